From an optimization exercise on the open Yosys and OpenROAD flow, aimed at small area, a short achievable clock period and few clock cycles; shortcuts taken in it are not production practice. Function was checked by simulation only, so behaviour that the tests miss may differ from the original. The runs stand in the order in which they began. Some may have run side by side, so a run need not build on the results above it, and the first need not be the original design. Not every run is shown, and edits may drop behaviour that the tests do not exercise. Power figures rest on the tool's default switching activity, not on a simulated workload.

--- run.sh ---
#!/bin/bash
# synth_recipe.tcl (not shown) runs the flow's synth.tcl, then flattens the netlist and writes it again
# the make line also repeats each setting of config.mk as NAME=value (left out here)
make -C /OpenROAD-flow-scripts/flow DESIGN_CONFIG=/design/flow/config.mk WORK_HOME=/design/flow/orfs CLKGATE_MAP_FILE= SYNTH_SCRIPT=/design/flow/synth_recipe.tcl finish
--- config.mk ---
export PLATFORM = sky130hd
export DESIGN_NAME = goertzel_filter
export DESIGN_NICKNAME = goertzel_filter
export VERILOG_FILES = /design/flow/design.v
export SDC_FILE = /design/flow/constraint.sdc
export NUM_CORES = 4
export LEC_CHECK = 0
export CAP_MARGIN = 20
export CORE_MARGIN = 2
export CORE_UTILIZATION = 40
export SLEW_MARGIN = 20
--- constraint.sdc ---
create_clock -name core_clock -period 22.0 [get_ports {clk}]
set_input_delay 4.4000 -clock core_clock [delete_from_list [all_inputs] [get_ports {clk}]]
set_output_delay 4.4000 -clock core_clock [all_outputs]
set_load 0.01 [all_outputs]
--- design.v ---
module gf_fmul (
    input  wire [31:0] a,
    input  wire [31:0] b,
    output reg  [31:0] y
);
    wire        sa = a[31];
    wire        sb = b[31];
    wire [7:0]  ea = a[30:23];
    wire [7:0]  eb = b[30:23];
    wire [22:0] ma = a[22:0];
    wire [22:0] mb = b[22:0];
    wire a_nan  = (ea == 8'hff) && (ma != 0);
    wire b_nan  = (eb == 8'hff) && (mb != 0);
    wire a_inf  = (ea == 8'hff) && (ma == 0);
    wire b_inf  = (eb == 8'hff) && (mb == 0);
    wire a_zero = (ea == 8'h00) && (ma == 0);
    wire b_zero = (eb == 8'h00) && (mb == 0);
    wire sy     = sa ^ sb;
    wire [23:0] siga = {ea != 0, ma};
    wire [23:0] sigb = {eb != 0, mb};
    wire [9:0]  expa = (ea == 0) ? 10'd1 : {2'b00, ea};
    wire [9:0]  expb = (eb == 0) ? 10'd1 : {2'b00, eb};
    wire [47:0] prod = siga * sigb;
    reg [5:0] lz;
    integer i;
    always @* begin
        lz = 6'd48;
        for (i = 0; i < 48; i = i + 1)
            if (prod[i]) lz = 6'd47 - i[5:0];
    end
    wire [47:0] norm = prod << lz;
    wire signed [11:0] e_norm = $signed({2'b00, expa}) + $signed({2'b00, expb})
                              - 12'sd126 - $signed({6'b0, lz});
    reg  [6:0]  sh;
    reg  [95:0] den;
    reg  [7:0]  ef;
    reg  [22:0] fr;
    reg         g, st, ru;
    always @* begin
        if (e_norm > 0) begin
            sh = 7'd0;
            ef = e_norm[7:0];
        end else begin
            sh = (e_norm < -12'sd48) ? 7'd50 : (7'd1 - e_norm[6:0]);
            ef = 8'd0;
        end
        den = {norm, 48'b0} >> sh;
        fr  = den[94:72];
        g   = den[71];
        st  = |den[70:0];
        ru  = g & (st | fr[0]);
        if (a_nan || b_nan || (a_inf && b_zero) || (a_zero && b_inf))
            y = 32'h7fc00000;
        else if (a_inf || b_inf)
            y = {sy, 8'hff, 23'b0};
        else if (a_zero || b_zero)
            y = {sy, 31'b0};
        else if (e_norm >= 12'sd255)
            y = {sy, 8'hff, 23'b0};
        else
            y = {sy, {ef, fr} + {30'b0, ru}};
    end
endmodule
module gf_fadd (
    input  wire [31:0] a,
    input  wire [31:0] b,
    output reg  [31:0] y
);
    wire a_nan = (a[30:23] == 8'hff) && (a[22:0] != 0);
    wire b_nan = (b[30:23] == 8'hff) && (b[22:0] != 0);
    wire a_inf = (a[30:23] == 8'hff) && (a[22:0] == 0);
    wire b_inf = (b[30:23] == 8'hff) && (b[22:0] == 0);
    wire        swap = (b[30:0] > a[30:0]);
    wire [31:0] x = swap ? b : a;
    wire [31:0] z = swap ? a : b;
    wire        sx = x[31];
    wire        sz = z[31];
    wire [7:0]  ex = x[30:23];
    wire [7:0]  ez = z[30:23];
    wire [23:0] sigx = {ex != 0, x[22:0]};
    wire [23:0] sigz = {ez != 0, z[22:0]};
    wire [7:0]  expx = (ex == 0) ? 8'd1 : ex;
    wire [7:0]  expz = (ez == 0) ? 8'd1 : ez;
    wire [7:0]  d = expx - expz;
    wire        sub = sx ^ sz;
    wire [26:0] fx = {sigx, 3'b000};
    reg  [26:0] fz;
    reg  [27:0] s;
    reg  [26:0] sn;
    reg  [4:0]  lz;
    reg  [4:0]  lzl;
    reg  [8:0]  er;
    reg  [7:0]  ef;
    reg  [22:0] fr;
    reg         g, st, ru;
    reg  [26:0] lost;
    integer i;
    always @* begin
        lost = 27'b0;
        lzl  = 5'd0;
        if (d >= 8'd27) begin
            fz = {26'b0, |sigz};
        end else begin
            fz   = {sigz, 3'b000} >> d;
            lost = {sigz, 3'b000} << (8'd27 - d);
            fz[0] = fz[0] | (|lost);
        end
        if (sub) s = {1'b0, fx} - {1'b0, fz};
        else     s = {1'b0, fx} + {1'b0, fz};
        lz = 5'd27;
        for (i = 0; i < 27; i = i + 1)
            if (s[i]) lz = 5'd26 - i[4:0];
        if (s[27]) begin
            sn = {s[27:2], s[1] | s[0]};
            er = {1'b0, expx} + 9'd1;
        end else begin
            if (expx - 8'd1 < {3'b0, lz}) lzl = expx[4:0] - 5'd1;
            else                           lzl = lz;
            sn = s[26:0] << lzl;
            er = {1'b0, expx} - {4'b0, lzl};
        end
        ef = sn[26] ? er[7:0] : 8'd0;
        fr = sn[25:3];
        g  = sn[2];
        st = sn[1] | sn[0];
        ru = g & (st | fr[0]);
        if (a_nan || b_nan || (a_inf && b_inf && (a[31] != b[31])))
            y = 32'h7fc00000;
        else if (a_inf || b_inf)
            y = a_inf ? a : b;
        else if (s == 0)
            y = {a[31] & b[31], 31'b0};
        else if (er >= 9'd255)
            y = {sx, 8'hff, 23'b0};
        else
            y = {sx, {ef, fr} + {30'b0, ru}};
    end
endmodule
module goertzel_filter (
    input  wire        clk,
    input  wire        rst,
    input  wire        in_valid,
    output wire        in_ready,
    input  wire [1:0]  in_op,
    input  wire [31:0] in_data,
    output reg         out_valid,
    output reg  [31:0] out_mag,
    output reg         out_nonfinite
);
    localparam OP_SAMPLE = 2'd0;
    localparam OP_BLKEND = 2'd1;
    localparam OP_COEFF  = 2'd2;
    localparam S_IDLE  = 4'd0;
    localparam S_SMUL  = 4'd1;    
    localparam S_SSUB  = 4'd2;    
    localparam S_SADD  = 4'd3;    
    localparam S_M11   = 4'd4;    
    localparam S_M22   = 4'd5;    
    localparam S_M12   = 4'd6;    
    localparam S_MC    = 4'd7;    
    localparam S_ADD   = 4'd8;    
    localparam S_SUB   = 4'd9;    
    localparam S_CHECK = 4'd10;   
    localparam S_SQRT  = 4'd11;   
    localparam S_ROUND = 4'd12;   
    reg  [3:0]  state;
    reg  [31:0] coeff;
    reg  [31:0] q1, q2;
    reg  [15:0] xs;           
    reg  [31:0] ta, tb, tc;   
    assign in_ready = (state == S_IDLE);
    reg  [31:0] mul_a, mul_b, add_a, add_b;
    wire [31:0] mul_y, add_y;
    gf_fmul u_mul (.a(mul_a), .b(mul_b), .y(mul_y));
    gf_fadd u_add (.a(add_a), .b(add_b), .y(add_y));
    wire        xneg = xs[15];
    wire [15:0] xabs = xneg ? (16'd0 - xs) : xs;
    reg  [3:0]  xpos;
    integer k;
    always @* begin
        xpos = 4'd0;
        for (k = 0; k < 16; k = k + 1)
            if (xabs[k]) xpos = k[3:0];
    end
    wire [22:0] xfrac = {xabs, 7'b0} << (5'd16 - {1'b0, xpos});
    wire [31:0] xf = (xabs == 0) ? 32'h0 : {xneg, 8'd127 + {4'b0, xpos}, xfrac};
    always @* begin
        mul_a = q1;
        mul_b = q1;
        add_a = ta;
        add_b = tb;
        case (state)
            S_SMUL: begin mul_a = coeff; mul_b = q1; end
            S_SSUB: begin add_a = ta;    add_b = {~q2[31], q2[30:0]}; end
            S_SADD: begin add_a = ta;    add_b = xf; end
            S_M11:  begin mul_a = q1;    mul_b = q1; end
            S_M22:  begin mul_a = q2;    mul_b = q2; end
            S_M12:  begin mul_a = q1;    mul_b = q2; end
            S_MC:   begin mul_a = tc;    mul_b = coeff; end
            S_ADD:  begin add_a = ta;    add_b = tb; end
            S_SUB:  begin add_a = ta;    add_b = {~tc[31], tc[30:0]}; end
            default: ;
        endcase
    end
    wire [23:0] m_sig = {ta[30:23] != 0, ta[22:0]};
    reg  [4:0]  m_lz;
    always @* begin
        m_lz = 5'd0;
        for (k = 0; k < 24; k = k + 1)
            if (m_sig[k]) m_lz = 5'd23 - k[4:0];
    end
    wire [23:0] m_norm = m_sig << m_lz;
    wire signed [9:0] m_exp = ((ta[30:23] == 0) ? 10'sd1 : $signed({2'b00, ta[30:23]}))
                            - 10'sd127 - $signed({5'b0, m_lz});
    reg  [51:0] rad;          
    reg  [27:0] rem;
    reg  [25:0] root;
    reg  [4:0]  cnt;
    reg  [7:0]  r_exp;        
    wire [29:0] rem_sh = {rem, rad[51:50]};
    wire [29:0] trial  = {2'b00, root, 2'b01};
    wire        take   = (rem_sh >= trial);
    wire        r_g  = root[1];
    wire        r_st = root[0] | (rem != 0);
    wire        r_up = r_g & (r_st | root[2]);
    always @(posedge clk) begin
        if (rst) begin
            state         <= S_IDLE;
            coeff         <= 32'h0;
            q1            <= 32'h0;
            q2            <= 32'h0;
            out_valid     <= 1'b0;
            out_mag       <= 32'h0;
            out_nonfinite <= 1'b0;
        end else begin
            out_valid <= 1'b0;
            case (state)
                S_IDLE: begin
                    if (in_valid) begin
                        case (in_op)
                            OP_SAMPLE: begin
                                xs    <= in_data[15:0];
                                state <= S_SMUL;
                            end
                            OP_BLKEND: state <= S_M11;
                            OP_COEFF: begin
                                if (in_data[30:23] == 8'hff && in_data[22:0] != 0)
                                    coeff <= coeff;
                                else if (in_data[30:0] > 31'h40000000)
                                    coeff <= {in_data[31], 31'h40000000};
                                else
                                    coeff <= in_data;
                            end
                            default: ;
                        endcase
                    end
                end
                S_SMUL: begin ta <= mul_y; state <= S_SSUB; end
                S_SSUB: begin ta <= add_y; state <= S_SADD; end
                S_SADD: begin
                    q2    <= q1;
                    q1    <= add_y;
                    state <= S_IDLE;
                end
                S_M11: begin ta <= mul_y; state <= S_M22; end
                S_M22: begin tb <= mul_y; state <= S_M12; end
                S_M12: begin tc <= mul_y; state <= S_MC; end
                S_MC:  begin tc <= mul_y; state <= S_ADD; end
                S_ADD: begin ta <= add_y; state <= S_SUB; end
                S_SUB: begin
                    ta    <= add_y;
                    q1    <= 32'h0;
                    q2    <= 32'h0;
                    state <= S_CHECK;
                end
                S_CHECK: begin
                    if (ta[30:23] == 8'hff) begin
                        out_valid     <= 1'b1;
                        out_nonfinite <= 1'b1;
                        out_mag       <= (ta[22:0] == 0 && !ta[31]) ? 32'h7f800000 : 32'h0;
                        state         <= S_IDLE;
                    end else if (ta[31] || ta[30:0] == 0) begin
                        out_valid     <= 1'b1;
                        out_nonfinite <= 1'b0;
                        out_mag       <= 32'h0;
                        state         <= S_IDLE;
                    end else begin
                        if (m_exp[0]) begin
                            rad   <= {m_norm, 28'b0};
                            r_exp <= m_exp[8:1] + 8'd127;
                        end else begin
                            rad   <= {1'b0, m_norm, 27'b0};
                            r_exp <= m_exp[8:1] + 8'd127;
                        end
                        rem   <= 28'd0;
                        root  <= 26'd0;
                        cnt   <= 5'd25;
                        state <= S_SQRT;
                    end
                end
                S_SQRT: begin
                    rad  <= {rad[49:0], 2'b00};
                    if (take) begin
                        rem  <= rem_sh[27:0] - trial[27:0];
                        root <= {root[24:0], 1'b1};
                    end else begin
                        rem  <= rem_sh[27:0];
                        root <= {root[24:0], 1'b0};
                    end
                    cnt <= cnt - 5'd1;
                    if (cnt == 0) state <= S_ROUND;
                end
                S_ROUND: begin
                    out_valid     <= 1'b1;
                    out_nonfinite <= 1'b0;
                    out_mag       <= {1'b0, {r_exp, root[24:2]} + {30'b0, r_up}};
                    state         <= S_IDLE;
                end
                default: state <= S_IDLE;
            endcase
        end
    end
endmodule
==> results of run 1 <==
[worst max-delay path by stage]
stage | startpoint | end | slack (ns)
after detailed placement | xs[0] | ta[13] | 0.54
after global placement | xs[0] | q1[0] | 0.92
final | xs[5] | ta[25] | 1.36
after CTS | xs[0] | ta[13] | 0.45
after floorplan | xs[0] | ta[25] | 1.92
after global routing | xs[1] | ta[25] | -0.02
[tightest hold or removal path: cells and delay by family, from the launching register on]
kind | cells | cell delay (ns)
AOI/OAI and AO/OA | 1 | 0.05
DFF | 1 | 0.33
and+or+nand+nor | 1 | 0.06
[area by class of cell]
| cell class | instances | area share [%] |
|---|---|---|
| repair buffers | 291 | 3.58 |
| clock inverters | 22 | 0.331 |
| flip-flops and latches | 337 | 13.4 |
| well taps | 2030 | 3.86 |
| multi-input cells | 6335 | 72.7 |
| clock buffers | 52 | 1.72 |
| inverters | 772 | 4.42 |
[layer usage]
layer / wire (um) / GRT usage [%]
met2: 110000 / 48.2
met1: 112000 / 46.4
met3: 26300 / 5.80
met4: 9130 / 9.80
met5: 46 / 0
[sequential cells by signal (all words and copies together) (netlist names), 16 cells and up]
name / flops
coeff: 32
q1: 32
q2: 32
ta: 32
tb: 32
tc: 32
out_mag: 31
rem: 28
root: 26
rad: 25
xs: 16
[placed cells by master, fill, tap and decap left out, types with 59 or more instances in the layout]
cell type and instances:
sky130_fd_sc_hd__a211oi_1 94, sky130_fd_sc_hd__a21o_1 96, sky130_fd_sc_hd__a21oi_1 426, sky130_fd_sc_hd__a22oi_1 78, sky130_fd_sc_hd__and2_1 68, sky130_fd_sc_hd__buf_4 217
sky130_fd_sc_hd__clkdlybuf4s50_1 69, sky130_fd_sc_hd__dfxtp_1 132, sky130_fd_sc_hd__edfxtp_1 204, sky130_fd_sc_hd__fa_1 487, sky130_fd_sc_hd__ha_1 354, sky130_fd_sc_hd__inv_1 760
sky130_fd_sc_hd__mux2_2 64, sky130_fd_sc_hd__mux2i_1 225, sky130_fd_sc_hd__nand2_1 714, sky130_fd_sc_hd__nand2b_1 106, sky130_fd_sc_hd__nand3_1 223, sky130_fd_sc_hd__nand4_1 97
sky130_fd_sc_hd__nor2_1 1105, sky130_fd_sc_hd__nor3_1 189, sky130_fd_sc_hd__nor4_1 76, sky130_fd_sc_hd__o211ai_1 90, sky130_fd_sc_hd__o21ai_0 320, sky130_fd_sc_hd__o22ai_1 59
sky130_fd_sc_hd__xnor2_1 142, sky130_fd_sc_hd__xor2_1 65
[kinds of logic (layout without fill, tap and decap cells)]
| logic type | Yosys count | in the layout | share of synthesized area [%] |
|---|---|---|---|
| other | 1 | 1 | 0.00617 |
| buffers and inverters | 1257 | 1137 | 7.94 |
| xor gates and xnor gates | 209 | 209 | 3.01 |
| and+or+nand+nor | 2937 | 2937 | 22.4 |
| DFF | 337 | 337 | 14.5 |
| adders and majority gates | 844 | 844 | 23.4 |
| muxes | 305 | 305 | 5.41 |
| AOI/OAI and AO/OA | 2038 | 2039 | 23.3 |
[synth_stat cells, drive strengths merged (87+ instances only)]
| cell type | number | area, um2 |
|---|---|---|
| nand4 | 97 | 607 |
| nor4 | 87 | 618 |
| nand3 | 228 | 1160 |
| nor2 | 1115 | 4190 |
| nor3 | 193 | 982 |
| inv | 768 | 2890 |
| nand2b | 106 | 663 |
| o21ai | 368 | 1860 |
| clkbuf | 406 | 1520 |
| nand2 | 721 | 2720 |
| a21o | 96 | 721 |
| dfxtp | 133 | 2660 |
| edfxtp | 204 | 6130 |
| xnor2 | 142 | 1240 |
| ha | 356 | 4450 |
| o211ai | 91 | 688 |
| a211oi | 98 | 746 |
| a21oi | 451 | 2280 |
| mux2i | 228 | 2300 |
| fa | 488 | 9770 |
[metrics by stage]
stage               power, uW  setup TNS, ns  worst slack (ns)
floorplan                5040              0              1.92
global placement         7130              0             0.922
detailed placement       7090              0             0.541
CTS                      7800              0             0.446
global route             8520        -0.0527           -0.0239
finish                   8070              0              1.36
[report_power, final]
| group | switching, uW | internal [uW] |
|---|---|---|
| Combinational | 4470 | 2110 |
| Sequential | 81.5 | 714 |
| Clock | 287 | 402 |
[repair_timing]
action | in CTS | in global routing
resized for setup | 0 | 34
endpoints found under the setup margin | 0 | 62
setup buffers | 0 | 10
==> results.txt, run 1 <==
The run finished with no timing, DRC or antenna violations. Slowest library cell on the worst path: sky130_fd_sc_hd__or4_4. Setup slack on the worst flop-to-flop path: 1.36 ns. The data required time of the worst path was 22.33 ns; the instance count along the most critical hold path was 2.

The tools report the fmax as 48.4 MHz. Count of pins on the block boundary: 72. In the synthesized netlist the dominant register cell turns out to be sky130_fd_sc_hd__edfxtp_1. Across the run, the number of max-cap violations was 0.

The static power due to leakage is 0.0257 uW, and the number of remaining DRC errors is 0. The proportion of synthesized chip area in sequential cells was 14.5%. Number of max-slew violations in the final report: 0. For this configuration, the core starts out at a cell density of 40.2%. The logs give 12.4% for the max-slew headroom at the worst pin and 9839 for the final cell count without fillers. Summing all multi-input logic gate instances after layout gives 0.0478 mm2. After detailed placement, the design holds a cell count of 9754. Counting cells, the worst reg-to-reg path comes to 84. The number of global-route vias before repair came out at 59.9k. The total number of nets in the final design is 8658. For the buffer depth of the longest clock path, the log shows 3. The run gives 0.151 mm2 as the floorplan core area. The tools report the number of H-tree branching levels as 2.

The CTS buffer count came out at 40. The root cell of the clock tree is sky130_fd_sc_hd__clkbuf_16. The setup-violating endpoint count in the final report was 0; the horizontal extent of the die was 394 um.

The routed layout has 62.6k vias. The die height works out to 394 um. The tools report the warning count from the yosys run as 3.

Clock skew on the completed layout was measured at 0.0289 ns. The tools report the destination of the worst register-to-register timing path as ta[25]. Among cell families on the critical path, the largest total delay comes from compound AO/OA/AOI/OAI gates. When the netlist entered floorplanning its net count stood at 8809. The shortest clock period the worst path allows after layout was 20.64 ns; the instance count of the mapped netlist was 7928. The number of antenna violations at the first check in global routing came out at 4. Number of synthesized register bits: 337. In this run the power density over the cells is 123 mW/mm2. Using the TritonRoute via totals, the vias-per-cell ratio works out to 6.37.

The tools report the number of detailed-routing iterations run before antenna repair as 10. Together, buffers and inverters on the worst path number 10. Entering global routing, the biggest net connects 74 pins. The placed instance area is 0.0642 mm2, and the global-route usage over all layers is 32.1%. Summed over all layers, the routed wires come to 257 mm. The tools report the total congestion overflow as 0. The tools report the floorplan row count as 143. TritonCTS built the clock tree. Counting buffers and inverters, the worst setup path is 84 cells deep. The tools report the hold path startpoint as q2[14]. The path class of the tightest hold or removal check is reg2reg. For the worst vdd rail ir drop, the log shows 0.000134 V. After clock tree synthesis, the clock-pin slew on the worst setup and hold paths is 0.06 ns. The count of flip-flops with a built-in enable after synthesis works out to 204. STA classifies the critical path endpoint as a register. The worst setup path is launched from a register.

Cells with a size suffix above 1 make up 7.97% of the layout. Clock latency on the worst-skew pair, taken at its later pin, is 0.58 ns. Buffers placed on the I/O ports in this run total 70.

The proportion of synthesized flip-flops having asynchronous set or reset is 0%. The area growth from synthesis to layout is 8.22%. Clock sink count: 337. For the worst setup path, the data arrival time is 20.97 ns.

The cell area after layout was 0.0658 mm2. Across the whole layout, storage elements account for 0.00879 mm2. The slew of the pin with the lowest slew margin was 1.30 ns. The first global-routing pass estimated 388 mm of wire. The logs give 133 for the post-synthesis cell type count and 0 for the number of hold buffers added after cts.

The wire length per cell after detailed routing was 26.1 um; the summed instance area of the synthesized netlist was 0.0608 mm2. The synthesized area per cell was 7.67 um2. The utilization after layout came out at 43.5%. The type of the worst setup path was reg2reg.

The startpoint of the most critical register-to-register path is xs[5]. The tools report the final RePlAce weighted congestion as 1.03. For this block, the initial DRC count from the detailed router was 7638. The floorplan step defined a die boundary enclosing 0.155 mm2. The worst-case hold slack was 0.492 ns; the post-route fraction of the period consumed by the critical path was 93.8%. The worst min-delay path endpoint is q2[14]. The wire-length estimate of the detail-placed layout is 203 mm. For the number of fill cells in the layout, the log shows 15.4k. Once detail routing completed, the nets flagged for antenna violations numbered 0.

In this run the worst path has a maximum fanout of 27. The tools report the antenna diode count as 0. The tools report the final-report hold violation count as 0.

The largest stage delay on the critical path was 0.67 ns.
Testbench counts, summed over its fixed seeds: cycles 60,976.
==> run 2, diff against run 1 <==
==> design.v (replaced) <==
module gf_fmul (
    input  wire [36:0] a,
    input  wire [36:0] b,
    output wire [36:0] y
);
    wire        an = a[36], ai = a[35], az = a[34], as_ = a[33];
    wire        bn = b[36], bi = b[35], bz = b[34], bs = b[33];
    wire [9:0]  ae = a[32:23], be = b[32:23];
    wire        yn = an | bn | (ai & bz) | (az & bi);
    wire        yi = ~yn & (ai | bi);
    wire        ys = as_ ^ bs;
    wire [47:0] prod;
    gf_mul24 u_mul (.a({1'b1, a[22:0]}), .b({1'b1, b[22:0]}), .p(prod));
    wire signed [10:0] es = $signed({ae[9], ae}) + $signed({be[9], be}) - 11'sd127;
    wire        tiny  = (es < -11'sd24);       
    wire        subn  = (es < 11'sd1);
    wire [4:0]  jsub  = 5'd1 - es[4:0];        
    wire [4:0]  j     = subn ? jsub : {4'b0, prod[47]};
    wire [25:0] u  = prod[47:22];
    wire        s0 = |prod[21:0];
    wire [25:0] lm = ~(26'h3ffffff << j);      
    wire [25:0] gm = 26'h1 << j;               
    wire        g   = |(u & gm);
    wire        st  = s0 | (|(u & lm));
    wire        lsb = |(u & (gm << 1));
    wire        ru  = g & (st | lsb);
    wire [25:0] km  = ~(lm | gm);              
    wire [26:0] inc = {1'b0, u | lm | gm} + 27'd1;
    wire [26:0] v   = ru ? (inc & {1'b1, km}) : {1'b0, u & km};
    reg  [22:0] fr;
    reg  [10:0] ev;
    always @* begin
        if (v[26])      begin fr = v[25:3]; ev = es + 11'sd2; end
        else if (v[25]) begin fr = v[24:2]; ev = es + 11'sd1; end
        else            begin fr = v[23:1]; ev = es;          end
    end
    wire vz   = ~(v[26] | v[25] | v[24]);
    wire ovf  = ~ev[10] & (ev[9:0] >= 10'd255);
    wire fz   = az | bz | tiny | vz;
    assign y = { yn,
                 yi | (~yn & ~fz & ovf),
                 ~yn & ~yi & fz,
                 ys,
                 ev[9:0],
                 fr };
endmodule
module gf_fadd (
    input  wire [36:0] a,
    input  wire [36:0] b,
    output reg  [36:0] y
);
    wire        an = a[36], ai = a[35], az = a[34], as_ = a[33];
    wire        bn = b[36], bi = b[35], bz = b[34], bs = b[33];
    wire [9:0]  ae = a[32:23], be = b[32:23];
    wire [32:0] ka = {~ae[9], ae[8:0], a[22:0]};
    wire [32:0] kb = {~be[9], be[8:0], b[22:0]};
    wire        swap = kb > ka;
    wire [9:0]  dab = ae - be;
    wire [9:0]  dba = be - ae;
    wire [9:0]  d   = swap ? dba : dab;
    wire [9:0]  ex  = swap ? be : ae;
    wire [22:0] mx  = swap ? b[22:0] : a[22:0];
    wire [22:0] mz  = swap ? a[22:0] : b[22:0];
    wire        sx  = swap ? bs : as_;
    wire        sub = as_ ^ bs;
    wire        dbig = (d[9:5] != 5'd0) || (d[4:0] >= 5'd27);
    wire [26:0] zf   = {1'b1, mz, 3'b000};
    wire [26:0] zsh  = zf >> d[4:0];
    wire        zst  = |(zf & ~(27'h7ffffff << d[4:0]));
    wire [26:0] fz   = dbig ? 27'd1 : {zsh[26:1], zsh[0] | zst};
    wire [26:0] fx   = {1'b1, mx, 3'b000};
    wire [27:0] s    = sub ? ({1'b0, fx} - {1'b0, fz}) : ({1'b0, fx} + {1'b0, fz});
    wire [31:0] sl = {s[26:0], 5'b11111};
    reg  [4:0]  lz;
    reg         v1 [0:15]; reg [0:0] c1 [0:15];
    reg         v2 [0:7];  reg [1:0] c2 [0:7];
    reg         v3 [0:3];  reg [2:0] c3 [0:3];
    reg         v4 [0:1];  reg [3:0] c4 [0:1];
    integer i;
    always @* begin
        for (i = 0; i < 16; i = i + 1) begin
            v1[i] = sl[31-2*i] | sl[30-2*i];
            c1[i] = ~sl[31-2*i];
        end
        for (i = 0; i < 8; i = i + 1) begin
            v2[i] = v1[2*i] | v1[2*i+1];
            c2[i] = v1[2*i] ? {1'b0, c1[2*i]} : {1'b1, c1[2*i+1]};
        end
        for (i = 0; i < 4; i = i + 1) begin
            v3[i] = v2[2*i] | v2[2*i+1];
            c3[i] = v2[2*i] ? {1'b0, c2[2*i]} : {1'b1, c2[2*i+1]};
        end
        for (i = 0; i < 2; i = i + 1) begin
            v4[i] = v3[2*i] | v3[2*i+1];
            c4[i] = v3[2*i] ? {1'b0, c3[2*i]} : {1'b1, c3[2*i+1]};
        end
        lz = v4[0] ? {1'b0, c4[0]} : {1'b1, c4[1]};
    end
    wire [26:0] sn  = s[27] ? {s[27:2], s[1] | s[0]} : (s[26:0] << lz);
    wire [9:0]  en  = s[27] ? ex + 10'd1 : ex - {5'b0, lz};
    wire        ru  = sn[2] & (sn[1] | sn[0] | sn[3]);
    wire [23:0] rr  = {1'b0, sn[25:3]} + {23'b0, ru};
    wire [9:0]  er  = rr[23] ? en + 10'd1 : en;
    wire        ovf = ~er[9] & (er >= 10'd255);
    wire        sz  = (s == 28'd0);
    always @* begin
        if (an | bn | (ai & bi & sub))
            y = {3'b100, 34'b0};
        else if (ai)
            y = {3'b010, as_, 33'b0};
        else if (bi)
            y = {3'b010, bs, 33'b0};
        else if (az)
            y = b;
        else if (bz)
            y = a;
        else if (sz)
            y = {3'b001, 34'b0};
        else if (ovf)
            y = {3'b010, sx, 33'b0};
        else
            y = {3'b000, sx, er, rr[22:0]};
    end
endmodule
module gf_mul24 (
    input  wire [23:0] a,
    input  wire [23:0] b,
    output wire [47:0] p
);
    wire [25:0] bx = {2'b00, b};
    wire [26:0] be = {bx, 1'b0};
    wire one0 = be[0] ^ be[1];
    wire two0 = (be[2] & ~be[1] & ~be[0]) | (~be[2] & be[1] & be[0]);
    wire neg0 = be[2] & ~(be[1] & be[0]);
    wire [25:0] t0;
    assign t0[0] = ((one0 & a[0]) | (two0 & 1'b0)) ^ neg0;
    assign t0[1] = ((one0 & a[1]) | (two0 & a[0])) ^ neg0;
    assign t0[2] = ((one0 & a[2]) | (two0 & a[1])) ^ neg0;
    assign t0[3] = ((one0 & a[3]) | (two0 & a[2])) ^ neg0;
    assign t0[4] = ((one0 & a[4]) | (two0 & a[3])) ^ neg0;
    assign t0[5] = ((one0 & a[5]) | (two0 & a[4])) ^ neg0;
    assign t0[6] = ((one0 & a[6]) | (two0 & a[5])) ^ neg0;
    assign t0[7] = ((one0 & a[7]) | (two0 & a[6])) ^ neg0;
    assign t0[8] = ((one0 & a[8]) | (two0 & a[7])) ^ neg0;
    assign t0[9] = ((one0 & a[9]) | (two0 & a[8])) ^ neg0;
    assign t0[10] = ((one0 & a[10]) | (two0 & a[9])) ^ neg0;
    assign t0[11] = ((one0 & a[11]) | (two0 & a[10])) ^ neg0;
    assign t0[12] = ((one0 & a[12]) | (two0 & a[11])) ^ neg0;
    assign t0[13] = ((one0 & a[13]) | (two0 & a[12])) ^ neg0;
    assign t0[14] = ((one0 & a[14]) | (two0 & a[13])) ^ neg0;
    assign t0[15] = ((one0 & a[15]) | (two0 & a[14])) ^ neg0;
    assign t0[16] = ((one0 & a[16]) | (two0 & a[15])) ^ neg0;
    assign t0[17] = ((one0 & a[17]) | (two0 & a[16])) ^ neg0;
    assign t0[18] = ((one0 & a[18]) | (two0 & a[17])) ^ neg0;
    assign t0[19] = ((one0 & a[19]) | (two0 & a[18])) ^ neg0;
    assign t0[20] = ((one0 & a[20]) | (two0 & a[19])) ^ neg0;
    assign t0[21] = ((one0 & a[21]) | (two0 & a[20])) ^ neg0;
    assign t0[22] = ((one0 & a[22]) | (two0 & a[21])) ^ neg0;
    assign t0[23] = ((one0 & a[23]) | (two0 & a[22])) ^ neg0;
    assign t0[24] = ((one0 & 1'b0) | (two0 & a[23])) ^ neg0;
    assign t0[25] = ((one0 & 1'b0) | (two0 & 1'b0)) ^ neg0;
    wire one1 = be[2] ^ be[3];
    wire two1 = (be[4] & ~be[3] & ~be[2]) | (~be[4] & be[3] & be[2]);
    wire neg1 = be[4] & ~(be[3] & be[2]);
    wire [25:0] t1;
    assign t1[0] = ((one1 & a[0]) | (two1 & 1'b0)) ^ neg1;
    assign t1[1] = ((one1 & a[1]) | (two1 & a[0])) ^ neg1;
    assign t1[2] = ((one1 & a[2]) | (two1 & a[1])) ^ neg1;
    assign t1[3] = ((one1 & a[3]) | (two1 & a[2])) ^ neg1;
    assign t1[4] = ((one1 & a[4]) | (two1 & a[3])) ^ neg1;
    assign t1[5] = ((one1 & a[5]) | (two1 & a[4])) ^ neg1;
    assign t1[6] = ((one1 & a[6]) | (two1 & a[5])) ^ neg1;
    assign t1[7] = ((one1 & a[7]) | (two1 & a[6])) ^ neg1;
    assign t1[8] = ((one1 & a[8]) | (two1 & a[7])) ^ neg1;
    assign t1[9] = ((one1 & a[9]) | (two1 & a[8])) ^ neg1;
    assign t1[10] = ((one1 & a[10]) | (two1 & a[9])) ^ neg1;
    assign t1[11] = ((one1 & a[11]) | (two1 & a[10])) ^ neg1;
    assign t1[12] = ((one1 & a[12]) | (two1 & a[11])) ^ neg1;
    assign t1[13] = ((one1 & a[13]) | (two1 & a[12])) ^ neg1;
    assign t1[14] = ((one1 & a[14]) | (two1 & a[13])) ^ neg1;
    assign t1[15] = ((one1 & a[15]) | (two1 & a[14])) ^ neg1;
    assign t1[16] = ((one1 & a[16]) | (two1 & a[15])) ^ neg1;
    assign t1[17] = ((one1 & a[17]) | (two1 & a[16])) ^ neg1;
    assign t1[18] = ((one1 & a[18]) | (two1 & a[17])) ^ neg1;
    assign t1[19] = ((one1 & a[19]) | (two1 & a[18])) ^ neg1;
    assign t1[20] = ((one1 & a[20]) | (two1 & a[19])) ^ neg1;
    assign t1[21] = ((one1 & a[21]) | (two1 & a[20])) ^ neg1;
    assign t1[22] = ((one1 & a[22]) | (two1 & a[21])) ^ neg1;
    assign t1[23] = ((one1 & a[23]) | (two1 & a[22])) ^ neg1;
    assign t1[24] = ((one1 & 1'b0) | (two1 & a[23])) ^ neg1;
    assign t1[25] = ((one1 & 1'b0) | (two1 & 1'b0)) ^ neg1;
    wire one2 = be[4] ^ be[5];
    wire two2 = (be[6] & ~be[5] & ~be[4]) | (~be[6] & be[5] & be[4]);
    wire neg2 = be[6] & ~(be[5] & be[4]);
    wire [25:0] t2;
    assign t2[0] = ((one2 & a[0]) | (two2 & 1'b0)) ^ neg2;
    assign t2[1] = ((one2 & a[1]) | (two2 & a[0])) ^ neg2;
    assign t2[2] = ((one2 & a[2]) | (two2 & a[1])) ^ neg2;
    assign t2[3] = ((one2 & a[3]) | (two2 & a[2])) ^ neg2;
    assign t2[4] = ((one2 & a[4]) | (two2 & a[3])) ^ neg2;
    assign t2[5] = ((one2 & a[5]) | (two2 & a[4])) ^ neg2;
    assign t2[6] = ((one2 & a[6]) | (two2 & a[5])) ^ neg2;
    assign t2[7] = ((one2 & a[7]) | (two2 & a[6])) ^ neg2;
    assign t2[8] = ((one2 & a[8]) | (two2 & a[7])) ^ neg2;
    assign t2[9] = ((one2 & a[9]) | (two2 & a[8])) ^ neg2;
    assign t2[10] = ((one2 & a[10]) | (two2 & a[9])) ^ neg2;
    assign t2[11] = ((one2 & a[11]) | (two2 & a[10])) ^ neg2;
    assign t2[12] = ((one2 & a[12]) | (two2 & a[11])) ^ neg2;
    assign t2[13] = ((one2 & a[13]) | (two2 & a[12])) ^ neg2;
    assign t2[14] = ((one2 & a[14]) | (two2 & a[13])) ^ neg2;
    assign t2[15] = ((one2 & a[15]) | (two2 & a[14])) ^ neg2;
    assign t2[16] = ((one2 & a[16]) | (two2 & a[15])) ^ neg2;
    assign t2[17] = ((one2 & a[17]) | (two2 & a[16])) ^ neg2;
    assign t2[18] = ((one2 & a[18]) | (two2 & a[17])) ^ neg2;
    assign t2[19] = ((one2 & a[19]) | (two2 & a[18])) ^ neg2;
    assign t2[20] = ((one2 & a[20]) | (two2 & a[19])) ^ neg2;
    assign t2[21] = ((one2 & a[21]) | (two2 & a[20])) ^ neg2;
    assign t2[22] = ((one2 & a[22]) | (two2 & a[21])) ^ neg2;
    assign t2[23] = ((one2 & a[23]) | (two2 & a[22])) ^ neg2;
    assign t2[24] = ((one2 & 1'b0) | (two2 & a[23])) ^ neg2;
    assign t2[25] = ((one2 & 1'b0) | (two2 & 1'b0)) ^ neg2;
    wire one3 = be[6] ^ be[7];
    wire two3 = (be[8] & ~be[7] & ~be[6]) | (~be[8] & be[7] & be[6]);
    wire neg3 = be[8] & ~(be[7] & be[6]);
    wire [25:0] t3;
    assign t3[0] = ((one3 & a[0]) | (two3 & 1'b0)) ^ neg3;
    assign t3[1] = ((one3 & a[1]) | (two3 & a[0])) ^ neg3;
    assign t3[2] = ((one3 & a[2]) | (two3 & a[1])) ^ neg3;
    assign t3[3] = ((one3 & a[3]) | (two3 & a[2])) ^ neg3;
    assign t3[4] = ((one3 & a[4]) | (two3 & a[3])) ^ neg3;
    assign t3[5] = ((one3 & a[5]) | (two3 & a[4])) ^ neg3;
    assign t3[6] = ((one3 & a[6]) | (two3 & a[5])) ^ neg3;
    assign t3[7] = ((one3 & a[7]) | (two3 & a[6])) ^ neg3;
    assign t3[8] = ((one3 & a[8]) | (two3 & a[7])) ^ neg3;
    assign t3[9] = ((one3 & a[9]) | (two3 & a[8])) ^ neg3;
    assign t3[10] = ((one3 & a[10]) | (two3 & a[9])) ^ neg3;
    assign t3[11] = ((one3 & a[11]) | (two3 & a[10])) ^ neg3;
    assign t3[12] = ((one3 & a[12]) | (two3 & a[11])) ^ neg3;
    assign t3[13] = ((one3 & a[13]) | (two3 & a[12])) ^ neg3;
    assign t3[14] = ((one3 & a[14]) | (two3 & a[13])) ^ neg3;
    assign t3[15] = ((one3 & a[15]) | (two3 & a[14])) ^ neg3;
    assign t3[16] = ((one3 & a[16]) | (two3 & a[15])) ^ neg3;
    assign t3[17] = ((one3 & a[17]) | (two3 & a[16])) ^ neg3;
    assign t3[18] = ((one3 & a[18]) | (two3 & a[17])) ^ neg3;
    assign t3[19] = ((one3 & a[19]) | (two3 & a[18])) ^ neg3;
    assign t3[20] = ((one3 & a[20]) | (two3 & a[19])) ^ neg3;
    assign t3[21] = ((one3 & a[21]) | (two3 & a[20])) ^ neg3;
    assign t3[22] = ((one3 & a[22]) | (two3 & a[21])) ^ neg3;
    assign t3[23] = ((one3 & a[23]) | (two3 & a[22])) ^ neg3;
    assign t3[24] = ((one3 & 1'b0) | (two3 & a[23])) ^ neg3;
    assign t3[25] = ((one3 & 1'b0) | (two3 & 1'b0)) ^ neg3;
    wire one4 = be[8] ^ be[9];
    wire two4 = (be[10] & ~be[9] & ~be[8]) | (~be[10] & be[9] & be[8]);
    wire neg4 = be[10] & ~(be[9] & be[8]);
    wire [25:0] t4;
    assign t4[0] = ((one4 & a[0]) | (two4 & 1'b0)) ^ neg4;
    assign t4[1] = ((one4 & a[1]) | (two4 & a[0])) ^ neg4;
    assign t4[2] = ((one4 & a[2]) | (two4 & a[1])) ^ neg4;
    assign t4[3] = ((one4 & a[3]) | (two4 & a[2])) ^ neg4;
    assign t4[4] = ((one4 & a[4]) | (two4 & a[3])) ^ neg4;
    assign t4[5] = ((one4 & a[5]) | (two4 & a[4])) ^ neg4;
    assign t4[6] = ((one4 & a[6]) | (two4 & a[5])) ^ neg4;
    assign t4[7] = ((one4 & a[7]) | (two4 & a[6])) ^ neg4;
    assign t4[8] = ((one4 & a[8]) | (two4 & a[7])) ^ neg4;
    assign t4[9] = ((one4 & a[9]) | (two4 & a[8])) ^ neg4;
    assign t4[10] = ((one4 & a[10]) | (two4 & a[9])) ^ neg4;
    assign t4[11] = ((one4 & a[11]) | (two4 & a[10])) ^ neg4;
    assign t4[12] = ((one4 & a[12]) | (two4 & a[11])) ^ neg4;
    assign t4[13] = ((one4 & a[13]) | (two4 & a[12])) ^ neg4;
    assign t4[14] = ((one4 & a[14]) | (two4 & a[13])) ^ neg4;
    assign t4[15] = ((one4 & a[15]) | (two4 & a[14])) ^ neg4;
    assign t4[16] = ((one4 & a[16]) | (two4 & a[15])) ^ neg4;
    assign t4[17] = ((one4 & a[17]) | (two4 & a[16])) ^ neg4;
    assign t4[18] = ((one4 & a[18]) | (two4 & a[17])) ^ neg4;
    assign t4[19] = ((one4 & a[19]) | (two4 & a[18])) ^ neg4;
    assign t4[20] = ((one4 & a[20]) | (two4 & a[19])) ^ neg4;
    assign t4[21] = ((one4 & a[21]) | (two4 & a[20])) ^ neg4;
    assign t4[22] = ((one4 & a[22]) | (two4 & a[21])) ^ neg4;
    assign t4[23] = ((one4 & a[23]) | (two4 & a[22])) ^ neg4;
    assign t4[24] = ((one4 & 1'b0) | (two4 & a[23])) ^ neg4;
    assign t4[25] = ((one4 & 1'b0) | (two4 & 1'b0)) ^ neg4;
    wire one5 = be[10] ^ be[11];
    wire two5 = (be[12] & ~be[11] & ~be[10]) | (~be[12] & be[11] & be[10]);
    wire neg5 = be[12] & ~(be[11] & be[10]);
    wire [25:0] t5;
    assign t5[0] = ((one5 & a[0]) | (two5 & 1'b0)) ^ neg5;
    assign t5[1] = ((one5 & a[1]) | (two5 & a[0])) ^ neg5;
    assign t5[2] = ((one5 & a[2]) | (two5 & a[1])) ^ neg5;
    assign t5[3] = ((one5 & a[3]) | (two5 & a[2])) ^ neg5;
    assign t5[4] = ((one5 & a[4]) | (two5 & a[3])) ^ neg5;
    assign t5[5] = ((one5 & a[5]) | (two5 & a[4])) ^ neg5;
    assign t5[6] = ((one5 & a[6]) | (two5 & a[5])) ^ neg5;
    assign t5[7] = ((one5 & a[7]) | (two5 & a[6])) ^ neg5;
    assign t5[8] = ((one5 & a[8]) | (two5 & a[7])) ^ neg5;
    assign t5[9] = ((one5 & a[9]) | (two5 & a[8])) ^ neg5;
    assign t5[10] = ((one5 & a[10]) | (two5 & a[9])) ^ neg5;
    assign t5[11] = ((one5 & a[11]) | (two5 & a[10])) ^ neg5;
    assign t5[12] = ((one5 & a[12]) | (two5 & a[11])) ^ neg5;
    assign t5[13] = ((one5 & a[13]) | (two5 & a[12])) ^ neg5;
    assign t5[14] = ((one5 & a[14]) | (two5 & a[13])) ^ neg5;
    assign t5[15] = ((one5 & a[15]) | (two5 & a[14])) ^ neg5;
    assign t5[16] = ((one5 & a[16]) | (two5 & a[15])) ^ neg5;
    assign t5[17] = ((one5 & a[17]) | (two5 & a[16])) ^ neg5;
    assign t5[18] = ((one5 & a[18]) | (two5 & a[17])) ^ neg5;
    assign t5[19] = ((one5 & a[19]) | (two5 & a[18])) ^ neg5;
    assign t5[20] = ((one5 & a[20]) | (two5 & a[19])) ^ neg5;
    assign t5[21] = ((one5 & a[21]) | (two5 & a[20])) ^ neg5;
    assign t5[22] = ((one5 & a[22]) | (two5 & a[21])) ^ neg5;
    assign t5[23] = ((one5 & a[23]) | (two5 & a[22])) ^ neg5;
    assign t5[24] = ((one5 & 1'b0) | (two5 & a[23])) ^ neg5;
    assign t5[25] = ((one5 & 1'b0) | (two5 & 1'b0)) ^ neg5;
    wire one6 = be[12] ^ be[13];
    wire two6 = (be[14] & ~be[13] & ~be[12]) | (~be[14] & be[13] & be[12]);
    wire neg6 = be[14] & ~(be[13] & be[12]);
    wire [25:0] t6;
    assign t6[0] = ((one6 & a[0]) | (two6 & 1'b0)) ^ neg6;
    assign t6[1] = ((one6 & a[1]) | (two6 & a[0])) ^ neg6;
    assign t6[2] = ((one6 & a[2]) | (two6 & a[1])) ^ neg6;
    assign t6[3] = ((one6 & a[3]) | (two6 & a[2])) ^ neg6;
    assign t6[4] = ((one6 & a[4]) | (two6 & a[3])) ^ neg6;
    assign t6[5] = ((one6 & a[5]) | (two6 & a[4])) ^ neg6;
    assign t6[6] = ((one6 & a[6]) | (two6 & a[5])) ^ neg6;
    assign t6[7] = ((one6 & a[7]) | (two6 & a[6])) ^ neg6;
    assign t6[8] = ((one6 & a[8]) | (two6 & a[7])) ^ neg6;
    assign t6[9] = ((one6 & a[9]) | (two6 & a[8])) ^ neg6;
    assign t6[10] = ((one6 & a[10]) | (two6 & a[9])) ^ neg6;
    assign t6[11] = ((one6 & a[11]) | (two6 & a[10])) ^ neg6;
    assign t6[12] = ((one6 & a[12]) | (two6 & a[11])) ^ neg6;
    assign t6[13] = ((one6 & a[13]) | (two6 & a[12])) ^ neg6;
    assign t6[14] = ((one6 & a[14]) | (two6 & a[13])) ^ neg6;
    assign t6[15] = ((one6 & a[15]) | (two6 & a[14])) ^ neg6;
    assign t6[16] = ((one6 & a[16]) | (two6 & a[15])) ^ neg6;
    assign t6[17] = ((one6 & a[17]) | (two6 & a[16])) ^ neg6;
    assign t6[18] = ((one6 & a[18]) | (two6 & a[17])) ^ neg6;
    assign t6[19] = ((one6 & a[19]) | (two6 & a[18])) ^ neg6;
    assign t6[20] = ((one6 & a[20]) | (two6 & a[19])) ^ neg6;
    assign t6[21] = ((one6 & a[21]) | (two6 & a[20])) ^ neg6;
    assign t6[22] = ((one6 & a[22]) | (two6 & a[21])) ^ neg6;
    assign t6[23] = ((one6 & a[23]) | (two6 & a[22])) ^ neg6;
    assign t6[24] = ((one6 & 1'b0) | (two6 & a[23])) ^ neg6;
    assign t6[25] = ((one6 & 1'b0) | (two6 & 1'b0)) ^ neg6;
    wire one7 = be[14] ^ be[15];
    wire two7 = (be[16] & ~be[15] & ~be[14]) | (~be[16] & be[15] & be[14]);
    wire neg7 = be[16] & ~(be[15] & be[14]);
    wire [25:0] t7;
    assign t7[0] = ((one7 & a[0]) | (two7 & 1'b0)) ^ neg7;
    assign t7[1] = ((one7 & a[1]) | (two7 & a[0])) ^ neg7;
    assign t7[2] = ((one7 & a[2]) | (two7 & a[1])) ^ neg7;
    assign t7[3] = ((one7 & a[3]) | (two7 & a[2])) ^ neg7;
    assign t7[4] = ((one7 & a[4]) | (two7 & a[3])) ^ neg7;
    assign t7[5] = ((one7 & a[5]) | (two7 & a[4])) ^ neg7;
    assign t7[6] = ((one7 & a[6]) | (two7 & a[5])) ^ neg7;
    assign t7[7] = ((one7 & a[7]) | (two7 & a[6])) ^ neg7;
    assign t7[8] = ((one7 & a[8]) | (two7 & a[7])) ^ neg7;
    assign t7[9] = ((one7 & a[9]) | (two7 & a[8])) ^ neg7;
    assign t7[10] = ((one7 & a[10]) | (two7 & a[9])) ^ neg7;
    assign t7[11] = ((one7 & a[11]) | (two7 & a[10])) ^ neg7;
    assign t7[12] = ((one7 & a[12]) | (two7 & a[11])) ^ neg7;
    assign t7[13] = ((one7 & a[13]) | (two7 & a[12])) ^ neg7;
    assign t7[14] = ((one7 & a[14]) | (two7 & a[13])) ^ neg7;
    assign t7[15] = ((one7 & a[15]) | (two7 & a[14])) ^ neg7;
    assign t7[16] = ((one7 & a[16]) | (two7 & a[15])) ^ neg7;
    assign t7[17] = ((one7 & a[17]) | (two7 & a[16])) ^ neg7;
    assign t7[18] = ((one7 & a[18]) | (two7 & a[17])) ^ neg7;
    assign t7[19] = ((one7 & a[19]) | (two7 & a[18])) ^ neg7;
    assign t7[20] = ((one7 & a[20]) | (two7 & a[19])) ^ neg7;
    assign t7[21] = ((one7 & a[21]) | (two7 & a[20])) ^ neg7;
    assign t7[22] = ((one7 & a[22]) | (two7 & a[21])) ^ neg7;
    assign t7[23] = ((one7 & a[23]) | (two7 & a[22])) ^ neg7;
    assign t7[24] = ((one7 & 1'b0) | (two7 & a[23])) ^ neg7;
    assign t7[25] = ((one7 & 1'b0) | (two7 & 1'b0)) ^ neg7;
    wire one8 = be[16] ^ be[17];
    wire two8 = (be[18] & ~be[17] & ~be[16]) | (~be[18] & be[17] & be[16]);
    wire neg8 = be[18] & ~(be[17] & be[16]);
    wire [25:0] t8;
    assign t8[0] = ((one8 & a[0]) | (two8 & 1'b0)) ^ neg8;
    assign t8[1] = ((one8 & a[1]) | (two8 & a[0])) ^ neg8;
    assign t8[2] = ((one8 & a[2]) | (two8 & a[1])) ^ neg8;
    assign t8[3] = ((one8 & a[3]) | (two8 & a[2])) ^ neg8;
    assign t8[4] = ((one8 & a[4]) | (two8 & a[3])) ^ neg8;
    assign t8[5] = ((one8 & a[5]) | (two8 & a[4])) ^ neg8;
    assign t8[6] = ((one8 & a[6]) | (two8 & a[5])) ^ neg8;
    assign t8[7] = ((one8 & a[7]) | (two8 & a[6])) ^ neg8;
    assign t8[8] = ((one8 & a[8]) | (two8 & a[7])) ^ neg8;
    assign t8[9] = ((one8 & a[9]) | (two8 & a[8])) ^ neg8;
    assign t8[10] = ((one8 & a[10]) | (two8 & a[9])) ^ neg8;
    assign t8[11] = ((one8 & a[11]) | (two8 & a[10])) ^ neg8;
    assign t8[12] = ((one8 & a[12]) | (two8 & a[11])) ^ neg8;
    assign t8[13] = ((one8 & a[13]) | (two8 & a[12])) ^ neg8;
    assign t8[14] = ((one8 & a[14]) | (two8 & a[13])) ^ neg8;
    assign t8[15] = ((one8 & a[15]) | (two8 & a[14])) ^ neg8;
    assign t8[16] = ((one8 & a[16]) | (two8 & a[15])) ^ neg8;
    assign t8[17] = ((one8 & a[17]) | (two8 & a[16])) ^ neg8;
    assign t8[18] = ((one8 & a[18]) | (two8 & a[17])) ^ neg8;
    assign t8[19] = ((one8 & a[19]) | (two8 & a[18])) ^ neg8;
    assign t8[20] = ((one8 & a[20]) | (two8 & a[19])) ^ neg8;
    assign t8[21] = ((one8 & a[21]) | (two8 & a[20])) ^ neg8;
    assign t8[22] = ((one8 & a[22]) | (two8 & a[21])) ^ neg8;
    assign t8[23] = ((one8 & a[23]) | (two8 & a[22])) ^ neg8;
    assign t8[24] = ((one8 & 1'b0) | (two8 & a[23])) ^ neg8;
    assign t8[25] = ((one8 & 1'b0) | (two8 & 1'b0)) ^ neg8;
    wire one9 = be[18] ^ be[19];
    wire two9 = (be[20] & ~be[19] & ~be[18]) | (~be[20] & be[19] & be[18]);
    wire neg9 = be[20] & ~(be[19] & be[18]);
    wire [25:0] t9;
    assign t9[0] = ((one9 & a[0]) | (two9 & 1'b0)) ^ neg9;
    assign t9[1] = ((one9 & a[1]) | (two9 & a[0])) ^ neg9;
    assign t9[2] = ((one9 & a[2]) | (two9 & a[1])) ^ neg9;
    assign t9[3] = ((one9 & a[3]) | (two9 & a[2])) ^ neg9;
    assign t9[4] = ((one9 & a[4]) | (two9 & a[3])) ^ neg9;
    assign t9[5] = ((one9 & a[5]) | (two9 & a[4])) ^ neg9;
    assign t9[6] = ((one9 & a[6]) | (two9 & a[5])) ^ neg9;
    assign t9[7] = ((one9 & a[7]) | (two9 & a[6])) ^ neg9;
    assign t9[8] = ((one9 & a[8]) | (two9 & a[7])) ^ neg9;
    assign t9[9] = ((one9 & a[9]) | (two9 & a[8])) ^ neg9;
    assign t9[10] = ((one9 & a[10]) | (two9 & a[9])) ^ neg9;
    assign t9[11] = ((one9 & a[11]) | (two9 & a[10])) ^ neg9;
    assign t9[12] = ((one9 & a[12]) | (two9 & a[11])) ^ neg9;
    assign t9[13] = ((one9 & a[13]) | (two9 & a[12])) ^ neg9;
    assign t9[14] = ((one9 & a[14]) | (two9 & a[13])) ^ neg9;
    assign t9[15] = ((one9 & a[15]) | (two9 & a[14])) ^ neg9;
    assign t9[16] = ((one9 & a[16]) | (two9 & a[15])) ^ neg9;
    assign t9[17] = ((one9 & a[17]) | (two9 & a[16])) ^ neg9;
    assign t9[18] = ((one9 & a[18]) | (two9 & a[17])) ^ neg9;
    assign t9[19] = ((one9 & a[19]) | (two9 & a[18])) ^ neg9;
    assign t9[20] = ((one9 & a[20]) | (two9 & a[19])) ^ neg9;
    assign t9[21] = ((one9 & a[21]) | (two9 & a[20])) ^ neg9;
    assign t9[22] = ((one9 & a[22]) | (two9 & a[21])) ^ neg9;
    assign t9[23] = ((one9 & a[23]) | (two9 & a[22])) ^ neg9;
    assign t9[24] = ((one9 & 1'b0) | (two9 & a[23])) ^ neg9;
    assign t9[25] = ((one9 & 1'b0) | (two9 & 1'b0)) ^ neg9;
    wire one10 = be[20] ^ be[21];
    wire two10 = (be[22] & ~be[21] & ~be[20]) | (~be[22] & be[21] & be[20]);
    wire neg10 = be[22] & ~(be[21] & be[20]);
    wire [25:0] t10;
    assign t10[0] = ((one10 & a[0]) | (two10 & 1'b0)) ^ neg10;
    assign t10[1] = ((one10 & a[1]) | (two10 & a[0])) ^ neg10;
    assign t10[2] = ((one10 & a[2]) | (two10 & a[1])) ^ neg10;
    assign t10[3] = ((one10 & a[3]) | (two10 & a[2])) ^ neg10;
    assign t10[4] = ((one10 & a[4]) | (two10 & a[3])) ^ neg10;
    assign t10[5] = ((one10 & a[5]) | (two10 & a[4])) ^ neg10;
    assign t10[6] = ((one10 & a[6]) | (two10 & a[5])) ^ neg10;
    assign t10[7] = ((one10 & a[7]) | (two10 & a[6])) ^ neg10;
    assign t10[8] = ((one10 & a[8]) | (two10 & a[7])) ^ neg10;
    assign t10[9] = ((one10 & a[9]) | (two10 & a[8])) ^ neg10;
    assign t10[10] = ((one10 & a[10]) | (two10 & a[9])) ^ neg10;
    assign t10[11] = ((one10 & a[11]) | (two10 & a[10])) ^ neg10;
    assign t10[12] = ((one10 & a[12]) | (two10 & a[11])) ^ neg10;
    assign t10[13] = ((one10 & a[13]) | (two10 & a[12])) ^ neg10;
    assign t10[14] = ((one10 & a[14]) | (two10 & a[13])) ^ neg10;
    assign t10[15] = ((one10 & a[15]) | (two10 & a[14])) ^ neg10;
    assign t10[16] = ((one10 & a[16]) | (two10 & a[15])) ^ neg10;
    assign t10[17] = ((one10 & a[17]) | (two10 & a[16])) ^ neg10;
    assign t10[18] = ((one10 & a[18]) | (two10 & a[17])) ^ neg10;
    assign t10[19] = ((one10 & a[19]) | (two10 & a[18])) ^ neg10;
    assign t10[20] = ((one10 & a[20]) | (two10 & a[19])) ^ neg10;
    assign t10[21] = ((one10 & a[21]) | (two10 & a[20])) ^ neg10;
    assign t10[22] = ((one10 & a[22]) | (two10 & a[21])) ^ neg10;
    assign t10[23] = ((one10 & a[23]) | (two10 & a[22])) ^ neg10;
    assign t10[24] = ((one10 & 1'b0) | (two10 & a[23])) ^ neg10;
    assign t10[25] = ((one10 & 1'b0) | (two10 & 1'b0)) ^ neg10;
    wire one11 = be[22] ^ be[23];
    wire two11 = (be[24] & ~be[23] & ~be[22]) | (~be[24] & be[23] & be[22]);
    wire neg11 = be[24] & ~(be[23] & be[22]);
    wire [25:0] t11;
    assign t11[0] = ((one11 & a[0]) | (two11 & 1'b0)) ^ neg11;
    assign t11[1] = ((one11 & a[1]) | (two11 & a[0])) ^ neg11;
    assign t11[2] = ((one11 & a[2]) | (two11 & a[1])) ^ neg11;
    assign t11[3] = ((one11 & a[3]) | (two11 & a[2])) ^ neg11;
    assign t11[4] = ((one11 & a[4]) | (two11 & a[3])) ^ neg11;
    assign t11[5] = ((one11 & a[5]) | (two11 & a[4])) ^ neg11;
    assign t11[6] = ((one11 & a[6]) | (two11 & a[5])) ^ neg11;
    assign t11[7] = ((one11 & a[7]) | (two11 & a[6])) ^ neg11;
    assign t11[8] = ((one11 & a[8]) | (two11 & a[7])) ^ neg11;
    assign t11[9] = ((one11 & a[9]) | (two11 & a[8])) ^ neg11;
    assign t11[10] = ((one11 & a[10]) | (two11 & a[9])) ^ neg11;
    assign t11[11] = ((one11 & a[11]) | (two11 & a[10])) ^ neg11;
    assign t11[12] = ((one11 & a[12]) | (two11 & a[11])) ^ neg11;
    assign t11[13] = ((one11 & a[13]) | (two11 & a[12])) ^ neg11;
    assign t11[14] = ((one11 & a[14]) | (two11 & a[13])) ^ neg11;
    assign t11[15] = ((one11 & a[15]) | (two11 & a[14])) ^ neg11;
    assign t11[16] = ((one11 & a[16]) | (two11 & a[15])) ^ neg11;
    assign t11[17] = ((one11 & a[17]) | (two11 & a[16])) ^ neg11;
    assign t11[18] = ((one11 & a[18]) | (two11 & a[17])) ^ neg11;
    assign t11[19] = ((one11 & a[19]) | (two11 & a[18])) ^ neg11;
    assign t11[20] = ((one11 & a[20]) | (two11 & a[19])) ^ neg11;
    assign t11[21] = ((one11 & a[21]) | (two11 & a[20])) ^ neg11;
    assign t11[22] = ((one11 & a[22]) | (two11 & a[21])) ^ neg11;
    assign t11[23] = ((one11 & a[23]) | (two11 & a[22])) ^ neg11;
    assign t11[24] = ((one11 & 1'b0) | (two11 & a[23])) ^ neg11;
    assign t11[25] = ((one11 & 1'b0) | (two11 & 1'b0)) ^ neg11;
    wire one12 = be[24] ^ be[25];
    wire two12 = (be[26] & ~be[25] & ~be[24]) | (~be[26] & be[25] & be[24]);
    wire neg12 = be[26] & ~(be[25] & be[24]);
    wire [25:0] t12;
    assign t12[0] = ((one12 & a[0]) | (two12 & 1'b0)) ^ neg12;
    assign t12[1] = ((one12 & a[1]) | (two12 & a[0])) ^ neg12;
    assign t12[2] = ((one12 & a[2]) | (two12 & a[1])) ^ neg12;
    assign t12[3] = ((one12 & a[3]) | (two12 & a[2])) ^ neg12;
    assign t12[4] = ((one12 & a[4]) | (two12 & a[3])) ^ neg12;
    assign t12[5] = ((one12 & a[5]) | (two12 & a[4])) ^ neg12;
    assign t12[6] = ((one12 & a[6]) | (two12 & a[5])) ^ neg12;
    assign t12[7] = ((one12 & a[7]) | (two12 & a[6])) ^ neg12;
    assign t12[8] = ((one12 & a[8]) | (two12 & a[7])) ^ neg12;
    assign t12[9] = ((one12 & a[9]) | (two12 & a[8])) ^ neg12;
    assign t12[10] = ((one12 & a[10]) | (two12 & a[9])) ^ neg12;
    assign t12[11] = ((one12 & a[11]) | (two12 & a[10])) ^ neg12;
    assign t12[12] = ((one12 & a[12]) | (two12 & a[11])) ^ neg12;
    assign t12[13] = ((one12 & a[13]) | (two12 & a[12])) ^ neg12;
    assign t12[14] = ((one12 & a[14]) | (two12 & a[13])) ^ neg12;
    assign t12[15] = ((one12 & a[15]) | (two12 & a[14])) ^ neg12;
    assign t12[16] = ((one12 & a[16]) | (two12 & a[15])) ^ neg12;
    assign t12[17] = ((one12 & a[17]) | (two12 & a[16])) ^ neg12;
    assign t12[18] = ((one12 & a[18]) | (two12 & a[17])) ^ neg12;
    assign t12[19] = ((one12 & a[19]) | (two12 & a[18])) ^ neg12;
    assign t12[20] = ((one12 & a[20]) | (two12 & a[19])) ^ neg12;
    assign t12[21] = ((one12 & a[21]) | (two12 & a[20])) ^ neg12;
    assign t12[22] = ((one12 & a[22]) | (two12 & a[21])) ^ neg12;
    assign t12[23] = ((one12 & a[23]) | (two12 & a[22])) ^ neg12;
    assign t12[24] = ((one12 & 1'b0) | (two12 & a[23])) ^ neg12;
    assign t12[25] = ((one12 & 1'b0) | (two12 & 1'b0)) ^ neg12;
    wire n1 = t0[24] ^ t1[22];
    wire n2 = t0[24] & t1[22];
    wire n3 = ~t0[25] ^ t1[23] ^ t2[21];
    wire n4 = (~t0[25] & t1[23]) | (~t0[25] & t2[21]) | (t1[23] & t2[21]);
    wire n5 = t1[24] ^ t2[22];
    wire n6 = t1[24] & t2[22];
    wire n7 = t0[16] ^ t1[14];
    wire n8 = t0[16] & t1[14];
    wire n9 = t0[17] ^ t1[15];
    wire n10 = t0[17] & t1[15];
    wire n11 = t0[18] ^ t1[16] ^ t2[14];
    wire n12 = (t0[18] & t1[16]) | (t0[18] & t2[14]) | (t1[16] & t2[14]);
    wire n13 = t3[12] ^ t4[10];
    wire n14 = t3[12] & t4[10];
    wire n15 = t0[19] ^ t1[17] ^ t2[15];
    wire n16 = (t0[19] & t1[17]) | (t0[19] & t2[15]) | (t1[17] & t2[15]);
    wire n17 = t3[13] ^ t4[11];
    wire n18 = t3[13] & t4[11];
    wire n19 = t0[20] ^ t1[18] ^ t2[16];
    wire n20 = (t0[20] & t1[18]) | (t0[20] & t2[16]) | (t1[18] & t2[16]);
    wire n21 = t3[14] ^ t4[12] ^ t5[10];
    wire n22 = (t3[14] & t4[12]) | (t3[14] & t5[10]) | (t4[12] & t5[10]);
    wire n23 = t6[8] ^ t7[6];
    wire n24 = t6[8] & t7[6];
    wire n25 = t0[21] ^ t1[19] ^ t2[17];
    wire n26 = (t0[21] & t1[19]) | (t0[21] & t2[17]) | (t1[19] & t2[17]);
    wire n27 = t3[15] ^ t4[13] ^ t5[11];
    wire n28 = (t3[15] & t4[13]) | (t3[15] & t5[11]) | (t4[13] & t5[11]);
    wire n29 = t6[9] ^ t7[7];
    wire n30 = t6[9] & t7[7];
    wire n31 = t0[22] ^ t1[20] ^ t2[18];
    wire n32 = (t0[22] & t1[20]) | (t0[22] & t2[18]) | (t1[20] & t2[18]);
    wire n33 = t3[16] ^ t4[14] ^ t5[12];
    wire n34 = (t3[16] & t4[14]) | (t3[16] & t5[12]) | (t4[14] & t5[12]);
    wire n35 = t6[10] ^ t7[8] ^ t8[6];
    wire n36 = (t6[10] & t7[8]) | (t6[10] & t8[6]) | (t7[8] & t8[6]);
    wire n37 = t9[4] ^ t10[2];
    wire n38 = t9[4] & t10[2];
    wire n39 = t0[23] ^ t1[21] ^ t2[19];
    wire n40 = (t0[23] & t1[21]) | (t0[23] & t2[19]) | (t1[21] & t2[19]);
    wire n41 = t3[17] ^ t4[15] ^ t5[13];
    wire n42 = (t3[17] & t4[15]) | (t3[17] & t5[13]) | (t4[15] & t5[13]);
    wire n43 = t6[11] ^ t7[9] ^ t8[7];
    wire n44 = (t6[11] & t7[9]) | (t6[11] & t8[7]) | (t7[9] & t8[7]);
    wire n45 = t9[5] ^ t10[3];
    wire n46 = t9[5] & t10[3];
    wire n47 = n1 ^ t2[20] ^ t3[18];
    wire n48 = (n1 & t2[20]) | (n1 & t3[18]) | (t2[20] & t3[18]);
    wire n49 = t4[16] ^ t5[14] ^ t6[12];
    wire n50 = (t4[16] & t5[14]) | (t4[16] & t6[12]) | (t5[14] & t6[12]);
    wire n51 = t7[10] ^ t8[8] ^ t9[6];
    wire n52 = (t7[10] & t8[8]) | (t7[10] & t9[6]) | (t8[8] & t9[6]);
    wire n53 = t10[4] ^ t11[2] ^ t12[0];
    wire n54 = (t10[4] & t11[2]) | (t10[4] & t12[0]) | (t11[2] & t12[0]);
    wire n55 = n2 ^ n3 ^ t3[19];
    wire n56 = (n2 & n3) | (n2 & t3[19]) | (n3 & t3[19]);
    wire n57 = t4[17] ^ t5[15] ^ t6[13];
    wire n58 = (t4[17] & t5[15]) | (t4[17] & t6[13]) | (t5[15] & t6[13]);
    wire n59 = t7[11] ^ t8[9] ^ t9[7];
    wire n60 = (t7[11] & t8[9]) | (t7[11] & t9[7]) | (t8[9] & t9[7]);
    wire n61 = t10[5] ^ t11[3] ^ t12[1];
    wire n62 = (t10[5] & t11[3]) | (t10[5] & t12[1]) | (t11[3] & t12[1]);
    wire n63 = n4 ^ n5 ^ t3[20];
    wire n64 = (n4 & n5) | (n4 & t3[20]) | (n5 & t3[20]);
    wire n65 = t4[18] ^ t5[16] ^ t6[14];
    wire n66 = (t4[18] & t5[16]) | (t4[18] & t6[14]) | (t5[16] & t6[14]);
    wire n67 = t7[12] ^ t8[10] ^ t9[8];
    wire n68 = (t7[12] & t8[10]) | (t7[12] & t9[8]) | (t8[10] & t9[8]);
    wire n69 = t10[6] ^ t11[4] ^ t12[2];
    wire n70 = (t10[6] & t11[4]) | (t10[6] & t12[2]) | (t11[4] & t12[2]);
    wire n71 = n6 ^ ~t1[25] ^ t2[23];
    wire n72 = (n6 & ~t1[25]) | (n6 & t2[23]) | (~t1[25] & t2[23]);
    wire n73 = t3[21] ^ t4[19] ^ t5[17];
    wire n74 = (t3[21] & t4[19]) | (t3[21] & t5[17]) | (t4[19] & t5[17]);
    wire n75 = t6[15] ^ t7[13] ^ t8[11];
    wire n76 = (t6[15] & t7[13]) | (t6[15] & t8[11]) | (t7[13] & t8[11]);
    wire n77 = t9[9] ^ t10[7] ^ t11[5];
    wire n78 = (t9[9] & t10[7]) | (t9[9] & t11[5]) | (t10[7] & t11[5]);
    wire n79 = t2[24] ^ t3[22] ^ t4[20];
    wire n80 = (t2[24] & t3[22]) | (t2[24] & t4[20]) | (t3[22] & t4[20]);
    wire n81 = t5[18] ^ t6[16] ^ t7[14];
    wire n82 = (t5[18] & t6[16]) | (t5[18] & t7[14]) | (t6[16] & t7[14]);
    wire n83 = t8[12] ^ t9[10] ^ t10[8];
    wire n84 = (t8[12] & t9[10]) | (t8[12] & t10[8]) | (t9[10] & t10[8]);
    wire n85 = t11[6] ^ t12[4];
    wire n86 = t11[6] & t12[4];
    wire n87 = ~t2[25] ^ t3[23] ^ t4[21];
    wire n88 = (~t2[25] & t3[23]) | (~t2[25] & t4[21]) | (t3[23] & t4[21]);
    wire n89 = t5[19] ^ t6[17] ^ t7[15];
    wire n90 = (t5[19] & t6[17]) | (t5[19] & t7[15]) | (t6[17] & t7[15]);
    wire n91 = t8[13] ^ t9[11] ^ t10[9];
    wire n92 = (t8[13] & t9[11]) | (t8[13] & t10[9]) | (t9[11] & t10[9]);
    wire n93 = t3[24] ^ t4[22] ^ t5[20];
    wire n94 = (t3[24] & t4[22]) | (t3[24] & t5[20]) | (t4[22] & t5[20]);
    wire n95 = t6[18] ^ t7[16] ^ t8[14];
    wire n96 = (t6[18] & t7[16]) | (t6[18] & t8[14]) | (t7[16] & t8[14]);
    wire n97 = t9[12] ^ t10[10];
    wire n98 = t9[12] & t10[10];
    wire n99 = ~t3[25] ^ t4[23] ^ t5[21];
    wire n100 = (~t3[25] & t4[23]) | (~t3[25] & t5[21]) | (t4[23] & t5[21]);
    wire n101 = t6[19] ^ t7[17] ^ t8[15];
    wire n102 = (t6[19] & t7[17]) | (t6[19] & t8[15]) | (t7[17] & t8[15]);
    wire n103 = t4[24] ^ t5[22] ^ t6[20];
    wire n104 = (t4[24] & t5[22]) | (t4[24] & t6[20]) | (t5[22] & t6[20]);
    wire n105 = t7[18] ^ t8[16];
    wire n106 = t7[18] & t8[16];
    wire n107 = ~t4[25] ^ t5[23] ^ t6[21];
    wire n108 = (~t4[25] & t5[23]) | (~t4[25] & t6[21]) | (t5[23] & t6[21]);
    wire n109 = t5[24] ^ t6[22];
    wire n110 = t5[24] & t6[22];
    wire n111 = t0[10] ^ t1[8];
    wire n112 = t0[10] & t1[8];
    wire n113 = t0[11] ^ t1[9];
    wire n114 = t0[11] & t1[9];
    wire n115 = t0[12] ^ t1[10] ^ t2[8];
    wire n116 = (t0[12] & t1[10]) | (t0[12] & t2[8]) | (t1[10] & t2[8]);
    wire n117 = t3[6] ^ t4[4];
    wire n118 = t3[6] & t4[4];
    wire n119 = t0[13] ^ t1[11] ^ t2[9];
    wire n120 = (t0[13] & t1[11]) | (t0[13] & t2[9]) | (t1[11] & t2[9]);
    wire n121 = t3[7] ^ t4[5];
    wire n122 = t3[7] & t4[5];
    wire n123 = t0[14] ^ t1[12] ^ t2[10];
    wire n124 = (t0[14] & t1[12]) | (t0[14] & t2[10]) | (t1[12] & t2[10]);
    wire n125 = t3[8] ^ t4[6] ^ t5[4];
    wire n126 = (t3[8] & t4[6]) | (t3[8] & t5[4]) | (t4[6] & t5[4]);
    wire n127 = t6[2] ^ t7[0];
    wire n128 = t6[2] & t7[0];
    wire n129 = t0[15] ^ t1[13] ^ t2[11];
    wire n130 = (t0[15] & t1[13]) | (t0[15] & t2[11]) | (t1[13] & t2[11]);
    wire n131 = t3[9] ^ t4[7] ^ t5[5];
    wire n132 = (t3[9] & t4[7]) | (t3[9] & t5[5]) | (t4[7] & t5[5]);
    wire n133 = t6[3] ^ t7[1];
    wire n134 = t6[3] & t7[1];
    wire n135 = n7 ^ t2[12] ^ t3[10];
    wire n136 = (n7 & t2[12]) | (n7 & t3[10]) | (t2[12] & t3[10]);
    wire n137 = t4[8] ^ t5[6] ^ t6[4];
    wire n138 = (t4[8] & t5[6]) | (t4[8] & t6[4]) | (t5[6] & t6[4]);
    wire n139 = t7[2] ^ t8[0] ^ neg8;
    wire n140 = (t7[2] & t8[0]) | (t7[2] & neg8) | (t8[0] & neg8);
    wire n141 = n8 ^ n9 ^ t2[13];
    wire n142 = (n8 & n9) | (n8 & t2[13]) | (n9 & t2[13]);
    wire n143 = t3[11] ^ t4[9] ^ t5[7];
    wire n144 = (t3[11] & t4[9]) | (t3[11] & t5[7]) | (t4[9] & t5[7]);
    wire n145 = t6[5] ^ t7[3] ^ t8[1];
    wire n146 = (t6[5] & t7[3]) | (t6[5] & t8[1]) | (t7[3] & t8[1]);
    wire n147 = n10 ^ n11 ^ n13;
    wire n148 = (n10 & n11) | (n10 & n13) | (n11 & n13);
    wire n149 = t5[8] ^ t6[6] ^ t7[4];
    wire n150 = (t5[8] & t6[6]) | (t5[8] & t7[4]) | (t6[6] & t7[4]);
    wire n151 = t8[2] ^ t9[0] ^ neg9;
    wire n152 = (t8[2] & t9[0]) | (t8[2] & neg9) | (t9[0] & neg9);
    wire n153 = n12 ^ n14 ^ n15;
    wire n154 = (n12 & n14) | (n12 & n15) | (n14 & n15);
    wire n155 = n17 ^ t5[9] ^ t6[7];
    wire n156 = (n17 & t5[9]) | (n17 & t6[7]) | (t5[9] & t6[7]);
    wire n157 = t7[5] ^ t8[3] ^ t9[1];
    wire n158 = (t7[5] & t8[3]) | (t7[5] & t9[1]) | (t8[3] & t9[1]);
    wire n159 = n16 ^ n18 ^ n19;
    wire n160 = (n16 & n18) | (n16 & n19) | (n18 & n19);
    wire n161 = n21 ^ n23 ^ t8[4];
    wire n162 = (n21 & n23) | (n21 & t8[4]) | (n23 & t8[4]);
    wire n163 = t9[2] ^ t10[0] ^ neg10;
    wire n164 = (t9[2] & t10[0]) | (t9[2] & neg10) | (t10[0] & neg10);
    wire n165 = n20 ^ n22 ^ n24;
    wire n166 = (n20 & n22) | (n20 & n24) | (n22 & n24);
    wire n167 = n25 ^ n27 ^ n29;
    wire n168 = (n25 & n27) | (n25 & n29) | (n27 & n29);
    wire n169 = t8[5] ^ t9[3] ^ t10[1];
    wire n170 = (t8[5] & t9[3]) | (t8[5] & t10[1]) | (t9[3] & t10[1]);
    wire n171 = n26 ^ n28 ^ n30;
    wire n172 = (n26 & n28) | (n26 & n30) | (n28 & n30);
    wire n173 = n31 ^ n33 ^ n35;
    wire n174 = (n31 & n33) | (n31 & n35) | (n33 & n35);
    wire n175 = n37 ^ t11[0] ^ neg11;
    wire n176 = (n37 & t11[0]) | (n37 & neg11) | (t11[0] & neg11);
    wire n177 = n32 ^ n34 ^ n36;
    wire n178 = (n32 & n34) | (n32 & n36) | (n34 & n36);
    wire n179 = n38 ^ n39 ^ n41;
    wire n180 = (n38 & n39) | (n38 & n41) | (n39 & n41);
    wire n181 = n43 ^ n45 ^ t11[1];
    wire n182 = (n43 & n45) | (n43 & t11[1]) | (n45 & t11[1]);
    wire n183 = n40 ^ n42 ^ n44;
    wire n184 = (n40 & n42) | (n40 & n44) | (n42 & n44);
    wire n185 = n46 ^ n47 ^ n49;
    wire n186 = (n46 & n47) | (n46 & n49) | (n47 & n49);
    wire n187 = n51 ^ n53 ^ neg12;
    wire n188 = (n51 & n53) | (n51 & neg12) | (n53 & neg12);
    wire n189 = n48 ^ n50 ^ n52;
    wire n190 = (n48 & n50) | (n48 & n52) | (n50 & n52);
    wire n191 = n54 ^ n55 ^ n57;
    wire n192 = (n54 & n55) | (n54 & n57) | (n55 & n57);
    wire n193 = n59 ^ n61 ^ 1'b1;
    wire n194 = (n59 & n61) | (n59 & 1'b1) | (n61 & 1'b1);
    wire n195 = n56 ^ n58 ^ n60;
    wire n196 = (n56 & n58) | (n56 & n60) | (n58 & n60);
    wire n197 = n62 ^ n63 ^ n65;
    wire n198 = (n62 & n63) | (n62 & n65) | (n63 & n65);
    wire n199 = n67 ^ n69 ^ 1'b1;
    wire n200 = (n67 & n69) | (n67 & 1'b1) | (n69 & 1'b1);
    wire n201 = n64 ^ n66 ^ n68;
    wire n202 = (n64 & n66) | (n64 & n68) | (n66 & n68);
    wire n203 = n70 ^ n71 ^ n73;
    wire n204 = (n70 & n71) | (n70 & n73) | (n71 & n73);
    wire n205 = n75 ^ n77 ^ t12[3];
    wire n206 = (n75 & n77) | (n75 & t12[3]) | (n77 & t12[3]);
    wire n207 = n72 ^ n74 ^ n76;
    wire n208 = (n72 & n74) | (n72 & n76) | (n74 & n76);
    wire n209 = n78 ^ n79 ^ n81;
    wire n210 = (n78 & n79) | (n78 & n81) | (n79 & n81);
    wire n211 = n83 ^ n85 ^ 1'b1;
    wire n212 = (n83 & n85) | (n83 & 1'b1) | (n85 & 1'b1);
    wire n213 = n80 ^ n82 ^ n84;
    wire n214 = (n80 & n82) | (n80 & n84) | (n82 & n84);
    wire n215 = n86 ^ n87 ^ n89;
    wire n216 = (n86 & n87) | (n86 & n89) | (n87 & n89);
    wire n217 = n91 ^ t11[7] ^ t12[5];
    wire n218 = (n91 & t11[7]) | (n91 & t12[5]) | (t11[7] & t12[5]);
    wire n219 = n88 ^ n90 ^ n92;
    wire n220 = (n88 & n90) | (n88 & n92) | (n90 & n92);
    wire n221 = n93 ^ n95 ^ n97;
    wire n222 = (n93 & n95) | (n93 & n97) | (n95 & n97);
    wire n223 = t11[8] ^ t12[6] ^ 1'b1;
    wire n224 = (t11[8] & t12[6]) | (t11[8] & 1'b1) | (t12[6] & 1'b1);
    wire n225 = n94 ^ n96 ^ n98;
    wire n226 = (n94 & n96) | (n94 & n98) | (n96 & n98);
    wire n227 = n99 ^ n101 ^ t9[13];
    wire n228 = (n99 & n101) | (n99 & t9[13]) | (n101 & t9[13]);
    wire n229 = t10[11] ^ t11[9] ^ t12[7];
    wire n230 = (t10[11] & t11[9]) | (t10[11] & t12[7]) | (t11[9] & t12[7]);
    wire n231 = n100 ^ n102 ^ n103;
    wire n232 = (n100 & n102) | (n100 & n103) | (n102 & n103);
    wire n233 = n105 ^ t9[14] ^ t10[12];
    wire n234 = (n105 & t9[14]) | (n105 & t10[12]) | (t9[14] & t10[12]);
    wire n235 = t11[10] ^ t12[8] ^ 1'b1;
    wire n236 = (t11[10] & t12[8]) | (t11[10] & 1'b1) | (t12[8] & 1'b1);
    wire n237 = n104 ^ n106 ^ n107;
    wire n238 = (n104 & n106) | (n104 & n107) | (n106 & n107);
    wire n239 = t7[19] ^ t8[17] ^ t9[15];
    wire n240 = (t7[19] & t8[17]) | (t7[19] & t9[15]) | (t8[17] & t9[15]);
    wire n241 = t10[13] ^ t11[11] ^ t12[9];
    wire n242 = (t10[13] & t11[11]) | (t10[13] & t12[9]) | (t11[11] & t12[9]);
    wire n243 = n108 ^ n109 ^ t7[20];
    wire n244 = (n108 & n109) | (n108 & t7[20]) | (n109 & t7[20]);
    wire n245 = t8[18] ^ t9[16] ^ t10[14];
    wire n246 = (t8[18] & t9[16]) | (t8[18] & t10[14]) | (t9[16] & t10[14]);
    wire n247 = t11[12] ^ t12[10] ^ 1'b1;
    wire n248 = (t11[12] & t12[10]) | (t11[12] & 1'b1) | (t12[10] & 1'b1);
    wire n249 = n110 ^ ~t5[25] ^ t6[23];
    wire n250 = (n110 & ~t5[25]) | (n110 & t6[23]) | (~t5[25] & t6[23]);
    wire n251 = t7[21] ^ t8[19] ^ t9[17];
    wire n252 = (t7[21] & t8[19]) | (t7[21] & t9[17]) | (t8[19] & t9[17]);
    wire n253 = t10[15] ^ t11[13] ^ t12[11];
    wire n254 = (t10[15] & t11[13]) | (t10[15] & t12[11]) | (t11[13] & t12[11]);
    wire n255 = t6[24] ^ t7[22] ^ t8[20];
    wire n256 = (t6[24] & t7[22]) | (t6[24] & t8[20]) | (t7[22] & t8[20]);
    wire n257 = t9[18] ^ t10[16] ^ t11[14];
    wire n258 = (t9[18] & t10[16]) | (t9[18] & t11[14]) | (t10[16] & t11[14]);
    wire n259 = t12[12] ^ 1'b1;
    wire n260 = t12[12] & 1'b1;
    wire n261 = ~t6[25] ^ t7[23] ^ t8[21];
    wire n262 = (~t6[25] & t7[23]) | (~t6[25] & t8[21]) | (t7[23] & t8[21]);
    wire n263 = t9[19] ^ t10[17] ^ t11[15];
    wire n264 = (t9[19] & t10[17]) | (t9[19] & t11[15]) | (t10[17] & t11[15]);
    wire n265 = t7[24] ^ t8[22] ^ t9[20];
    wire n266 = (t7[24] & t8[22]) | (t7[24] & t9[20]) | (t8[22] & t9[20]);
    wire n267 = t10[18] ^ t11[16];
    wire n268 = t10[18] & t11[16];
    wire n269 = ~t7[25] ^ t8[23] ^ t9[21];
    wire n270 = (~t7[25] & t8[23]) | (~t7[25] & t9[21]) | (t8[23] & t9[21]);
    wire n271 = t8[24] ^ t9[22];
    wire n272 = t8[24] & t9[22];
    wire n273 = t0[6] ^ t1[4];
    wire n274 = t0[6] & t1[4];
    wire n275 = t0[7] ^ t1[5];
    wire n276 = t0[7] & t1[5];
    wire n277 = t0[8] ^ t1[6] ^ t2[4];
    wire n278 = (t0[8] & t1[6]) | (t0[8] & t2[4]) | (t1[6] & t2[4]);
    wire n279 = t3[2] ^ t4[0];
    wire n280 = t3[2] & t4[0];
    wire n281 = t0[9] ^ t1[7] ^ t2[5];
    wire n282 = (t0[9] & t1[7]) | (t0[9] & t2[5]) | (t1[7] & t2[5]);
    wire n283 = t3[3] ^ t4[1];
    wire n284 = t3[3] & t4[1];
    wire n285 = n111 ^ t2[6] ^ t3[4];
    wire n286 = (n111 & t2[6]) | (n111 & t3[4]) | (t2[6] & t3[4]);
    wire n287 = t4[2] ^ t5[0] ^ neg5;
    wire n288 = (t4[2] & t5[0]) | (t4[2] & neg5) | (t5[0] & neg5);
    wire n289 = n112 ^ n113 ^ t2[7];
    wire n290 = (n112 & n113) | (n112 & t2[7]) | (n113 & t2[7]);
    wire n291 = t3[5] ^ t4[3] ^ t5[1];
    wire n292 = (t3[5] & t4[3]) | (t3[5] & t5[1]) | (t4[3] & t5[1]);
    wire n293 = n114 ^ n115 ^ n117;
    wire n294 = (n114 & n115) | (n114 & n117) | (n115 & n117);
    wire n295 = t5[2] ^ t6[0] ^ neg6;
    wire n296 = (t5[2] & t6[0]) | (t5[2] & neg6) | (t6[0] & neg6);
    wire n297 = n116 ^ n118 ^ n119;
    wire n298 = (n116 & n118) | (n116 & n119) | (n118 & n119);
    wire n299 = n121 ^ t5[3] ^ t6[1];
    wire n300 = (n121 & t5[3]) | (n121 & t6[1]) | (t5[3] & t6[1]);
    wire n301 = n120 ^ n122 ^ n123;
    wire n302 = (n120 & n122) | (n120 & n123) | (n122 & n123);
    wire n303 = n125 ^ n127 ^ neg7;
    wire n304 = (n125 & n127) | (n125 & neg7) | (n127 & neg7);
    wire n305 = n124 ^ n126 ^ n128;
    wire n306 = (n124 & n126) | (n124 & n128) | (n126 & n128);
    wire n307 = n129 ^ n131 ^ n133;
    wire n308 = (n129 & n131) | (n129 & n133) | (n131 & n133);
    wire n309 = n130 ^ n132 ^ n134;
    wire n310 = (n130 & n132) | (n130 & n134) | (n132 & n134);
    wire n311 = n135 ^ n137 ^ n139;
    wire n312 = (n135 & n137) | (n135 & n139) | (n137 & n139);
    wire n313 = n136 ^ n138 ^ n140;
    wire n314 = (n136 & n138) | (n136 & n140) | (n138 & n140);
    wire n315 = n141 ^ n143 ^ n145;
    wire n316 = (n141 & n143) | (n141 & n145) | (n143 & n145);
    wire n317 = n142 ^ n144 ^ n146;
    wire n318 = (n142 & n144) | (n142 & n146) | (n144 & n146);
    wire n319 = n147 ^ n149 ^ n151;
    wire n320 = (n147 & n149) | (n147 & n151) | (n149 & n151);
    wire n321 = n148 ^ n150 ^ n152;
    wire n322 = (n148 & n150) | (n148 & n152) | (n150 & n152);
    wire n323 = n153 ^ n155 ^ n157;
    wire n324 = (n153 & n155) | (n153 & n157) | (n155 & n157);
    wire n325 = n154 ^ n156 ^ n158;
    wire n326 = (n154 & n156) | (n154 & n158) | (n156 & n158);
    wire n327 = n159 ^ n161 ^ n163;
    wire n328 = (n159 & n161) | (n159 & n163) | (n161 & n163);
    wire n329 = n160 ^ n162 ^ n164;
    wire n330 = (n160 & n162) | (n160 & n164) | (n162 & n164);
    wire n331 = n165 ^ n167 ^ n169;
    wire n332 = (n165 & n167) | (n165 & n169) | (n167 & n169);
    wire n333 = n166 ^ n168 ^ n170;
    wire n334 = (n166 & n168) | (n166 & n170) | (n168 & n170);
    wire n335 = n171 ^ n173 ^ n175;
    wire n336 = (n171 & n173) | (n171 & n175) | (n173 & n175);
    wire n337 = n172 ^ n174 ^ n176;
    wire n338 = (n172 & n174) | (n172 & n176) | (n174 & n176);
    wire n339 = n177 ^ n179 ^ n181;
    wire n340 = (n177 & n179) | (n177 & n181) | (n179 & n181);
    wire n341 = n178 ^ n180 ^ n182;
    wire n342 = (n178 & n180) | (n178 & n182) | (n180 & n182);
    wire n343 = n183 ^ n185 ^ n187;
    wire n344 = (n183 & n185) | (n183 & n187) | (n185 & n187);
    wire n345 = n184 ^ n186 ^ n188;
    wire n346 = (n184 & n186) | (n184 & n188) | (n186 & n188);
    wire n347 = n189 ^ n191 ^ n193;
    wire n348 = (n189 & n191) | (n189 & n193) | (n191 & n193);
    wire n349 = n190 ^ n192 ^ n194;
    wire n350 = (n190 & n192) | (n190 & n194) | (n192 & n194);
    wire n351 = n195 ^ n197 ^ n199;
    wire n352 = (n195 & n197) | (n195 & n199) | (n197 & n199);
    wire n353 = n196 ^ n198 ^ n200;
    wire n354 = (n196 & n198) | (n196 & n200) | (n198 & n200);
    wire n355 = n201 ^ n203 ^ n205;
    wire n356 = (n201 & n203) | (n201 & n205) | (n203 & n205);
    wire n357 = n202 ^ n204 ^ n206;
    wire n358 = (n202 & n204) | (n202 & n206) | (n204 & n206);
    wire n359 = n207 ^ n209 ^ n211;
    wire n360 = (n207 & n209) | (n207 & n211) | (n209 & n211);
    wire n361 = n208 ^ n210 ^ n212;
    wire n362 = (n208 & n210) | (n208 & n212) | (n210 & n212);
    wire n363 = n213 ^ n215 ^ n217;
    wire n364 = (n213 & n215) | (n213 & n217) | (n215 & n217);
    wire n365 = n214 ^ n216 ^ n218;
    wire n366 = (n214 & n216) | (n214 & n218) | (n216 & n218);
    wire n367 = n219 ^ n221 ^ n223;
    wire n368 = (n219 & n221) | (n219 & n223) | (n221 & n223);
    wire n369 = n220 ^ n222 ^ n224;
    wire n370 = (n220 & n222) | (n220 & n224) | (n222 & n224);
    wire n371 = n225 ^ n227 ^ n229;
    wire n372 = (n225 & n227) | (n225 & n229) | (n227 & n229);
    wire n373 = n226 ^ n228 ^ n230;
    wire n374 = (n226 & n228) | (n226 & n230) | (n228 & n230);
    wire n375 = n231 ^ n233 ^ n235;
    wire n376 = (n231 & n233) | (n231 & n235) | (n233 & n235);
    wire n377 = n232 ^ n234 ^ n236;
    wire n378 = (n232 & n234) | (n232 & n236) | (n234 & n236);
    wire n379 = n237 ^ n239 ^ n241;
    wire n380 = (n237 & n239) | (n237 & n241) | (n239 & n241);
    wire n381 = n238 ^ n240 ^ n242;
    wire n382 = (n238 & n240) | (n238 & n242) | (n240 & n242);
    wire n383 = n243 ^ n245 ^ n247;
    wire n384 = (n243 & n245) | (n243 & n247) | (n245 & n247);
    wire n385 = n244 ^ n246 ^ n248;
    wire n386 = (n244 & n246) | (n244 & n248) | (n246 & n248);
    wire n387 = n249 ^ n251 ^ n253;
    wire n388 = (n249 & n251) | (n249 & n253) | (n251 & n253);
    wire n389 = n250 ^ n252 ^ n254;
    wire n390 = (n250 & n252) | (n250 & n254) | (n252 & n254);
    wire n391 = n255 ^ n257 ^ n259;
    wire n392 = (n255 & n257) | (n255 & n259) | (n257 & n259);
    wire n393 = n256 ^ n258 ^ n260;
    wire n394 = (n256 & n258) | (n256 & n260) | (n258 & n260);
    wire n395 = n261 ^ n263 ^ t12[13];
    wire n396 = (n261 & n263) | (n261 & t12[13]) | (n263 & t12[13]);
    wire n397 = n262 ^ n264 ^ n265;
    wire n398 = (n262 & n264) | (n262 & n265) | (n264 & n265);
    wire n399 = n267 ^ t12[14] ^ 1'b1;
    wire n400 = (n267 & t12[14]) | (n267 & 1'b1) | (t12[14] & 1'b1);
    wire n401 = n266 ^ n268 ^ n269;
    wire n402 = (n266 & n268) | (n266 & n269) | (n268 & n269);
    wire n403 = t10[19] ^ t11[17] ^ t12[15];
    wire n404 = (t10[19] & t11[17]) | (t10[19] & t12[15]) | (t11[17] & t12[15]);
    wire n405 = n270 ^ n271 ^ t10[20];
    wire n406 = (n270 & n271) | (n270 & t10[20]) | (n271 & t10[20]);
    wire n407 = t11[18] ^ t12[16] ^ 1'b1;
    wire n408 = (t11[18] & t12[16]) | (t11[18] & 1'b1) | (t12[16] & 1'b1);
    wire n409 = n272 ^ ~t8[25] ^ t9[23];
    wire n410 = (n272 & ~t8[25]) | (n272 & t9[23]) | (~t8[25] & t9[23]);
    wire n411 = t10[21] ^ t11[19] ^ t12[17];
    wire n412 = (t10[21] & t11[19]) | (t10[21] & t12[17]) | (t11[19] & t12[17]);
    wire n413 = t9[24] ^ t10[22] ^ t11[20];
    wire n414 = (t9[24] & t10[22]) | (t9[24] & t11[20]) | (t10[22] & t11[20]);
    wire n415 = t12[18] ^ 1'b1;
    wire n416 = t12[18] & 1'b1;
    wire n417 = ~t9[25] ^ t10[23] ^ t11[21];
    wire n418 = (~t9[25] & t10[23]) | (~t9[25] & t11[21]) | (t10[23] & t11[21]);
    wire n419 = t10[24] ^ t11[22];
    wire n420 = t10[24] & t11[22];
    wire n421 = t0[4] ^ t1[2];
    wire n422 = t0[4] & t1[2];
    wire n423 = t0[5] ^ t1[3];
    wire n424 = t0[5] & t1[3];
    wire n425 = n273 ^ t2[2] ^ t3[0];
    wire n426 = (n273 & t2[2]) | (n273 & t3[0]) | (t2[2] & t3[0]);
    wire n427 = n274 ^ n275 ^ t2[3];
    wire n428 = (n274 & n275) | (n274 & t2[3]) | (n275 & t2[3]);
    wire n429 = n276 ^ n277 ^ n279;
    wire n430 = (n276 & n277) | (n276 & n279) | (n277 & n279);
    wire n431 = n278 ^ n280 ^ n281;
    wire n432 = (n278 & n280) | (n278 & n281) | (n280 & n281);
    wire n433 = n282 ^ n284 ^ n285;
    wire n434 = (n282 & n284) | (n282 & n285) | (n284 & n285);
    wire n435 = n286 ^ n288 ^ n289;
    wire n436 = (n286 & n288) | (n286 & n289) | (n288 & n289);
    wire n437 = n290 ^ n292 ^ n293;
    wire n438 = (n290 & n292) | (n290 & n293) | (n292 & n293);
    wire n439 = n294 ^ n296 ^ n297;
    wire n440 = (n294 & n296) | (n294 & n297) | (n296 & n297);
    wire n441 = n298 ^ n300 ^ n301;
    wire n442 = (n298 & n300) | (n298 & n301) | (n300 & n301);
    wire n443 = n302 ^ n304 ^ n305;
    wire n444 = (n302 & n304) | (n302 & n305) | (n304 & n305);
    wire n445 = n306 ^ n308 ^ n309;
    wire n446 = (n306 & n308) | (n306 & n309) | (n308 & n309);
    wire n447 = n310 ^ n312 ^ n313;
    wire n448 = (n310 & n312) | (n310 & n313) | (n312 & n313);
    wire n449 = n314 ^ n316 ^ n317;
    wire n450 = (n314 & n316) | (n314 & n317) | (n316 & n317);
    wire n451 = n318 ^ n320 ^ n321;
    wire n452 = (n318 & n320) | (n318 & n321) | (n320 & n321);
    wire n453 = n322 ^ n324 ^ n325;
    wire n454 = (n322 & n324) | (n322 & n325) | (n324 & n325);
    wire n455 = n326 ^ n328 ^ n329;
    wire n456 = (n326 & n328) | (n326 & n329) | (n328 & n329);
    wire n457 = n330 ^ n332 ^ n333;
    wire n458 = (n330 & n332) | (n330 & n333) | (n332 & n333);
    wire n459 = n334 ^ n336 ^ n337;
    wire n460 = (n334 & n336) | (n334 & n337) | (n336 & n337);
    wire n461 = n338 ^ n340 ^ n341;
    wire n462 = (n338 & n340) | (n338 & n341) | (n340 & n341);
    wire n463 = n342 ^ n344 ^ n345;
    wire n464 = (n342 & n344) | (n342 & n345) | (n344 & n345);
    wire n465 = n346 ^ n348 ^ n349;
    wire n466 = (n346 & n348) | (n346 & n349) | (n348 & n349);
    wire n467 = n350 ^ n352 ^ n353;
    wire n468 = (n350 & n352) | (n350 & n353) | (n352 & n353);
    wire n469 = n354 ^ n356 ^ n357;
    wire n470 = (n354 & n356) | (n354 & n357) | (n356 & n357);
    wire n471 = n358 ^ n360 ^ n361;
    wire n472 = (n358 & n360) | (n358 & n361) | (n360 & n361);
    wire n473 = n362 ^ n364 ^ n365;
    wire n474 = (n362 & n364) | (n362 & n365) | (n364 & n365);
    wire n475 = n366 ^ n368 ^ n369;
    wire n476 = (n366 & n368) | (n366 & n369) | (n368 & n369);
    wire n477 = n370 ^ n372 ^ n373;
    wire n478 = (n370 & n372) | (n370 & n373) | (n372 & n373);
    wire n479 = n374 ^ n376 ^ n377;
    wire n480 = (n374 & n376) | (n374 & n377) | (n376 & n377);
    wire n481 = n378 ^ n380 ^ n381;
    wire n482 = (n378 & n380) | (n378 & n381) | (n380 & n381);
    wire n483 = n382 ^ n384 ^ n385;
    wire n484 = (n382 & n384) | (n382 & n385) | (n384 & n385);
    wire n485 = n386 ^ n388 ^ n389;
    wire n486 = (n386 & n388) | (n386 & n389) | (n388 & n389);
    wire n487 = n390 ^ n392 ^ n393;
    wire n488 = (n390 & n392) | (n390 & n393) | (n392 & n393);
    wire n489 = n394 ^ n396 ^ n397;
    wire n490 = (n394 & n396) | (n394 & n397) | (n396 & n397);
    wire n491 = n398 ^ n400 ^ n401;
    wire n492 = (n398 & n400) | (n398 & n401) | (n400 & n401);
    wire n493 = n402 ^ n404 ^ n405;
    wire n494 = (n402 & n404) | (n402 & n405) | (n404 & n405);
    wire n495 = n406 ^ n408 ^ n409;
    wire n496 = (n406 & n408) | (n406 & n409) | (n408 & n409);
    wire n497 = n410 ^ n412 ^ n413;
    wire n498 = (n410 & n412) | (n410 & n413) | (n412 & n413);
    wire n499 = n414 ^ n416 ^ n417;
    wire n500 = (n414 & n416) | (n414 & n417) | (n416 & n417);
    wire n501 = n418 ^ n419 ^ t12[20];
    wire n502 = (n418 & n419) | (n418 & t12[20]) | (n419 & t12[20]);
    wire n503 = n420 ^ ~t10[25] ^ t11[23];
    wire n504 = (n420 & ~t10[25]) | (n420 & t11[23]) | (~t10[25] & t11[23]);
    wire n505 = t11[24] ^ t12[22];
    wire n506 = t11[24] & t12[22];
    wire n507 = t0[2] ^ t1[0];
    wire n508 = t0[2] & t1[0];
    wire n509 = t0[3] ^ t1[1];
    wire n510 = t0[3] & t1[1];
    wire n511 = n421 ^ t2[0] ^ neg2;
    wire n512 = (n421 & t2[0]) | (n421 & neg2) | (t2[0] & neg2);
    wire n513 = n422 ^ n423 ^ t2[1];
    wire n514 = (n422 & n423) | (n422 & t2[1]) | (n423 & t2[1]);
    wire n515 = n424 ^ n425 ^ neg3;
    wire n516 = (n424 & n425) | (n424 & neg3) | (n425 & neg3);
    wire n517 = n426 ^ n427 ^ t3[1];
    wire n518 = (n426 & n427) | (n426 & t3[1]) | (n427 & t3[1]);
    wire n519 = n428 ^ n429 ^ neg4;
    wire n520 = (n428 & n429) | (n428 & neg4) | (n429 & neg4);
    wire n521 = n430 ^ n431 ^ n283;
    wire n522 = (n430 & n431) | (n430 & n283) | (n431 & n283);
    wire n523 = n432 ^ n433 ^ n287;
    wire n524 = (n432 & n433) | (n432 & n287) | (n433 & n287);
    wire n525 = n434 ^ n435 ^ n291;
    wire n526 = (n434 & n435) | (n434 & n291) | (n435 & n291);
    wire n527 = n436 ^ n437 ^ n295;
    wire n528 = (n436 & n437) | (n436 & n295) | (n437 & n295);
    wire n529 = n438 ^ n439 ^ n299;
    wire n530 = (n438 & n439) | (n438 & n299) | (n439 & n299);
    wire n531 = n440 ^ n441 ^ n303;
    wire n532 = (n440 & n441) | (n440 & n303) | (n441 & n303);
    wire n533 = n442 ^ n443 ^ n307;
    wire n534 = (n442 & n443) | (n442 & n307) | (n443 & n307);
    wire n535 = n444 ^ n445 ^ n311;
    wire n536 = (n444 & n445) | (n444 & n311) | (n445 & n311);
    wire n537 = n446 ^ n447 ^ n315;
    wire n538 = (n446 & n447) | (n446 & n315) | (n447 & n315);
    wire n539 = n448 ^ n449 ^ n319;
    wire n540 = (n448 & n449) | (n448 & n319) | (n449 & n319);
    wire n541 = n450 ^ n451 ^ n323;
    wire n542 = (n450 & n451) | (n450 & n323) | (n451 & n323);
    wire n543 = n452 ^ n453 ^ n327;
    wire n544 = (n452 & n453) | (n452 & n327) | (n453 & n327);
    wire n545 = n454 ^ n455 ^ n331;
    wire n546 = (n454 & n455) | (n454 & n331) | (n455 & n331);
    wire n547 = n456 ^ n457 ^ n335;
    wire n548 = (n456 & n457) | (n456 & n335) | (n457 & n335);
    wire n549 = n458 ^ n459 ^ n339;
    wire n550 = (n458 & n459) | (n458 & n339) | (n459 & n339);
    wire n551 = n460 ^ n461 ^ n343;
    wire n552 = (n460 & n461) | (n460 & n343) | (n461 & n343);
    wire n553 = n462 ^ n463 ^ n347;
    wire n554 = (n462 & n463) | (n462 & n347) | (n463 & n347);
    wire n555 = n464 ^ n465 ^ n351;
    wire n556 = (n464 & n465) | (n464 & n351) | (n465 & n351);
    wire n557 = n466 ^ n467 ^ n355;
    wire n558 = (n466 & n467) | (n466 & n355) | (n467 & n355);
    wire n559 = n468 ^ n469 ^ n359;
    wire n560 = (n468 & n469) | (n468 & n359) | (n469 & n359);
    wire n561 = n470 ^ n471 ^ n363;
    wire n562 = (n470 & n471) | (n470 & n363) | (n471 & n363);
    wire n563 = n472 ^ n473 ^ n367;
    wire n564 = (n472 & n473) | (n472 & n367) | (n473 & n367);
    wire n565 = n474 ^ n475 ^ n371;
    wire n566 = (n474 & n475) | (n474 & n371) | (n475 & n371);
    wire n567 = n476 ^ n477 ^ n375;
    wire n568 = (n476 & n477) | (n476 & n375) | (n477 & n375);
    wire n569 = n478 ^ n479 ^ n379;
    wire n570 = (n478 & n479) | (n478 & n379) | (n479 & n379);
    wire n571 = n480 ^ n481 ^ n383;
    wire n572 = (n480 & n481) | (n480 & n383) | (n481 & n383);
    wire n573 = n482 ^ n483 ^ n387;
    wire n574 = (n482 & n483) | (n482 & n387) | (n483 & n387);
    wire n575 = n484 ^ n485 ^ n391;
    wire n576 = (n484 & n485) | (n484 & n391) | (n485 & n391);
    wire n577 = n486 ^ n487 ^ n395;
    wire n578 = (n486 & n487) | (n486 & n395) | (n487 & n395);
    wire n579 = n488 ^ n489 ^ n399;
    wire n580 = (n488 & n489) | (n488 & n399) | (n489 & n399);
    wire n581 = n490 ^ n491 ^ n403;
    wire n582 = (n490 & n491) | (n490 & n403) | (n491 & n403);
    wire n583 = n492 ^ n493 ^ n407;
    wire n584 = (n492 & n493) | (n492 & n407) | (n493 & n407);
    wire n585 = n494 ^ n495 ^ n411;
    wire n586 = (n494 & n495) | (n494 & n411) | (n495 & n411);
    wire n587 = n496 ^ n497 ^ n415;
    wire n588 = (n496 & n497) | (n496 & n415) | (n497 & n415);
    wire n589 = n498 ^ n499 ^ t12[19];
    wire n590 = (n498 & n499) | (n498 & t12[19]) | (n499 & t12[19]);
    wire n591 = n500 ^ n501 ^ 1'b1;
    wire n592 = (n500 & n501) | (n500 & 1'b1) | (n501 & 1'b1);
    wire n593 = n502 ^ n503 ^ t12[21];
    wire n594 = (n502 & n503) | (n502 & t12[21]) | (n503 & t12[21]);
    wire n595 = n504 ^ n505 ^ 1'b1;
    wire n596 = (n504 & n505) | (n504 & 1'b1) | (n505 & 1'b1);
    wire n597 = n506 ^ ~t11[25] ^ t12[23];
    wire n598 = (n506 & ~t11[25]) | (n506 & t12[23]) | (~t11[25] & t12[23]);
    wire [47:0] ra = {n596, n594, n592, n590, n588, n586, n584, n582, n580, n578, n576, n574, n572, n570, n568, n566, n564, n562, n560, n558, n556, n554, n552, n550, n548, n546, n544, n542, n540, n538, n536, n534, n532, n530, n528, n526, n524, n522, n520, n518, n516, n514, n512, n510, n508, n507, t0[1], t0[0]};
    wire [47:0] rb = {n597, n595, n593, n591, n589, n587, n585, n583, n581, n579, n577, n575, n573, n571, n569, n567, n565, n563, n561, n559, n557, n555, n553, n551, n549, n547, n545, n543, n541, n539, n537, n535, n533, n531, n529, n527, n525, n523, n521, n519, n517, n515, n513, n511, n509, neg1, 1'b0, neg0};
    assign p = ra + rb;
endmodule
module goertzel_filter (
    input  wire        clk,
    input  wire        rst,
    input  wire        in_valid,
    output wire        in_ready,
    input  wire [1:0]  in_op,
    input  wire [31:0] in_data,
    output reg         out_valid,
    output wire [31:0] out_mag,
    output reg         out_nonfinite
);
    localparam OP_SAMPLE = 2'd0;
    localparam OP_BLKEND = 2'd1;
    localparam OP_COEFF  = 2'd2;
    localparam S_IDLE = 4'd0;
    localparam S_MUL  = 4'd1;    
    localparam S_SUB  = 4'd2;    
    localparam S_ADD  = 4'd3;    
    localparam S_B1   = 4'd4;    
    localparam S_B2   = 4'd5;    
    localparam S_B3   = 4'd6;    
    localparam S_B4   = 4'd7;    
    localparam S_B5   = 4'd8;    
    localparam S_B6   = 4'd9;    
    localparam S_CW   = 4'd10;   
    localparam [36:0] ZERO = {3'b001, 34'b0};
    reg  [3:0]  state;
    reg  [36:0] coeff, q1, q2, p;
    reg  [31:0] craw;         
    reg  [22:0] xf;           
    reg         xs, xz;
    reg  [7:0]  xe;
    reg         sq_busy;
    wire        accept = in_valid & in_ready;
    assign in_ready = (state == S_IDLE) | (state == S_ADD) | ((state == S_B6) & ~sq_busy);
    reg  [36:0] ma, mb, ab;
    wire [36:0] my, ay;
    always @* begin
        case (state)
            S_B1:    begin ma = q2; mb = q2;    end
            S_B2:    begin ma = q1; mb = q2;    end
            S_B3:    begin ma = p;  mb = coeff; end
            S_B4:    begin ma = q1; mb = q1;    end
            default: begin ma = q1; mb = coeff; end
        endcase
        case (state)
            S_ADD:   ab = {2'b00, xz, xs, 2'b00, xe, xf};
            S_B5:    ab = q2;
            S_B6:    ab = {q1[36:34], ~q1[33], q1[32:0]};
            default: ab = {q2[36:34], ~q2[33], q2[32:0]};
        endcase
    end
    gf_fmul u_mul (.a(ma), .b(mb), .y(my));
    gf_fadd u_add (.a(p), .b(ab), .y(ay));
    wire        xneg = xf[15];
    wire [15:0] xabs = xneg ? (16'd0 - xf[15:0]) : xf[15:0];
    reg  [3:0]  xpos;
    integer k;
    always @* begin
        xpos = 4'd0;
        for (k = 0; k < 16; k = k + 1)
            if (xabs[k]) xpos = k[3:0];
    end
    wire [22:0] xfrac = {xabs, 7'b0} << (5'd16 - {1'b0, xpos});
    wire        c_nan = (in_data[30:23] == 8'hff) && (in_data[22:0] != 0);
    wire        c_big = (craw[30:0] > 31'h40000000);
    reg  [4:0]  cpos;
    always @* begin
        cpos = 5'd0;
        for (k = 0; k < 23; k = k + 1)
            if (craw[k]) cpos = k[4:0];
    end
    wire [22:0] cfrac = craw[22:0] << (5'd23 - cpos);
    wire [36:0] cin = c_big ? {3'b000, craw[31], 10'd128, 23'b0}
                    : (craw[30:23] != 8'd0) ? {3'b000, craw[31], 2'b00, craw[30:23], craw[22:0]}
                    : (craw[22:0] == 23'd0) ? ZERO
                    : {3'b000, craw[31], {5'b0, cpos} - 10'd22, cfrac};
    reg  [25:0] rad;
    reg  [27:0] rem;
    reg  [25:0] root;
    reg  [4:0]  cnt;
    reg  [9:0]  r_e;          
    reg         r_force;      
    reg         r_inf;
    wire [29:0] rem_sh = {rem, rad[25:24]};
    wire [29:0] trial  = {2'b00, root, 2'b01};
    wire        take   = (rem_sh >= trial);
    wire [9:0]  m_exp  = r_e - 10'd127;
    wire [7:0]  r_exp  = m_exp[8:1] + 8'd127;
    wire        r_g  = root[1];
    wire        r_st = root[0] | (rem != 0);
    wire        r_up = r_g & (r_st | root[2]);
    assign out_mag = r_force ? (r_inf ? 32'h7f800000 : 32'h0)
                   : {1'b0, {r_exp, root[24:2]} + {30'b0, r_up}};
    wire m2_n = ay[36], m2_i = ay[35], m2_z = ay[34], m2_s = ay[33];
    always @(posedge clk) begin
        if (rst) begin
            state         <= S_IDLE;
            coeff         <= ZERO;
            q1            <= ZERO;
            q2            <= ZERO;
            sq_busy       <= 1'b0;
            out_valid     <= 1'b0;
            out_nonfinite <= 1'b0;
        end else begin
            out_valid <= 1'b0;
            case (state)
                S_MUL: begin
                    p     <= my;
                    xz    <= (xabs == 16'd0);
                    xs    <= xneg;
                    xe    <= 8'd127 + {4'b0, xpos};
                    xf    <= xfrac;
                    state <= S_SUB;
                end
                S_SUB: begin p <= ay; state <= S_ADD; end
                S_ADD: begin
                    q2    <= q1;
                    q1    <= ay;
                    state <= S_IDLE;
                end
                S_B1: begin p <= my; state <= S_B2; end
                S_B2: begin p <= my; q2 <= p; state <= S_B3; end
                S_B3: begin p <= my; state <= S_B4; end
                S_B4: begin p <= my; q1 <= p; state <= S_B5; end
                S_B5: begin p <= ay; state <= S_B6; end
                S_B6: begin
                    if (!sq_busy) begin
                        q1    <= ZERO;
                        q2    <= ZERO;
                        state <= S_IDLE;
                        out_nonfinite <= m2_n | m2_i;
                        r_inf   <= m2_i & ~m2_s;
                        rem     <= 28'd0;
                        root    <= 26'd0;
                        cnt     <= 5'd25;
                        r_e     <= ay[32:23];
                        rad     <= ay[23] ? {2'b01, ay[22:0], 1'b0} : {1'b1, ay[22:0], 2'b00};
                        if (m2_n | m2_i | m2_z | m2_s) begin
                            r_force   <= 1'b1;
                            out_valid <= 1'b1;
                        end else begin
                            r_force   <= 1'b0;
                            sq_busy   <= 1'b1;
                        end
                    end
                end
                S_CW: begin coeff <= cin; state <= S_IDLE; end
                default: ;
            endcase
            if (sq_busy) begin
                rad  <= {rad[23:0], 2'b00};
                if (take) begin
                    rem  <= rem_sh[27:0] - trial[27:0];
                    root <= {root[24:0], 1'b1};
                end else begin
                    rem  <= rem_sh[27:0];
                    root <= {root[24:0], 1'b0};
                end
                cnt <= cnt - 5'd1;
                if (cnt == 5'd0) begin
                    sq_busy   <= 1'b0;
                    out_valid <= 1'b1;
                end
            end
            if (accept) begin
                case (in_op)
                    OP_SAMPLE: begin xf <= {7'b0, in_data[15:0]}; state <= S_MUL; end
                    OP_BLKEND: state <= S_B1;
                    OP_COEFF: begin
                        craw  <= in_data;
                        state <= c_nan ? S_IDLE : S_CW;
                    end
                    default: state <= S_IDLE;
                endcase
            end
        end
    end
endmodule
--- a/config.mk
+++ b/config.mk
@@ -5,7 +5,8 @@
 export SDC_FILE = /design/flow/constraint.sdc
 export NUM_CORES = 4
 export LEC_CHECK = 0
+export ABC_AREA = 1
 export CAP_MARGIN = 20
 export CORE_MARGIN = 2
-export CORE_UTILIZATION = 40
+export CORE_UTILIZATION = 55
 export SLEW_MARGIN = 20
==> run 2 against run 1 <==
Net effect: via count fell by 15%; flip-flop and latch count shrank 26; cell count shrank 15%; count of clock-buffer cells in the layout is 13 lower; routed wire length is 20% lower; synthesized cell count is 7.5% lower; cell area decreased by 22%; largest cell class unchanged.
==> results.txt, run 2 <==
The run finished with no timing, DRC or antenna violations. The data required time of the worst path is 22.33 ns (about the same). The number of hold buffers added after cts is 0 (unchanged). The type of the worst setup path was reg2reg. For the clock sink count, the log shows 311 (-7.7%).

The cell with the most instances after synthesis is sky130_fd_sc_hd__nand2_1. Total die area: 0.0906 mm2 (-42%). The number of antenna violations at the first check in global routing was 1 (-3). The tools report the instance count of the mapped netlist as 7330 (-7.5%). The shortest clock period the worst path allows after layout works out to 16.63 ns (-4.01 ns). Instance count along the most critical hold path: 2 (unchanged). The tools report the buffer depth of the longest clock path as 3 (unchanged). The count of pins on the block boundary is 72 (unchanged), and the setup TNS is 0 ns (unchanged). Total number of nets in the final design: 7728 (-11%). The path class of the tightest hold or removal check is reg2reg. The cell family contributing the most delay on the critical path is simple AND/OR/NAND/NOR gates.

The number of detailed-routing iterations run before antenna repair is 9 (-1). Cell occurring most often along the worst timing path: sky130_fd_sc_hd__nand2_1. The largest stage delay on the critical path was 0.91 ns (+0.24 ns); the warning count from the yosys run was 11 (+8). In the layout the commonest cells are sky130_fd_sc_hd__nand2_1, sky130_fd_sc_hd__inv_1, sky130_fd_sc_hd__nor2_1.

The tools report the category of the worst setup path launch point as a register. The net count after synthesis was 7880 (-11%); the floorplan row count was 108 (-24%). The maximum fanout along the worst path is 72 (+170%). The commonest cells after synthesis are sky130_fd_sc_hd__nand2_1, sky130_fd_sc_hd__inv_1, sky130_fd_sc_hd__nor2_1, sky130_fd_sc_hd__nand3_1, sky130_fd_sc_hd__a21oi_1. In the post-synthesis netlist, the biggest area contributors are sky130_fd_sc_hd__edfxtp_1, sky130_fd_sc_hd__nand2_1, sky130_fd_sc_hd__fa_1. Cell area after layout: 0.0515 mm2 (-22%). The post-placement worst setup slack came out at 5.99 ns (+5.44 ns).

The final wirelength is 205 mm (-20%), and the buffer count from post-CTS setup fixing is 0 (unchanged). The number of max-slew violations in the final report was 0 (unchanged). Total stage count of the critical path: 80 (-4.8%). STA classifies the critical path endpoint as a register. The logs give 0 (unchanged) for the final-report hold violation count and 0.0872 mm2 (-42%) for the floorplan core area. The placed instance area was 0.0502 mm2 (-22%); the global-route wire length before repair was 306 mm (-21%).

TritonCTS built the clock tree. The number of H-tree branching levels was 2 (unchanged). The startpoint identified for the worst register-to-register timing path is state[1].

The run gives 0 (unchanged) as the residual antenna-violating net count after detailed routing. For the fmax, the log shows 60.1 MHz (+24%). The number of remaining DRC errors was 0 (unchanged); the final RePlAce weighted congestion was 1.12 (+9.0%). Leading area contributor after synthesis: sky130_fd_sc_hd__edfxtp_1.

The worst-case hold slack is 0.467 ns (-0.0248 ns), and the area share of the leading cell type in the synthesized netlist is 12.1% (-3.9 points). In this run the critical register-to-register path is captured at rad[17]. The proportion of synthesized flip-flops having asynchronous set or reset is 0% (unchanged), and the count of flip-flops with a built-in enable after synthesis is 196 (-3.9%). The slew of the pin with the lowest slew margin came out at 1.34 ns (+0.0353 ns). The hold path startpoint was coeff[24].

The logs give 16.96 ns (-4.01 ns) for the critical path arrival and 16.9% (+2.4 points) for the proportion of synthesized chip area in sequential cells. The fraction of layout instances using a drive strength above 1 was 5.06% (-2.9 points); the number of fill cells in the layout was 8581 (-44%). The register clock-pin slew on the reported worst setup and hold paths is 0.06 ns (about the same). Pin count of the biggest net entering global routing: 90 (+22%). Commonest non-fill, non-tap cell in the layout: sky130_fd_sc_hd__nand2_1. For hold timing, the worst endpoint is coeff[24].

The post-route fraction of the period consumed by the critical path is 75.6% (-18 points). The tools report the setup slack on the worst flop-to-flop path as 5.37 ns (+4.01 ns). Final worst slack: 5.37 ns (+4.01 ns). The number of synthesized register bits is 311 (-7.7%), and the total congestion overflow is 0 (unchanged). The tree is rooted in a sky130_fd_sc_hd__clkbuf_16. The iteration-0 DRC count of the detailed router came out at 8136 (+6.5%). The tools report the post-synthesis cell type count as 77 (-42%).

The tools report the post-cts sizing count as 0 (unchanged). In the final layout, the registers with the most flip-flops are p: 37 flops, q1: 37 flops, q2: 37 flops. The die height is 301 um (-24%), and the summed instance area of the synthesized netlist is 0.0485 mm2 (-20%). The max-slew headroom at the worst pin is 10.6% (-1.7 points), and the horizontal extent of the die is 301 um (-24%). The logs give 0.0268 ns (-0.00207 ns) for the clock tree skew after final layout and 157 mm (-23%) for the half-perimeter wire length after placement.

The slowest stage of the critical path belongs to the cell sky130_fd_sc_hd__ha_1. The tools report the CTS buffer count as 38 (-5.0%). Setup repair after global routing left no endpoint under its margin. The run gives 49.4k (-17%) as the number of global-route vias before repair. The number of maximum-capacitance violations is 0 (unchanged). The worst reg-to-reg path cell count works out to 80 (-4.8%). For this run, the leading register cell type out of synthesis is sky130_fd_sc_hd__edfxtp_1. The logs give 55.7% (+16 points) for the initial core utilization and 0 (unchanged) for the setup-violating endpoint count in the final report.

The number of buffer and inverter instances along the worst setup path was 13 (+3); the later-pin clock latency in the skew report was 0.60 ns (+0.02 ns). Relative to the synthesized area, the layout overhead comes to 6.09%. The global-route usage over all layers is 44.4% (+12 points), and the synthesized area per cell is 6.62 um2 (-14%). The run gives 53.5k (-15%) as the total via count in the routed design.

The wire length per cell after detailed routing was 24.5 um (-6.2%). The number of buffers added on ports is 70 (unchanged), and the detail-routed via count per cell is 6.39 (+0.45%).
## run 2: routing by layer
| layer | global-route usage [%] | wire, um | vias up |
|---|---|---|---|
| li1 | - | - | 24200 |
| met1 | 60.5 | 81000 | 24900 |
| met2 | 62.5 | 81400 | 3758 |
| met3 | 13.3 | 29000 | 687 |
| met4 | 24.4 | 13600 | 0 |
| met5 | 0 | 0 | - |
## run 2: worst reg2reg max path: cells and delay by family (launching register included)
kind | cells | cell delay, ns
compound gates | 21 | 4.62
xor+xnor | 3 | 0.68
fa+ha+maj | 5 | 2.17
flops | 1 | 0.46
buf+inv | 13 | 2.55
simple gates | 38 | 5.89
## run 2: how the worst max path moves through the flow
stage,start,endpoint,slack [ns]
floorplan,state[1],rad[13],11.09
global placement,state[1],rad[17],6.35
detailed placement,state[1],rad[17],5.99
CTS,state[1],rad[17],5.94
global route,state[1],rad[11],3.86
finish,state[1],rad[17],5.37
## run 2: layout make-up
cell class                      instances  area (um2)  area share, %
Sequential cell                       311        8190           15.9
Inverter                             1069        4020           7.80
Multi-Input combinational cell       5584       35100           68.2
Timing Repair Buffer                  174        1500           2.91
Clock buffer                           39         976           1.90
Clock inverter                         31         269          0.522
Tap cell                             1155        1450           2.81
Antenna cell                            3        7.51         0.0146
## run 2: cells by family after synthesis
group | Yosys count | share of synthesized area (%)
other | 2 | 0.0155
AOI/OAI and AO/OA | 1700 | 20.4
adders and majority gates | 514 | 17.1
buffers and inverters | 1435 | 11.5
and+or+nand+nor | 2902 | 25.7
DFF | 311 | 16.9
xor gates and xnor gates | 460 | 8.32
muxes | 6 | 0.131
## run 2: through the flow
step	std cells	utilization, %
2_1_floorplan	7330	-
3_3_place_gp	8292	57.6
3_5_place_dp	8292	57.6
4_1_cts	8362	59.0
5_1_grt	8363	59.1
6_report	8366	59.1
Testbench counts for the RTL of run 2, summed over its fixed seeds: cycles 42,102.
Power of run 2 is not shown: default switching activity piles up to over one toggle a cycle in this logic, so the estimate is an artifact.
==> run 3, diff against run 2 <==
--- a/design.v
+++ b/design.v
@@ -52,11 +52,14 @@
     wire        an = a[36], ai = a[35], az = a[34], as_ = a[33];
     wire        bn = b[36], bi = b[35], bz = b[34], bs = b[33];
     wire [9:0]  ae = a[32:23], be = b[32:23];
-    wire [32:0] ka = {~ae[9], ae[8:0], a[22:0]};
-    wire [32:0] kb = {~be[9], be[8:0], b[22:0]};
-    wire        swap = kb > ka;
     wire [9:0]  dab = ae - be;
     wire [9:0]  dba = be - ae;
+    wire        mge;                       
+    wire [22:0] mdiff;
+    gf_bk #(.W(23)) u_mcmp (.a(a[22:0]), .b(~b[22:0]), .ci(1'b1), .s(mdiff), .co(mge));
+    wire        deq  = (dab == 10'd0);
+    wire        swap = dab[9] | (deq & ~mge);
+    wire        d1   = (dab == 10'd1) | (dba == 10'd1);
     wire [9:0]  d   = swap ? dba : dab;
     wire [9:0]  ex  = swap ? be : ae;
     wire [22:0] mx  = swap ? b[22:0] : a[22:0];
@@ -69,8 +72,23 @@
     wire        zst  = |(zf & ~(27'h7ffffff << d[4:0]));
     wire [26:0] fz   = dbig ? 27'd1 : {zsh[26:1], zsh[0] | zst};
     wire [26:0] fx   = {1'b1, mx, 3'b000};
-    wire [27:0] s    = sub ? ({1'b0, fx} - {1'b0, fz}) : ({1'b0, fx} + {1'b0, fz});
-    wire [31:0] sl = {s[26:0], 5'b11111};
+    wire [26:0] ssum;
+    wire        scy;
+    gf_bk #(.W(27)) u_sum (.a(fx), .b(fz ^ {27{sub}}), .ci(sub), .s(ssum), .co(scy));
+    wire        s27  = scy & ~sub;
+    wire [26:0] sn   = s27      ? {1'b1, ssum[26:2], ssum[1] | ssum[0]}
+                     : ssum[26] ? ssum
+                     :            {ssum[25:0], 1'b0};
+    wire        ru   = sn[2] & (sn[1] | sn[0] | sn[3]);
+    wire [23:0] rr   = {1'b0, sn[25:3]} + {23'b0, ru};
+    wire [9:0]  efar = ex + {8'd0, s27} - {9'd0, ~s27 & ~ssum[26]} + {9'd0, rr[23]};
+    wire        ovf  = ~efar[9] & (efar >= 10'd255);
+    wire [24:0] nz   = deq ? {1'b1, mz, 1'b0} : {2'b01, mz};
+    wire [24:0] nr;
+    wire        ncy;
+    gf_bk #(.W(25)) u_near (.a({1'b1, mx, 1'b0}), .b(~nz), .ci(1'b1), .s(nr), .co(ncy));
+    wire        near = sub & (deq | (d1 & ~nr[24]));
+    wire [31:0] nl = {nr, 7'b1111111};
     reg  [4:0]  lz;
     reg         v1 [0:15]; reg [0:0] c1 [0:15];
     reg         v2 [0:7];  reg [1:0] c2 [0:7];
@@ -79,8 +97,8 @@
     integer i;
     always @* begin
         for (i = 0; i < 16; i = i + 1) begin
-            v1[i] = sl[31-2*i] | sl[30-2*i];
-            c1[i] = ~sl[31-2*i];
+            v1[i] = nl[31-2*i] | nl[30-2*i];
+            c1[i] = ~nl[31-2*i];
         end
         for (i = 0; i < 8; i = i + 1) begin
             v2[i] = v1[2*i] | v1[2*i+1];
@@ -96,13 +114,9 @@
         end
         lz = v4[0] ? {1'b0, c4[0]} : {1'b1, c4[1]};
     end
-    wire [26:0] sn  = s[27] ? {s[27:2], s[1] | s[0]} : (s[26:0] << lz);
-    wire [9:0]  en  = s[27] ? ex + 10'd1 : ex - {5'b0, lz};
-    wire        ru  = sn[2] & (sn[1] | sn[0] | sn[3]);
-    wire [23:0] rr  = {1'b0, sn[25:3]} + {23'b0, ru};
-    wire [9:0]  er  = rr[23] ? en + 10'd1 : en;
-    wire        ovf = ~er[9] & (er >= 10'd255);
-    wire        sz  = (s == 28'd0);
+    wire [24:0] nn    = nr << lz;
+    wire [9:0]  enear = ex - {5'd0, lz};
+    wire        nzero = (nr == 25'd0);
     always @* begin
         if (an | bn | (ai & bi & sub))
             y = {3'b100, 34'b0};
@@ -114,12 +128,12 @@
             y = b;
         else if (bz)
             y = a;
-        else if (sz)
-            y = {3'b001, 34'b0};
+        else if (near)
+            y = nzero ? {3'b001, 34'b0} : {3'b000, sx, enear, nn[23:1]};
         else if (ovf)
             y = {3'b010, sx, 33'b0};
         else
-            y = {3'b000, sx, er, rr[22:0]};
+            y = {3'b000, sx, efar, rr[22:0]};
     end
 endmodule
 module gf_mul24 (
@@ -1119,7 +1133,51 @@
     wire n598 = (n506 & ~t11[25]) | (n506 & t12[23]) | (~t11[25] & t12[23]);
     wire [47:0] ra = {n596, n594, n592, n590, n588, n586, n584, n582, n580, n578, n576, n574, n572, n570, n568, n566, n564, n562, n560, n558, n556, n554, n552, n550, n548, n546, n544, n542, n540, n538, n536, n534, n532, n530, n528, n526, n524, n522, n520, n518, n516, n514, n512, n510, n508, n507, t0[1], t0[0]};
     wire [47:0] rb = {n597, n595, n593, n591, n589, n587, n585, n583, n581, n579, n577, n575, n573, n571, n569, n567, n565, n563, n561, n559, n557, n555, n553, n551, n549, n547, n545, n543, n541, n539, n537, n535, n533, n531, n529, n527, n525, n523, n521, n519, n517, n515, n513, n511, n509, neg1, 1'b0, neg0};
-    assign p = ra + rb;
+    wire co;
+    gf_bk #(.W(48)) u_cpa (.a(ra), .b(rb), .ci(1'b0), .s(p), .co(co));
+endmodule
+module gf_bk #(parameter W = 8) (
+    input  wire [W-1:0] a,
+    input  wire [W-1:0] b,
+    input  wire         ci,
+    output wire [W-1:0] s,
+    output wire         co
+);
+    localparam L = (W < 2) ? 1 : (W < 4) ? 2 : (W < 8) ? 3 : (W < 16) ? 4 : (W < 32) ? 5 : (W < 64) ? 6 : 7;
+    wire [W:0] g0 = {a & b, ci};
+    wire [W:0] p0 = {a ^ b, 1'b0};
+    wire [W:0] g [0:2*L];
+    wire [W:0] p [0:2*L];
+    assign g[0] = g0;
+    assign p[0] = p0;
+    genvar lv, i;
+    generate
+        for (lv = 0; lv < L; lv = lv + 1) begin : up
+            for (i = 0; i <= W; i = i + 1) begin : c
+                if ((i % (2 << lv)) == ((2 << lv) - 1) && i >= (1 << lv)) begin : m
+                    assign g[lv+1][i] = g[lv][i] | (p[lv][i] & g[lv][i - (1 << lv)]);
+                    assign p[lv+1][i] = p[lv][i] & p[lv][i - (1 << lv)];
+                end else begin : k
+                    assign g[lv+1][i] = g[lv][i];
+                    assign p[lv+1][i] = p[lv][i];
+                end
+            end
+        end
+        for (lv = L - 1; lv >= 0; lv = lv - 1) begin : dn
+            for (i = 0; i <= W; i = i + 1) begin : c
+                if (((i + 1) % (2 << lv)) == (1 << lv) && i >= (2 << lv)) begin : m
+                    assign g[2*L-lv][i] = g[2*L-lv-1][i] | (p[2*L-lv-1][i] & g[2*L-lv-1][i - (1 << lv)]);
+                    assign p[2*L-lv][i] = p[2*L-lv-1][i] & p[2*L-lv-1][i - (1 << lv)];
+                end else begin : k
+                    assign g[2*L-lv][i] = g[2*L-lv-1][i];
+                    assign p[2*L-lv][i] = p[2*L-lv-1][i];
+                end
+            end
+        end
+    endgenerate
+    wire [W:0] cg = g[2*L];
+    assign s  = (a ^ b) ^ cg[W-1:0];
+    assign co = cg[W];
 endmodule
 module goertzel_filter (
     input  wire        clk,
@@ -1149,30 +1207,48 @@
     localparam [36:0] ZERO = {3'b001, 34'b0};
     reg  [3:0]  state;
     reg  [36:0] coeff, q1, q2, p;
-    reg  [31:0] craw;         
-    reg  [22:0] xf;           
-    reg         xs, xz;
-    reg  [7:0]  xe;
-    reg         sq_busy;
+    reg  [15:0] xf;           
+    reg         sq_busy;      
+    reg         sq_ld;        
+    wire        fresh  = q1[34] & q2[34];
+    wire        b6_go  = (state == S_B6) & ~sq_busy;
+    assign in_ready = (state == S_IDLE) | (state == S_ADD) | ((state == S_MUL) & fresh) | b6_go;
     wire        accept = in_valid & in_ready;
-    assign in_ready = (state == S_IDLE) | (state == S_ADD) | ((state == S_B6) & ~sq_busy);
-    reg  [36:0] ma, mb, ab;
-    wire [36:0] my, ay;
+    wire        c_nan = (in_data[30:23] == 8'hff) && (in_data[22:0] != 0);
+    reg  [3:0]  ns;
     always @* begin
         case (state)
-            S_B1:    begin ma = q2; mb = q2;    end
-            S_B2:    begin ma = q1; mb = q2;    end
-            S_B3:    begin ma = p;  mb = coeff; end
-            S_B4:    begin ma = q1; mb = q1;    end
-            default: begin ma = q1; mb = coeff; end
-        endcase
-        case (state)
-            S_ADD:   ab = {2'b00, xz, xs, 2'b00, xe, xf};
-            S_B5:    ab = q2;
-            S_B6:    ab = {q1[36:34], ~q1[33], q1[32:0]};
-            default: ab = {q2[36:34], ~q2[33], q2[32:0]};
+            S_MUL:   ns = fresh ? S_IDLE : (q2[34] ? S_ADD : S_SUB);
+            S_SUB:   ns = S_ADD;
+            S_ADD:   ns = S_IDLE;
+            S_B1:    ns = S_B2;
+            S_B2:    ns = S_B3;
+            S_B3:    ns = S_B4;
+            S_B4:    ns = S_B5;
+            S_B5:    ns = S_B6;
+            S_B6:    ns = sq_busy ? S_B6 : S_IDLE;
+            default: ns = S_IDLE;
         endcase
+        if (accept) begin
+            case (in_op)
+                OP_SAMPLE: ns = S_MUL;
+                OP_BLKEND: ns = S_B1;
+                OP_COEFF:  ns = c_nan ? S_IDLE : S_CW;
+                default:   ns = S_IDLE;
+            endcase
+        end
+    end
+    reg ma_q2, ma_p, mb_q2, mb_q1;
+    always @(posedge clk) begin
+        ma_q2 <= (ns == S_B1);
+        ma_p  <= (ns == S_B3);
+        mb_q2 <= (ns == S_B1) | (ns == S_B2);
+        mb_q1 <= (ns == S_B4);
     end
+    wire [36:0] ma = ma_q2 ? q2 : ma_p ? p : q1;
+    wire [36:0] mb = mb_q2 ? q2 : mb_q1 ? q1 : coeff;
+    reg  [36:0] ab;           
+    wire [36:0] my, ay;
     gf_fmul u_mul (.a(ma), .b(mb), .y(my));
     gf_fadd u_add (.a(p), .b(ab), .y(ay));
     wire        xneg = xf[15];
@@ -1185,7 +1261,17 @@
             if (xabs[k]) xpos = k[3:0];
     end
     wire [22:0] xfrac = {xabs, 7'b0} << (5'd16 - {1'b0, xpos});
-    wire        c_nan = (in_data[30:23] == 8'hff) && (in_data[22:0] != 0);
+    wire [7:0]  xexp  = 8'd127 + {4'b0, xpos};
+    wire [36:0] xin   = {2'b00, xabs == 16'd0, xneg, 2'b00, xexp, xfrac};
+    always @(posedge clk) begin
+        case (ns)
+            S_ADD:   ab <= xin;
+            S_B5:    ab <= q2;
+            S_B6:    ab <= {q1[36:34], ~q1[33], q1[32:0]};
+            default: ab <= {q2[36:34], ~q2[33], q2[32:0]};
+        endcase
+    end
+    wire [31:0] craw  = coeff[31:0];      
     wire        c_big = (craw[30:0] > 31'h40000000);
     reg  [4:0]  cpos;
     always @* begin
@@ -1207,7 +1293,8 @@
     reg         r_inf;
     wire [29:0] rem_sh = {rem, rad[25:24]};
     wire [29:0] trial  = {2'b00, root, 2'b01};
-    wire        take   = (rem_sh >= trial);
+    wire [30:0] rdiff  = {1'b0, rem_sh} - {1'b0, trial};
+    wire        take   = ~rdiff[30];
     wire [9:0]  m_exp  = r_e - 10'd127;
     wire [7:0]  r_exp  = m_exp[8:1] + 8'd127;
     wire        r_g  = root[1];
@@ -1215,7 +1302,7 @@
     wire        r_up = r_g & (r_st | root[2]);
     assign out_mag = r_force ? (r_inf ? 32'h7f800000 : 32'h0)
                    : {1'b0, {r_exp, root[24:2]} + {30'b0, r_up}};
-    wire m2_n = ay[36], m2_i = ay[35], m2_z = ay[34], m2_s = ay[33];
+    wire m2_n = p[36], m2_i = p[35], m2_z = p[34], m2_s = p[33];
     always @(posedge clk) begin
         if (rst) begin
             state         <= S_IDLE;
@@ -1223,58 +1310,59 @@
             q1            <= ZERO;
             q2            <= ZERO;
             sq_busy       <= 1'b0;
+            sq_ld         <= 1'b0;
             out_valid     <= 1'b0;
             out_nonfinite <= 1'b0;
         end else begin
+            state     <= ns;
             out_valid <= 1'b0;
             case (state)
                 S_MUL: begin
-                    p     <= my;
-                    xz    <= (xabs == 16'd0);
-                    xs    <= xneg;
-                    xe    <= 8'd127 + {4'b0, xpos};
-                    xf    <= xfrac;
-                    state <= S_SUB;
+                    p  <= my;
+                    if (fresh) q1 <= xin;
                 end
-                S_SUB: begin p <= ay; state <= S_ADD; end
+                S_SUB: p <= ay;
                 S_ADD: begin
-                    q2    <= q1;
-                    q1    <= ay;
-                    state <= S_IDLE;
+                    q2 <= q1;
+                    q1 <= ay;
                 end
-                S_B1: begin p <= my; state <= S_B2; end
-                S_B2: begin p <= my; q2 <= p; state <= S_B3; end
-                S_B3: begin p <= my; state <= S_B4; end
-                S_B4: begin p <= my; q1 <= p; state <= S_B5; end
-                S_B5: begin p <= ay; state <= S_B6; end
+                S_B1: p <= my;
+                S_B2: begin p <= my; q2 <= p; end
+                S_B3: p <= my;
+                S_B4: begin p <= my; q1 <= p; end
+                S_B5: p <= ay;
                 S_B6: begin
                     if (!sq_busy) begin
-                        q1    <= ZERO;
-                        q2    <= ZERO;
-                        state <= S_IDLE;
-                        out_nonfinite <= m2_n | m2_i;
-                        r_inf   <= m2_i & ~m2_s;
-                        rem     <= 28'd0;
-                        root    <= 26'd0;
-                        cnt     <= 5'd25;
-                        r_e     <= ay[32:23];
-                        rad     <= ay[23] ? {2'b01, ay[22:0], 1'b0} : {1'b1, ay[22:0], 2'b00};
-                        if (m2_n | m2_i | m2_z | m2_s) begin
-                            r_force   <= 1'b1;
-                            out_valid <= 1'b1;
-                        end else begin
-                            r_force   <= 1'b0;
-                            sq_busy   <= 1'b1;
-                        end
+                        p       <= ay;
+                        q1      <= ZERO;
+                        q2      <= ZERO;
+                        sq_busy <= 1'b1;
+                        sq_ld   <= 1'b1;
                     end
                 end
-                S_CW: begin coeff <= cin; state <= S_IDLE; end
+                S_CW: coeff <= cin;
                 default: ;
             endcase
-            if (sq_busy) begin
+            if (sq_ld) begin
+                sq_ld         <= 1'b0;
+                out_nonfinite <= m2_n | m2_i;
+                r_inf   <= m2_i & ~m2_s;
+                rem     <= 28'd0;
+                root    <= 26'd0;
+                cnt     <= 5'd25;
+                r_e     <= p[32:23];
+                rad     <= p[23] ? {2'b01, p[22:0], 1'b0} : {1'b1, p[22:0], 2'b00};
+                if (m2_n | m2_i | m2_z | m2_s) begin
+                    r_force   <= 1'b1;
+                    out_valid <= 1'b1;
+                    sq_busy   <= 1'b0;
+                end else begin
+                    r_force   <= 1'b0;
+                end
+            end else if (sq_busy) begin
                 rad  <= {rad[23:0], 2'b00};
                 if (take) begin
-                    rem  <= rem_sh[27:0] - trial[27:0];
+                    rem  <= rdiff[27:0];
                     root <= {root[24:0], 1'b1};
                 end else begin
                     rem  <= rem_sh[27:0];
@@ -1288,13 +1376,9 @@
             end
             if (accept) begin
                 case (in_op)
-                    OP_SAMPLE: begin xf <= {7'b0, in_data[15:0]}; state <= S_MUL; end
-                    OP_BLKEND: state <= S_B1;
-                    OP_COEFF: begin
-                        craw  <= in_data;
-                        state <= c_nan ? S_IDLE : S_CW;
-                    end
-                    default: state <= S_IDLE;
+                    OP_SAMPLE: xf <= in_data[15:0];
+                    OP_COEFF:  if (!c_nan) coeff[31:0] <= in_data;
+                    default: ;
                 endcase
             end
         end
==> run 3 against run 2 <==
Net effect: routed wire length is 7.2% lower; non-clock buffer count is 7 higher; first-iteration DRC count is 18% lower; worst setup slack better by 3.2 ns; via count is 6.7% lower; register-to-register slack better by 3.2 ns; hold slack better by 0.014 ns; cell area is 3.8% lower; flip-flop and latch count is 5 lower; sequential share of layout area is 0.55 points lower; utilization is 0.13 points higher; critical path type unchanged; highest routed layer is now met5.
==> results.txt, run 3 <==
The half-perimeter wire length after placement was 146 mm (-6.6%); the initial core utilization was 55.6% (-0.092 points). Buffer depth of the longest clock path: 3 (unchanged). The run gives 7401 (-6.1%) as the net count after synthesis. The maximum fanout along the worst path came out at 109 (+51%). The register clock-pin slew on the reported worst setup and hold paths is 0.06 ns (about the same).

The tools report the number of remaining DRC errors as 0 (unchanged). The cell with the most instances after synthesis is sky130_fd_sc_hd__nand2_1. Slowest library cell on the worst path: sky130_fd_sc_hd__clkinv_1.

The total congestion overflow is 0 (unchanged). The flow ran to the end and the layout has no timing, DRC or antenna violations. The kind of end point of the critical path was a register. Setup repair after global routing left no endpoint under its margin.

The critical path arrival was 13.67 ns (-3.29 ns). In the layout the commonest cells are sky130_fd_sc_hd__nand2_1, sky130_fd_sc_hd__inv_1, sky130_fd_sc_hd__o21ai_0. The detail-routed via count per cell is 6.37 (-0.45%), and the setup slack on the worst flop-to-flop path is 8.60 ns (+3.23 ns).

In the synthesized netlist the dominant register cell turns out to be sky130_fd_sc_hd__dfxtp_1. The clock tree skew after final layout came out at 0.0332 ns (+0.00634 ns). The post-route fraction of the period consumed by the critical path works out to 60.9% (-15 points). The global-route usage over all layers was 42.6% (-1.8 points); the instance count of the mapped netlist was 6801 (-7.2%).

The final RePlAce weighted congestion was 1.04 (-7.4%). The wire length per cell after detailed routing works out to 24.3 um (-0.93%). The area share of the leading cell type in the synthesized netlist was 12.7% (+0.52 points).

The total number of nets in the final design was 7271 (-5.9%). The count of flip-flops with a built-in enable after synthesis was 148 (-24%); the pin count of the biggest net entering global routing was 110 (+22%). The slew of the pin with the lowest slew margin is 1.09 ns (-0.251 ns), and the proportion of synthesized flip-flops having asynchronous set or reset is 0% (unchanged).

The data required time of the worst path was 22.27 ns (-0.06 ns); the shortest clock period the worst path allows after layout was 13.40 ns (-3.23 ns). Floorplan row count: 106 (-1.9%). Leaving out fill and tap cells, the most frequent cell in the layout is sky130_fd_sc_hd__nand2_1.

The destination of the worst register-to-register timing path was p[9]. The synthesized area per cell is 6.84 um2 (+3.3%), and the number of global-route vias before repair is 46.2k (-6.5%). The startpoint identified for the worst register-to-register timing path is p[23]. The clock sink count was 306 (-1.6%). The tools report the number of antenna violations at the first check in global routing as 8 (+7). Critical path launch point: p[23].

The number of synthesized register bits came out at 306 (-1.6%). The setup TNS was 0 ns (unchanged); the iteration-0 DRC count of the detailed router was 6649 (-18%). The number of hold buffers added after cts was 0 (unchanged).

TritonCTS built the clock tree. The cell occurring most often along the worst timing path is sky130_fd_sc_hd__nand2_1. The die height is 295 um (-2.1%). The critical path ends at p[9]. Global-route wire length before repair: 283 mm (-7.7%).

By area the synthesized netlist is led by sky130_fd_sc_hd__fa_1, sky130_fd_sc_hd__nand2_1, sky130_fd_sc_hd__edfxtp_1. The total via count in the routed design is 49.9k (-6.7%), and the buffer count from post-CTS setup fixing is 0 (unchanged). The tools report the total die area as 0.0869 mm2 (-4.1%). Leading area contributor after synthesis: sky130_fd_sc_hd__fa_1. STA classifies the critical path startpoint as a register. The number of buffers added on ports came out at 70 (unchanged). The run gives 0 (unchanged) as the number of max-slew violations in the final report. The root cell of the clock tree was sky130_fd_sc_hd__clkbuf_16.

The CTS buffer count came out at 38 (unchanged). The largest stage delay on the critical path was 0.74 ns (-0.17 ns); the post-synthesis to final-layout area growth was 6.49%. The logs give 0 (unchanged) for the setup-violating endpoint count in the final report and 15 (+4) for the warning count from the yosys run. The fraction of layout instances using a drive strength above 1 is 4.97% (-0.094 points), and the final wirelength is 190 mm (-7.2%).

The final cell count without fillers is 7837 (-6.3%), and the post-placement worst setup slack is 9.06 ns (+3.07 ns). The final worst slack came out at 8.60 ns (+3.23 ns). In this run the worst hold path is classified as reg2reg. The residual antenna-violating net count after detailed routing was 0 (unchanged). The run gives 0 (unchanged) as the number of maximum-capacitance violations. The number of placed instances, taps included is 7763 (-6.4%), and the summed instance area of the synthesized netlist is 0.0465 mm2 (-4.1%).

The commonest cells after synthesis are sky130_fd_sc_hd__nand2_1, sky130_fd_sc_hd__inv_1, sky130_fd_sc_hd__o21ai_0, sky130_fd_sc_hd__nor2_1, sky130_fd_sc_hd__a21oi_1. The fmax came out at 74.6 MHz (+24%). The later-pin clock latency in the skew report is 0.59 ns (about the same), and the count of pins on the block boundary is 72 (unchanged). The tools report the final-report hold violation count as 0 (unchanged). The tools report the number of detailed-routing iterations run before antenna repair as 7 (-2). The worst hold path begins at q2[25].

The proportion of synthesized chip area in sequential cells is 16.4% (-0.52 points), and the number of H-tree branching levels is 2 (unchanged). The post-cts sizing count is 0 (unchanged), and the worst reg-to-reg path cell count is 65 (-19%). The horizontal extent of the die was 295 um (-2.1%); the max-slew headroom at the worst pin was 26.9% (+16 points). The tools report the floorplan core area as 0.0837 mm2 (-4.0%).

The post-synthesis cell type count came out at 78 (+1.3%). The worst setup path is of the reg2reg kind.
==> run 3: stage by stage <==
| stage | utilization [%] | hold slack, ns | area, um2 |
|---|---|---|---|
| 2_1_floorplan | - | 0.424 | 46500 |
| 3_3_place_gp | 57.6 | 0.449 | 48200 |
| 3_5_place_dp | 57.6 | 0.467 | 48200 |
| 4_1_cts | 59.2 | 0.478 | 49500 |
| 5_1_grt | 59.2 | 0.498 | 49500 |
| 6_report | 59.2 | 0.481 | 49500 |
==> run 3: how the worst min path moves through the flow <==
stage | end | cells after the start
CTS | ab[25] | 2
floorplan | sq_ld | 1
global placement | ab[26] | 2
detailed placement | ab[25] | 2
finish | ab[25] | 2
global route | q2[36] | 2
==> run 3: cell families after synthesis <==
logic type / share of synthesized area (%)
flip-flops: 16.4
buffers and inverters: 11.4
XOR/XNOR: 8.64
adder cells (fa/ha/maj): 19.9
AND/OR/NAND/NOR: 21.2
other: 0.0161
multiplexers: 0.258
AO/OA/AOI/OAI: 22.2
==> run 3: per-layer routing <==
layer	vias up	wire length, um	global-route usage, %	share of wire [%]
met5	-	58	0	0.030
met4	10	13100	24.2	6.9
met2	3261	79500	63.3	42
met1	23300	74100	55.9	39
li1	22600	-	-	-
met3	761	23300	11.4	12
==> run 3: critical path, delay by kind of cell, from the launching register on <==
kind / cells / cell delay, ns
XOR/XNOR: 1 / 0.15
buffers and inverters: 9 / 2.14
flip-flops: 1 / 0.48
adder cells (fa/ha/maj): 6 / 1.95
AO/OA/AOI/OAI: 11 / 2.11
AND/OR/NAND/NOR: 38 / 6.18
==> run 3: final cells by class <==
| cell class | instances | area [um2] |
|---|---|---|
| Multi-Input combinational cell | 5117 | 33800 |
| Tap cell | 1134 | 1420 |
| Fill cell | 8104 | 34100 |
| Inverter | 1027 | 3860 |
| Timing Repair Buffer | 181 | 1540 |
| Sequential cell | 306 | 7610 |
| Clock inverter | 15 | 200 |
| Clock buffer | 54 | 1090 |
| Antenna cell | 3 | 7.51 |
Testbench counts for the RTL of run 3, summed over its fixed seeds: cycles 41,534.
Power of run 3 is left out for the same reason.
==> run 4, diff against run 3 <==
==> flow/run.sh (new file) <==
#!/bin/bash
set -e
echo "export SETUP_SLACK_MARGIN = 9" >> config.mk
bash standard.sh > standard.log 2>&1
==> standard.sh (new file) <==
#!/bin/bash
# synth_recipe.tcl (not shown) runs the flow's synth.tcl, then flattens the netlist and writes it again
# the make line also repeats each setting of config.mk as NAME=value (left out here)
make -C /OpenROAD-flow-scripts/flow DESIGN_CONFIG=/design/flow/config.mk WORK_HOME=/design/flow/orfs CLKGATE_MAP_FILE= SYNTH_SCRIPT=/design/flow/synth_recipe.tcl "${@:-finish}"
--- a/config.mk
+++ b/config.mk
@@ -10,3 +10,4 @@
 export CORE_MARGIN = 2
 export CORE_UTILIZATION = 55
 export SLEW_MARGIN = 20
+export SETUP_SLACK_MARGIN = 9
removed: run.sh
==> run 4 against run 3 <==
Net effect: clock skew down 0.0023 ns; utilization increased by 0.088 points; first-iteration DRC count is 4.7% higher; register-to-register slack gained 0.59 ns; count of clock-buffer cells in the layout did not move; highest routed layer unchanged.
==> results.txt, run 4 <==
Yosys attributes the largest share of cell area to sky130_fd_sc_hd__fa_1, sky130_fd_sc_hd__nand2_1, sky130_fd_sc_hd__edfxtp_1. The critical path arrival was 13.09 ns (-0.58 ns); the buffer depth of the longest clock path was 3 (unchanged). The slew of the pin with the lowest slew margin is 1.11 ns (+0.0248 ns), and the instance count along the most critical hold path is 2 (unchanged).

STA classifies the critical path startpoint as a register. The count of pins on the block boundary was 72 (unchanged). The area share of the leading cell type in the synthesized netlist is 12.7% (unchanged), and the number of H-tree branching levels is 2 (unchanged). The flow ran to the end and the layout has no timing, DRC or antenna violations. The run gives 78.1 MHz (+4.6%) as the fmax. The post-route fraction of the period consumed by the critical path is 58.2% (-2.7 points), and the horizontal extent of the die is 295 um (unchanged). The commonest cells after synthesis are sky130_fd_sc_hd__nand2_1, sky130_fd_sc_hd__inv_1, sky130_fd_sc_hd__o21ai_0, sky130_fd_sc_hd__nor2_1, sky130_fd_sc_hd__a21oi_1. The tools report the startpoint of the most critical register-to-register path as mb_q2. The proportion of synthesized flip-flops having asynchronous set or reset is 0% (unchanged).

Leaving out fill and tap cells, the most frequent cells in the layout are sky130_fd_sc_hd__nand2_1, sky130_fd_sc_hd__inv_1, sky130_fd_sc_hd__o21ai_0. The number of maximum-capacitance violations is 0 (unchanged), and the warning count from the yosys run is 15 (unchanged). The logs give 6959 (+4.7%) for the iteration-0 DRC count of the detailed router and 0 (unchanged) for the setup-violating endpoint count in the final report. CTS placed an instance of sky130_fd_sc_hd__clkbuf_16 at the clock tree root.

The total die area was 0.0869 mm2 (unchanged); the worst reg-to-reg path cell count was 44 (-32%). The worst setup path is captured at a register. Proportion of synthesized chip area in sequential cells: 16.4% (unchanged). The number of synthesized register bits was 306 (unchanged). The logs give 0 (unchanged) for the number of remaining DRC errors and 42.6% (unchanged) for the global-route usage over all layers. The synthesized area per cell was 6.84 um2 (unchanged); the number of global-route vias before repair was 46.2k (unchanged).

The tools report the final-report hold violation count as 0 (unchanged). The slowest stage of the critical path belongs to the cell sky130_fd_sc_hd__inv_1. The setup slack on the worst flop-to-flop path came out at 9.19 ns (+0.59 ns).

The floorplan row count came out at 106 (unchanged). The logs give 7275 (+0.055%) for the total number of nets in the final design and 8 (unchanged) for the number of antenna violations at the first check in global routing. The clock sink count was 306 (unchanged). The worst setup path is of the reg2reg kind.

The pin count of the biggest net entering global routing is 110 (unchanged). Total via count in the routed design: 50.0k (+0.27%). The tools report the initial core utilization as 55.6% (unchanged). The number of buffers added on ports was 70 (unchanged); the summed instance area of the synthesized netlist was 0.0465 mm2 (unchanged).

Max-slew headroom at the worst pin: 25.2% (-1.7 points). The tools report the worst min-delay path endpoint as ab[25]. The residual antenna-violating net count after detailed routing came out at 0 (unchanged). TritonCTS built the clock tree. The net count after synthesis is 7401 (unchanged), and the total congestion overflow is 0 (unchanged). The run gives 22.28 ns (about the same) as the data required time of the worst path. The largest stage delay on the critical path works out to 0.79 ns (+0.05 ns). For the floorplan core area, the log shows 0.0837 mm2 (unchanged). For the clock tree skew after final layout, the log shows 0.0308 ns (-0.00234 ns). The instance count of the mapped netlist came out at 6801 (unchanged). The run gives 0 (unchanged) as the number of hold buffers added after cts. sky130_fd_sc_hd__fa_1 takes more of the synthesized area than any other cell.

Post-synthesis to final-layout area growth: 6.65%. The detail-routed via count per cell came out at 6.38 (+0.23%). The number of max-slew violations in the final report came out at 0 (unchanged). The worst register-to-register path ends at p[14]. The count of flip-flops with a built-in enable after synthesis is 148 (unchanged), and the half-perimeter wire length after placement is 146 mm (unchanged). The post-synthesis cell type count was 78 (unchanged).

Dominant synthesized flop cell: sky130_fd_sc_hd__dfxtp_1. The final wirelength was 191 mm (+0.49%); the CTS buffer count was 38 (unchanged). The later-pin clock latency in the skew report was 0.59 ns (about the same); the maximum fanout along the worst path was 51 (-53%). The tools report the number of detailed-routing iterations run before antenna repair as 11 (+4). The most common cell in the synthesized netlist is sky130_fd_sc_hd__nand2_1. The shortest clock period the worst path allows after layout works out to 12.81 ns (-0.591 ns). The run gives 8091 (-0.16%) as the number of fill cells in the layout.

The tools report the setup TNS as 0 ns (unchanged). Kind of path behind the tightest hold check: reg2reg. The logs give 1.04 (unchanged) for the final RePlAce weighted congestion and 59.3% (+0.088 points) for the utilization after layout. Register clock-pin slew on the reported worst setup and hold paths: 0.06 ns (about the same).

Setup repair after global routing left no endpoint under its margin. The fraction of layout instances using a drive strength above 1 came out at 5.12% (+0.15 points). The wire length per cell after detailed routing works out to 24.4 um (+0.45%). Die height: 295 um (unchanged).

The startpoint identified for the worst hold timing path is q2[25]. Commonest non-fill, non-tap cell in the layout: sky130_fd_sc_hd__nand2_1. Global-route wire length before repair: 283 mm (unchanged).
-- run 4: how the worst max path moves through the flow --
stage / startpoint / end / cells after the start
after floorplan: mb_q1 / p[35] / 51
after global placement: p[23] / p[9] / 65
after detailed placement: p[23] / p[9] / 65
after CTS: p[23] / p[9] / 65
after global routing: mb_q2 / p[8] / 43
final: mb_q2 / p[14] / 44
-- run 4: area by class of cell --
class | count | area, um2 | share of cell area, %
inverters | 1027 | 3860 | 7.79
diodes | 2 | 5.00 | 0.0101
well taps | 1134 | 1420 | 2.86
repair buffers | 182 | 1560 | 3.14
multi-input cells | 5119 | 33900 | 68.2
flip-flops and latches | 306 | 7610 | 15.3
clock buffers | 54 | 1090 | 2.20
repair inverters | 1 | 7.51 | 0.0151
clock inverters | 15 | 200 | 0.403
-- run 4: routing by layer --
| metal | track usage, % | wire [um] | share of wire [%] | vias to the layer above |
|---|---|---|---|---|
| met5 | 0 | 78 | 0.041 | - |
| met4 | 24.2 | 13400 | 7.0 | 12 |
| met3 | 11.4 | 23800 | 12 | 777 |
| met2 | 63.3 | 79600 | 42 | 3287 |
| met1 | 55.9 | 74400 | 39 | 23400 |
| li1 | - | - | - | 22600 |
-- run 4: per-stage QoR --
step	std cells	hold slack, ns	setup WS, ns	cell area (um2)
after global routing	7838	0.498	9.01	49600
after floorplan	6801	0.424	12.39	46500
after CTS	7832	0.478	9.04	49500
after detailed placement	7763	0.467	9.06	48200
final	7840	0.480	9.19	49600
after global placement	7763	0.449	8.91	48200
-- run 4: kinds of logic (layout without fill, tap and decap cells) --
family                   after synthesis  after routing  synth area share (%)
AND/OR/NAND/NOR                     2310           2312                  21.2
AO/OA/AOI/OAI                       1770           1770                  22.2
buffers and inverters               1378           1279                  11.4
adder cells (fa/ha/maj)              564            564                  19.9
XOR/XNOR                             459            459                  8.64
flip-flops                           306            306                  16.4
multiplexers                          12             12                 0.258
other                                  2              4                0.0161
-- run 4: worst max-delay path: cells and delay by family, from the launching register on --
family	cells	cell delay, ns
simple gates	14	2.07
buf+inv	8	2.00
compound gates	11	3.77
xor+xnor	3	0.95
flops	1	0.31
fa+ha+maj	8	3.32
-- run 4: repair_timing --
item | 4_1_cts | 5_1_grt
setup buffers | 0 | 1
gates resized for setup | 0 | 9
hold endpoints to repair | 0 | 0
endpoints found under the setup margin | 0 | 64
Power of run 4 is left out for the same reason.
==> run 5, diff against run 4 <==
--- a/design.v
+++ b/design.v
@@ -1204,6 +1204,7 @@
     localparam S_B5   = 4'd8;    
     localparam S_B6   = 4'd9;    
     localparam S_CW   = 4'd10;   
+    localparam S_CN   = 4'd11;   
     localparam [36:0] ZERO = {3'b001, 34'b0};
     reg  [3:0]  state;
     reg  [36:0] coeff, q1, q2, p;
@@ -1227,6 +1228,8 @@
             S_B4:    ns = S_B5;
             S_B5:    ns = S_B6;
             S_B6:    ns = sq_busy ? S_B6 : S_IDLE;
+            S_CW:    ns = (~c_big & (craw[30:23] == 8'd0) & (craw[22:0] != 23'd0)) ? S_CN : S_IDLE;
+            S_CN:    ns = coeff[22] ? S_IDLE : S_CN;
             default: ns = S_IDLE;
         endcase
         if (accept) begin
@@ -1264,39 +1267,33 @@
     wire [7:0]  xexp  = 8'd127 + {4'b0, xpos};
     wire [36:0] xin   = {2'b00, xabs == 16'd0, xneg, 2'b00, xexp, xfrac};
     always @(posedge clk) begin
-        case (ns)
-            S_ADD:   ab <= xin;
-            S_B5:    ab <= q2;
-            S_B6:    ab <= {q1[36:34], ~q1[33], q1[32:0]};
-            default: ab <= {q2[36:34], ~q2[33], q2[32:0]};
-        endcase
+        if ((state == S_SUB) | ((state == S_MUL) & ~fresh & q2[34]))
+            ab <= xin;                                    
+        else if (state == S_B4)
+            ab <= q2;                                     
+        else if ((state == S_B5) | (state == S_B6))
+            ab <= {q1[36:34], ~q1[33], q1[32:0]};         
+        else
+            ab <= {q2[36:34], ~q2[33], q2[32:0]};         
     end
     wire [31:0] craw  = coeff[31:0];      
     wire        c_big = (craw[30:0] > 31'h40000000);
-    reg  [4:0]  cpos;
-    always @* begin
-        cpos = 5'd0;
-        for (k = 0; k < 23; k = k + 1)
-            if (craw[k]) cpos = k[4:0];
-    end
-    wire [22:0] cfrac = craw[22:0] << (5'd23 - cpos);
     wire [36:0] cin = c_big ? {3'b000, craw[31], 10'd128, 23'b0}
                     : (craw[30:23] != 8'd0) ? {3'b000, craw[31], 2'b00, craw[30:23], craw[22:0]}
                     : (craw[22:0] == 23'd0) ? ZERO
-                    : {3'b000, craw[31], {5'b0, cpos} - 10'd22, cfrac};
+                    : {3'b000, craw[31], 10'd1, craw[22:0]};
     reg  [25:0] rad;
     reg  [27:0] rem;
     reg  [25:0] root;
     reg  [4:0]  cnt;
-    reg  [9:0]  r_e;          
+    reg  [7:0]  r_exp;        
     reg         r_force;      
     reg         r_inf;
     wire [29:0] rem_sh = {rem, rad[25:24]};
     wire [29:0] trial  = {2'b00, root, 2'b01};
     wire [30:0] rdiff  = {1'b0, rem_sh} - {1'b0, trial};
     wire        take   = ~rdiff[30];
-    wire [9:0]  m_exp  = r_e - 10'd127;
-    wire [7:0]  r_exp  = m_exp[8:1] + 8'd127;
+    wire [9:0]  m_exp  = p[32:23] - 10'd127;
     wire        r_g  = root[1];
     wire        r_st = root[0] | (rem != 0);
     wire        r_up = r_g & (r_st | root[2]);
@@ -1341,6 +1338,7 @@
                     end
                 end
                 S_CW: coeff <= cin;
+                S_CN: coeff <= {coeff[36:33], coeff[32:23] - 10'd1, coeff[21:0], 1'b0};
                 default: ;
             endcase
             if (sq_ld) begin
@@ -1350,7 +1348,7 @@
                 rem     <= 28'd0;
                 root    <= 26'd0;
                 cnt     <= 5'd25;
-                r_e     <= p[32:23];
+                r_exp   <= m_exp[8:1] + 8'd127;
                 rad     <= p[23] ? {2'b01, p[22:0], 1'b0} : {1'b1, p[22:0], 2'b00};
                 if (m2_n | m2_i | m2_z | m2_s) begin
                     r_force   <= 1'b1;
==> flow/run.sh (replaced) <==
#!/bin/bash
set -e
echo "export SETUP_SLACK_MARGIN = 12" >> config.mk
bash standard.sh > standard.log 2>&1
--- a/config.mk
+++ b/config.mk
@@ -10,4 +10,4 @@
 export CORE_MARGIN = 2
 export CORE_UTILIZATION = 55
 export SLEW_MARGIN = 20
-export SETUP_SLACK_MARGIN = 9
+export SETUP_SLACK_MARGIN = 12
==> run 5 against run 4 <==
Net effect: still clean; sequential share of layout area is 1.4 points lower; synthesized area is 2.3% lower; worst setup slack improved by 2.8 ns; die area down 2.3%; cell count fell by 0.31%; clock skew up 0.013 ns; critical path type unchanged; critical endpoint is now p[7].
==> results.txt, run 5 <==
The run finished with no timing, DRC or antenna violations. The number of antenna violations at the first check in global routing was 5 (-3); the area share of the leading cell type in the synthesized netlist was 13.0% (+0.30 points). Compared with the post-synthesis result, the final layout area differs by 19.6%.

The number of maximum-capacitance violations is 0 (unchanged). The run gives 0 (unchanged) as the final-report hold violation count. The number of detailed-routing iterations run before antenna repair is 12 (+1). STA classifies the critical path startpoint as a register. The final RePlAce weighted congestion is 1.11 (+6.9%), and the setup TNS is 0 ns (unchanged). The tools report the placed instance area as 0.0470 mm2 (-2.5%). The wire length per cell after detailed routing was 25.8 um (+6.0%). The clock sink count came out at 305 (-0.33%). Slowest library cell on the worst path: sky130_fd_sc_hd__edfxtp_1. The critical path arrival came out at 10.30 ns (-2.79 ns).

Leaving out fill and tap cells, the most frequent cell in the layout is sky130_fd_sc_hd__nand2_1. The global-route usage over all layers was 44.5% (+1.9 points); the number of remaining DRC errors was 0 (unchanged). The total number of nets in the final design is 7315 (+0.55%). The setup-violating endpoint count in the final report is 0 (unchanged), and the slew of the pin with the lowest slew margin is 1.23 ns (+0.116 ns). The run gives 46.7k (+0.95%) as the number of global-route vias before repair.

The run gives 55.4% (-0.16 points) as the initial core utilization. STA classifies the critical path endpoint as a register. The cell occurring most often along the worst timing path is sky130_fd_sc_hd__nand2_2. The number of buffers added on ports works out to 70 (unchanged).

For the iteration-0 DRC count of the detailed router, the log shows 7351 (+5.6%). The warning count from the yosys run was 15 (unchanged); the count of flip-flops with a built-in enable after synthesis was 147 (-0.68%). The instance count of the mapped netlist was 6557 (-3.6%); the synthesized area per cell was 6.93 um2 (+1.3%). The residual antenna-violating net count after detailed routing came out at 0 (unchanged).

The tools report the summed instance area of the synthesized netlist as 0.0454 mm2 (-2.3%). The proportion of synthesized flip-flops having asynchronous set or reset is 0% (unchanged), and the detail-routed via count per cell is 6.54 (+2.6%). The half-perimeter wire length after placement was 143 mm (-2.0%); the total congestion overflow was 0 (unchanged).

After synthesis, the cell types taking the most area are sky130_fd_sc_hd__fa_1, sky130_fd_sc_hd__edfxtp_1, sky130_fd_sc_hd__nand2_1. The max-slew headroom at the worst pin was 18.0% (-7.2 points); the CTS buffer count was 37 (-2.6%). The largest stage delay on the critical path was 0.53 ns (-0.26 ns).

Horizontal extent of the die: 291 um (-1.1%). The number of synthesized register bits was 305 (-0.33%). The global-route wire length before repair was 290 mm (+2.6%). In this run the worst hold path is classified as reg2reg. The type of the worst setup path was reg2reg. The register clock-pin slew on the reported worst setup and hold paths came out at 0.06 ns (about the same).

The total via count in the routed design is 51.1k (+2.3%). The biggest area contributor in the post-synthesis netlist is sky130_fd_sc_hd__fa_1. Later-pin clock latency in the skew report: 0.61 ns (+0.02 ns). Final wirelength: 202 mm (+5.6%). The shortest clock period the worst path allows after layout was 9.98 ns (-2.83 ns).

The tools report the number of hold buffers added after cts as 0 (unchanged). Cell area after layout: 0.0544 mm2 (+9.5%). The commonest cells after synthesis are sky130_fd_sc_hd__nand2_1, sky130_fd_sc_hd__inv_1, sky130_fd_sc_hd__o21ai_0, sky130_fd_sc_hd__nor2_1, sky130_fd_sc_hd__a21oi_1. The tools report the clock tree skew after final layout as 0.0435 ns (+0.0126 ns). The logs give 72 (unchanged) for the count of pins on the block boundary and 78 (unchanged) for the post-synthesis cell type count. The maximum fanout along the worst path is 8 (-84%). The kind of cell with the highest combined delay along the critical path is simple AND/OR/NAND/NOR gates. The buffer depth of the longest clock path is 3 (unchanged). TritonCTS built the clock tree.

The floorplan row count is 105 (-0.94%), and the net count after synthesis is 7156 (-3.3%). The post-route fraction of the period consumed by the critical path was 45.4% (-13 points). In this run the clock root is driven by a sky130_fd_sc_hd__clkbuf_16. The number of buffer and inverter instances along the worst setup path was 11 (+3); the die height was 291 um (-1.1%). Setup repair after global routing could not meet its margin everywhere.

The run gives 0.0820 mm2 (-2.0%) as the floorplan core area. The run gives 100 MHz (+28%) as the fmax. The pin count of the biggest net entering global routing is 64 (-42%), and the fraction of layout instances using a drive strength above 1 is 15.9% (+11 points). Dominant synthesized flop cell: sky130_fd_sc_hd__dfxtp_1. Total die area: 0.0849 mm2 (-2.3%).

The number of H-tree branching levels was 2 (unchanged). The top cell types in the final layout, fill and taps aside, are sky130_fd_sc_hd__nand2_1, sky130_fd_sc_hd__inv_1, sky130_fd_sc_hd__o21ai_0. For the number of max-slew violations in the final report, the log shows 0 (unchanged). The cell with the most instances after synthesis is sky130_fd_sc_hd__nand2_1. The proportion of synthesized chip area in sequential cells is 16.7% (+0.32 points). The data required time of the worst path is 22.31 ns (+0.03 ns).
## run 5: cell types whose count changed in the layout (fill, tap and decap cells not counted), sizes merged, moves of 16 or more
cell	change
clkinvlp	+20
nand2	-88
buf	+245
inv	-35
o211ai	-28
a31oi	-25
a211oi	+16
a221oi	+38
o22ai	-42
o21ai	-58
## run 5: cells by family after synthesis
kind of cell / count (synthesis) / synth area share [%]
AND/OR/NAND/NOR: 2200 / 20.8
AO/OA/AOI/OAI: 1676 / 21.7
buffers and inverters: 1342 / 11.4
adder cells (fa/ha/maj): 564 / 20.4
XOR/XNOR: 464 / 8.96
flip-flops: 305 / 16.7
multiplexers: 4 / 0.0881
other: 2 / 0.0165
## run 5: path summary, 6_finish.rpt
path / startpoint / to / slack (ns) / cells after the start
max: p[14] / p[7] / 12.02 / 62
min: coeff[6] / coeff[6] / 0.48 / 2
max reg2reg: p[14] / p[7] / 12.02 / 62
min reg2reg: coeff[6] / coeff[6] / 0.48 / 2
## run 5: cell type report
class | count | area, um2
Tap cell | 1070 | 1340
Inverter | 994 | 3940
Timing Repair Buffer | 439 | 4360
Sequential cell | 305 | 7590
Clock inverter | 21 | 262
Timing Repair inverter | 17 | 164
Clock buffer | 47 | 1010
Multi-Input combinational cell | 4922 | 35700
Antenna cell | 1 | 2.50
Fill cell | 7236 | 27600
## run 5: metal layers
layer / GRT usage, % / routed length [um]
met5: 0 / 38
met4: 24.3 / 14900
met3: 14.5 / 29500
met2: 65.3 / 83300
met1: 57.9 / 74200
## run 5: stage by stage
step	std cells	worst slack (ns)	utilization [%]	hold WS, ns
after floorplan	6557	12.29	-	0.441
after global placement	7455	9.53	57.3	0.451
after detailed placement	7455	9.22	57.3	0.456
after CTS	7630	12.01	61.2	0.471
after global routing	7815	11.64	66.3	0.489
final	7816	12.02	66.3	0.478
## run 5: what timing repair did
action / 4_1_cts / 5_1_grt
setup buffers: 86 / 164
endpoints found under the setup margin: 69 / 70
pin swaps: 41 / 190
resized for setup: 251 / 577
gates cloned: 21 / 21
## run 5: worst reg2reg max path, delay by kind of cell (launching register included)
kind	cells	cell delay (ns)
simple gates	28	3.33
compound gates	17	2.79
fa+ha+maj	5	1.65
buf+inv	11	1.28
flops	1	0.53
xor+xnor	1	0.16
Testbench counts for the RTL of run 5, summed over its fixed seeds: cycles 41,534.
Power of run 5 is left out for the same reason.
==> run 6, diff against run 5 <==
--- a/design.v
+++ b/design.v
@@ -57,7 +57,7 @@
     wire        mge;                       
     wire [22:0] mdiff;
     gf_bk #(.W(23)) u_mcmp (.a(a[22:0]), .b(~b[22:0]), .ci(1'b1), .s(mdiff), .co(mge));
-    wire        deq  = (dab == 10'd0);
+    wire        deq  = (ae == be);
     wire        swap = dab[9] | (deq & ~mge);
     wire        d1   = (dab == 10'd1) | (dba == 10'd1);
     wire [9:0]  d   = swap ? dba : dab;
@@ -81,8 +81,16 @@
                      :            {ssum[25:0], 1'b0};
     wire        ru   = sn[2] & (sn[1] | sn[0] | sn[3]);
     wire [23:0] rr   = {1'b0, sn[25:3]} + {23'b0, ru};
-    wire [9:0]  efar = ex + {8'd0, s27} - {9'd0, ~s27 & ~ssum[26]} + {9'd0, rr[23]};
-    wire        ovf  = ~efar[9] & (efar >= 10'd255);
+    wire [9:0]  exm1 = ex - 10'd1;
+    wire [9:0]  exp1 = ex + 10'd1;
+    wire [9:0]  exp2 = ex + 10'd2;
+    wire        lft  = ~s27 & ~ssum[26];
+    wire        rc   = rr[23];
+    wire        eup2 = s27 & rc;
+    wire        eup1 = (s27 & ~rc) | (~s27 & ~lft & rc);
+    wire        edn1 = lft & ~rc;
+    wire [9:0]  efar = eup2 ? exp2 : eup1 ? exp1 : edn1 ? exm1 : ex;
+    wire        ovf  = (eup2 & ~exp2[9] & (exp2 >= 10'd255)) | (eup1 & ~exp1[9] & (exp1 >= 10'd255));
     wire [24:0] nz   = deq ? {1'b1, mz, 1'b0} : {2'b01, mz};
     wire [24:0] nr;
     wire        ncy;
--- a/config.mk
+++ b/config.mk
@@ -10,4 +10,5 @@
 export CORE_MARGIN = 2
 export CORE_UTILIZATION = 55
 export SLEW_MARGIN = 20
+export TNS_END_PERCENT = 10
 export SETUP_SLACK_MARGIN = 12
==> run 6 against run 5 <==
Net effect: utilization shrank 1.7 points; routed wire length shrank 1.1%; register-to-register slack lost 0.19 ns; critical path depth shrank 9; cell area shrank 2.1%; non-clock buffer count shrank 44; sequential share of layout area grew 0.31 points; worst setup slack lost 0.19 ns; flip-flop and latch count is the same; count of clock-buffer cells in the layout grew 5; first-iteration DRC count grew 4.9%.
==> results.txt, run 6 <==
The final wirelength is 200 mm (-1.1%), and the proportion of synthesized flip-flops having asynchronous set or reset is 0% (unchanged). The CTS buffer count came out at 38 (+2.7%). The type of the worst setup path is reg2reg. The total die area was 0.0858 mm2 (+1.1%); the initial core utilization was 55.8% (+0.32 points). The half-perimeter wire length after placement was 141 mm (-1.4%); the global-route wire length before repair was 283 mm (-2.4%). The register clock-pin slew on the reported worst setup and hold paths is 0.07 ns (about the same), and the xor/xnor share of the synthesized area is 9.36% (+0.40 points). For the number of placed instances, taps included, the log shows 7520 (+0.87%). Net count after synthesis: 7227 (+0.99%).

Among all cell types in the netlist, the one instantiated most often is sky130_fd_sc_hd__nand2_1. The max-slew headroom at the worst pin was 22.4% (+4.4 points); the final cell count without fillers was 7851 (+0.45%). Critical path arrival: 10.47 ns (+0.17 ns).

Number of synthesized register bits: 305 (unchanged). STA classifies the critical path endpoint as a register. The tools report the warning count from the yosys run as 15 (unchanged). The area share of the leading cell type in the synthesized netlist was 12.7% (-0.22 points). The number of H-tree branching levels is 2 (unchanged). Post-synthesis mux area share: 0.0654% (-0.023 points). The library cell used most frequently in the layout, excluding fill and tap cells, is sky130_fd_sc_hd__nand2_1. The path class of the tightest hold or removal check is reg2reg. The tools report the category of the worst setup path launch point as a register. In the layout the commonest cells are sky130_fd_sc_hd__nand2_1, sky130_fd_sc_hd__inv_1, sky130_fd_sc_hd__o21ai_0. The number of max-slew violations in the final report came out at 0 (unchanged). The tools report the buffer depth of the longest clock path as 3 (unchanged).

The synthesized area per cell was 6.93 um2 (about the same); the data required time of the worst path was 22.30 ns (about the same). The total congestion overflow is 0 (unchanged), and the slew of the pin with the lowest slew margin is 1.16 ns (-0.0629 ns). The run gives 16.5% (-0.18 points) as the proportion of synthesized chip area in sequential cells.

For the total number of nets in the final design, the log shows 7346 (+0.42%). The shortest clock period the worst path allows after layout was 10.17 ns (+0.192 ns). The number of antenna violations at the first check in global routing was 4 (-1).

The wire length per cell after detailed routing is 25.4 um (-1.6%), and the count of pins on the block boundary is 72 (unchanged). The run gives 7350 (+1.6%) as the number of fill cells in the layout. The setup TNS is 0 ns (unchanged). Horizontal extent of the die: 293 um (+0.52%). Post-synthesis to final-layout area growth: 15.9%. Sorting the synthesized cells by area gives the leading types as sky130_fd_sc_hd__fa_1, sky130_fd_sc_hd__edfxtp_1, sky130_fd_sc_hd__nand2_1.

The die height came out at 293 um (+0.52%). The synthesized-area fraction occupied by ao, oa, aoi and oai cells came out at 21.3% (-0.48 points). The maximum fanout along the worst path came out at 11 (+3). The number of hold buffers added after cts came out at 0 (unchanged).

For the total via count in the routed design, the log shows 51.0k (-0.26%). The number of remaining DRC errors is 0 (unchanged). Setup repair after global routing could not meet its margin everywhere. The detail-routed via count per cell was 6.50 (-0.70%); the later-pin clock latency in the skew report was 0.59 ns (-0.02 ns). TritonCTS built the clock tree.

For the floorplan core area, the log shows 0.0824 mm2 (+0.48%). The slowest stage of the critical path is the sky130_fd_sc_hd__fa_2 cell. The floorplan row count was 105 (unchanged). Sorting the synthesized cells by how often they occur yields sky130_fd_sc_hd__nand2_1, sky130_fd_sc_hd__inv_1, sky130_fd_sc_hd__o21ai_0, sky130_fd_sc_hd__nor2_1, sky130_fd_sc_hd__xor2_1. The iteration-0 DRC count of the detailed router was 7710 (+4.9%); the summed instance area of the synthesized netlist was 0.0459 mm2 (+1.1%). The fmax was 98.3 MHz (-1.9%). The number of maximum-capacitance violations came out at 0 (unchanged). The final-report hold violation count came out at 0 (unchanged). Largest family of logic cells by synthesized area: compound AO/OA/AOI/OAI gates.

The fraction of layout instances using a drive strength above 1 was 12.9% (-3.0 points). The count of flip-flops with a built-in enable after synthesis is 147 (unchanged), and the largest stage delay on the critical path is 0.54 ns (about the same). The post-route fraction of the period consumed by the critical path is 46.2% (+0.87 points), and the instance count of the mapped netlist is 6632 (+1.1%).

For the number of global-route vias before repair, the log shows 45.8k (-1.9%). The run gives 305 (unchanged) as the clock sink count. The number of buffers added on ports is 70 (unchanged).

For the clock tree skew after final layout, the log shows 0.0354 ns (-0.00812 ns). Residual antenna-violating net count after detailed routing: 0 (unchanged). The logs give 78 (unchanged) for the post-synthesis cell type count and 1.04 (-6.4%) for the final RePlAce weighted congestion. The tree is rooted in a sky130_fd_sc_hd__clkbuf_16. The flow ran to the end and the layout has no timing, DRC or antenna violations.

Leading area contributor after synthesis: sky130_fd_sc_hd__fa_1. The pin count of the biggest net entering global routing was 75 (+17%); the post-synthesis adder-cell area fraction was 20.0% (-0.36 points). The logs give 43.1% (-1.3 points) for the global-route usage over all layers and 8 (-4) for the number of detailed-routing iterations run before antenna repair.

The dominant synthesized flop cell was sky130_fd_sc_hd__dfxtp_1. The area share of and/or/nand/nor cells after synthesis was 21.2% (+0.42 points); the setup-violating endpoint count in the final report was 0 (unchanged).
run 6: cell count changes after synthesis, moves of 13 or more:
cell,delta
sky130_fd_sc_hd__clkbuf_1,-22
sky130_fd_sc_hd__a21oi_1,-32
sky130_fd_sc_hd__o21ai_0,+33
sky130_fd_sc_hd__xor2_1,+21
sky130_fd_sc_hd__inv_1,+15
sky130_fd_sc_hd__nand3_1,+57
sky130_fd_sc_hd__nor2_1,-32
sky130_fd_sc_hd__buf_2,+13
sky130_fd_sc_hd__nand2_1,+16
run 6: cells by family after synthesis:
kind of cell	after synthesis
and+or+nand+nor	2257
AOI/OAI and AO/OA	1662
buffers and inverters	1353
adders and majority gates	560
xor gates and xnor gates	490
DFF	305
muxes	3
other	2
run 6: worst max-delay path, delay by kind of cell (launching register included):
family	cells	cell delay [ns]
adders and majority gates	9	3.67
and+or+nand+nor	23	2.81
buffers and inverters	12	1.31
AOI/OAI and AO/OA	8	1.25
DFF	1	0.42
xor gates and xnor gates	1	0.38
run 6: final cells by class:
class,count,area (um2),area share [%]
multi-input cells,4986,35100,65.9
repair inverters,22,160,0.301
inverters,1003,3970,7.45
clock buffers,52,1080,2.02
repair buffers,395,3780,7.10
flip-flops and latches,305,7600,14.3
well taps,1070,1340,2.52
clock inverters,17,206,0.388
diodes,1,2.50,0.00470
run 6: through the flow:
step | cell area, um2 | setup WS, ns | util, % | hold WS [ns]
detailed placement | 47300 | 8.60 | 57.5 | 0.456
global route | 53200 | 11.65 | 64.6 | 0.491
global placement | 47300 | 8.84 | 57.5 | 0.451
floorplan | 45900 | 12.05 | - | 0.416
finish | 53200 | 11.83 | 64.6 | 0.472
CTS | 50200 | 11.99 | 60.9 | 0.471
run 6: routing by layer:
| layer | GRT usage, % | wire length [um] | part of all wire [%] |
|---|---|---|---|
| met1 | 57.0 | 74400 | 37 |
| met2 | 64.1 | 83100 | 42 |
| met4 | 20.8 | 13900 | 7.0 |
| met5 | 0 | 34 | 0.017 |
| met3 | 13.2 | 28300 | 14 |
run 6: path summary, 6_finish.rpt:
| check | start | end | depth (start not counted) | slack, ns |
|---|---|---|---|---|
| max | mb_q1 | p[17] | 53 | 11.83 |
| min | coeff[34] | coeff[34] | 2 | 0.47 |
| max reg2reg | mb_q1 | p[17] | 53 | 11.83 |
| min reg2reg | coeff[34] | coeff[34] | 2 | 0.47 |
run 6: repair_timing:
action / 4_1_cts / 5_1_grt
setup buffers: 59 / 154
cloned: 23 / 25
pin swaps: 20 / 126
setup endpoints to repair: 69 / 73
gates resized for setup: 229 / 352
Testbench counts for the RTL of run 6, summed over its fixed seeds: cycles 41,534.
Power of run 6 is left out for the same reason.
==> run 7, diff against run 6 <==
--- a/config.mk
+++ b/config.mk
@@ -10,5 +10,5 @@
 export CORE_MARGIN = 2
 export CORE_UTILIZATION = 55
 export SLEW_MARGIN = 20
-export TNS_END_PERCENT = 10
+export TNS_END_PERCENT = 0
 export SETUP_SLACK_MARGIN = 12
==> run 7 against run 6 <==
Net effect: still clean on timing, DRC and antenna; cell area shrank 0.33%; first-iteration DRC count shrank 0.31%; global-route usage is the same; worst setup slack lost 0.067 ns; utilization shrank 0.22 points; clock skew grew 0.0032 ns; routed wire length shrank 0.43%; flip-flop and latch count is the same; count of clock-buffer cells in the layout is the same; sequential share of layout area is essentially flat.
==> results.txt, run 7 <==
The buffer depth of the longest clock path was 3 (unchanged); the number of H-tree branching levels was 2 (unchanged). In the post-synthesis netlist, the biggest area contributors are sky130_fd_sc_hd__fa_1, sky130_fd_sc_hd__edfxtp_1, sky130_fd_sc_hd__nand2_1. The most critical setup path has its startpoint at mb_q1. The floorplan row count is 105 (unchanged).

The area of the multi-input gates came out at 0.0350 mm2 (-0.30%). The sum of met2 wire segment lengths after detailed routing was 82.3 mm (-0.88%). The global-route usage over all layers is 43.1% (unchanged). The kind of path behind the tightest hold check was reg2reg. The number of global-route vias before repair is 45.8k (unchanged).

The fraction of layout instances using a drive strength above 1 is 12.7% (-0.22 points), and the residual antenna-violating net count after detailed routing is 0 (unchanged). Commonest non-fill, non-tap cell in the layout: sky130_fd_sc_hd__nand2_1. The number of remaining DRC errors was 0 (unchanged); the final wirelength was 199 mm (-0.43%). Detail-routed via count per cell: 6.49 (about the same). The logs give 7368 (+0.24%) for the number of fill cells in the layout and 6632 (unchanged) for the instance count of the mapped netlist. For the total via count in the routed design, the log shows 50.9k (-0.16%).

In this run the top signal layer used is met5. The synthesized area per cell is 6.93 um2 (unchanged). The warning count from the yosys run was 15 (unchanged). The net count after synthesis came out at 7227 (unchanged). The worst setup path is captured at a register. The fmax was 97.6 MHz (-0.65%); the wire length per cell after detailed routing was 25.3 um (-0.31%). The run gives 10.54 ns (+0.07 ns) as the critical path arrival.

The tools report the root cell of the clock tree as sky130_fd_sc_hd__clkbuf_16. The global-route wire length before repair was 283 mm (unchanged); the met3 wire length was 28.3 mm (+0.23%). The run gives 78 (unchanged) as the post-synthesis cell type count.

For the number of maximum-capacitance violations, the log shows 0 (unchanged). The total die area came out at 0.0858 mm2 (unchanged). Number of max-slew violations in the final report: 0 (unchanged). The maximum fanout along the worst path works out to 11 (unchanged). The register clock-pin slew on the reported worst setup and hold paths is 0.07 ns (about the same).

Setup repair after global routing could not meet its margin everywhere. The half-perimeter wire length after placement came out at 141 mm (unchanged). Later-pin clock latency in the skew report: 0.59 ns (about the same). The post-route fraction of the period consumed by the critical path was 46.6% (+0.30 points). The die height is 293 um (unchanged), and the final RePlAce weighted congestion is 1.04 (unchanged). The run gives 5 (+1) as the number of antenna violations at the first check in global routing.

The total area of sequential cells is 0.00760 mm2 (unchanged). In the post-synthesis netlist, the cell with the most instances is sky130_fd_sc_hd__nand2_1. The pin count of the biggest net entering global routing is 75 (unchanged), and the number of buffers added on ports is 70 (unchanged). For the wire length the detailed router placed on met1, the log shows 74.2 mm (-0.31%). The count of flip-flops with a built-in enable after synthesis was 147 (unchanged). The iteration-0 DRC count of the detailed router was 7686 (-0.31%); the total congestion overflow was 0 (unchanged). The flow ran to the end and the layout has no timing, DRC or antenna violations. The setup TNS was 0 ns (unchanged). The clock tree skew after final layout was 0.0385 ns (+0.00318 ns). The floorplan core area is 0.0824 mm2 (unchanged), and the count of pins on the block boundary is 72 (unchanged). For the number of hold buffers added after cts, the log shows 0 (unchanged). The slowest stage of the critical path is the sky130_fd_sc_hd__fa_2 cell.

The tools report the clock sink count as 305 (unchanged). The proportion of synthesized chip area in sequential cells was 16.5% (unchanged). Counting instances in the post-synthesis netlist gives the leading cell types as sky130_fd_sc_hd__nand2_1, sky130_fd_sc_hd__inv_1, sky130_fd_sc_hd__o21ai_0, sky130_fd_sc_hd__nor2_1, sky130_fd_sc_hd__xor2_1.

The shortest clock period the worst path allows after layout works out to 10.24 ns (+0.0669 ns). The tools report the number of detailed-routing iterations run before antenna repair as 12 (+4). The run gives 55.8% (unchanged) as the initial core utilization. The critical path in this run is classified as reg2reg. The largest total area in the synthesized netlist belongs to sky130_fd_sc_hd__fa_1. The post-synthesis to final-layout area growth was 15.5%. Area share of the leading cell type in the synthesized netlist: 12.7% (unchanged). The hold path startpoint was coeff[34]. TritonCTS built the clock tree. The horizontal extent of the die came out at 293 um (unchanged). The run gives 26.3% (+3.9 points) as the max-slew headroom at the worst pin. Dominant synthesized flop cell: sky130_fd_sc_hd__dfxtp_1. The category of the worst setup path launch point is a register. The data required time of the worst path is 22.30 ns (about the same). The proportion of synthesized flip-flops having asynchronous set or reset is 0% (unchanged), and the largest stage delay on the critical path is 0.54 ns (about the same). The run gives 7337 (-0.12%) as the total number of nets in the final design.

The CTS buffer count came out at 38 (unchanged). Startpoint of the most critical register-to-register path: mb_q1. The final-report hold violation count was 0 (unchanged); the summed instance area of the synthesized netlist was 0.0459 mm2 (unchanged). The setup-violating endpoint count in the final report is 0 (unchanged). The slew of the pin with the lowest slew margin came out at 1.10 ns (-0.0584 ns). Number of synthesized register bits: 305 (unchanged). The library cells used most frequently in the layout, excluding fill and tap cells, are sky130_fd_sc_hd__nand2_1, sky130_fd_sc_hd__inv_1, sky130_fd_sc_hd__o21ai_0.
run 7: stage by stage:
step           instance area [um2]  hold slack (ns)  worst slack [ns]  util [%]  cells
6_report                     53000            0.472             11.76      64.4   7842
5_1_grt                      53000            0.491             11.65      64.4   7841
4_1_cts                      50200            0.471             11.99      60.9   7671
3_5_place_dp                 47300            0.456              8.60      57.5   7520
3_3_place_gp                 47300            0.451              8.84      57.5   7520
2_1_floorplan                45900            0.416             12.05         -   6632
run 7: final timing paths:
| check | endpoint | slack [ns] | cells after the start |
|---|---|---|---|
| worst min register to register | coeff[34] | 0.47 | 2 |
| worst max-delay path | p[17] | 11.76 | 53 |
| worst max register to register | p[17] | 11.76 | 53 |
| worst min-delay path | coeff[34] | 0.47 | 2 |
run 7: area by class of cell:
type	instances	share of cell area, %
inverter	1003	7.47
timing repair inverter	22	0.302
antenna	1	0.00472
tap	1070	2.52
clock buffer	52	2.03
sequential	305	14.3
timing repair buffer	388	6.99
clock inverter	17	0.389
multi-input combinational	4984	66.0
run 7: repair_timing:
action,4_1_cts,5_1_grt
setup buffers,59,147
cloned,23,23
gates resized for setup,229,331
endpoints found under the setup margin,69,73
pin swaps,20,122
run 7: logic make-up (layout without fill, tap and decap cells):
| family | count (synthesis) | count (layout) | synth area share [%] |
|---|---|---|---|
| AOI/OAI and AO/OA | 1662 | 1664 | 21.3 |
| adders and majority gates | 560 | 560 | 20.0 |
| muxes | 3 | 3 | 0.0654 |
| xor gates and xnor gates | 490 | 490 | 9.36 |
| and+or+nand+nor | 2257 | 2265 | 21.2 |
| buffers and inverters | 1353 | 1482 | 11.6 |
| other | 2 | 3 | 0.0164 |
| DFF | 305 | 305 | 16.5 |
run 7: metal layers:
metal  GRT usage [%]  vias to the layer above
li1                -                    22500
met1            57.0                    23700
met2            64.1                     3756
met3            13.2                      930
met4            20.8                        4
met5               0                        -
run 7: worst max-delay path: cells and delay by family (launching register included):
kind	cells	cell delay, ns
fa+ha+maj	9	3.67
compound gates	8	1.26
buf+inv	12	1.30
flops	1	0.42
simple gates	23	2.86
xor+xnor	1	0.38
Power of run 7 is left out for the same reason.
==> run 8, diff against run 7 <==
==> flow/run.sh (replaced) <==
#!/bin/bash
set -e
echo "export SETUP_SLACK_MARGIN = 13" >> config.mk
bash standard.sh > standard.log 2>&1
--- a/config.mk
+++ b/config.mk
@@ -10,5 +10,5 @@
 export CORE_MARGIN = 2
 export CORE_UTILIZATION = 55
 export SLEW_MARGIN = 20
-export TNS_END_PERCENT = 0
-export SETUP_SLACK_MARGIN = 12
+export TNS_END_PERCENT = 5
+export SETUP_SLACK_MARGIN = 13
==> run 8 against run 7 <==
Net effect: still clean on timing, DRC and antenna; count of clock-buffer cells in the layout shrank 5; synthesized cell count is the same; cell area grew 0.86%; routed wire length shrank 0.14%; register-to-register slack gained 0.27 ns; synthesized area is the same; critical endpoint is now p[6]; clock skew shrank 0.0075 ns; via count grew 0.12%; worst setup slack gained 0.27 ns.
==> results.txt, run 8 <==
The setup-violating endpoint count in the final report came out at 0 (unchanged). The tools report the destination of the worst register-to-register timing path as p[6]. The run finished with no timing, DRC or antenna violations. The run gives 1.07 (+3.1%) as the final RePlAce weighted congestion. The category of the worst setup path launch point is a register.

The warning count from the yosys run is 15 (unchanged), and the slew of the pin with the lowest slew margin is 1.29 ns (+0.185 ns). The worst register-to-register path begins at mb_q1. Wire length per cell after detailed routing: 25.3 um (-0.37%). The detail-routed via count per cell came out at 6.49 (-0.11%).

The area share of the leading cell type in the synthesized netlist works out to 12.7% (unchanged). The tools report the total congestion overflow as 0 (unchanged). The hold path startpoint was q2[36]. The horizontal extent of the die was 293 um (unchanged); the clock tree skew after final layout was 0.0310 ns (-0.00751 ns).

The run gives 0.0824 mm2 (unchanged) as the floorplan core area. The setup TNS came out at 0 ns (unchanged). The commonest non-fill, non-tap cell in the layout was sky130_fd_sc_hd__nand2_1.

The number of H-tree branching levels came out at 2 (unchanged). The net count after synthesis came out at 7227 (unchanged). The worst min-delay path endpoint is ab[36]. The number of global-route vias before repair came out at 46.8k (+2.4%). The run gives 289 mm (+2.0%) as the global-route wire length before repair. Setup repair after global routing could not meet its margin everywhere. In the post-synthesis netlist, the biggest area contributors are sky130_fd_sc_hd__fa_1, sky130_fd_sc_hd__edfxtp_1, sky130_fd_sc_hd__nand2_1.

The tools report the floorplan row count as 105 (unchanged). The max-slew headroom at the worst pin is 13.1% (-13 points), and the worst reg-to-reg path cell count is 49 (-7.5%). The register clock-pin slew on the reported worst setup and hold paths is 0.07 ns (about the same). The biggest area contributor in the post-synthesis netlist is sky130_fd_sc_hd__fa_1. The area growth from synthesis to layout is 16.5%. The initial core utilization was 55.8% (unchanged); the largest stage delay on the critical path was 0.60 ns (+0.06 ns). The tree is rooted in a sky130_fd_sc_hd__clkbuf_16. Clock sink count: 305 (unchanged).

For the number of max-slew violations in the final report, the log shows 0 (unchanged). The global-route usage over all layers is 44.0% (+0.84 points), and the proportion of synthesized flip-flops having asynchronous set or reset is 0% (unchanged). The instance count of the mapped netlist was 6632 (unchanged). The run gives 198 mm (-0.14%) as the final wirelength. The die height was 293 um (unchanged). The kind of end point of the critical path is a register. Critical path arrival: 10.30 ns (-0.24 ns). The summed instance area of the synthesized netlist came out at 0.0459 mm2 (unchanged).

Number of maximum-capacitance violations: 0 (unchanged). Among all flip-flop cells after synthesis, the most frequent one is sky130_fd_sc_hd__dfxtp_1. For the pin count of the biggest net entering global routing, the log shows 76 (+1.3%).

The fraction of layout instances using a drive strength above 1 is 13.5% (+0.75 points), and the number of antenna violations at the first check in global routing is 6 (+1). The synthesized area per cell is 6.93 um2 (unchanged). The cell with the most instances after synthesis was sky130_fd_sc_hd__nand2_1. The tools report the number of detailed-routing iterations run before antenna repair as 14 (+2).

The number of buffers added on ports came out at 70 (unchanged). Total via count in the routed design: 51.0k (+0.12%). Count of flip-flops with a built-in enable after synthesis: 147 (unchanged). The iteration-0 DRC count of the detailed router came out at 7895 (+2.7%). The type of the worst setup path is reg2reg.

Sorting the synthesized cells by how often they occur yields sky130_fd_sc_hd__nand2_1, sky130_fd_sc_hd__inv_1, sky130_fd_sc_hd__o21ai_0, sky130_fd_sc_hd__nor2_1, sky130_fd_sc_hd__xor2_1. The logs give 100 MHz (+2.7%) for the fmax and 0 (unchanged) for the number of remaining DRC errors. Among all stages on the critical path, the largest delay is contributed by sky130_fd_sc_hd__fa_2. The CTS buffer count was 37 (-2.6%).

The data required time of the worst path was 22.32 ns (+0.02 ns). The number of synthesized register bits was 305 (unchanged). The cell occurring most often along the worst timing path was sky130_fd_sc_hd__buf_4. The later-pin clock latency in the skew report was 0.58 ns (about the same); the shortest clock period the worst path allows after layout was 9.98 ns (-0.265 ns). The post-route fraction of the period consumed by the critical path came out at 45.3% (-1.2 points). The run gives 72 (unchanged) as the count of pins on the block boundary. The instance count along the most critical hold path is 2 (unchanged). The top cell types in the final layout, fill and taps aside, are sky130_fd_sc_hd__nand2_1, sky130_fd_sc_hd__inv_1, sky130_fd_sc_hd__o21ai_0. Final-report hold violation count: 0 (unchanged).

The tools report the post-synthesis cell type count as 78 (unchanged). The logs give 0 (unchanged) for the residual antenna-violating net count after detailed routing and 3 (unchanged) for the buffer depth of the longest clock path. The maximum fanout along the worst path was 7 (-4). The total die area came out at 0.0858 mm2 (unchanged).

The setup slack on the worst flop-to-flop path is 12.02 ns (+0.27 ns), and the total number of nets in the final design is 7354 (+0.23%). TritonCTS built the clock tree. For the proportion of synthesized chip area in sequential cells, the log shows 16.5% (unchanged). The min-delay analysis places its worst path in the category reg2reg. The half-perimeter wire length after placement is 142 mm (about the same).
[run 8: cell types whose count changed in the layout (fill, tap and decap cells not counted), moves of 9 or more]
cell,delta
sky130_fd_sc_hd__a21oi_2,+12
sky130_fd_sc_hd__o22ai_1,+13
sky130_fd_sc_hd__o21ai_1,+16
sky130_fd_sc_hd__nor2_1,-11
sky130_fd_sc_hd__o21ai_0,-15
sky130_fd_sc_hd__nand2_1,-21
sky130_fd_sc_hd__nand2_2,+11
sky130_fd_sc_hd__a21oi_1,-11
sky130_fd_sc_hd__nor2_4,+9
sky130_fd_sc_hd__o22ai_2,-14
sky130_fd_sc_hd__buf_4,+15
[run 8: final cells by class]
type | count | area, um2
multi-input combinational | 4983 | 35200
fill | 7464 | 28900
sequential | 305 | 7590
timing repair buffer | 416 | 4100
inverter | 1003 | 3960
tap | 1070 | 1340
clock buffer | 47 | 973
clock inverter | 21 | 209
timing repair inverter | 13 | 86.3
antenna | 2 | 5.00
[run 8: worst max-delay path: cells and delay by family (launching register included)]
kind / cells / cell delay (ns)
AND/OR/NAND/NOR: 18 / 2.29
buffers and inverters: 14 / 1.65
AO/OA/AOI/OAI: 6 / 1.06
flip-flops: 1 / 0.37
adder cells (fa/ha/maj): 9 / 3.61
XOR/XNOR: 2 / 0.70
[run 8: through the flow]
step | utilization, % | setup WS, ns | instances | instance area [um2] | hold WS, ns
after CTS | 62.2 | 12.36 | 7735 | 51300 | 0.473
after global placement | 57.5 | 9.25 | 7515 | 47300 | 0.454
after floorplan | - | 12.67 | 6632 | 46000 | 0.416
after global routing | 64.9 | 11.61 | 7858 | 53500 | 0.500
after detailed placement | 57.5 | 9.18 | 7517 | 47300 | 0.458
final | 64.9 | 12.02 | 7860 | 53500 | 0.472
[run 8: timing repair]
| item | CTS | global route |
|---|---|---|
| endpoints found under the setup margin | 78 | 80 |
| pin swaps | 80 | 115 |
| hold buffers | 0 | 0 |
| setup buffers | 124 | 111 |
| gates resized for setup | 349 | 280 |
| gates cloned | 26 | 11 |
[run 8: logic make-up after synthesis]
family	count (synthesis)	synth area share [%]
other cells	2	0.0164
xor+xnor	490	9.36
fa+ha+maj	560	20.0
buf+inv	1353	11.6
mux	3	0.0654
compound gates	1662	21.3
flops	305	16.5
simple gates	2257	21.2
[run 8: worst max-delay path by stage]
| stage | from | endpoint | depth (start not counted) | slack (ns) |
|---|---|---|---|---|
| after floorplan | p[29] | p[31] | 61 | 12.67 |
| after global placement | mb_q1 | p[21] | 54 | 9.25 |
| after detailed placement | mb_q1 | p[21] | 54 | 9.18 |
| after CTS | p[29] | p[30] | 60 | 12.36 |
| after global routing | mb_q2 | p[35] | 56 | 11.61 |
| final | mb_q1 | p[6] | 49 | 12.02 |
[run 8: routing by layer]
layer,part of all wire (%),GRT usage (%)
met1,38,58.6
met2,40,63.0
met3,14,13.3
met4,7.2,25.2
met5,0.049,0
Power of run 8 is left out for the same reason.
==> run 9, diff against run 8 <==
--- a/config.mk
+++ b/config.mk
@@ -8,7 +8,7 @@
 export ABC_AREA = 1
 export CAP_MARGIN = 20
 export CORE_MARGIN = 2
-export CORE_UTILIZATION = 55
+export CORE_UTILIZATION = 50
 export SLEW_MARGIN = 20
 export TNS_END_PERCENT = 5
 export SETUP_SLACK_MARGIN = 13
==> run 9 against run 8 <==
Net effect: still clean; flip-flop and latch count unchanged; cell area fell by 1.1%; die area up 9.9%; synthesized cell count stayed put; critical path depth is 5 higher; count of clock-buffer cells in the layout grew 4; critical endpoint is now p[35]; highest routed layer unchanged.
==> results.txt, run 9 <==
The number of max-slew violations in the final report came out at 0 (unchanged). The iteration-0 DRC count of the detailed router is 6586 (-17%). The summed instance area of the synthesized netlist was 0.0459 mm2 (unchanged); the buffer depth of the longest clock path was 3 (unchanged). The slew of the pin with the lowest slew margin was 1.20 ns (-0.0868 ns).

STA classifies the critical path startpoint as a register. The maximum fanout along the worst path is 11 (+4). The cell occurring most often along the worst timing path is sky130_fd_sc_hd__nand2_1. For this design, the slowest cell found on the critical path is sky130_fd_sc_hd__fa_2. The logs give 0 (unchanged) for the total congestion overflow and 0.00759 mm2 (about the same) for the total area of sequential cells. The setup TNS is 0 ns (unchanged). Number of maximum-capacitance violations: 0 (unchanged).

The tools report the count of pins on the block boundary as 72 (unchanged). The detail-routed via count per cell is 6.33 (-2.4%). The post-synthesis cell type count is 78 (unchanged). The proportion of synthesized flip-flops having asynchronous set or reset is 0% (unchanged).

The run gives 148 mm (+4.6%) as the half-perimeter wire length after placement. Sorting the synthesized cells by area gives the leading types as sky130_fd_sc_hd__fa_1, sky130_fd_sc_hd__edfxtp_1, sky130_fd_sc_hd__nand2_1. Root cell of the clock tree: sky130_fd_sc_hd__clkbuf_16. The flow ran to the end and the layout has no timing, DRC or antenna violations. The fraction of layout instances using a drive strength above 1 is 11.8% (-1.7 points), and the utilization after layout is 57.9% (-7.1 points).

Compared with the post-synthesis result, the final layout area differs by 15.1%. Setup repair after global routing could not meet its margin everywhere. The area share of the leading cell type in the synthesized netlist is 12.7% (unchanged), and the shortest clock period the worst path allows after layout is 10.23 ns (+0.255 ns).

The die height was 307 um (+4.8%). The number of H-tree branching levels was 2 (unchanged). The global-route usage over all layers was 41.8% (-2.1 points); the count of flip-flops with a built-in enable after synthesis was 147 (unchanged). The logs give 5 (-1) for the number of antenna violations at the first check in global routing and 305 (unchanged) for the clock sink count. The logs give 0.0349 mm2 (-1.1%) for the area of the multi-input gates and 0 (unchanged) for the setup-violating endpoint count in the final report. The pin count of the biggest net entering global routing is 74 (-2.6%). The floorplan row count came out at 111 (+5.7%).

Max-slew headroom at the worst pin: 19.7% (+6.6 points). The kind of end point of the critical path was a register. For the initial core utilization, the log shows 50.3% (-5.5 points). The clock tree skew after final layout is 0.0468 ns (+0.0158 ns).

Among all cell types in the netlist, the one instantiated most often is sky130_fd_sc_hd__nand2_1. In the layout the commonest cells are sky130_fd_sc_hd__nand2_1, sky130_fd_sc_hd__inv_1, sky130_fd_sc_hd__o21ai_0. Total number of nets in the final design: 7318 (-0.49%).

The CTS buffer count is 37 (unchanged). Leaving out fill and tap cells, the most frequent cell in the layout is sky130_fd_sc_hd__nand2_1. The net count after synthesis came out at 7227 (unchanged). The worst setup path is of the reg2reg kind. The run gives 0 (unchanged) as the final-report hold violation count. The horizontal extent of the die works out to 307 um (+4.8%).

The global-route wire length before repair is 299 mm (+3.4%), and the synthesized area per cell is 6.93 um2 (unchanged). TritonCTS built the clock tree. The synthesized design spends more area on one cell type than any other, namely sky130_fd_sc_hd__fa_1. The largest stage delay on the critical path works out to 0.59 ns (about the same).

For this run, the leading register cell type out of synthesis is sky130_fd_sc_hd__dfxtp_1. Counting instances in the post-synthesis netlist gives the leading cell types as sky130_fd_sc_hd__nand2_1, sky130_fd_sc_hd__inv_1, sky130_fd_sc_hd__o21ai_0, sky130_fd_sc_hd__nor2_1, sky130_fd_sc_hd__xor2_1. The run gives 0 (unchanged) as the number of remaining DRC errors. The floorplan core area was 0.0914 mm2 (+11%). For the final wirelength, the log shows 205 mm (+3.0%). The tools report the number of detailed-routing iterations run before antenna repair as 9 (-5). The number of synthesized register bits was 305 (unchanged). The residual antenna-violating net count after detailed routing came out at 0 (unchanged). The warning count from the yosys run was 15 (unchanged). The final RePlAce weighted congestion was 1.05 (-2.1%); the later-pin clock latency in the skew report was 0.60 ns (+0.02 ns). The path class of the tightest hold or removal check is reg2reg.

The register clock-pin slew on the reported worst setup and hold paths works out to 0.06 ns (about the same). The proportion of synthesized chip area in sequential cells was 16.5% (unchanged); the post-route fraction of the period consumed by the critical path was 46.5% (+1.2 points). The number of buffers added on ports works out to 70 (unchanged).

The instance count of the mapped netlist came out at 6632 (unchanged). For the fmax, the log shows 97.7 MHz (-2.5%). The total die area was 0.0943 mm2 (+9.9%); the total via count in the routed design was 50.3k (-1.4%). The logs give 10.59 ns (+0.29 ns) for the critical path arrival and 22.36 ns (+0.04 ns) for the data required time of the worst path. For the number of global-route vias before repair, the log shows 46.6k (-0.60%). The wire length per cell after detailed routing was 25.8 um (+2.0%); the number of fill cells in the layout was 8912 (+19%).
run 9: cell counts after synthesis:
Identical to the previous run, type by type.
run 9: final timing paths:
path,endpoint,slack (ns),cells after the start,startpoint
worst min-delay path,coeff[34],0.48,2,coeff[34]
worst max register to register,p[35],11.77,54,mb_q1
worst max-delay path,p[35],11.77,54,mb_q1
worst min register to register,coeff[34],0.48,2,coeff[34]
run 9: kinds of logic after synthesis:
family	synth area share (%)
mux	0.0654
xor+xnor	9.36
other cells	0.0164
buf+inv	11.6
fa+ha+maj	20.0
flops	16.5
simple gates	21.2
compound gates	21.3
run 9: metrics by stage:
stage	hold WS, ns	setup slack, ns	std cells	instance area, um2
3_5_place_dp	0.453	8.83	7643	47600
3_3_place_gp	0.452	8.82	7643	47600
6_report	0.478	11.77	7942	52900
2_1_floorplan	0.416	12.67	6632	46000
4_1_cts	0.474	12.09	7894	52100
5_1_grt	0.499	11.53	7936	52900
run 9: layer usage:
layer	share of wire, %	global-route usage [%]
met2	42	62.4
met5	0.036	0
met1	39	55.0
met4	7.4	25.1
met3	12	9.91
run 9: repair_timing:
item / in CTS / in global routing
endpoints found under the setup margin: 81 / 81
gates cloned: 35 / 7
gates resized for setup: 397 / 111
setup buffers: 150 / 35
pin swaps: 107 / 61
hold endpoints to repair: 0 / 0
hold buffers: 0 / 0
run 9: final cells by class:
type,count,share of cell area [%]
diodes,6,0.0284
clock buffers,51,1.96
clock inverters,15,0.300
inverters,1003,7.44
multi-input cells,4988,65.9
flip-flops and latches,305,14.4
well taps,1186,2.81
repair buffers,373,6.97
repair inverters,15,0.220
run 9: critical path, delay by kind of cell, from the launching register on:
family	cells	cell delay, ns
adders and majority gates	9	4.02
AOI/OAI and AO/OA	8	1.30
xor gates and xnor gates	2	0.38
DFF	1	0.39
and+or+nand+nor	26	3.05
buffers and inverters	9	0.80
Power of run 9 is left out for the same reason.

-- static timing again, ports no longer ideal --
The flow's constraints put no driver on any port. The routed layouts listed below were extracted and timed again, unchanged, in two steps. Step 1 (the two cells are an assumption about what drives the block):
set clk [get_ports {clk}]
set_driving_cell -lib_cell sky130_fd_sc_hd__clkbuf_16 $clk
set_driving_cell -lib_cell sky130_fd_sc_hd__buf_2 [delete_from_list [all_inputs] $clk]
Step 2, shift: input delay + t, output delay - t, t = (earliest + latest rising clock arrival at the registers) / 2. This alone moves slack from input paths to output paths. Slacks: ideal ports / drivers / drivers and shift; pairs: ideal ports / drivers.
| run | t, ns | slack for setup (ns) | hold slack, ns | worst setup path after step 2 |
|---|---|---|---|---|
| run 1 | 0.619 | 1.359 / 1.359 / 1.359 | 0.492 / 0.492 / 0.492 | register to register |
| run 2 | 0.658 | 5.367 / 5.367 / 5.367 | 0.467 / 0.467 / 0.467 | register to register |
| run 3 | 0.644 | 8.598 / 8.598 / 8.598 | 0.481 / 0.481 / 0.481 | register to register |
| run 4 | 0.643 | 9.189 / 9.189 / 9.189 | 0.480 / 0.480 / 0.480 | register to register |
| run 5 | 0.667 | 12.017 / 12.017 / 12.017 | 0.478 / 0.478 / 0.478 | register to register |
| run 6 | 0.643 | 11.825 / 11.825 / 11.825 | 0.472 / 0.472 / 0.472 | register to register |
| run 7 | 0.645 | 11.758 / 11.758 / 11.758 | 0.472 / 0.472 / 0.472 | register to register |
| run 8 | 0.644 | 12.023 / 12.023 / 12.023 | 0.472 / 0.472 / 0.472 | register to register |
| run 9 | 0.655 | 11.768 / 11.768 / 11.768 | 0.478 / 0.478 / 0.478 | register to register |
After both steps setup and hold are still met in every run listed.
